Source: an optimization exercise on an open RTL-to-GDS flow (aim: small area and a short achievable clock period). Production flows keep margins and buffers that such runs may drop. Where RTL was checked, it was by simulation tests only, not by an equivalence proof against the original. Runs are listed by start time; runs that overlapped did not see each other's results, and the first one shown may already differ from the original design. Some runs may be left out. An edit can pass the tests and still lose a function that they never use. The RTL of runs 8, 10 and 16 to 18 was laid out without a check of its function.

===== design.v =====
module stepper_channel #(
    parameter        HALF      = 1,           
    parameter        TRACK_POS = 0,           
    parameter [31:0] TIME_UNIT = 32'd1000000,
    parameter [15:0] MIN_RATE  = 16'd1,
    parameter [15:0] MAX_RATE  = 16'd1000,
    parameter [15:0] MOVE_RATE = 16'd500,
    parameter [31:0] MAX_RUN   = 32'h7fffffff
) (
    input  wire        clk,
    input  wire        rst,
    input  wire [31:0] now,
    input  wire        set_rate,       
    input  wire [31:0] rate_arg,       
    input  wire        move,           
    input  wire        move_abs,       
    input  wire [31:0] move_arg,       
    input  wire        wd_stop,        
    output reg  [2:0]  phase,
    output reg  [15:0] rate,
    output reg         energized,
    output reg         moving,
    output reg  [31:0] pos,
    output wire [3:0]  coils
);
    localparam [2:0] NPH_MAX = HALF ? 3'd7 : 3'd3;
    reg [31:0] last;
    reg [31:0] target;
    wire        arg_neg = rate_arg[31];
    wire [31:0] arg_mag = arg_neg ? (~rate_arg + 32'd1) : rate_arg;
    wire [15:0] clamp_mag = (arg_mag < {16'd0, MIN_RATE}) ? MIN_RATE :
                            (arg_mag > {16'd0, MAX_RATE}) ? MAX_RATE :
                            arg_mag[15:0];
    wire [15:0] set_rate_val = (rate_arg == 32'd0) ? 16'd0 :
                               arg_neg ? (~clamp_mag + 16'd1) : clamp_mag;
    wire signed [32:0] delta_raw = move_abs ?
        ($signed({move_arg[31], move_arg}) - $signed({pos[31], pos})) :
        $signed({move_arg[31], move_arg});
    wire signed [32:0] max_run_s = $signed({1'b0, MAX_RUN});
    wire signed [32:0] delta = (delta_raw >  max_run_s) ?  max_run_s :
                               (delta_raw < -max_run_s) ? -max_run_s :
                               delta_raw;
    wire        delta_zero = (delta == 33'sd0);
    wire        delta_neg  = delta[32];
    wire [31:0] move_target = pos + delta[31:0];
    reg [2:0]  phase_n;
    reg [15:0] rate_n;
    reg        en_n;
    reg        moving_n;
    reg [31:0] pos_n;
    reg [31:0] last_n;
    reg [31:0] target_n;
    localparam IW = $clog2(TIME_UNIT + 1);
    localparam MW = $clog2(MAX_RATE + 1);
    reg [15:0]   mag;
    reg [IW-1:0] interval;
    reg [31:0]   elapsed;
    always @(*) begin
        phase_n  = phase;
        rate_n   = rate;
        en_n     = energized;
        moving_n = moving;
        pos_n    = pos;
        last_n   = last;
        target_n = target;
        if (set_rate) begin
            rate_n   = set_rate_val;
            moving_n = 1'b0;
            if (set_rate_val == 16'd0) begin
                en_n = 1'b0;
            end else begin
                if (!en_n) last_n = now;
                en_n = 1'b1;
            end
        end else if (move && TRACK_POS) begin
            if (delta_zero) begin
                rate_n   = 16'd0;
                moving_n = 1'b0;
                en_n     = 1'b0;
            end else begin
                target_n = move_target;
                rate_n   = delta_neg ? (~MOVE_RATE + 16'd1) : MOVE_RATE;
                if (!en_n) last_n = now;
                en_n     = 1'b1;
                moving_n = 1'b1;
            end
        end
        if (wd_stop) begin
            rate_n   = 16'd0;
            moving_n = 1'b0;
            en_n     = 1'b0;
        end
        mag      = rate_n[15] ? (~rate_n + 16'd1) : rate_n;
        interval = TIME_UNIT[IW-1:0] / ((mag == 16'd0) ? {{(MW-1){1'b0}}, 1'b1} : mag[MW-1:0]);
        elapsed  = now - last_n;
        if (rate_n != 16'd0 && elapsed >= {{(32-IW){1'b0}}, interval}) begin
            if (moving_n && pos_n == target_n) begin
                rate_n   = 16'd0;
                moving_n = 1'b0;
                en_n     = 1'b0;
            end else begin
                if (rate_n[15])
                    phase_n = (phase_n == 3'd0) ? NPH_MAX : phase_n - 3'd1;
                else
                    phase_n = (phase_n == NPH_MAX) ? 3'd0 : phase_n + 3'd1;
                if (TRACK_POS)
                    pos_n = rate_n[15] ? pos_n - 32'd1 : pos_n + 32'd1;
                last_n = now;
            end
        end
    end
    always @(posedge clk) begin
        if (rst) begin
            phase     <= 3'd0;
            rate      <= 16'd0;
            energized <= 1'b0;
            moving    <= 1'b0;
            pos       <= 32'd0;
        end else begin
            phase     <= phase_n;
            rate      <= rate_n;
            energized <= en_n;
            moving    <= TRACK_POS ? moving_n : 1'b0;
            pos       <= TRACK_POS ? pos_n : 32'd0;
        end
        last   <= last_n;
        target <= target_n;
    end
    reg [3:0] pattern;
    always @(*) begin
        if (HALF) begin
            case (phase)
                3'd0: pattern = 4'h1;
                3'd1: pattern = 4'h3;
                3'd2: pattern = 4'h2;
                3'd3: pattern = 4'h6;
                3'd4: pattern = 4'h4;
                3'd5: pattern = 4'hC;
                3'd6: pattern = 4'h8;
                default: pattern = 4'h9;
            endcase
        end else begin
            case (phase[1:0])
                2'd0: pattern = 4'h1;
                2'd1: pattern = 4'h2;
                2'd2: pattern = 4'h4;
                default: pattern = 4'h8;
            endcase
        end
    end
    assign coils = energized ? pattern : 4'h0;
endmodule
module stepper_seq (
    input  wire        clk,
    input  wire        rst,           
    input  wire [31:0] now,           
    input  wire        rx_valid,      
    input  wire [7:0]  rx_byte,
    output wire [7:0]  dig,           
    output reg         ev_valid,      
    output reg  [3:0]  ev_code,       
    output reg  [2:0]  st_phase0,
    output reg  [15:0] st_rate0,
    output reg         st_en0,
    output reg         st_moving0,
    output reg  [31:0] st_pos0,
    output reg  [2:0]  st_phase1,
    output reg  [15:0] st_rate1,
    output reg         st_en1,
    output reg  [3:0]  st_preset
);
    localparam [31:0] TIMEOUT   = 32'd500000;
    localparam [31:0] JOG_STEPS = 32'd10;
    localparam [3:0] EV_WD_TIMEOUT = 4'd3;
    localparam [3:0] EV_STATUS     = 4'd4;
    reg [3:0]  preset_idx;
    reg        wd_armed;
    reg        wd_forced;
    reg [31:0] wd_last_valid;
    wire [7:0] b = rx_byte;
    wire is_fwd   = rx_valid && (b == 8'h77 || b == 8'h57);             
    wire is_rev   = rx_valid && (b == 8'h73 || b == 8'h53);             
    wire is_left  = rx_valid && (b == 8'h61 || b == 8'h41);             
    wire is_right = rx_valid && (b == 8'h64 || b == 8'h44);             
    wire is_stop  = rx_valid && (b == 8'h78 || b == 8'h58 || b == 8'h20);  
    wire is_pre   = rx_valid && (b >= 8'h31 && b <= 8'h33);             
    wire is_query = rx_valid && (b == 8'h3F);                           
    wire is_jogf  = rx_valid && (b == 8'h2B);                           
    wire is_jogr  = rx_valid && (b == 8'h2D);                           
    wire is_home  = rx_valid && (b == 8'h68 || b == 8'h48);             
    wire drive    = is_fwd | is_rev | is_left | is_right;
    wire valid_dir = drive | is_stop | is_pre | is_query | is_jogf | is_jogr | is_home;
    reg [31:0] preset_rate;
    always @(*) begin
        case (preset_idx)
            4'd0:    preset_rate = 32'd200;
            4'd1:    preset_rate = 32'd500;
            default: preset_rate = 32'd800;
        endcase
    end
    wire [31:0] neg_preset = ~preset_rate + 32'd1;
    wire [31:0] rate0_arg = (is_fwd | is_right) ? preset_rate :
                            (is_rev | is_left)  ? neg_preset  : 32'd0;
    wire [31:0] rate1_arg = (is_fwd | is_left)  ? preset_rate :
                            (is_rev | is_right) ? neg_preset  : 32'd0;
    wire set0 = drive | is_stop;
    wire set1 = drive | is_stop;
    wire        move0     = is_jogf | is_jogr | is_home;
    wire        move0_abs = is_home;
    wire [31:0] move0_arg = is_jogf ? JOG_STEPS :
                            is_jogr ? (~JOG_STEPS + 32'd1) : 32'd0;
    wire        armed_a  = wd_armed | valid_dir;
    wire        forced_a = valid_dir ? 1'b0 : wd_forced;
    wire [31:0] lastv_a  = valid_dir ? now : wd_last_valid;
    wire [31:0] wd_elapsed = now - lastv_a;
    wire        wd_trip  = armed_a && !forced_a && (wd_elapsed > TIMEOUT);
    wire [2:0]  phase0, phase1;
    wire [15:0] rate0, rate1;
    wire        en0, en1;
    wire        moving0, moving1;
    wire [31:0] pos0, pos1;
    wire [3:0]  coils0, coils1;
    stepper_channel #(.HALF(1), .TRACK_POS(1)) u_ch0 (
        .clk(clk), .rst(rst), .now(now),
        .set_rate(set0), .rate_arg(rate0_arg),
        .move(move0), .move_abs(move0_abs), .move_arg(move0_arg),
        .wd_stop(wd_trip),
        .phase(phase0), .rate(rate0), .energized(en0), .moving(moving0),
        .pos(pos0), .coils(coils0)
    );
    stepper_channel #(.HALF(0), .TRACK_POS(0)) u_ch1 (
        .clk(clk), .rst(rst), .now(now),
        .set_rate(set1), .rate_arg(rate1_arg),
        .move(1'b0), .move_abs(1'b0), .move_arg(32'd0),
        .wd_stop(wd_trip),
        .phase(phase1), .rate(rate1), .energized(en1), .moving(moving1),
        .pos(pos1), .coils(coils1)
    );
    assign dig = {coils1, coils0};
    always @(posedge clk) begin
        if (rst) begin
            preset_idx <= 4'd0;
            wd_armed   <= 1'b0;
            wd_forced  <= 1'b0;
            ev_valid   <= 1'b0;
            ev_code    <= 4'd0;
        end else begin
            if (is_pre)
                preset_idx <= {1'b0, b[2:0]} - 4'd1;
            wd_armed  <= armed_a;
            wd_forced <= forced_a | wd_trip;
            ev_valid  <= is_query | wd_trip;
            ev_code   <= is_query ? EV_STATUS : wd_trip ? EV_WD_TIMEOUT : 4'd0;
        end
        wd_last_valid <= lastv_a;
    end
    always @(posedge clk) begin
        if (!rst && is_query) begin
            st_phase0  <= phase0;
            st_rate0   <= rate0;
            st_en0     <= en0;
            st_moving0 <= moving0;
            st_pos0    <= pos0;
            st_phase1  <= phase1;
            st_rate1   <= rate1;
            st_en1     <= en1;
            st_preset  <= preset_idx;
        end
    end
endmodule

===== constraint.sdc =====
create_clock -name core_clock -period 65.0 [get_ports {clk}]
set_input_delay 13.0000 -clock core_clock [delete_from_list [all_inputs] [get_ports {clk}]]
set_output_delay 13.0000 -clock core_clock [all_outputs]
set_load 0.01 [all_outputs]

===== config.mk =====
export PLATFORM = sky130hd
export DESIGN_NAME = stepper_seq
export DESIGN_NICKNAME = stepper_seq
export VERILOG_FILES = /design/flow/design.v
export SDC_FILE = /design/flow/constraint.sdc
export NUM_CORES = 4
export LEC_CHECK = 0
export CAP_MARGIN = 20
export CORE_MARGIN = 2
export CORE_UTILIZATION = 40
export SLEW_MARGIN = 20

===== run.sh =====
#!/bin/bash
# synth_recipe.tcl (not shown) runs the flow's synth.tcl, then flattens the netlist and writes it again
# the make line also repeats each setting of config.mk as NAME=value (left out here)
make -C /OpenROAD-flow-scripts/flow DESIGN_CONFIG=/design/flow/config.mk WORK_HOME=/design/flow/orfs CLKGATE_MAP_FILE= SYNTH_SCRIPT=/design/flow/synth_recipe.tcl finish

==> summary.md, run 1 <==
| Metric | Value |
|---|---|
| Outcome | finished clean |
| Post-Syn Area | 42300 µm² |
| Post-synth EDFFs | 77 |
| Most common cell after layout, fill and taps aside | nor2_1 |
| Vias in the first global route | 39900 |
| Post-Route WL | 141000 µm |
| Global-route wire length before repair | 217000 µm |
| Critical-path top delay cell | or4_1 |
| Worst setup EP type | register |
| Post-DRT Antenna Nets | 0 |
| # nets final | 6437 |
| Die H | 329 µm |
| Starting DRT DRC Count | 3122 |
| Total gr overflow | 0 |
| Hold crit path type | register to register |
| Final setup violation count | 0 |
| Largest net degree at the start of global routing | 68 |
| Syn Inst Count | 5653 |
| Core Area | 105000 µm² |
| Drt wl/cell | 19.3 µm |
| Layout overhead on the synthesized area | 14.6% |
| Top FF cell, synth | dfxtp_1 |
| Placed inst area | 46100 µm² |
| Async set or reset register ratio after synthesis | 0 |
| Drt via density | 5.91 |
| CP max stage delay | 0.53 ns |
| Final Cell Area | 48400 µm² |
| Clk pin slew, worst setup/hold paths | 0.07 ns |
| Initial antenna violation count | 5 |
| Drt drc | 0 |
| PortBufs | 131 |
| Global Route Usage Sum | 0.245 |
| Post-synthesis area per instance | 7.48 µm² |
| Worst Path Max Fanout | 18 |
| Hold Vio Cnt, Final | 0 |
| GPL Wtd Cong | 0.953 |
| Initial Util | 0.402 |
| Slew margin rel. | 0.159 |
| Root Buffer | clkbuf_16 |
| Worst EP required | 65.42 ns |
| CTS buffer count | 36 |
| CP Launch Type | primary input |
| First drt pass iteration count | 12 |
| CTS tree | done |
| Fmax achieved | 0.0161 GHz |
| Die area | 108000 µm² |
| Final Max Slew Viols | 0 |
| Post-synthesis sequential area ratio | 0.154 |
| Fin crit share | 0.955 |
| Count of yosys warnings during synthesis | 3 |
| Hold slack | 0.425 ns |
| Sinks on Clock Net | 287 |
| Vias | 43100 |
| Crit Path Class | primary input to register |
| Period minus WS final | 62.06 ns |
| Site Rows | 119 |
| Pre-CTS WS | -3.88 ns |
| Synth unique cells | 128 |
| # IOs | 133 |
| HPWL after DPL | 107000 µm |
| Final Worst Setup Slack | 2.94 ns |
| CTS Buffer Depth | 3 |
| Hold buffers post-CTS | 0 |
| Fraction of layout cells with a size suffix above 1 | 0.109 |
| Latest clock arrival within the worst-skew pair | 0.57 ns |
| Most frequent cells in the layout | nor2_1, ha_1, a21oi_1, nand2_1, o21ai_0 |
| FF+latch count, synth | 287 |
| CP most frequent cell | o21ai_0 |
| Die W | 329 µm |
| Clock skew | 0.0279 ns |
| Htree depth | 2 |
| Slew of the pin with the lowest slew margin | 1.26 ns |
| Data arrival time of the worst path | 62.48 ns |
| Max Cap Viol | 0 |
==> metrics by stage <==
stage / std cells / util / TNS (ns)
global placement: 7169 / 0.438 / -276.84
CTS: 7249 / 0.451 / 0
floorplan: 5653 / - / 0
detailed placement: 7169 / 0.438 / -298.27
finish: 7288 / 0.461 / 0
global route: 7285 / 0.461 / -18.75
==> registers in the layout (all words and copies together) (netlist names), 4 cells and up <==
name,cells
preset_idx,4
st_pos0,32
st_preset,4
st_rate0,16
st_rate1,16
u_ch0.last,32
u_ch0.pos,32
u_ch0.rate,16
u_ch0.target,32
u_ch1.last,32
u_ch1.rate,16
wd_last_valid,32
==> final timing paths <==
check,startpoint,end,slack [ns],depth (start not counted)
max,rx_byte[1],u_ch0.phase[1],2.94,259
min,u_ch1.rate[8],st_rate1[8],0.42,0
max reg2reg,u_ch0.pos[1],u_ch0.phase[1],16.11,252
min reg2reg,u_ch1.rate[8],st_rate1[8],0.42,0
==> cells in the mapped netlist (56+ instances only) <==
cell	instances	area, µm²
o21ai_0	397	1990
o31ai_1	61	458
xor2_1	89	780
and2_1	65	407
o21a_1	128	961
dfxtp_1	210	4200
a31oi_1	56	350
mux2i_1	145	1450
ha_1	519	6490
nand4_1	61	382
nand2_1	462	1730
nand2b_1	97	607
mux2_2	90	1010
a21oi_1	495	2480
nor2b_1	73	457
nor3_1	116	581
nand3_1	115	576
xnor2_1	256	2240
edfxtp_1	77	2310
nor2_1	550	2060
clkbuf_1	136	510
a21o_1	173	1300
inv_1	335	1260
==> logic make-up (layout without fill, tap and decap cells) <==
| kind of cell | after synthesis | in the layout | share of synthesized area |
|---|---|---|---|
| muxes | 240 | 240 | 0.0600 |
| DFF | 287 | 287 | 0.154 |
| xor gates and xnor gates | 345 | 345 | 0.0714 |
| buffers and inverters | 538 | 772 | 0.0488 |
| adders and majority gates | 527 | 527 | 0.157 |
| AOI/OAI and AO/OA | 1865 | 1872 | 0.292 |
| other | 1 | 4 | 0.0000887 |
| and+or+nand+nor | 1850 | 1850 | 0.217 |
==> per-layer routing <==
layer / up-vias / track usage / wire length [µm]
met3: 241 / 0.0243 / 7700
met2: 1227 / 0.425 / 66500
met1: 20300 / 0.322 / 62500
met5: - / 0 / 13
met4: 2 / 0.0697 / 4150
li1: 21400 / - / -
==> timing repair <==
| item | 4_1_cts | 5_1_grt |
|---|---|---|
| setup endpoints to repair | 85 | 120 |
| cloned | 3 | 4 |
| setup buffers | 12 | 32 |
| pin swaps | 5 | 28 |
| resized for setup | 38 | 173 |
==> area by class of cell <==
class / count / area (µm²)
Fill cell: 10600 / 56700
Multi-Input combinational cell: 4835 / 34700
Sequential cell: 287 / 6520
Timing Repair Buffer: 353 / 3040
Tap cell: 1391 / 1740
Inverter: 354 / 1360
Clock buffer: 47 / 983
Clock inverter: 18 / 131
Antenna cell: 3 / 7.51
==> worst max-delay path: cells and delay by family <==
| family | cells | cell delay [ns] |
|---|---|---|
| compound gates | 116 | 22.19 |
| simple gates | 90 | 13.92 |
| fa+ha+maj | 22 | 6.93 |
| buf+inv | 23 | 3.86 |
| mux | 7 | 2.20 |
| xor+xnor | 1 | 0.19 |
Power of run 1 is not shown: default switching activity piles up to over one toggle a cycle in this logic, so the estimate is an artifact.
==> run 2: changes to the inputs <==
==> design.v (replaced) <==
module stepper_channel (
    input  wire        clk,
    input  wire [31:0] now,
    input  wire [1:0]  mcode,      
    input  wire        load,       
    output wire        due         
);
    reg [31:0] last;
    wire [31:0] elapsed = now - last;
    wire        hi   = |elapsed[31:13];
    wire        ge5000 = hi | (elapsed[12:0] >= 13'd5000);
    wire        ge2000 = hi | (elapsed[12:0] >= 13'd2000);
    wire        ge1250 = hi | (elapsed[12:0] >= 13'd1250);
    assign due = mcode[1] ? ge1250 : mcode[0] ? ge2000 : ge5000;
    always @(posedge clk)
        if (load) last <= now;
endmodule
module stepper_seq (
    input  wire        clk,
    input  wire        rst,           
    input  wire [31:0] now,           
    input  wire        rx_valid,      
    input  wire [7:0]  rx_byte,
    output wire [7:0]  dig,           
    output wire        ev_valid,      
    output wire [3:0]  ev_code,       
    output wire [2:0]  st_phase0,
    output wire [15:0] st_rate0,
    output wire        st_en0,
    output wire        st_moving0,
    output wire [31:0] st_pos0,
    output wire [2:0]  st_phase1,
    output wire [15:0] st_rate1,
    output wire        st_en1,
    output wire [3:0]  st_preset
);
    localparam [31:0] TIMEOUT = 32'd500000;
    reg  [1:0]  preset;         
    reg         wd_watch;       
    reg  [31:0] wd_last_valid;
    reg         evv, evq;       
    reg         en0, s0, mv0, hm0, sp0, ls0, cp0;
    reg  [1:0]  m0;
    reg  [3:0]  rem0;
    reg  [31:0] q0;
    reg         en1, s1, ls1;
    reg  [1:0]  m1;
    reg  [1:0]  q1;
    wire [31:0] pos = q0 + {{31{ls0 & s0}}, ls0};
    wire [1:0]  ph1 = q1 + {ls1 & s1, ls1};
    wire [7:0] b = rx_byte;
    wire is_fwd   = rx_valid && (b == 8'h77 || b == 8'h57);             
    wire is_rev   = rx_valid && (b == 8'h73 || b == 8'h53);             
    wire is_left  = rx_valid && (b == 8'h61 || b == 8'h41);             
    wire is_right = rx_valid && (b == 8'h64 || b == 8'h44);             
    wire is_stop  = rx_valid && (b == 8'h78 || b == 8'h58 || b == 8'h20);  
    wire is_pre   = rx_valid && (b >= 8'h31 && b <= 8'h33);             
    wire is_query = rx_valid && (b == 8'h3F);                           
    wire is_jogf  = rx_valid && (b == 8'h2B);                           
    wire is_jogr  = rx_valid && (b == 8'h2D);                           
    wire is_home  = rx_valid && (b == 8'h68 || b == 8'h48);             
    wire drive     = is_fwd | is_rev | is_left | is_right;
    wire set_rate  = drive | is_stop;
    wire jog       = is_jogf | is_jogr;
    wire valid_dir = set_rate | is_pre | is_query | jog | is_home;
    wire [31:0] wd_elapsed = now - wd_last_valid;
    wire        wd_trip = wd_watch & ~valid_dir & (wd_elapsed > TIMEOUT);
    wire pos_zero = (pos == 32'd0);
    wire pos_ones = (pos == 32'hFFFFFFFF);
    wire pos_min  = (pos == 32'h80000000);
    wire mv_start = jog | (is_home & ~pos_zero);      
    wire mv_stop  = is_home & pos_zero;               
    wire       en0_d = set_rate ? drive : mv_start ? 1'b1 : mv_stop ? 1'b0 : en0;
    wire       s0_d  = set_rate ? (is_rev | is_left) :
                       mv_start ? (jog ? is_jogr : ~pos[31]) : s0;
    wire [1:0] m0_d  = set_rate ? preset : mv_start ? 2'd1 : m0;
    wire       mv0_d = mv_start | (mv0 & ~set_rate & ~mv_stop);
    wire       new0  = ~en0 & (drive | mv_start);     
    wire at_tgt0 = mv0 & ~set_rate & ~is_home & ~jog &
                   (hm0 ? (sp0 ? pos_ones : pos_zero) : (rem0 == 4'd0));
    wire       en1_d = set_rate ? drive : en1;
    wire       s1_d  = set_rate ? (is_rev | is_right) : s1;
    wire [1:0] m1_d  = set_rate ? preset : m1;
    wire       new1  = ~en1 & drive;
    wire due0, due1;
    wire tick0 = en0_d & ~wd_trip & ~new0 & due0;
    wire tick1 = en1_d & ~wd_trip & ~new1 & due1;
    wire done0 = tick0 & at_tgt0;
    wire step0 = tick0 & ~at_tgt0;
    wire step1 = tick1;
    stepper_channel u_t0 (.clk(clk), .now(now), .mcode(m0_d),
                          .load(new0 | step0), .due(due0));
    stepper_channel u_t1 (.clk(clk), .now(now), .mcode(m1_d),
                          .load(new1 | step1), .due(due1));
    wire [3:0] rem0_b = jog ? 4'd10 : rem0;
    always @(posedge clk) begin
        if (rst) begin
            preset   <= 2'd0;
            wd_watch <= 1'b0;
            evv      <= 1'b0;
            en0      <= 1'b0;
            mv0      <= 1'b0;
            ls0      <= 1'b0;
            q0       <= 32'd0;
            en1      <= 1'b0;
            ls1      <= 1'b0;
            q1       <= 2'd0;
        end else begin
            if (is_pre)
                preset <= {b[1] & b[0], b[1] & ~b[0]};
            wd_watch <= valid_dir | (wd_watch & ~wd_trip);
            evv      <= is_query | wd_trip;
            en0      <= en0_d & ~wd_trip & ~done0;
            mv0      <= mv0_d & ~wd_trip & ~done0;
            ls0      <= step0;
            q0       <= pos;
            en1      <= en1_d & ~wd_trip;
            ls1      <= step1;
            q1       <= ph1;
        end
        if (valid_dir)
            wd_last_valid <= now;
        evq  <= is_query;
        cp0  <= done0;
        s0   <= s0_d;
        m0   <= m0_d;
        s1   <= s1_d;
        m1   <= m1_d;
        if (mv_start) begin
            hm0 <= is_home;
            sp0 <= pos_min;
        end
        rem0 <= step0 ? rem0_b - 4'd1 : rem0_b;
    end
    reg [3:0] pat0;
    always @(*) begin
        case (pos[2:0])
            3'd0: pat0 = 4'h1;
            3'd1: pat0 = 4'h3;
            3'd2: pat0 = 4'h2;
            3'd3: pat0 = 4'h6;
            3'd4: pat0 = 4'h4;
            3'd5: pat0 = 4'hC;
            3'd6: pat0 = 4'h8;
            default: pat0 = 4'h9;
        endcase
    end
    wire [3:0] pat1 = 4'h1 << ph1;
    assign dig = {en1 ? pat1 : 4'h0, en0 ? pat0 : 4'h0};
    assign ev_valid = evv;
    assign ev_code  = {1'b0, evq, ~evq, ~evq};
    function [15:0] rate_val(input en, input s, input [1:0] m);
        reg [15:0] mag;
        begin
            mag = m[1] ? 16'd800 : m[0] ? 16'd500 : 16'd200;
            rate_val = ~en ? 16'd0 : s ? (~mag + 16'd1) : mag;
        end
    endfunction
    assign st_pos0    = q0;
    assign st_phase0  = q0[2:0];
    assign st_en0     = en0 | cp0;
    assign st_moving0 = mv0 | cp0;
    assign st_rate0   = rate_val(en0 | cp0, s0, m0);
    assign st_phase1  = {1'b0, q1};
    assign st_en1     = en1;
    assign st_rate1   = rate_val(en1, s1, m1);
    assign st_preset  = {2'b00, preset};
endmodule
==> run 2 against run 1 <==
Global-route usage is 3.7 points lower. Critical path type unchanged. Fmax grew to 3.5 times the previous value. Highest routed layer is now met4. Clock-buffer cell count shrank 29. First-iteration DRC count fell by 71%. Design area fell by 68%. Cell count is 70% lower. Sequential share of layout area rose by 13 points. Still clean on timing, DRC and antenna.
==> summary.md, run 2 <==
| Metric | Value |
|---|---|
| Post-DRT Antenna Nets | 0 |
| Global-route wire length before repair | 59800 µm |
| # IOs | 133 |
| Synth unique cells | 86 |
| Clk pin slew, worst setup/hold paths | 0.07 ns |
| Total gr overflow | 0 |
| CP most frequent cell | or4_1 |
| Initial antenna violation count | 0 |
| CP max stage delay | 0.75 ns |
| Postcts setup bufs | 0 |
| Fmax achieved | 0.0565 GHz |
| CP Launch Type | primary input |
| CTS Buffer Depth | 2 |
| Latest clock arrival within the worst-skew pair | 0.46 ns |
| Fin crit share | 0.272 |
| Hold crit path type | register to register |
| Post-Syn Area | 13500 µm² |
| Worst Path Max Fanout | 32 |
| Area leader, netlist | edfxtp_1 |
| Drt drc | 0 |
| Post-synth EDFFs | 100 |
| Placed inst area | 15000 µm² |
| Global Route Usage Sum | 0.208 |
| Post-synthesis area per instance | 8.19 µm² |
| HPWL after DPL | 28600 µm |
| Top FF cell, synth | edfxtp_1 |
| Max Cap Viol | 0 |
| Die H | 188 µm |
| Worst setup EP type | register |
| Final setup violation count | 0 |
| Core Area | 33400 µm² |
| Count of yosys warnings during synthesis | 2 |
| Final Worst Setup Slack | 47.31 ns |
| RSZ-0062 raised after global routing | no |
| Slew of the pin with the lowest slew margin | 0.815 ns |
| Sinks on Clock Net | 153 |
| Root Buffer | clkbuf_16 |
| GPL Wtd Cong | 0.925 |
| Syn Inst Count | 1652 |
| Largest net degree at the start of global routing | 42 |
| R2R depth | 18 |
| First drt pass iteration count | 5 |
| Drt wl/cell | 17.0 µm |
| Synth top area share | 0.222 |
| Clock skew | 0.0130 ns |
| Worst setup path startpoint | now[1] |
| Period minus WS final | 17.69 ns |
| Hold path depth | 2 |
| Starting DRT DRC Count | 894 |
| Drt via density | 5.71 |
| Die area | 35300 µm² |
| FF+latch count, synth | 153 |
| Most frequent cells in the layout | nor2_1, inv_1, clkdlybuf4s50_1, nand2_1, a21oi_1 |
| Fill cells | 3246 |
| Data arrival time of the worst path | 17.86 ns |
| Min-delay src | wd_watch |
| Fraction of layout cells with a size suffix above 1 | 0.0410 |
| Site Rows | 67 |
| PortBufs | 124 |
| Htree depth | 4 |
| Commonest cells post-synth | nor2_1, inv_1, nand2_1 |
| Outcome | finished clean |
| Slew margin rel. | 0.451 |
| Final Max Slew Viols | 0 |
| Most common cell after layout, fill and taps aside | nor2_1 |
| Hold buffers post-CTS | 0 |
| FF-to-FF Start | s0 |
| Final Cell Area | 15600 µm² |
| Critical path, cell by cell | clkdlybuf4s50_1 > ha_1 > nor2b_1 > o21a_1 > o21ai_1 > a21o_1 > a21oi_1 > a31o_2 > a21boi_1 > xnor2_1 > or4_1 > or4_1 > nor4_1 > a41oi_1 > a22o_1 > buf_4 |
| Synth area leaders | edfxtp_1, ha_1, dfxtp_1, a21oi_1, nor2_1 |
| Die W | 188 µm |
| Vias in the first global route | 11800 |
| # nets final | 1865 |
| Top-count cell post-synth | nor2_1 |
| Initial Util | 0.405 |
| Post-synthesis sequential area ratio | 0.300 |
| Layout overhead on the synthesized area | 15.2% |
| Worst EP required | 65.17 ns |
| Antenna Cells | 0 |
| Number of gates resized after CTS | 0 |
| Pre-CTS WS | 46.80 ns |
| CTS tree | done |
| Vias | 12400 |
| Crit Path Class | primary input to register |
| Async set or reset register ratio after synthesis | 0 |
| CTS buffer count | 17 |
| Critical-path top delay cell | clkdlybuf4s50_1 |
| Placed insts | 2148 |
| Setup TNS | 0 ns |
| Hold Vio Cnt, Final | 0 |
| Post-Route WL | 37000 µm |
| Finished Layout Cells | 2181 |
run 2: cell types whose count changed after synthesis, moves of 102 or more:
cell     delta
o21a_1    -102
dfxtp_1   -157
a21oi_1   -382
ha_1      -420
inv_1     -209
nand2_1   -341
a21o_1    -132
o21ai_0   -307
mux2i_1   -125
xnor2_1   -200
nor2_1    -412
run 2: routing by layer:
layer	GRT usage	part of all wire
met1	0.259	0.45
met2	0.365	0.49
met3	0.0356	0.044
met4	0.0657	0.021
met5	0	0
run 2: layout make-up:
type	count	area [µm²]	area share
Multi-Input combinational cell	1289	8610	0.552
Sequential cell	153	4060	0.261
Timing Repair Buffer	132	1320	0.0847
Tap cell	448	561	0.0359
Inverter	127	477	0.0306
Clock buffer	18	429	0.0275
Clock inverter	14	136	0.00874
run 2: per-stage QoR:
stage / util / hold WS (ns)
after global routing: 0.466 / 0.513
after floorplan: - / 0.437
final: 0.466 / 0.472
after CTS: 0.465 / 0.474
after global placement: 0.449 / 0.462
after detailed placement: 0.449 / 0.457
run 2: cells by family after synthesis:
family,share of synthesized area
buffers and inverters,0.0664
multiplexers,0.0156
XOR/XNOR,0.0718
flip-flops,0.300
adder cells (fa/ha/maj),0.0960
AND/OR/NAND/NOR,0.232
AO/OA/AOI/OAI,0.218
other,0.000277
run 2: worst paths after layout:
check                               endpoint  slack [ns]
worst max register to register  u_t0.last[8]       59.24
worst max-delay path            u_t1.last[6]       47.31
worst min register to register      wd_watch        0.47
worst min-delay path                wd_watch        0.47
run 2: worst max-delay path, delay by kind of cell:
kind / cells / cell delay [ns]
and+or+nand+nor: 4 / 1.46
AOI/OAI and AO/OA: 8 / 1.95
buffers and inverters: 2 / 1.01
adders and majority gates: 1 / 0.30
xor gates and xnor gates: 1 / 0.09
Power of run 2 is not shown: the default activity estimate is doubtful for this run.
==> run 3: changes to the inputs <==
--- a/design.v
+++ b/design.v
@@ -6,14 +6,36 @@
     output wire        due         
 );
     reg [31:0] last;
-    wire [31:0] elapsed = now - last;
-    wire        hi   = |elapsed[31:13];
-    wire        ge5000 = hi | (elapsed[12:0] >= 13'd5000);
-    wire        ge2000 = hi | (elapsed[12:0] >= 13'd2000);
-    wire        ge1250 = hi | (elapsed[12:0] >= 13'd1250);
-    assign due = mcode[1] ? ge1250 : mcode[0] ? ge2000 : ge5000;
+    wire [12:0] y;
+    wire        hz;
+    wsub_split #(.LO(13)) u_w (.a(now), .b(last), .lo(y), .hi_zero(hz));
+    wire lt5000 = hz & (y < 13'd5000);
+    wire lt2000 = hz & (y < 13'd2000);
+    wire lt1250 = hz & (y < 13'd1250);
+    assign due = ~(mcode[1] ? lt1250 : mcode[0] ? lt2000 : lt5000);
     always @(posedge clk)
         if (load) last <= now;
+endmodule
+module wsub_split #(
+    parameter LO = 13
+) (
+    input  wire [31:0]   a,
+    input  wire [31:0]   b,
+    output wire [LO-1:0] lo,
+    output wire          hi_zero
+);
+    localparam HI = 32 - LO;
+    wire [LO:0] dl = {1'b0, a[LO-1:0]} - {1'b0, b[LO-1:0]};
+    assign lo = dl[LO-1:0];
+    wire borrow = dl[LO];
+    wire [HI-1:0] ah = a[31:LO], bh = b[31:LO];
+    wire [HI-1:0] f;
+    assign f[0] = ah[0] ^ bh[0] ^ borrow;
+    genvar i;
+    generate for (i = 1; i < HI; i = i + 1) begin : g_hi
+        assign f[i] = ah[i] ^ bh[i] ^ (bh[i-1] & ~ah[i-1]);
+    end endgenerate
+    assign hi_zero = ~|f;
 endmodule
 module stepper_seq (
     input  wire        clk,
@@ -46,7 +68,14 @@
     reg         en1, s1, ls1;
     reg  [1:0]  m1;
     reg  [1:0]  q1;
-    wire [31:0] pos = q0 + {{31{ls0 & s0}}, ls0};
+    wire [32:0] pc;
+    wire [31:0] pos;
+    assign pc[0] = ls0;
+    genvar gi;
+    generate for (gi = 0; gi < 32; gi = gi + 1) begin : g_pos
+        assign pos[gi]  = q0[gi] ^ pc[gi];
+        assign pc[gi+1] = pc[gi] & (q0[gi] ^ s0);
+    end endgenerate
     wire [1:0]  ph1 = q1 + {ls1 & s1, ls1};
     wire [7:0] b = rx_byte;
     wire is_fwd   = rx_valid && (b == 8'h77 || b == 8'h57);             
@@ -63,8 +92,10 @@
     wire set_rate  = drive | is_stop;
     wire jog       = is_jogf | is_jogr;
     wire valid_dir = set_rate | is_pre | is_query | jog | is_home;
-    wire [31:0] wd_elapsed = now - wd_last_valid;
-    wire        wd_trip = wd_watch & ~valid_dir & (wd_elapsed > TIMEOUT);
+    wire [18:0] wd_lo;
+    wire        wd_hz;
+    wsub_split #(.LO(19)) u_wd (.a(now), .b(wd_last_valid), .lo(wd_lo), .hi_zero(wd_hz));
+    wire        wd_trip = wd_watch & ~valid_dir & ~(wd_hz & (wd_lo <= TIMEOUT[18:0]));
     wire pos_zero = (pos == 32'd0);
     wire pos_ones = (pos == 32'hFFFFFFFF);
     wire pos_min  = (pos == 32'h80000000);
--- a/config.mk
+++ b/config.mk
@@ -7,5 +7,7 @@
 export LEC_CHECK = 0
 export CAP_MARGIN = 20
 export CORE_MARGIN = 2
-export CORE_UTILIZATION = 40
+export CORE_UTILIZATION = 65
+export CTS_BUF_LIST = sky130_fd_sc_hd__clkbuf_4 sky130_fd_sc_hd__clkbuf_8
+export PLACE_DENSITY = 0.75
 export SLEW_MARGIN = 20
==> run 3 against run 2 <==
Still clean on timing, DRC and antenna. Synthesized cell count down 20%. First-iteration DRC count down 27%. Worst setup slack better by 0.18 ns. Cell count down 25%. Non-clock buffer count down 1. Clock-buffer cell count up 1. Die area down 45%. Critical path depth down 3. Via count down 18%. Fmax up 1.0%.
==> summary.md, run 3 <==
| Metric | Value |
|---|---|
| CTS Buffer Depth | 2 |
| Post-DRT Antenna Nets | 0 |
| FF+latch count, synth | 153 |
| Die W | 139 µm |
| Latest clock arrival within the worst-skew pair | 0.47 ns |
| Drt drc | 0 |
| First drt pass iteration count | 5 |
| Syn Inst Count | 1322 |
| # nets final | 1539 |
| Fill cells | 1347 |
| Vias in the first global route | 9596 |
| Drt via density | 6.21 |
| CP Launch Type | primary input |
| Core Area | 18000 µm² |
| Data arrival time of the worst path | 17.70 ns |
| PortBufs | 124 |
| Global-route wire length before repair | 47100 µm |
| RSZ-0062 raised after global routing | no |
| Top-count cell post-synth | nor2_1 |
| Root Buffer | clkbuf_8 |
| Post-synthesis sequential area ratio | 0.342 |
| GPL Wtd Cong | 0.902 |
| Synth unique cells | 89 |
| Final setup violation count | 0 |
| Worst EP required | 65.19 ns |
| Hold path depth | 2 |
| Hold Vio Cnt, Final | 0 |
| Period minus WS final | 17.51 ns |
| Site Rows | 49 |
| Worst setup EP type | register |
| Clock skew | 0.0225 ns |
| Count of yosys warnings during synthesis | 2 |
| CTS tree | done |
| Top FF cell, synth | edfxtp_1 |
| Most common cell after layout, fill and taps aside | clkdlybuf4s50_1 |
| Post-Route WL | 28200 µm |
| Setup TNS | 0 ns |
| Die area | 19400 µm² |
| Total gr overflow | 0 |
| R2R depth | 12 |
| Clk pin slew, worst setup/hold paths | 0.08 ns |
| Most frequent cells in the layout | clkdlybuf4s50_1, nor2_1, edfxtp_1, ha_1, inv_1 |
| HPWL after DPL | 20700 µm |
| Worst Path Max Fanout | 24 |
| Fmax achieved | 0.0571 GHz |
| Layout overhead on the synthesized area | 14.5% |
| Die H | 139 µm |
| Async set or reset register ratio after synthesis | 0 |
| Crit Path Class | primary input to register |
| Fraction of layout cells with a size suffix above 1 | 0.0539 |
| Max Cap Viol | 0 |
| # IOs | 133 |
| Synth area leaders | edfxtp_1, ha_1, dfxtp_1, xnor2_1, nor2_1 |
| Largest net degree at the start of global routing | 74 |
| CTS buffer count | 17 |
| Outcome | finished clean |
| Drt wl/cell | 17.2 µm |
| Slew margin rel. | 0.415 |
| Hold buffers post-CTS | 0 |
| Htree depth | 4 |
| Number of gates resized after CTS | 0 |
| Antenna Cells | 0 |
| Initial Util | 0.661 |
| Final Max Slew Viols | 0 |
| Starting DRT DRC Count | 657 |
| Post-synthesis area per instance | 8.98 µm² |
| Commonest cells post-synth | nor2_1, edfxtp_1, ha_1 |
| Post-Syn Area | 11900 µm² |
| Area leader, netlist | edfxtp_1 |
| Hold crit path type | register to register |
| Postcts setup bufs | 0 |
| Global Route Usage Sum | 0.295 |
| Vias | 10200 |
| Synth top area share | 0.253 |
| Fin crit share | 0.269 |
| Sinks on Clock Net | 153 |
| Initial antenna violation count | 0 |
| Post-synth EDFFs | 100 |
| Slew of the pin with the lowest slew margin | 0.871 ns |
==> run 3: stage by stage <==
| step | cell area [µm²] | setup slack (ns) | cells | util | hold slack [ns] |
|---|---|---|---|---|---|
| finish | 13600 | 47.49 | 1640 | 0.756 | 0.472 |
| CTS | 13600 | 47.66 | 1640 | 0.756 | 0.472 |
| global route | 13600 | 47.22 | 1640 | 0.756 | 0.512 |
| global placement | 13100 | 47.34 | 1608 | 0.731 | 0.441 |
| detailed placement | 13100 | 47.20 | 1608 | 0.731 | 0.450 |
| floorplan | 11900 | 46.65 | 1329 | - | 0.437 |
==> run 3: area by class of cell <==
class,instances,area [µm²],share of cell area
Multi-Input combinational cell,1001,7130,0.524
Sequential cell,153,4060,0.299
Timing Repair Buffer,131,1290,0.0952
Inverter,94,353,0.0260
Tap cell,229,287,0.0211
Clock buffer,19,249,0.0183
Clock inverter,13,215,0.0158
==> run 3: per-layer routing <==
layer	vias to the layer above	global-route usage	share of wire
met5	-	0	0
met4	0	0.0856	0.019
met3	51	0.0501	0.061
met2	368	0.503	0.48
met1	4817	0.389	0.44
li1	4951	-	-
==> run 3: critical path, cell delays in order <==
cell and delay, ns:
clkdlybuf4s50_1 0.54, ha_1 0.42, o21a_1 0.14, a21boi_0 0.51
o31a_1 0.34, o21ai_0 0.23, or3b_2 0.53, a311oi_1 0.27
nor4bb_1 0.68, nor2_1 0.17, nor2_1 0.30, o32ai_4 0.24
buf_4 0.33
==> run 3: path summary, 6_finish.rpt <==
kind,startpoint,endpoint,slack (ns)
setup / recovery,now[2],u_t1.last[6],47.49
hold / removal,wd_watch,wd_watch,0.47
setup reg to reg,s0,u_t0.last[6],59.33
hold reg to reg,wd_watch,wd_watch,0.47
==> run 3: cell families (layout without fill, tap and decap cells) <==
kind of cell,Yosys count,count (layout),synth area share
multiplexers,12,12,0.0114
other,1,8,0.000316
AND/OR/NAND/NOR,476,476,0.222
XOR/XNOR,126,126,0.0930
buffers and inverters,175,257,0.0621
adder cells (fa/ha/maj),98,98,0.105
AO/OA/AOI/OAI,281,281,0.164
flip-flops,153,153,0.342
Power of run 3 is not shown: the default activity estimate is doubtful for this run.
==> run 4: changes to the inputs <==
--- a/config.mk
+++ b/config.mk
@@ -7,7 +7,5 @@
 export LEC_CHECK = 0
 export CAP_MARGIN = 20
 export CORE_MARGIN = 2
-export CORE_UTILIZATION = 65
-export CTS_BUF_LIST = sky130_fd_sc_hd__clkbuf_4 sky130_fd_sc_hd__clkbuf_8
-export PLACE_DENSITY = 0.75
+export CORE_UTILIZATION = 40
 export SLEW_MARGIN = 20
==> run 4 against run 3 <==
Global-route usage down 10 points. Cell count increased by 9.8%. Worst setup slack lost 0.11 ns. Critical path depth stayed put. Design area is 2.5% higher. First-iteration DRC count is 14% higher. Register-to-register slack got worse by 0.58 ns. Synthesized area unchanged. Synthesized cell count did not move.
==> summary.md, run 4 <==
| Metric | Value |
|---|---|
| Outcome | finished clean |
| Vias in the first global route | 9285 |
| Hold crit path type | register to register |
| Die H | 176 µm |
| Core Area | 29400 µm² |
| Sinks on Clock Net | 153 |
| Most frequent cells in the layout | clkdlybuf4s50_1, nor2_1, edfxtp_1, ha_1, inv_1 |
| Post-synthesis area per instance | 8.98 µm² |
| Final setup violation count | 0 |
| Post-synthesis sequential area ratio | 0.342 |
| Post-DRT Antenna Nets | 0 |
| Initial antenna violation count | 0 |
| Post-Route WL | 29900 µm |
| Global-route wire length before repair | 48500 µm |
| Starting DRT DRC Count | 749 |
| Post-synth EDFFs | 100 |
| Fin crit share | 0.271 |
| Slew margin rel. | 0.359 |
| PortBufs | 124 |
| Fraction of layout cells with a size suffix above 1 | 0.0546 |
| Most common cell after layout, fill and taps aside | clkdlybuf4s50_1 |
| Footprint of the multi-input gates | 7130 µm² |
| CP Launch Type | primary input |
| Worst EP required | 65.12 ns |
| Setup TNS | 0 ns |
| Clock skew | 0.0172 ns |
| Slew of the pin with the lowest slew margin | 0.962 ns |
| Pre-CTS WS | 46.91 ns |
| Commonest cells post-synth | nor2_1, edfxtp_1, ha_1 |
| Critical-path top delay cell | o31ai_4 |
| Worst setup EP type | register |
| Hold Vio Cnt, Final | 0 |
| GPL Wtd Cong | 0.874 |
| Latest clock arrival within the worst-skew pair | 0.45 ns |
| First drt pass iteration count | 5 |
| Fill cells | 2789 |
| Global Route Usage Sum | 0.195 |
| Syn Inst Count | 1322 |
| Data arrival time of the worst path | 17.75 ns |
| Post-Syn Area | 11900 µm² |
| Area leader, netlist | edfxtp_1 |
| Die area | 31100 µm² |
| # nets final | 1539 |
| Antenna Cells | 0 |
| Sequential Area | 4060 µm² |
| CP most frequent cell | and3_1 |
| HPWL after DPL | 22100 µm |
| Count of yosys warnings during synthesis | 2 |
| Worst Path Max Fanout | 18 |
| CTS tree | done |
| Drt via density | 5.54 |
| CP max stage delay | 0.89 ns |
| Top FF cell, synth | edfxtp_1 |
| Drt wl/cell | 16.6 µm |
| Total gr overflow | 0 |
| Critical path, cell by cell | clkdlybuf4s50_1 > ha_1 > a2111oi_0 > a22oi_1 > and3_1 > nor4_1 > and3_1 > o211ai_1 > nor4bb_1 > o21bai_1 > o211ai_2 > o31ai_4 > buf_4 |
| CTS Buffer Depth | 2 |
| Vias | 9982 |
| Crit Path Class | primary input to register |
| Fmax achieved | 0.0567 GHz |
| Die W | 176 µm |
| CTS buffer count | 17 |
| Top-count cell post-synth | nor2_1 |
| Synth unique cells | 89 |
| Synth top area share | 0.253 |
| Final Max Slew Viols | 0 |
| Site Rows | 63 |
| Layout overhead on the synthesized area | 17.4% |
| # IOs | 133 |
| Buffer and inverter count on the worst path | 2 |
| Synth area leaders | edfxtp_1, ha_1, dfxtp_1, xnor2_1, nor2_1 |
| Drt drc | 0 |
| Root Buffer | clkbuf_16 |
| Largest net degree at the start of global routing | 74 |
| Clk pin slew, worst setup/hold paths | 0.07 ns |
| Postcts setup bufs | 0 |
| RSZ-0062 raised after global routing | no |
| Max Cap Viol | 0 |
| FF+latch count, synth | 153 |
| Hold buffers post-CTS | 0 |
| Htree depth | 4 |
| Initial Util | 0.404 |
| Final Worst Setup Slack | 47.37 ns |
| Period minus WS final | 17.63 ns |
| Number of gates resized after CTS | 0 |
| CP top delay family | compound AO/OA/AOI/OAI gates |
| Async set or reset register ratio after synthesis | 0 |
run 4: final timing paths:
path                 start            end  slack, ns  cells after the start
setup / recovery   now[12]  u_t0.last[21]      47.37                     13
hold / removal    wd_watch       wd_watch       0.46                      2
setup reg to reg        s0  u_t0.last[21]      58.75                     12
hold reg to reg   wd_watch       wd_watch       0.46                      2
run 4: kinds of logic (layout without fill, tap and decap cells):
kind of cell    count (synthesis)  after routing  share of synthesized area
compound gates                281            281                      0.164
xor+xnor                      126            126                     0.0930
fa+ha+maj                      98             98                      0.105
buf+inv                       175            257                     0.0621
flops                         153            153                      0.342
mux                            12             12                     0.0114
other cells                     1              8                   0.000316
simple gates                  476            476                      0.222
run 4: worst register-to-register path, cell delays in order (launching register included):
cell      delay [ns]
edfxtp_1        0.32
buf_4           0.58
nor3b_2         0.42
o221ai_4        0.31
nor3_1          0.70
xnor2_1         0.22
nand4_1         0.14
or4b_1          0.57
or4_1           0.70
o31a_1          0.43
mux2i_4         0.25
o31ai_4         0.85
buf_4           0.43
run 4: cell type report:
cell class | instances | share of cell area
clock buffers | 19 | 0.0325
well taps | 390 | 0.0350
flip-flops and latches | 153 | 0.292
repair buffers | 131 | 0.0929
multi-input cells | 1001 | 0.512
clock inverters | 13 | 0.0110
inverters | 94 | 0.0253
run 4: metal layers:
layer | vias to the layer above | part of all wire | GRT usage
met5 | - | 0 | 0
met4 | 0 | 0.015 | 0.0537
met3 | 31 | 0.057 | 0.0362
met2 | 288 | 0.45 | 0.313
met1 | 4707 | 0.48 | 0.270
li1 | 4956 | - | -
run 4: stage by stage:
step,utilization,cells,hold slack (ns),instance area (µm²)
final,0.474,1801,0.462,13900
after global routing,0.474,1801,0.503,13900
after CTS,0.474,1801,0.464,13900
after detailed placement,0.453,1769,0.454,13300
after global placement,0.453,1769,0.442,13300
after floorplan,-,1329,0.437,11900
Power of run 4 is not shown: the default activity estimate is doubtful for this run.
==> run 5: changes to the inputs <==
==> flow/run.sh (new file) <==
#!/bin/bash
# The standard layout, with the port buffers made of the smallest buffer cell
# (buffer_ports otherwise picks sky130_fd_sc_hd__clkdlybuf4s50_1).
set -euo pipefail
export BUFFER_PORTS_ARGS="-buffer_cell sky130_fd_sc_hd__buf_1"
bash standard.sh > standard.log 2>&1
==> standard.sh (new file) <==
#!/bin/bash
# synth_recipe.tcl (not shown) runs the flow's synth.tcl, then flattens the netlist and writes it again
# the make line also repeats each setting of config.mk as NAME=value (left out here)
make -C /OpenROAD-flow-scripts/flow DESIGN_CONFIG=/design/flow/config.mk WORK_HOME=/design/flow/orfs CLKGATE_MAP_FILE= SYNTH_SCRIPT=/design/flow/synth_recipe.tcl "${@:-finish}"
--- a/config.mk
+++ b/config.mk
@@ -5,7 +5,10 @@
 export SDC_FILE = /design/flow/constraint.sdc
 export NUM_CORES = 4
 export LEC_CHECK = 0
+export ABC_AREA = 1
 export CAP_MARGIN = 20
 export CORE_MARGIN = 2
-export CORE_UTILIZATION = 40
+export CORE_UTILIZATION = 65
+export CTS_BUF_LIST = sky130_fd_sc_hd__clkbuf_4 sky130_fd_sc_hd__clkbuf_8
+export PLACE_DENSITY = 0.75
 export SLEW_MARGIN = 20
removed: run.sh
==> run 5 against run 4 <==
Critical endpoint is now u_t0.last[15]. Register-to-register slack better by 1.5 ns. Fmax increased by 5.0%. Non-clock buffer count down 3. Worst hold slack improved by 0.014 ns. Die area down 45%. Largest cell class unchanged. Critical path type unchanged. Via count shrank 14%. Sequential cell count unchanged. Sequential share of layout area increased by 6.1 points. Utilization increased by 25 points.
==> summary.md, run 5 <==
| Metric | Value |
|---|---|
| Outcome | finished clean |
| Total gr overflow | 0 |
| Worst setup path startpoint | now[1] |
| Synth unique cells | 53 |
| Worst Path Max Fanout | 32 |
| Worst EP required | 65.11 ns |
| CP Capture Point | u_t0.last[15] |
| CP Launch Type | primary input |
| Antenna Cells | 0 |
| Slew of the pin with the lowest slew margin | 0.920 ns |
| Fin crit share | 0.258 |
| Post-synth EDFFs | 100 |
| Count of yosys warnings during synthesis | 2 |
| Critical path depth | 20 |
| Global Route Usage Sum | 0.269 |
| GPL Wtd Cong | 0.896 |
| CP max stage delay | 0.48 ns |
| Dominant combinational cell family by area after synthesis | simple AND/OR/NAND/NOR gates |
| Final Max Slew Viols | 0 |
| FF+latch count, synth | 153 |
| Vias in the first global route | 7913 |
| Period minus WS final | 16.79 ns |
| Post-Syn Area | 10500 µm² |
| CP top delay family | simple AND/OR/NAND/NOR gates |
| Critical-path top delay cell | fa_1 |
| Crit Path Class | primary input to register |
| Site Rows | 46 |
| Layout overhead on the synthesized area | 9.82% |
| Root Buffer | clkbuf_8 |
| Worst r2r dst | u_t0.last[15] |
| RSZ-0062 raised after global routing | no |
| Worst reg2reg setup slack | 60.29 ns |
| Clock skew | 0.0161 ns |
| HPWL after DPL | 17200 µm |
| Latest clock arrival within the worst-skew pair | 0.47 ns |
| Die H | 131 µm |
| Die area | 17200 µm² |
| Max Cap Viol | 0 |
| Async set or reset register ratio after synthesis | 0 |
| Synth area leaders | edfxtp_1, ha_1, dfxtp_1, inv_1, nand2_1 |
| Fraction of layout cells with a size suffix above 1 | 0.0594 |
| First drt pass iteration count | 5 |
| CP most frequent cell | nand2_1 |
| Post-synthesis sequential area ratio | 0.387 |
| Worst setup EP type | register |
| Drt via density | 5.33 |
| Hold crit path type | register to register |
| Buffer and inverter count on the worst path | 4 |
| Fmax achieved | 0.0596 GHz |
| Post-synthesis area per instance | 8.32 µm² |
| Hold Vio Cnt, Final | 0 |
| XOR/XNOR Fraction of Synth Area | 0.0858 |
| Top FF cell, synth | edfxtp_1 |
| Initial antenna violation count | 0 |
| Post-DRT Antenna Nets | 0 |
| Final setup violation count | 0 |
| # IOs | 133 |
| Initial Util | 0.663 |
| Starting DRT DRC Count | 486 |
| # nets final | 1526 |
| Area leader, netlist | edfxtp_1 |
| Top-count cell post-synth | inv_1 |
| FF-to-FF Start | s0 |
| Simple-Gate Fraction of Synth Area | 0.235 |
| Number of gates resized after CTS | 0 |
| Hold buffers post-CTS | 0 |
| CTS Buffer Depth | 2 |
| Global-route wire length before repair | 36000 µm |
| Syn Inst Count | 1261 |
| Adder-Cell Fraction of Synth Area | 0.119 |
| Largest net degree at the start of global routing | 42 |
| Sinks on Clock Net | 153 |
| CTS tree | done |
| Drt drc | 0 |
| Drt wl/cell | 14.1 µm |
| Vias | 8609 |
| CTS buffer count | 17 |
| Multiplexer share of the synthesized area | 0 |
| Slew margin rel. | 0.386 |
| Die W | 131 µm |
| Compound-Gate Fraction of Synth Area | 0.0714 |
| R2R depth | 24 |
| Most frequent cells in the layout | inv_1, nand2_1, buf_1, nor2_1, edfxtp_1 |
| Core Area | 15800 µm² |
| Data arrival time of the worst path | 16.90 ns |
| Post-Route WL | 22800 µm |
| Postcts setup bufs | 0 |
| Htree depth | 4 |
| Critical path, cell by cell | buf_1 > inv_1 > fa_1 > inv_1 > a31oi_1 > o21ai_0 > a31oi_1 > o21bai_1 > a21oi_1 > xnor2_1 > nand3_1 > nand3b_1 > nand2_1 > nand2_1 > nand2_1 > nand3_1 > nor2_8 > nand3_4 > nand2_1 > buf_4 |
| Setup TNS | 0 ns |
| PortBufs | 124 |
| Clk pin slew, worst setup/hold paths | 0.08 ns |
| Commonest cells post-synth | inv_1, nand2_1, nor2_1 |
| Synth top area share | 0.286 |
| Most common cell after layout, fill and taps aside | inv_1 |
-- run 5: changes by cell type after synthesis, moves of 25 or more --
cell / delta
nor2b_1: -26
xnor2_1: -58
nand4_1: +26
nand2_1: +156
nand3_1: +32
nand2b_1: -25
xor2_1: +33
clkbuf_1: -42
inv_1: +131
-- run 5: kinds of logic after synthesis --
group	after synthesis
simple gates	519
buf+inv	257
flops	153
compound gates	131
xor+xnor	102
fa+ha+maj	98
other cells	1
-- run 5: worst reg2reg max path, stage by stage (launching register included) --
cell	delay (ns)
edfxtp_1	0.36
buf_4	0.24
inv_6	0.29
nand3_4	0.12
nand2_4	0.14
nand3_2	0.11
nor2_4	0.18
nand4_4	0.14
nor2_8	0.19
nand4_4	0.14
nor2_4	0.23
nand3_2	0.13
nor2_4	0.14
nand2_1	0.11
xor2_2	0.30
nand3_2	0.16
nand2_2	0.12
nand2_2	0.10
or2_1	0.23
nand2_2	0.08
inv_2	0.06
nor2_8	0.16
nand3_4	0.12
nand2_1	0.09
buf_4	0.42
-- run 5: layout make-up --
class / count / area, µm²
tap: 216 / 270
clock buffer: 17 / 234
sequential: 153 / 4060
inverter: 227 / 857
multi-input combinational: 858 / 5390
clock inverter: 15 / 213
fill: 1319 / 4300
timing repair buffer: 128 / 497
-- run 5: worst min path at each step --
stage	cells after the start	to	slack [ns]	from
5_1_grt	2	wd_watch	0.51	wd_watch
2_1_floorplan	2	wd_watch	0.44	wd_watch
3_3_place_gp	2	wd_watch	0.45	wd_watch
3_5_place_dp	2	wd_watch	0.47	wd_watch
4_1_cts	2	wd_watch	0.48	wd_watch
6_report	2	wd_watch	0.48	wd_watch
-- run 5: routing by layer --
metal,GRT usage,routed length (µm)
met1,0.343,10200
met5,0,0
met3,0.0503,1360
met2,0.455,10700
met4,0.102,520
-- run 5: per-stage QoR --
| stage | setup WS (ns) | area (µm²) | instances | utilization | hold slack, ns |
|---|---|---|---|---|---|
| 5_1_grt | 47.87 | 11500 | 1614 | 0.728 | 0.507 |
| 6_report | 48.21 | 11500 | 1614 | 0.728 | 0.476 |
| 3_5_place_dp | 47.74 | 11100 | 1582 | 0.700 | 0.466 |
| 2_1_floorplan | 48.22 | 10500 | 1268 | - | 0.441 |
| 3_3_place_gp | 47.91 | 11100 | 1582 | 0.700 | 0.453 |
| 4_1_cts | 48.23 | 11500 | 1614 | 0.728 | 0.478 |
Power of run 5 is not shown: the default activity estimate is doubtful for this run.
==> run 6: changes to the inputs <==
--- a/design.v
+++ b/design.v
@@ -1,41 +1,45 @@
+module tick_delta (
+    input  wire [31:0] now,
+    input  wire [31:0] prev,
+    output wire [18:0] d,
+    output wire        z13, o13,
+    output wire        z19, o19
+);
+    wire [19:0] dl = {1'b0, now[18:0]} - {1'b0, prev[18:0]};
+    assign d = dl[18:0];
+    wire borrow = dl[19];
+    wire [12:0] a = now[31:19], p = prev[31:19];
+    wire [12:0] fz, fo;
+    assign fz[0] = a[0] ^ p[0] ^ borrow;
+    assign fo[0] = ~(a[0] ^ p[0] ^ borrow);
+    genvar i;
+    generate for (i = 1; i < 13; i = i + 1) begin : g_hi
+        assign fz[i] = a[i] ^ p[i] ^ (p[i-1] & ~a[i-1]);
+        assign fo[i] = a[i] ^ p[i] ^ (a[i-1] & ~p[i-1]);
+    end endgenerate
+    assign z19 = ~|fz;
+    assign o19 = ~|fo;
+    assign z13 = z19 & ~|d[18:13];
+    assign o13 = o19 & (&d[18:13]);
+endmodule
 module stepper_channel (
     input  wire        clk,
-    input  wire [31:0] now,
+    input  wire [12:0] d,          
+    input  wire        z13,        
+    input  wire        o13,        
     input  wire [1:0]  mcode,      
     input  wire        load,       
     output wire        due         
 );
-    reg [31:0] last;
-    wire [12:0] y;
-    wire        hz;
-    wsub_split #(.LO(13)) u_w (.a(now), .b(last), .lo(y), .hi_zero(hz));
-    wire lt5000 = hz & (y < 13'd5000);
-    wire lt2000 = hz & (y < 13'd2000);
-    wire lt1250 = hz & (y < 13'd1250);
+    reg [12:0] elapsed;
+    wire [13:0] t = {1'b0, elapsed} + {1'b0, d};
+    wire        in_win = t[13] ? o13 : z13;     
+    wire lt5000 = in_win & (t[12:0] < 13'd5000);
+    wire lt2000 = in_win & (t[12:0] < 13'd2000);
+    wire lt1250 = in_win & (t[12:0] < 13'd1250);
     assign due = ~(mcode[1] ? lt1250 : mcode[0] ? lt2000 : lt5000);
     always @(posedge clk)
-        if (load) last <= now;
-endmodule
-module wsub_split #(
-    parameter LO = 13
-) (
-    input  wire [31:0]   a,
-    input  wire [31:0]   b,
-    output wire [LO-1:0] lo,
-    output wire          hi_zero
-);
-    localparam HI = 32 - LO;
-    wire [LO:0] dl = {1'b0, a[LO-1:0]} - {1'b0, b[LO-1:0]};
-    assign lo = dl[LO-1:0];
-    wire borrow = dl[LO];
-    wire [HI-1:0] ah = a[31:LO], bh = b[31:LO];
-    wire [HI-1:0] f;
-    assign f[0] = ah[0] ^ bh[0] ^ borrow;
-    genvar i;
-    generate for (i = 1; i < HI; i = i + 1) begin : g_hi
-        assign f[i] = ah[i] ^ bh[i] ^ (bh[i-1] & ~ah[i-1]);
-    end endgenerate
-    assign hi_zero = ~|f;
+        elapsed <= load ? 13'd0 : t[12:0];
 endmodule
 module stepper_seq (
     input  wire        clk,
@@ -59,7 +63,8 @@
     localparam [31:0] TIMEOUT = 32'd500000;
     reg  [1:0]  preset;         
     reg         wd_watch;       
-    reg  [31:0] wd_last_valid;
+    reg  [18:0] wd_elapsed;     
+    reg  [31:0] now_prev;       
     reg         evv, evq;       
     reg         en0, s0, mv0, hm0, sp0, ls0, cp0;
     reg  [1:0]  m0;
@@ -92,10 +97,13 @@
     wire set_rate  = drive | is_stop;
     wire jog       = is_jogf | is_jogr;
     wire valid_dir = set_rate | is_pre | is_query | jog | is_home;
-    wire [18:0] wd_lo;
-    wire        wd_hz;
-    wsub_split #(.LO(19)) u_wd (.a(now), .b(wd_last_valid), .lo(wd_lo), .hi_zero(wd_hz));
-    wire        wd_trip = wd_watch & ~valid_dir & ~(wd_hz & (wd_lo <= TIMEOUT[18:0]));
+    wire [18:0] dt;
+    wire        z13, o13, z19, o19;
+    tick_delta u_dt (.now(now), .prev(now_prev), .d(dt),
+                     .z13(z13), .o13(o13), .z19(z19), .o19(o19));
+    wire [19:0] wd_t     = {1'b0, wd_elapsed} + {1'b0, dt};
+    wire        wd_small = wd_t[19] ? o19 : z19;    
+    wire        wd_trip  = wd_watch & ~valid_dir & ~(wd_small & (wd_t[18:0] <= TIMEOUT[18:0]));
     wire pos_zero = (pos == 32'd0);
     wire pos_ones = (pos == 32'hFFFFFFFF);
     wire pos_min  = (pos == 32'h80000000);
@@ -119,9 +127,9 @@
     wire done0 = tick0 & at_tgt0;
     wire step0 = tick0 & ~at_tgt0;
     wire step1 = tick1;
-    stepper_channel u_t0 (.clk(clk), .now(now), .mcode(m0_d),
+    stepper_channel u_t0 (.clk(clk), .d(dt[12:0]), .z13(z13), .o13(o13), .mcode(m0_d),
                           .load(new0 | step0), .due(due0));
-    stepper_channel u_t1 (.clk(clk), .now(now), .mcode(m1_d),
+    stepper_channel u_t1 (.clk(clk), .d(dt[12:0]), .z13(z13), .o13(o13), .mcode(m1_d),
                           .load(new1 | step1), .due(due1));
     wire [3:0] rem0_b = jog ? 4'd10 : rem0;
     always @(posedge clk) begin
@@ -149,8 +157,8 @@
             ls1      <= step1;
             q1       <= ph1;
         end
-        if (valid_dir)
-            wd_last_valid <= now;
+        now_prev   <= now;
+        wd_elapsed <= valid_dir ? 19'd0 : wd_t[18:0];
         evq  <= is_query;
         cp0  <= done0;
         s0   <= s0_d;
==> run 6 against run 5 <==
Sequential share of layout area decreased by 9.5 points. Via count decreased by 0.88%. Fmax decreased by 3.3%. Sequential cell count decreased by 19. Design area decreased by 8.5%. First-iteration DRC count decreased by 1.0%. Clock skew increased by 0.0018 ns. Critical path depth increased by 13. Die area decreased by 8.8%. Worst hold slack improved by 0.0031 ns. Synthesized cell count increased by 5.1%. Global-route usage decreased by 0.49 points. Critical endpoint is now u_t0.elapsed[3].
==> summary.md, run 6 <==
| Metric | Value |
|---|---|
| Syn Inst Count | 1325 |
| Top FF cell, synth | dfxtp_1 |
| Fill cells | 1224 |
| Starting DRT DRC Count | 481 |
| Final Max Slew Viols | 0 |
| Min-delay src | wd_watch |
| Synth unique cells | 50 |
| Commonest cells post-synth | nand2_1, inv_1, nor2_1 |
| # nets final | 1582 |
| Sinks on Clock Net | 134 |
| PortBufs | 124 |
| Clock skew | 0.0179 ns |
| Post-Syn Area | 9540 µm² |
| Placed inst area | 10000 µm² |
| Area leader, netlist | dfxtp_1 |
| HPWL after DPL | 15900 µm |
| Vias | 8533 |
| Site Rows | 44 |
| Htree depth | 4 |
| Hold path endpoint | wd_watch |
| Setup TNS | 0 ns |
| Layout overhead on the synthesized area | 10.6% |
| Data arrival time of the worst path | 17.69 ns |
| Period minus WS final | 17.36 ns |
| Largest net degree at the start of global routing | 44 |
| Die H | 125 µm |
| R2R depth | 31 |
| Drt wl/cell | 12.3 µm |
| Fin crit share | 0.267 |
| Footprint of the multi-input gates | 5790 µm² |
| Synth top area share | 0.273 |
| CP Launch Type | primary input |
| Slew margin rel. | 0.355 |
| Most common cell after layout, fill and taps aside | nand2_1 |
| Drt via density | 5.20 |
| Number of gates resized after CTS | 0 |
| Final setup violation count | 0 |
| First drt pass iteration count | 7 |
| Fmax achieved | 0.0576 GHz |
| CTS Buffer Depth | 2 |
| CTS buffer count | 17 |
| Outcome | finished clean |
| Count of yosys warnings during synthesis | 2 |
| Drt drc | 0 |
| Global-route wire length before repair | 34600 µm |
| Worst r2r dst | u_t0.elapsed[3] |
| FF+latch count, synth | 134 |
| Initial antenna violation count | 0 |
| Latest clock arrival within the worst-skew pair | 0.46 ns |
| CTS tree | done |
| Most frequent cells in the layout | nand2_1, inv_1, nor2_1, dfxtp_1, buf_1 |
| Initial Util | 0.662 |
| Post-DRT Antenna Nets | 0 |
| Async set or reset register ratio after synthesis | 0 |
| Post-Route WL | 20200 µm |
| GPL Wtd Cong | 0.893 |
| CP max stage delay | 0.36 ns |
| Postcts setup bufs | 0 |
| Worst reg2reg setup slack | 60.03 ns |
| Fraction of layout cells with a size suffix above 1 | 0.0598 |
| Worst setup EP type | register |
| Clk pin slew, worst setup/hold paths | 0.07 ns |
| # IOs | 133 |
| FF-to-FF Start | now_prev[0] |
| CP most frequent cell | nand2_1 |
| Critical-path top delay cell | xor2_1 |
| Worst EP required | 65.33 ns |
| Sequential Area | 2720 µm² |
| Core Area | 14400 µm² |
| RSZ-0062 raised after global routing | no |
| Final Cell Area | 10600 µm² |
| Post-synth EDFFs | 4 |
| Global Route Usage Sum | 0.264 |
| Synth area leaders | dfxtp_1, ha_1, nand2_1, inv_1, nor2_1 |
| Hold path depth | 2 |
| Antenna Cells | 0 |
| Top Registers | now_prev (32), q0 (32), wd_elapsed (19) |
| Max Cap Viol | 0 |
| Slew of the pin with the lowest slew margin | 0.967 ns |
| Post-synthesis sequential area ratio | 0.285 |
| Die area | 15700 µm² |
| Hold Vio Cnt, Final | 0 |
| Top-count cell post-synth | nand2_1 |
| Post-synthesis area per instance | 7.20 µm² |
| Die W | 125 µm |
| Vias in the first global route | 7914 |
| Total gr overflow | 0 |
| Crit Path Class | primary input to register |
| Hold buffers post-CTS | 0 |
| Worst Path Max Fanout | 13 |
| Root Buffer | clkbuf_8 |
| Hold crit path type | register to register |
## run 6: logic make-up after synthesis
kind of cell / synth area share
other: 0.000393
AOI/OAI and AO/OA: 0.0970
xor gates and xnor gates: 0.0881
adders and majority gates: 0.129
buffers and inverters: 0.111
and+or+nand+nor: 0.289
DFF: 0.285
## run 6: worst max-delay path by stage
stage	start	endpoint	slack, ns
2_1_floorplan	now[0]	u_t0.elapsed[10]	48.03
3_3_place_gp	now[0]	u_t0.elapsed[5]	47.47
3_5_place_dp	now[0]	u_t0.elapsed[3]	47.27
4_1_cts	now[0]	u_t0.elapsed[3]	47.75
5_1_grt	now[0]	u_t0.elapsed[3]	47.17
6_report	now[0]	u_t0.elapsed[3]	47.64
## run 6: area by class of cell
| cell class | count | share of cell area |
|---|---|---|
| clock inverters | 12 | 0.0237 |
| clock buffers | 20 | 0.0243 |
| well taps | 184 | 0.0218 |
| repair buffers | 125 | 0.0449 |
| flip-flops and latches | 134 | 0.258 |
| inverters | 221 | 0.0788 |
| multi-input cells | 944 | 0.548 |
## run 6: worst max-delay path: cells and delay by family
| family | cells | cell delay, ns |
|---|---|---|
| AOI/OAI and AO/OA | 7 | 1.10 |
| xor gates and xnor gates | 2 | 0.55 |
| adders and majority gates | 3 | 0.79 |
| buffers and inverters | 4 | 0.34 |
| and+or+nand+nor | 17 | 1.90 |
## run 6: metal layers
layer,GRT usage,share of wire
met5,0,0
met4,0.0928,0.019
met3,0.0445,0.038
met2,0.453,0.47
met1,0.336,0.47
## run 6: stage by stage
step	hold slack (ns)	std cells	utilization	setup WS, ns
floorplan	0.441	1332	-	48.03
global placement	0.452	1608	0.696	47.47
detailed placement	0.463	1608	0.696	47.27
CTS	0.476	1640	0.732	47.75
global route	0.487	1640	0.732	47.17
finish	0.479	1640	0.732	47.64
Power of run 6 is not shown: the default activity estimate is doubtful for this run.
==> run 7: changes to the inputs <==
--- a/design.v
+++ b/design.v
@@ -1,45 +1,68 @@
-module tick_delta (
-    input  wire [31:0] now,
-    input  wire [31:0] prev,
-    output wire [18:0] d,
-    output wire        z13, o13,
-    output wire        z19, o19
-);
-    wire [19:0] dl = {1'b0, now[18:0]} - {1'b0, prev[18:0]};
-    assign d = dl[18:0];
-    wire borrow = dl[19];
-    wire [12:0] a = now[31:19], p = prev[31:19];
-    wire [12:0] fz, fo;
-    assign fz[0] = a[0] ^ p[0] ^ borrow;
-    assign fo[0] = ~(a[0] ^ p[0] ^ borrow);
+module hi_step #(
+    parameter LO = 13
+) (
+    input  wire [31:LO] now_hi,
+    input  wire [31:LO] prev_hi,
+    output wire         eq0,
+    output wire         eqp,      
+    output wire         eqm       
+);
+    localparam W = 32 - LO;
+    wire [W-1:0] x = now_hi ^ prev_hi;
+    wire [W-1:0] ones, zeros;       
     genvar i;
-    generate for (i = 1; i < 13; i = i + 1) begin : g_hi
-        assign fz[i] = a[i] ^ p[i] ^ (p[i-1] & ~a[i-1]);
-        assign fo[i] = a[i] ^ p[i] ^ (a[i-1] & ~p[i-1]);
+    generate for (i = 0; i < W; i = i + 1) begin : g_pre
+        if (i == 0) begin : g0
+            assign ones[i]  = 1'b1;
+            assign zeros[i] = 1'b1;
+        end else begin : gi
+            assign ones[i]  = &prev_hi[LO+i-1:LO];
+            assign zeros[i] = ~|prev_hi[LO+i-1:LO];
+        end
     end endgenerate
-    assign z19 = ~|fz;
-    assign o19 = ~|fo;
-    assign z13 = z19 & ~|d[18:13];
-    assign o13 = o19 & (&d[18:13]);
+    assign eq0 = ~|x;
+    assign eqp = ~|(x ^ ones);
+    assign eqm = ~|(x ^ zeros);
+endmodule
+module lo_diff #(
+    parameter LO = 13
+) (
+    input  wire [LO-1:0] now_lo,
+    input  wire [LO-1:0] last_lo,
+    input  wire          dh,
+    input  wire          eq0, eqp, eqm,
+    output wire [LO-1:0] y,
+    output wire          b,         
+    output wire          in_win     
+);
+    wire [LO:0] d = {1'b0, now_lo} - {1'b0, last_lo};
+    assign y = d[LO-1:0];
+    assign b = d[LO];
+    assign in_win = (b == dh) ? eq0 : b ? eqp : eqm;
 endmodule
 module stepper_channel (
     input  wire        clk,
-    input  wire [12:0] d,          
-    input  wire        z13,        
-    input  wire        o13,        
-    input  wire [1:0]  mcode,      
-    input  wire        load,       
-    output wire        due         
-);
-    reg [12:0] elapsed;
-    wire [13:0] t = {1'b0, elapsed} + {1'b0, d};
-    wire        in_win = t[13] ? o13 : z13;     
-    wire lt5000 = in_win & (t[12:0] < 13'd5000);
-    wire lt2000 = in_win & (t[12:0] < 13'd2000);
-    wire lt1250 = in_win & (t[12:0] < 13'd1250);
+    input  wire [12:0] now_lo,
+    input  wire        eq0, eqp, eqm,  
+    input  wire [1:0]  mcode,          
+    input  wire        load,           
+    output wire        due             
+);
+    reg [12:0] last_lo;
+    reg        dh;
+    wire [12:0] y;
+    wire        b, in_win;
+    lo_diff #(.LO(13)) u_d (.now_lo(now_lo), .last_lo(last_lo), .dh(dh),
+                            .eq0(eq0), .eqp(eqp), .eqm(eqm),
+                            .y(y), .b(b), .in_win(in_win));
+    wire lt5000 = in_win & (y < 13'd5000);
+    wire lt2000 = in_win & (y < 13'd2000);
+    wire lt1250 = in_win & (y < 13'd1250);
     assign due = ~(mcode[1] ? lt1250 : mcode[0] ? lt2000 : lt5000);
-    always @(posedge clk)
-        elapsed <= load ? 13'd0 : t[12:0];
+    always @(posedge clk) begin
+        if (load) last_lo <= now_lo;
+        dh <= ~load & b;
+    end
 endmodule
 module stepper_seq (
     input  wire        clk,
@@ -63,8 +86,9 @@
     localparam [31:0] TIMEOUT = 32'd500000;
     reg  [1:0]  preset;         
     reg         wd_watch;       
-    reg  [18:0] wd_elapsed;     
-    reg  [31:0] now_prev;       
+    reg  [18:0] wd_last_lo;     
+    reg         wd_dh;          
+    reg  [31:13] now_prev;      
     reg         evv, evq;       
     reg         en0, s0, mv0, hm0, sp0, ls0, cp0;
     reg  [1:0]  m0;
@@ -97,13 +121,17 @@
     wire set_rate  = drive | is_stop;
     wire jog       = is_jogf | is_jogr;
     wire valid_dir = set_rate | is_pre | is_query | jog | is_home;
-    wire [18:0] dt;
-    wire        z13, o13, z19, o19;
-    tick_delta u_dt (.now(now), .prev(now_prev), .d(dt),
-                     .z13(z13), .o13(o13), .z19(z19), .o19(o19));
-    wire [19:0] wd_t     = {1'b0, wd_elapsed} + {1'b0, dt};
-    wire        wd_small = wd_t[19] ? o19 : z19;    
-    wire        wd_trip  = wd_watch & ~valid_dir & ~(wd_small & (wd_t[18:0] <= TIMEOUT[18:0]));
+    wire        c_eq0, c_eqp, c_eqm, w_eq0, w_eqp, w_eqm;
+    hi_step #(.LO(13)) u_hc (.now_hi(now[31:13]), .prev_hi(now_prev[31:13]),
+                             .eq0(c_eq0), .eqp(c_eqp), .eqm(c_eqm));
+    hi_step #(.LO(19)) u_hw (.now_hi(now[31:19]), .prev_hi(now_prev[31:19]),
+                             .eq0(w_eq0), .eqp(w_eqp), .eqm(w_eqm));
+    wire [18:0] wd_y;
+    wire        wd_b, wd_in;
+    lo_diff #(.LO(19)) u_wd (.now_lo(now[18:0]), .last_lo(wd_last_lo), .dh(wd_dh),
+                             .eq0(w_eq0), .eqp(w_eqp), .eqm(w_eqm),
+                             .y(wd_y), .b(wd_b), .in_win(wd_in));
+    wire        wd_trip = wd_watch & ~valid_dir & ~(wd_in & (wd_y <= TIMEOUT[18:0]));
     wire pos_zero = (pos == 32'd0);
     wire pos_ones = (pos == 32'hFFFFFFFF);
     wire pos_min  = (pos == 32'h80000000);
@@ -127,9 +155,11 @@
     wire done0 = tick0 & at_tgt0;
     wire step0 = tick0 & ~at_tgt0;
     wire step1 = tick1;
-    stepper_channel u_t0 (.clk(clk), .d(dt[12:0]), .z13(z13), .o13(o13), .mcode(m0_d),
+    stepper_channel u_t0 (.clk(clk), .now_lo(now[12:0]),
+                          .eq0(c_eq0), .eqp(c_eqp), .eqm(c_eqm), .mcode(m0_d),
                           .load(new0 | step0), .due(due0));
-    stepper_channel u_t1 (.clk(clk), .d(dt[12:0]), .z13(z13), .o13(o13), .mcode(m1_d),
+    stepper_channel u_t1 (.clk(clk), .now_lo(now[12:0]),
+                          .eq0(c_eq0), .eqp(c_eqp), .eqm(c_eqm), .mcode(m1_d),
                           .load(new1 | step1), .due(due1));
     wire [3:0] rem0_b = jog ? 4'd10 : rem0;
     always @(posedge clk) begin
@@ -157,8 +187,10 @@
             ls1      <= step1;
             q1       <= ph1;
         end
-        now_prev   <= now;
-        wd_elapsed <= valid_dir ? 19'd0 : wd_t[18:0];
+        now_prev <= now[31:13];
+        if (valid_dir)
+            wd_last_lo <= now[18:0];
+        wd_dh <= ~valid_dir & wd_b;
         evq  <= is_query;
         cp0  <= done0;
         s0   <= s0_d;
==> run 7 against run 6 <==
Still clean on timing, DRC and antenna. Sequential share of layout area is 2.5 points higher. Synthesized cell count up 4.5%. Routed wire length up 6.4%. Non-clock buffer count unchanged. Critical path depth decreased by 14. Via count rose by 5.4%. Design area fell by 0.47%. Die area increased by 0.10%. Utilization decreased by 0.35 points. Worst setup slack better by 0.75 ns. Worst hold slack got worse by 0.015 ns. Clock-buffer cell count is 3 higher. Highest routed layer unchanged.
==> summary.md, run 7 <==
| Metric | Value |
|---|---|
| Outcome | finished clean |
| Buffer and inverter count on the worst path | 3 |
| Antenna Cells | 0 |
| Top-count cell post-synth | inv_1 |
| Synth unique cells | 58 |
| Synth top area share | 0.157 |
| Post-synthesis area per instance | 6.90 µm² |
| Setup TNS | 0 ns |
| Fmax achieved | 0.0602 GHz |
| # IOs | 133 |
| Pre-CTS WS | 47.87 ns |
| Drt wl/cell | 12.6 µm |
| Root Buffer | clkbuf_8 |
| Top Registers | q0 (32), now_prev (19), wd_last_lo (19) |
| Final setup violation count | 0 |
| Layout overhead on the synthesized area | 9.94% |
| HPWL after DPL | 16600 µm |
| Hold crit path type | register to register |
| Finished Layout Cells | 1701 |
| Fill cells | 1273 |
| Data arrival time of the worst path | 16.73 ns |
| Critical path depth | 19 |
| Worst r2r dst | u_t0.last_lo[7] |
| Die area | 15700 µm² |
| Most common cell after layout, fill and taps aside | inv_1 |
| Starting DRT DRC Count | 575 |
| Final Max Slew Viols | 0 |
| CTS Buffer Depth | 2 |
| Number of gates resized after CTS | 0 |
| First drt pass iteration count | 5 |
| R2R depth | 22 |
| Critical-path top delay cell | fa_1 |
| Slew of the pin with the lowest slew margin | 1.01 ns |
| Drt via density | 5.29 |
| Fraction of layout cells with a size suffix above 1 | 0.0547 |
| Most frequent cells in the layout | inv_1, nand2_1, nor2_1, buf_1, dfxtp_1 |
| Largest net degree at the start of global routing | 44 |
| Syn Inst Count | 1384 |
| GPL Wtd Cong | 0.900 |
| CTS tree | done |
| Synth area leaders | dfxtp_1, edfxtp_1, inv_1, nand2_1, nor2_1 |
| Initial Util | 0.662 |
| Core Area | 14400 µm² |
| CP Capture Point | u_t0.last_lo[7] |
| Count of yosys warnings during synthesis | 2 |
| Top FF cell, synth | dfxtp_1 |
| Worst setup EP type | register |
| PortBufs | 124 |
| Placed insts | 1669 |
| Total gr overflow | 0 |
| RSZ-0062 raised after global routing | no |
| Slew margin rel. | 0.328 |
| Fin crit share | 0.256 |
| Worst setup path startpoint | now[1] |
| Global-route wire length before repair | 36900 µm |
| Period minus WS final | 16.61 ns |
| Max Cap Viol | 0 |
| Die W | 125 µm |
| Htree depth | 4 |
| Footprint of the multi-input gates | 5360 µm² |
| Latest clock arrival within the worst-skew pair | 0.46 ns |
| Worst Path Max Fanout | 14 |
| Critical path, cell by cell | buf_1 > inv_1 > fa_1 > inv_1 > a31oi_1 > o21ai_0 > a31oi_1 > o21ai_0 > xnor2_1 > nand4_1 > nor2_1 > nand2_1 > o21ai_0 > nand2_1 > nand2_1 > nand3_2 > nor2_8 > nand3_4 > nand2_2 |
| Commonest cells post-synth | inv_1, nand2_1, nor2_1 |
| Max reg flops | 32 |
| Final Worst Setup Slack | 48.39 ns |
| Clock skew | 0.0168 ns |
| Vias | 8997 |
| Drt drc | 0 |
| CTS buffer count | 17 |
| Die H | 125 µm |
| CP Launch Type | primary input |
| Initial antenna violation count | 0 |
| Worst EP required | 65.12 ns |
| Sequential Area | 2970 µm² |
| Biggest register | q0 |
| Vias in the first global route | 8271 |
| Clk pin slew, worst setup/hold paths | 0.07 ns |
| # nets final | 1597 |
| Postcts setup bufs | 0 |
| Hold buffers post-CTS | 0 |
| Post-synth EDFFs | 49 |
| Async set or reset register ratio after synthesis | 0 |
| Post-Syn Area | 9550 µm² |
| FF-to-FF Start | s0 |
| Global Route Usage Sum | 0.281 |
| CP top delay family | simple AND/OR/NAND/NOR gates |
| Hold slack | 0.464 ns |
| Post-Route WL | 21500 µm |
| Post-synthesis sequential area ratio | 0.311 |
| Hold Vio Cnt, Final | 0 |
| FF+latch count, synth | 124 |
| Area leader, netlist | dfxtp_1 |
| CP max stage delay | 0.48 ns |
| Site Rows | 44 |
| Worst reg2reg setup slack | 60.25 ns |
| Post-DRT Antenna Nets | 0 |
| Sinks on Clock Net | 124 |
| Crit Path Class | primary input to register |
## run 7: how the worst min path moves through the flow
| stage | slack [ns] | cells after the start | end | from |
|---|---|---|---|---|
| floorplan | 0.44 | 2 | wd_watch | wd_watch |
| global placement | 0.45 | 2 | wd_watch | wd_watch |
| detailed placement | 0.46 | 2 | wd_watch | wd_watch |
| CTS | 0.47 | 2 | wd_watch | wd_watch |
| global route | 0.48 | 2 | wd_watch | wd_watch |
| finish | 0.46 | 2 | wd_watch | wd_watch |
## run 7: per-stage QoR
stage               utilization  cell area [µm²]
floorplan                     -             9580
global placement          0.699            10100
detailed placement        0.699            10100
CTS                       0.728            10500
global route              0.728            10500
finish                    0.728            10500
## run 7: worst min-delay path, cell delays in order (launching register included)
cell	delay (ns)
dfxtp_1	0.31
nand2_1	0.06
a21oi_1	0.05
## run 7: metal layers
layer | track usage | vias up | share of wire
met2 | 0.469 | 248 | 0.46
met1 | 0.377 | 4035 | 0.46
li1 | - | 4681 | -
met4 | 0.0837 | 0 | 0.017
met3 | 0.0505 | 33 | 0.055
met5 | 0 | - | 0
## run 7: cell type report
type,count,share of cell area
Multi-Input combinational cell,958,0.510
Sequential cell,124,0.283
Clock buffer,23,0.0295
Inverter,278,0.0996
Timing Repair Buffer,125,0.0452
Clock inverter,9,0.0104
Tap cell,184,0.0219
## run 7: cells by family after synthesis
family                   Yosys count  synth area share
AO/OA/AOI/OAI                    169             0.105
XOR/XNOR                          83            0.0761
adder cells (fa/ha/maj)           50            0.0678
buffers and inverters            309             0.130
flip-flops                       124             0.311
other                              1          0.000393
AND/OR/NAND/NOR                  648             0.309
Power of run 7 is not shown: the default activity estimate is doubtful for this run.
==> run 8: changes to the inputs <==
--- a/design.v
+++ b/design.v
@@ -24,6 +24,30 @@
     assign eqp = ~|(x ^ ones);
     assign eqm = ~|(x ^ zeros);
 endmodule
+module hi_step_ext (
+    input  wire [5:0] now_mid,
+    input  wire [5:0] prev_mid,
+    input  wire       hi_eq0, hi_eqp, hi_eqm,
+    output wire       eq0, eqp, eqm
+);
+    wire [5:0] x = now_mid ^ prev_mid;
+    wire [5:0] ones, zeros;
+    genvar i;
+    generate for (i = 0; i < 6; i = i + 1) begin : g_pre
+        if (i == 0) begin : g0
+            assign ones[i]  = 1'b1;
+            assign zeros[i] = 1'b1;
+        end else begin : gi
+            assign ones[i]  = &prev_mid[i-1:0];
+            assign zeros[i] = ~|prev_mid[i-1:0];
+        end
+    end endgenerate
+    wire top = &prev_mid;
+    wire bot = ~|prev_mid;
+    assign eq0 = hi_eq0 & ~|x;
+    assign eqp = ~|(x ^ ones) & (top ? hi_eqp : hi_eq0);
+    assign eqm = ~|(x ^ zeros) & (bot ? hi_eqm : hi_eq0);
+endmodule
 module lo_diff #(
     parameter LO = 13
 ) (
@@ -35,9 +59,23 @@
     output wire          b,         
     output wire          in_win     
 );
-    wire [LO:0] d = {1'b0, now_lo} - {1'b0, last_lo};
-    assign y = d[LO-1:0];
-    assign b = d[LO];
+    wire [LO-1:0] nn = ~now_lo;
+    wire [LO-1:0] g0 = last_lo & nn;
+    wire [LO-1:0] p0 = last_lo ^ nn;
+    reg  [LO-1:0] G, P;
+    integer lvl, j;
+    always @(*) begin
+        G = g0; P = p0;
+        for (lvl = 1; lvl < LO; lvl = lvl * 2)
+            for (j = LO - 1; j >= 0; j = j - 1)
+                if ((j / lvl) % 2 == 1) begin
+                    G[j] = G[j] | (P[j] & G[(j / lvl) * lvl - 1]);
+                    P[j] = P[j] & P[(j / lvl) * lvl - 1];
+                end
+    end
+    wire [LO:0] c = {G, 1'b0};           
+    assign y = ~(p0 ^ c[LO-1:0]);
+    assign b = c[LO];
     assign in_win = (b == dh) ? eq0 : b ? eqp : eqm;
 endmodule
 module stepper_channel (
@@ -122,10 +160,11 @@
     wire jog       = is_jogf | is_jogr;
     wire valid_dir = set_rate | is_pre | is_query | jog | is_home;
     wire        c_eq0, c_eqp, c_eqm, w_eq0, w_eqp, w_eqm;
-    hi_step #(.LO(13)) u_hc (.now_hi(now[31:13]), .prev_hi(now_prev[31:13]),
-                             .eq0(c_eq0), .eqp(c_eqp), .eqm(c_eqm));
     hi_step #(.LO(19)) u_hw (.now_hi(now[31:19]), .prev_hi(now_prev[31:19]),
                              .eq0(w_eq0), .eqp(w_eqp), .eqm(w_eqm));
+    hi_step_ext u_hc (.now_mid(now[18:13]), .prev_mid(now_prev[18:13]),
+                      .hi_eq0(w_eq0), .hi_eqp(w_eqp), .hi_eqm(w_eqm),
+                      .eq0(c_eq0), .eqp(c_eqp), .eqm(c_eqm));
     wire [18:0] wd_y;
     wire        wd_b, wd_in;
     lo_diff #(.LO(19)) u_wd (.now_lo(now[18:0]), .last_lo(wd_last_lo), .dh(wd_dh),
@@ -150,17 +189,18 @@
     wire [1:0] m1_d  = set_rate ? preset : m1;
     wire       new1  = ~en1 & drive;
     wire due0, due1;
-    wire tick0 = en0_d & ~wd_trip & ~new0 & due0;
-    wire tick1 = en1_d & ~wd_trip & ~new1 & due1;
+    wire tick0 = en0_d & ~new0 & due0;
+    wire tick1 = en1_d & ~new1 & due1;
     wire done0 = tick0 & at_tgt0;
-    wire step0 = tick0 & ~at_tgt0;
-    wire step1 = tick1;
+    wire adv0  = tick0 & ~at_tgt0;
+    wire step0 = adv0 & ~wd_trip;
+    wire step1 = tick1 & ~wd_trip;
     stepper_channel u_t0 (.clk(clk), .now_lo(now[12:0]),
                           .eq0(c_eq0), .eqp(c_eqp), .eqm(c_eqm), .mcode(m0_d),
-                          .load(new0 | step0), .due(due0));
+                          .load(new0 | due0), .due(due0));
     stepper_channel u_t1 (.clk(clk), .now_lo(now[12:0]),
                           .eq0(c_eq0), .eqp(c_eqp), .eqm(c_eqm), .mcode(m1_d),
-                          .load(new1 | step1), .due(due1));
+                          .load(new1 | due1), .due(due1));
     wire [3:0] rem0_b = jog ? 4'd10 : rem0;
     always @(posedge clk) begin
         if (rst) begin
@@ -201,7 +241,7 @@
             hm0 <= is_home;
             sp0 <= pos_min;
         end
-        rem0 <= step0 ? rem0_b - 4'd1 : rem0_b;
+        rem0 <= adv0 ? rem0_b - 4'd1 : rem0_b;
     end
     reg [3:0] pat0;
     always @(*) begin
==> run 8 against run 7 <==
Global-route usage shrank 0.22 points. Design area shrank 9.4%. Highest routed layer unchanged. Clock-buffer cell count shrank 6. Clock skew shrank 0.0065 ns.
==> summary.md, run 8 <==
| Metric | Value |
|---|---|
| Hold Vio Cnt, Final | 0 |
| Post-synthesis sequential area ratio | 0.345 |
| Post-synthesis area per instance | 7.53 µm² |
| Vias in the first global route | 6855 |
| Setup TNS | 0 ns |
| First drt pass iteration count | 6 |
| Final Cell Area | 9520 µm² |
| Synth top area share | 0.174 |
| Drt drc | 0 |
| Multiplexer share of the synthesized area | 0 |
| Core Area | 13100 µm² |
| Final setup violation count | 0 |
| Drt via density | 5.22 |
| CTS buffer count | 17 |
| Biggest register | q0 |
| Hold buffers post-CTS | 0 |
| Starting DRT DRC Count | 588 |
| Sinks on Clock Net | 124 |
| Max Cap Viol | 0 |
| Site Rows | 42 |
| Latest clock arrival within the worst-skew pair | 0.46 ns |
| Worst EP required | 64.96 ns |
| Top Registers | q0 (32), now_prev (19), wd_last_lo (19) |
| Fraction of layout cells with a size suffix above 1 | 0.0635 |
| Data arrival time of the worst path | 16.49 ns |
| Post-Syn Area | 8620 µm² |
| Synth unique cells | 57 |
| Largest net degree at the start of global routing | 42 |
| Top FF cell, synth | dfxtp_1 |
| Layout overhead on the synthesized area | 10.4% |
| Dominant combinational cell family by area after synthesis | simple AND/OR/NAND/NOR gates |
| Final Max Slew Viols | 0 |
| Simple-Gate Fraction of Synth Area | 0.303 |
| HPWL after DPL | 14900 µm |
| Fmax achieved | 0.0605 GHz |
| Synth area leaders | dfxtp_1, edfxtp_1, nand2_1, inv_1, nor2_1 |
| Clk pin slew, worst setup/hold paths | 0.07 ns |
| Most common cell after layout, fill and taps aside | nand2_1 |
| Die W | 119 µm |
| RSZ-0062 raised after global routing | no |
| Initial antenna violation count | 0 |
| Placed inst area | 9110 µm² |
| Htree depth | 4 |
| Count of yosys warnings during synthesis | 4 |
| Syn Inst Count | 1146 |
| Compound-Gate Fraction of Synth Area | 0.0868 |
| Slew of the pin with the lowest slew margin | 0.936 ns |
| Hold crit path type | register to register |
| Top-count cell post-synth | nand2_1 |
| GPL Wtd Cong | 0.925 |
| Initial Util | 0.659 |
| CP Launch Type | primary input |
| Adder-Cell Fraction of Synth Area | 0.0926 |
| Crit Path Class | primary input to register |
| FF+latch count, synth | 124 |
| Fin crit share | 0.254 |
| Die H | 119 µm |
| # nets final | 1362 |
| # IOs | 133 |
| Global-route wire length before repair | 31900 µm |
| Max reg flops | 32 |
| Vias | 7574 |
| Period minus WS final | 16.53 ns |
| Worst setup EP type | register |
| Clock skew | 0.0103 ns |
| Most frequent cells in the layout | nand2_1, inv_1, nor2_1, buf_1, dfxtp_1 |
| Die area | 14200 µm² |
| PortBufs | 124 |
| Post-synth EDFFs | 49 |
| Antenna Cells | 0 |
| Slew margin rel. | 0.375 |
| Worst Path Max Fanout | 14 |
| Post-DRT Antenna Nets | 0 |
| Post-Route WL | 19000 µm |
| CTS tree | done |
| Area leader, netlist | dfxtp_1 |
| Drt wl/cell | 13.1 µm |
| Async set or reset register ratio after synthesis | 0 |
| Commonest cells post-synth | nand2_1, inv_1, nor2_1 |
| Total gr overflow | 0 |
| Global Route Usage Sum | 0.279 |
| XOR/XNOR Fraction of Synth Area | 0.0630 |
| Root Buffer | clkbuf_8 |
| Number of gates resized after CTS | 0 |
| Postcts setup bufs | 0 |
| CTS Buffer Depth | 2 |
| Outcome | finished clean |
run 8: cell types whose count changed in the layout (fill, tap and decap cells not counted), sizes merged, moves of 10 or more:
| cell | change |
|---|---|
| inv | -89 |
| nand2 | -32 |
| nor2 | -41 |
| a31oi | -10 |
| nand4 | -11 |
| fa | +10 |
| o21ai | -33 |
| xor2 | -17 |
run 8: critical path, stage by stage:
cell	delay (ns)
buf_1	0.25
inv_1	0.18
ha_1	0.32
nand2_1	0.06
nor2_1	0.04
a211oi_1	0.33
o21ai_0	0.20
a21o_1	0.22
a21oi_1	0.20
o21ai_0	0.15
a21o_1	0.21
a21o_1	0.18
a21o_1	0.18
nand2_1	0.08
a21oi_1	0.05
a21oi_1	0.19
nand4_1	0.66
run 8: cell families (layout without fill, tap and decap cells):
logic type | Yosys count | count (layout)
buffers and inverters | 224 | 347
AO/OA/AOI/OAI | 121 | 121
other | 1 | 8
AND/OR/NAND/NOR | 558 | 558
XOR/XNOR | 62 | 62
flip-flops | 124 | 124
adder cells (fa/ha/maj) | 56 | 56
run 8: final timing paths:
kind,startpoint,end,slack [ns],depth (start not counted)
worst max-delay path,now[2],u_t1.last_lo[11],48.47,17
worst min-delay path,wd_watch,wd_watch,0.46,2
worst max register to register,s0,u_t0.last_lo[11],60.27,21
worst min register to register,wd_watch,wd_watch,0.46,2
run 8: routing by layer:
layer | track usage | up-vias | routed length [µm]
met5 | 0 | - | 0
met4 | 0.0796 | 0 | 242
met3 | 0.0465 | 20 | 984
met2 | 0.466 | 201 | 8840
met1 | 0.375 | 3416 | 8900
li1 | - | 3937 | -
run 8: layout make-up:
cell class / instances / area [µm²]
clock buffers: 17 / 234
flip-flops and latches: 124 / 2970
multi-input cells: 805 / 4730
fillers: 1072 / 3560
repair buffers: 125 / 474
clock inverters: 15 / 173
well taps: 176 / 220
inverters: 190 / 716
run 8: through the flow:
stage / util / std cells / hold slack, ns / worst slack (ns)
after CTS: 0.728 / 1452 / 0.465 / 48.48
after global placement: 0.697 / 1420 / 0.451 / 48.12
after detailed placement: 0.697 / 1420 / 0.454 / 47.97
after floorplan: - / 1153 / 0.439 / 48.93
after global routing: 0.728 / 1452 / 0.492 / 48.00
final: 0.728 / 1452 / 0.464 / 48.47
Power of run 8 is not shown: the default activity estimate is doubtful for this run.
==> run 9: changes to the inputs <==
--- a/design.v
+++ b/design.v
@@ -59,23 +59,9 @@
     output wire          b,         
     output wire          in_win     
 );
-    wire [LO-1:0] nn = ~now_lo;
-    wire [LO-1:0] g0 = last_lo & nn;
-    wire [LO-1:0] p0 = last_lo ^ nn;
-    reg  [LO-1:0] G, P;
-    integer lvl, j;
-    always @(*) begin
-        G = g0; P = p0;
-        for (lvl = 1; lvl < LO; lvl = lvl * 2)
-            for (j = LO - 1; j >= 0; j = j - 1)
-                if ((j / lvl) % 2 == 1) begin
-                    G[j] = G[j] | (P[j] & G[(j / lvl) * lvl - 1]);
-                    P[j] = P[j] & P[(j / lvl) * lvl - 1];
-                end
-    end
-    wire [LO:0] c = {G, 1'b0};           
-    assign y = ~(p0 ^ c[LO-1:0]);
-    assign b = c[LO];
+    wire [LO:0] s = {1'b0, last_lo} + {1'b0, ~now_lo};
+    assign y = ~s[LO-1:0];
+    assign b = s[LO];
     assign in_win = (b == dh) ? eq0 : b ? eqp : eqm;
 endmodule
 module stepper_channel (
==> run 9 against run 8 <==
Synthesized area rose by 2.8%. Clock skew rose by 0.0018 ns. Non-clock buffer count stayed put. Cell count grew 6.1%. Design area is 3.2% higher. Clock-buffer cell count grew 2. Critical path depth down 1. First-iteration DRC count rose by 6.6%. Sequential cell count unchanged. Utilization is 1.2 points higher. Global-route usage is 0.24 points lower. Critical path type unchanged.
==> summary.md, run 9 <==
| Metric | Value |
|---|---|
| Vias | 8284 |
| GPL Wtd Cong | 0.900 |
| Biggest register | q0 |
| Drt via density | 5.38 |
| # IOs | 133 |
| Layout overhead on the synthesized area | 10.9% |
| Max Cap Viol | 0 |
| Slew margin rel. | 0.415 |
| Drt wl/cell | 13.0 µm |
| Die area | 14600 µm² |
| Clk pin slew, worst setup/hold paths | 0.07 ns |
| Latest clock arrival within the worst-skew pair | 0.47 ns |
| Initial Util | 0.667 |
| Hold buffers post-CTS | 0 |
| # nets final | 1445 |
| CTS buffer count | 17 |
| CTS tree | done |
| Number of gates resized after CTS | 0 |
| CP Launch Type | primary input |
| Global-route wire length before repair | 32500 µm |
| Starting DRT DRC Count | 627 |
| Final Max Slew Viols | 0 |
| Fraction of layout cells with a size suffix above 1 | 0.0623 |
| Syn Inst Count | 1230 |
| Commonest cells post-synth | nand2_1, inv_1, nor2_1 |
| Async set or reset register ratio after synthesis | 0 |
| Most common cell after layout, fill and taps aside | nand2_1 |
| Post-Route WL | 20000 µm |
| Post-DRT Antenna Nets | 0 |
| Global Route Usage Sum | 0.277 |
| Count of yosys warnings during synthesis | 2 |
| Worst setup EP type | register |
| Hold Vio Cnt, Final | 0 |
| Initial antenna violation count | 0 |
| Core Area | 13300 µm² |
| CTS Buffer Depth | 2 |
| PortBufs | 124 |
| Antenna Cells | 0 |
| Post-synthesis area per instance | 7.21 µm² |
| Sinks on Clock Net | 124 |
| Outcome | finished clean |
| Data arrival time of the worst path | 16.18 ns |
| Die H | 121 µm |
| Die W | 121 µm |
| Htree depth | 4 |
| Slew of the pin with the lowest slew margin | 0.877 ns |
| Root Buffer | clkbuf_8 |
| Most frequent cells in the layout | nand2_1, inv_1, nor2_1, buf_1, dfxtp_1 |
| First drt pass iteration count | 7 |
| Worst EP required | 64.98 ns |
| Top FF cell, synth | dfxtp_1 |
| Final setup violation count | 0 |
| Post-synthesis sequential area ratio | 0.335 |
| Fmax achieved | 0.0617 GHz |
| Crit Path Class | primary input to register |
| Post-synth EDFFs | 49 |
| FF+latch count, synth | 124 |
| HPWL after DPL | 15300 µm |
| Synth unique cells | 62 |
| Fin crit share | 0.249 |
| Top Registers | q0 (32), now_prev (19), wd_last_lo (19) |
| Post-Syn Area | 8860 µm² |
| Drt drc | 0 |
| Top-count cell post-synth | nand2_1 |
| Postcts setup bufs | 0 |
| Synth area leaders | dfxtp_1, edfxtp_1, nand2_1, inv_1, ha_1 |
| Vias in the first global route | 7221 |
| Hold crit path type | register to register |
| Site Rows | 42 |
| Worst Path Max Fanout | 14 |
| RSZ-0062 raised after global routing | no |
| Largest net degree at the start of global routing | 43 |
| Setup TNS | 0 ns |
| Period minus WS final | 16.20 ns |
| Synth top area share | 0.169 |
| Total gr overflow | 0 |
| Clock skew | 0.0121 ns |
| Area leader, netlist | dfxtp_1 |
| Max reg flops | 32 |
run 9: cell types whose count changed after synthesis, sizes merged, moves of 4 or more:
cell,change
a31oi,+5
o21ai,+13
nand4,+8
fa,-10
inv,+18
nand2,+24
a21oi,+13
ha,+4
nor2,+5
run 9: final cells by class:
class,count,area [µm²]
Clock buffer,19,255
Clock inverter,13,190
Fill cell,1093,3470
Inverter,209,787
Multi-Input combinational cell,875,4930
Sequential cell,124,2970
Tap cell,176,220
Timing Repair Buffer,125,473
run 9: final timing paths:
path / start / endpoint / slack (ns) / depth (start not counted)
max: now[1] / u_t1.last_lo[3] / 48.80 / 16
min: wd_watch / wd_watch / 0.47 / 2
max reg2reg: s0 / u_t0.last_lo[2] / 60.17 / 19
min reg2reg: wd_watch / wd_watch / 0.47 / 2
run 9: routing by layer:
layer  share of wire  global-route usage
met2            0.47               0.465
met4           0.016              0.0836
met3           0.054              0.0509
met5               0                   0
met1            0.46               0.364
run 9: cells by family (layout without fill, tap and decap cells):
family,count (synthesis),count (layout),share of synthesized area
flip-flops,124,124,0.335
buffers and inverters,238,366,0.111
XOR/XNOR,65,65,0.0651
adder cells (fa/ha/maj),50,50,0.0731
other,1,8,0.000423
AND/OR/NAND/NOR,595,595,0.307
AO/OA/AOI/OAI,157,157,0.108
run 9: stage by stage:
step	setup slack, ns	instance area (µm²)	hold WS (ns)	cells	utilization
after floorplan	49.26	8890	0.440	1237	-
after global placement	48.44	9380	0.458	1509	0.706
after detailed placement	48.28	9380	0.457	1509	0.706
after CTS	48.80	9830	0.467	1541	0.739
after global routing	48.38	9830	0.497	1541	0.739
final	48.80	9830	0.465	1541	0.739
run 9: worst max-delay path: stages:
cell and delay [ns]:
buf_1 0.32, inv_1 0.15, ha_1 0.31, a31oi_1 0.24, inv_1 0.09, a21oi_1 0.21, o21bai_1 0.10, a21oi_1 0.21
o21bai_1 0.11, a21o_1 0.19, nand2_1 0.06, nand2_1 0.04, a21oi_1 0.19, nand2_1 0.10, o221ai_1 0.23, nand3_1 0.63
Power of run 9 is not shown: the default activity estimate is doubtful for this run.
==> run 10: changes to the inputs <==
--- a/design.v
+++ b/design.v
@@ -59,9 +59,23 @@
     output wire          b,         
     output wire          in_win     
 );
-    wire [LO:0] s = {1'b0, last_lo} + {1'b0, ~now_lo};
-    assign y = ~s[LO-1:0];
-    assign b = s[LO];
+    wire [LO-1:0] nn = ~now_lo;
+    wire [LO-1:0] g0 = last_lo & nn;
+    wire [LO-1:0] p0 = last_lo ^ nn;
+    reg  [LO-1:0] G, P;
+    integer lvl, j;
+    always @(*) begin
+        G = g0; P = p0;
+        for (lvl = 1; lvl < LO; lvl = lvl * 2)
+            for (j = LO - 1; j >= 0; j = j - 1)
+                if ((j / lvl) % 2 == 1) begin
+                    G[j] = G[j] | (P[j] & G[(j / lvl) * lvl - 1]);
+                    P[j] = P[j] & P[(j / lvl) * lvl - 1];
+                end
+    end
+    wire [LO:0] c = {G, 1'b0};           
+    assign y = ~(p0 ^ c[LO-1:0]);
+    assign b = c[LO];
     assign in_win = (b == dh) ? eq0 : b ? eqp : eqm;
 endmodule
 module stepper_channel (
--- a/config.mk
+++ b/config.mk
@@ -9,6 +9,8 @@
 export CAP_MARGIN = 20
 export CORE_MARGIN = 2
 export CORE_UTILIZATION = 65
-export CTS_BUF_LIST = sky130_fd_sc_hd__clkbuf_4 sky130_fd_sc_hd__clkbuf_8
+export CTS_BUF_LIST = sky130_fd_sc_hd__clkbuf_4
+export CTS_CLUSTER_DIAMETER = 200
+export CTS_CLUSTER_SIZE = 40
 export PLACE_DENSITY = 0.75
 export SLEW_MARGIN = 20
==> run 10 against run 9 <==
Register-to-register slack better by 0.11 ns. Routed wire length is 5.5% lower. Fmax is 1.4% lower. Highest routed layer unchanged. Sequential cell count stayed put. Via count is 8.5% lower. Sequential share of layout area is 1.3 points higher. Design area is 4.2% lower. First-iteration DRC count is 8.3% lower. Worst hold slack better by 0.0046 ns. Global-route usage hardly changed.
==> summary.md, run 10 <==
| Metric | Value |
|---|---|
| R2R depth | 21 |
| Fraction of layout cells with a size suffix above 1 | 0.0635 |
| Period minus WS final | 16.43 ns |
| HPWL after DPL | 14900 µm |
| Largest net degree at the start of global routing | 42 |
| Post-DRT Antenna Nets | 0 |
| GPL Wtd Cong | 0.925 |
| Top Registers | q0 (32), now_prev (19), wd_last_lo (19) |
| CP most frequent cell | a21o_1 |
| Post-synth EDFFs | 49 |
| Slew margin rel. | 0.365 |
| CTS Buffer Depth | 2 |
| Clk pin slew, worst setup/hold paths | 0.11 ns |
| Worst setup EP type | register |
| Async set or reset register ratio after synthesis | 0 |
| Fmax achieved | 0.0609 GHz |
| CTS buffer count | 17 |
| Most frequent cells in the layout | nand2_1, inv_1, nor2_1, buf_1, dfxtp_1 |
| FF-to-FF Start | s0 |
| Biggest register | q0 |
| Most common cell after layout, fill and taps aside | nand2_1 |
| Worst reg2reg setup slack | 60.28 ns |
| First drt pass iteration count | 5 |
| Postcts setup bufs | 0 |
| Hold path endpoint | wd_watch |
| Total gr overflow | 0 |
| Fill cells | 1100 |
| Slew of the pin with the lowest slew margin | 0.952 ns |
| Top FF cell, synth | dfxtp_1 |
| Commonest cells post-synth | nand2_1, inv_1, nor2_1 |
| Die H | 119 µm |
| Clock skew | 0.0181 ns |
| Worst Path Max Fanout | 14 |
| CP Launch Type | primary input |
| Global Route Usage Sum | 0.277 |
| Post-synthesis area per instance | 7.53 µm² |
| Sinks on Clock Net | 124 |
| Site Rows | 42 |
| Starting DRT DRC Count | 575 |
| Worst EP required | 65.06 ns |
| Number of gates resized after CTS | 0 |
| Syn Inst Count | 1146 |
| Htree depth | 4 |
| Fin crit share | 0.253 |
| # IOs | 133 |
| Final setup violation count | 0 |
| Worst r2r dst | u_t0.last_lo[11] |
| Vias | 7577 |
| Core Area | 13100 µm² |
| Vias in the first global route | 6893 |
| PortBufs | 124 |
| Hold path depth | 2 |
| Latest clock arrival within the worst-skew pair | 0.57 ns |
| Critical path, cell by cell | buf_1 > inv_1 > ha_1 > nand2_1 > nor2_1 > a211oi_1 > o21ai_0 > a21o_1 > a21oi_1 > o21ai_0 > a21o_1 > a21o_1 > a21o_1 > nand2_1 > a21oi_1 > a21oi_1 > nand4_1 |
| FF+latch count, synth | 124 |
| Max Cap Viol | 0 |
| Post-Syn Area | 8620 µm² |
| Min-delay src | wd_watch |
| Max reg flops | 32 |
| Final Max Slew Viols | 0 |
| Crit Path Class | primary input to register |
| Global-route wire length before repair | 31700 µm |
| Drt via density | 5.21 |
| Top-count cell post-synth | nand2_1 |
| Area leader, netlist | dfxtp_1 |
| Setup TNS | 0 ns |
| Synth area leaders | dfxtp_1, edfxtp_1, nand2_1, inv_1, nor2_1 |
| Hold buffers post-CTS | 0 |
| # nets final | 1362 |
| Count of yosys warnings during synthesis | 4 |
| Hold crit path type | register to register |
| CP top delay family | compound AO/OA/AOI/OAI gates |
| Buffer and inverter count on the worst path | 2 |
| Die W | 119 µm |
| Data arrival time of the worst path | 16.49 ns |
| Drt wl/cell | 13.0 µm |
| Footprint of the multi-input gates | 4730 µm² |
| Drt drc | 0 |
| Post-Route WL | 18900 µm |
| Critical-path top delay cell | nand4_1 |
| Die area | 14200 µm² |
| Synth top area share | 0.174 |
| Hold Vio Cnt, Final | 0 |
| CTS tree | done |
| Post-synthesis sequential area ratio | 0.345 |
| Synth unique cells | 57 |
| Outcome | finished clean |
| Sequential Area | 2970 µm² |
| RSZ-0062 raised after global routing | no |
| CP max stage delay | 0.67 ns |
| Initial Util | 0.659 |
| Root Buffer | clkbuf_4 |
| Layout overhead on the synthesized area | 9.18% |
| Initial antenna violation count | 1 |
==> run 10: worst max-delay path by stage <==
stage / start / endpoint / slack, ns / cells after the start
floorplan: now[0] / u_t1.last_lo[0] / 48.93 / 16
global placement: now[2] / u_t1.last_lo[0] / 48.12 / 17
detailed placement: now[2] / u_t1.last_lo[0] / 47.97 / 17
CTS: now[2] / u_t1.last_lo[11] / 48.60 / 17
global route: now[2] / u_t0.last_lo[11] / 48.14 / 20
finish: now[2] / u_t1.last_lo[12] / 48.57 / 17
==> run 10: cell families (layout without fill, tap and decap cells) <==
logic type / after synthesis / in the layout / share of synthesized area
AO/OA/AOI/OAI: 121 / 121 / 0.0868
XOR/XNOR: 62 / 62 / 0.0630
adder cells (fa/ha/maj): 56 / 56 / 0.0926
buffers and inverters: 224 / 347 / 0.110
flip-flops: 124 / 124 / 0.345
other: 1 / 9 / 0.000435
AND/OR/NAND/NOR: 558 / 558 / 0.303
==> run 10: cell type report <==
type | count | share of cell area
inverters | 190 | 0.0760
clock buffers | 17 | 0.0136
multi-input cells | 805 | 0.502
diodes | 1 | 0.000266
well taps | 176 | 0.0234
repair buffers | 125 | 0.0504
clock inverters | 15 | 0.0183
flip-flops and latches | 124 | 0.316
==> run 10: through the flow <==
step / cells / cell area (µm²) / setup WS (ns) / util / hold WS (ns)
3_3_place_gp: 1420 / 9110 / 48.12 / 0.697 / 0.451
6_report: 1453 / 9420 / 48.57 / 0.720 / 0.470
3_5_place_dp: 1420 / 9110 / 47.97 / 0.697 / 0.454
5_1_grt: 1453 / 9420 / 48.14 / 0.720 / 0.498
2_1_floorplan: 1153 / 8650 / 48.93 / - / 0.439
4_1_cts: 1452 / 9410 / 48.60 / 0.719 / 0.470
==> run 10: tightest hold or removal path: cells and delay by family, from the launching register on <==
kind               cells  cell delay, ns
DFF                    1            0.32
AOI/OAI and AO/OA      1            0.05
and+or+nand+nor        1            0.06
==> run 10: per-layer routing <==
metal  share of wire  global-route usage  up-vias
li1                -                   -     3943
met1            0.47               0.373     3388
met2            0.45               0.453      214
met3           0.053              0.0460       32
met4           0.021              0.0975        0
met5               0                   0        -
Power of run 10 is not shown: the default activity estimate is doubtful for this run.
==> run 11: changes to the inputs <==
--- a/design.v
+++ b/design.v
@@ -197,10 +197,10 @@
     wire step1 = tick1 & ~wd_trip;
     stepper_channel u_t0 (.clk(clk), .now_lo(now[12:0]),
                           .eq0(c_eq0), .eqp(c_eqp), .eqm(c_eqm), .mcode(m0_d),
-                          .load(new0 | due0), .due(due0));
+                          .load(~en0 | due0), .due(due0));
     stepper_channel u_t1 (.clk(clk), .now_lo(now[12:0]),
                           .eq0(c_eq0), .eqp(c_eqp), .eqm(c_eqm), .mcode(m1_d),
-                          .load(new1 | due1), .due(due1));
+                          .load(~en1 | due1), .due(due1));
     wire [3:0] rem0_b = jog ? 4'd10 : rem0;
     always @(posedge clk) begin
         if (rst) begin
--- a/config.mk
+++ b/config.mk
@@ -8,9 +8,7 @@
 export ABC_AREA = 1
 export CAP_MARGIN = 20
 export CORE_MARGIN = 2
-export CORE_UTILIZATION = 65
-export CTS_BUF_LIST = sky130_fd_sc_hd__clkbuf_4
-export CTS_CLUSTER_DIAMETER = 200
-export CTS_CLUSTER_SIZE = 40
-export PLACE_DENSITY = 0.75
+export CORE_UTILIZATION = 80
+export CTS_BUF_LIST = sky130_fd_sc_hd__clkbuf_4 sky130_fd_sc_hd__clkbuf_8
+export PLACE_DENSITY = 0.88
 export SLEW_MARGIN = 20
==> run 11 against run 10 <==
Die area fell by 19%. Design area fell by 0.28%. Non-clock buffer count did not move. Register-to-register slack got worse by 1.0 ns. Critical path depth rose by 4. Highest routed layer unchanged.
==> summary.md, run 11 <==
| Metric | Value |
|---|---|
| Min-delay src | wd_watch |
| Top-count cell post-synth | nand2_1 |
| Outcome | finished clean |
| Synth top area share | 0.177 |
| Period minus WS final | 17.13 ns |
| CP Launch Type | primary input |
| Post-DRT Antenna Nets | 0 |
| PortBufs | 124 |
| Worst Path Max Fanout | 14 |
| Max Cap Viol | 0 |
| Worst EP required | 64.97 ns |
| Most common cell after layout, fill and taps aside | nand2_1 |
| FF-to-FF Start | s0 |
| Global-route wire length before repair | 38300 µm |
| Data arrival time of the worst path | 17.10 ns |
| Crit Path Class | primary input to register |
| Global Route Usage Sum | 0.429 |
| Post-synth EDFFs | 49 |
| Fin crit share | 0.264 |
| Slew margin rel. | 0.331 |
| RSZ-0062 raised after global routing | no |
| Slew of the pin with the lowest slew margin | 1.00 ns |
| Vias | 8534 |
| Number of gates resized after CTS | 0 |
| Root Buffer | clkbuf_8 |
| CTS Buffer Depth | 2 |
| Post-Syn Area | 8490 µm² |
| CTS tree | done |
| Antenna Cells | 0 |
| Post-Route WL | 23700 µm |
| CP most frequent cell | nand2_1 |
| Die area | 11500 µm² |
| Initial antenna violation count | 0 |
| Final Worst Setup Slack | 47.87 ns |
| Latest clock arrival within the worst-skew pair | 0.47 ns |
| # IOs | 133 |
| Fraction of layout cells with a size suffix above 1 | 0.0634 |
| Async set or reset register ratio after synthesis | 0 |
| GPL Wtd Cong | 0.921 |
| Site Rows | 37 |
| Hold crit path type | register to register |
| Worst setup path startpoint | now[2] |
| Fmax achieved | 0.0584 GHz |
| Drt wl/cell | 16.9 µm |
| First drt pass iteration count | 8 |
| Core Area | 10300 µm² |
| Largest net degree at the start of global routing | 41 |
| CTS buffer count | 17 |
| Hold Vio Cnt, Final | 0 |
| Starting DRT DRC Count | 1058 |
| Final setup violation count | 0 |
| Syn Inst Count | 1129 |
| Area leader, netlist | dfxtp_1 |
| Commonest cells post-synth | nand2_1, inv_1, nor2_1 |
| # nets final | 1347 |
| Count of yosys warnings during synthesis | 4 |
| Drt via density | 6.11 |
| Fill cells | 484 |
| CP max stage delay | 0.62 ns |
| Final Max Slew Viols | 0 |
| Worst reg2reg setup slack | 59.26 ns |
| Top FF cell, synth | dfxtp_1 |
| Clock skew | 0.0198 ns |
| Worst setup EP type | register |
| Pre-CTS WS | 47.80 ns |
| Total gr overflow | 0 |
| Clk pin slew, worst setup/hold paths | 0.08 ns |
| Postcts setup bufs | 0 |
| Layout overhead on the synthesized area | 10.6% |
| Post-synthesis area per instance | 7.52 µm² |
| Vias in the first global route | 8105 |
| Post-synthesis sequential area ratio | 0.350 |
| Synth area leaders | dfxtp_1, edfxtp_1, nand2_1, inv_1, nor2_1 |
| Hold buffers post-CTS | 0 |
| Drt drc | 0 |
| Max reg flops | 32 |
| FF+latch count, synth | 124 |
| Critical path, cell by cell | buf_1 > inv_1 > ha_1 > nand2_1 > nor2_1 > a211oi_1 > o21ai_0 > a21o_1 > a21oi_1 > o21ai_0 > nand2_1 > nand2_1 > nand2_1 > nand2_1 > xor2_1 > nor2_1 > nand2_1 > inv_1 > nand3_1 > nand3_2 > nand3_1 |
| Critical-path top delay cell | nand3_1 |
| Htree depth | 4 |
| Setup TNS | 0 ns |
| Synth unique cells | 59 |
| Die H | 107 µm |
| Sinks on Clock Net | 124 |
| Initial Util | 0.822 |
| HPWL after DPL | 15700 µm |
| Most frequent cells in the layout | nand2_1, inv_1, nor2_1, buf_1, dfxtp_1 |
| Top Registers | q0 (32), now_prev (19), wd_last_lo (19) |
| Die W | 107 µm |
| Biggest register | q0 |
==> run 11: cell types whose count changed in the layout (fill, tap and decap cells not counted), sizes merged, moves of 4 or more <==
| cell | change |
|---|---|
| a21oi | -7 |
| nand2 | -14 |
| o211ai | -4 |
| nor3 | +5 |
==> run 11: cell type report <==
cell class                 instances  area [µm²]  share of cell area
clock buffer                      21         283              0.0301
clock inverter                    11         164              0.0175
inverter                         194         728              0.0775
multi-input combinational        786        4600               0.490
sequential                       124        2970               0.317
tap                              136         170              0.0181
timing repair buffer             125         473              0.0504
==> run 11: per-stage QoR <==
stage | area [µm²] | utilization | cells | hold slack [ns]
final | 9390 | 0.910 | 1397 | 0.466
after global routing | 9390 | 0.910 | 1397 | 0.493
after CTS | 9390 | 0.910 | 1397 | 0.466
after detailed placement | 8940 | 0.866 | 1365 | 0.455
after global placement | 8940 | 0.866 | 1365 | 0.450
after floorplan | 8520 | - | 1136 | 0.439
==> run 11: path summary, 6_finish.rpt <==
kind,endpoint,cells after the start
worst max register to register,u_t0.last_lo[6],20
worst max-delay path,u_t0.last_lo[6],21
worst min register to register,wd_watch,2
worst min-delay path,wd_watch,2
==> run 11: cells by family after synthesis <==
kind of cell	Yosys count	synth area share
AND/OR/NAND/NOR	552	0.299
buffers and inverters	226	0.111
other	1	0.000442
XOR/XNOR	64	0.0660
adder cells (fa/ha/maj)	56	0.0940
AO/OA/AOI/OAI	106	0.0790
flip-flops	124	0.350
==> run 11: layer usage <==
metal / up-vias / GRT usage / routed length (µm)
met5: - / 0 / 0
met4: 0 / 0.243 / 1460
met1: 3789 / 0.506 / 8710
met3: 184 / 0.138 / 2650
li1: 3866 / - / -
met2: 695 / 0.692 / 10800
==> run 11: worst max-delay path, delay by kind of cell <==
kind,cells,cell delay (ns)
buf+inv,3,0.71
fa+ha+maj,1,0.35
simple gates,11,1.52
xor+xnor,1,0.16
compound gates,5,1.35
Power of run 11 is not shown: the default activity estimate is doubtful for this run.
==> run 12: changes to the inputs <==
--- a/config.mk
+++ b/config.mk
@@ -8,7 +8,7 @@
 export ABC_AREA = 1
 export CAP_MARGIN = 20
 export CORE_MARGIN = 2
-export CORE_UTILIZATION = 80
+export CORE_UTILIZATION = 65
 export CTS_BUF_LIST = sky130_fd_sc_hd__clkbuf_4 sky130_fd_sc_hd__clkbuf_8
-export PLACE_DENSITY = 0.88
+export PLACE_DENSITY = 0.75
 export SLEW_MARGIN = 20
==> run 12 against run 11 <==
Clock-buffer cell count did not move. Register-to-register slack gained 0.72 ns. Routed wire length down 19%. Global-route usage decreased by 14 points. Critical path type unchanged.
==> summary.md, run 12 <==
| Metric | Value |
|---|---|
| Biggest register | q0 |
| Top-count cell post-synth | nand2_1 |
| Vias | 7526 |
| Synth unique cells | 59 |
| Adder-Cell Fraction of Synth Area | 0.0940 |
| RSZ-0062 raised after global routing | no |
| Top Registers | q0 (32), now_prev (19), wd_last_lo (19) |
| Die H | 118 µm |
| Dominant combinational cell family by area after synthesis | simple AND/OR/NAND/NOR gates |
| Post-synth EDFFs | 49 |
| Number of gates resized after CTS | 0 |
| PortBufs | 124 |
| Layout overhead on the synthesized area | 11.2% |
| Drt wl/cell | 13.4 µm |
| R2R depth | 21 |
| Clock skew | 0.00975 ns |
| Hold crit path type | register to register |
| Initial antenna violation count | 0 |
| Post-DRT Antenna Nets | 0 |
| Antenna Cells | 0 |
| Max reg flops | 32 |
| Drt drc | 0 |
| Global Route Usage Sum | 0.287 |
| Fmax achieved | 0.0605 GHz |
| Most common cell after layout, fill and taps aside | nand2_1 |
| GPL Wtd Cong | 0.928 |
| Multiplexer share of the synthesized area | 0 |
| Simple-Gate Fraction of Synth Area | 0.299 |
| Latest clock arrival within the worst-skew pair | 0.47 ns |
| Async set or reset register ratio after synthesis | 0 |
| Synth area leaders | dfxtp_1, edfxtp_1, nand2_1, inv_1, nor2_1 |
| Period minus WS final | 16.52 ns |
| Fin crit share | 0.254 |
| CTS tree | done |
| Postcts setup bufs | 0 |
| Outcome | finished clean |
| XOR/XNOR Fraction of Synth Area | 0.0660 |
| Compound-Gate Fraction of Synth Area | 0.0790 |
| FF+latch count, synth | 124 |
| Commonest cells post-synth | nand2_1, inv_1, nor2_1 |
| Clk pin slew, worst setup/hold paths | 0.07 ns |
| Vias in the first global route | 7089 |
| Setup TNS | 0 ns |
| Htree depth | 4 |
| Worst Path Max Fanout | 14 |
| Hold path depth | 2 |
| CTS Buffer Depth | 2 |
| HPWL after DPL | 14600 µm |
| Slew margin rel. | 0.362 |
| First drt pass iteration count | 5 |
| Final Max Slew Viols | 0 |
| Global-route wire length before repair | 32300 µm |
| Post-Route WL | 19200 µm |
| Worst EP required | 64.98 ns |
| CP Launch Type | primary input |
| Fill cells | 1017 |
| Post-synthesis area per instance | 7.52 µm² |
| Largest net degree at the start of global routing | 41 |
| Initial Util | 0.670 |
| Total gr overflow | 0 |
| Drt via density | 5.25 |
| CTS buffer count | 17 |
| Top FF cell, synth | dfxtp_1 |
| Final setup violation count | 0 |
| Synth top area share | 0.177 |
| Data arrival time of the worst path | 16.50 ns |
| Die area | 14000 µm² |
| Starting DRT DRC Count | 595 |
| Fraction of layout cells with a size suffix above 1 | 0.0634 |
| Post-Syn Area | 8490 µm² |
| # nets final | 1348 |
| Die W | 118 µm |
| # IOs | 133 |
| Max Cap Viol | 0 |
| Worst setup EP type | register |
| Crit Path Class | primary input to register |
| Root Buffer | clkbuf_8 |
| Hold buffers post-CTS | 0 |
| Site Rows | 41 |
| Most frequent cells in the layout | nand2_1, inv_1, nor2_1, buf_1, dfxtp_1 |
| Hold Vio Cnt, Final | 0 |
| Count of yosys warnings during synthesis | 4 |
| Area leader, netlist | dfxtp_1 |
| Core Area | 12700 µm² |
| Post-synthesis sequential area ratio | 0.350 |
| Sinks on Clock Net | 124 |
| Syn Inst Count | 1129 |
| Slew of the pin with the lowest slew margin | 0.956 ns |
==> run 12: cell counts after synthesis <==
No cell type changed its count.
==> run 12: worst paths after layout <==
path	from	end	slack (ns)
min reg2reg	wd_watch	wd_watch	0.47
min	wd_watch	wd_watch	0.47
max	now[2]	u_t0.last_lo[3]	48.48
max reg2reg	s0	u_t0.last_lo[3]	59.98
==> run 12: per-layer routing <==
layer,vias to the layer above,track usage,share of wire,wire length [µm]
met5,-,0,0,0
met2,245,0.458,0.45,8600
met4,0,0.109,0.025,472
met1,3373,0.379,0.46,8860
li1,3869,-,-,-
met3,39,0.0656,0.065,1240
==> run 12: final cells by class <==
cell class,count,area [µm²],share of cell area
clock buffers,21,277,0.0293
clock inverters,11,168,0.0178
inverters,194,728,0.0771
multi-input cells,786,4600,0.487
flip-flops and latches,124,2970,0.315
well taps,172,215,0.0228
repair buffers,126,480,0.0509
==> run 12: worst max-delay path: stages <==
cell and delay, ns:
buf_1 0.26, inv_1 0.20, ha_1 0.34, nand2_1 0.08
nor2_1 0.04, a211oi_1 0.27, o21ai_0 0.21, a21o_1 0.21
a21oi_1 0.19, fa_1 0.45, inv_1 0.09, nor3_1 0.07
o31a_1 0.11, o31ai_1 0.21, nand2_1 0.10, nand3_2 0.09
nand3_1 0.59
==> run 12: metrics by stage <==
step | utilization | setup slack (ns) | cells | hold slack [ns] | cell area (µm²)
6_report | 0.745 | 48.48 | 1434 | 0.468 | 9440
5_1_grt | 0.745 | 48.08 | 1434 | 0.503 | 9440
3_5_place_dp | 0.710 | 48.04 | 1402 | 0.454 | 9000
3_3_place_gp | 0.710 | 48.18 | 1402 | 0.450 | 9000
2_1_floorplan | - | 48.91 | 1136 | 0.439 | 8520
4_1_cts | 0.745 | 48.47 | 1434 | 0.465 | 9440
==> run 12: cell families (layout without fill, tap and decap cells) <==
logic type	Yosys count	count (layout)
compound gates	106	106
xor+xnor	64	64
fa+ha+maj	56	56
buf+inv	226	352
flops	124	124
other cells	1	8
simple gates	552	552
Power of run 12 is not shown: the default activity estimate is doubtful for this run.
==> run 13: changes to the inputs <==
--- a/config.mk
+++ b/config.mk
@@ -6,9 +6,9 @@
 export NUM_CORES = 4
 export LEC_CHECK = 0
 export ABC_AREA = 1
-export CAP_MARGIN = 20
+export CAP_MARGIN = 40
 export CORE_MARGIN = 2
 export CORE_UTILIZATION = 65
 export CTS_BUF_LIST = sky130_fd_sc_hd__clkbuf_4 sky130_fd_sc_hd__clkbuf_8
 export PLACE_DENSITY = 0.75
-export SLEW_MARGIN = 20
+export SLEW_MARGIN = 60
==> run 13 against run 12 <==
Global-route usage down 0.15 points. Non-clock buffer count did not move. Worst setup slack gained 0.10 ns. First-iteration DRC count shrank 18%. Synthesized cell count unchanged. Sequential share of layout area rose by 0.059 points. Highest routed layer unchanged. Via count grew 0.74%. Clock-buffer cell count is 1 higher. Worst hold slack lost 0.0024 ns. Register-to-register slack better by 0.51 ns. Largest cell class unchanged. Synthesized area unchanged. Utilization down 0.14 points.
==> summary.md, run 13 <==
| Metric | Value |
|---|---|
| Outcome | finished clean |
| CTS tree | done |
| Min-delay src | wd_watch |
| Hold path endpoint | wd_watch |
| Critical path depth | 18 |
| Worst setup EP type | register |
| Post-DRT Antenna Nets | 0 |
| Final setup violation count | 0 |
| CTS Buffer Depth | 2 |
| CP max stage delay | 0.48 ns |
| Starting DRT DRC Count | 485 |
| RSZ-0062 raised after global routing | no |
| Synth top area share | 0.177 |
| Most frequent cells in the layout | nand2_1, inv_1, nor2_1, buf_1, dfxtp_1 |
| Die area | 14000 µm² |
| R2R depth | 21 |
| Layout overhead on the synthesized area | 11.0% |
| Site Rows | 41 |
| Root Buffer | clkbuf_8 |
| Clk pin slew, worst setup/hold paths | 0.07 ns |
| Hold crit path type | register to register |
| Vias | 7582 |
| Drt drc | 0 |
| Post-Route WL | 19300 µm |
| Drt via density | 5.29 |
| Placed inst area | 9010 µm² |
| Commonest cells post-synth | nand2_1, inv_1, nor2_1 |
| Critical-path top delay cell | or2_2 |
| Worst Path Max Fanout | 14 |
| Worst reg2reg setup slack | 60.49 ns |
| Total gr overflow | 0 |
| Slew margin rel. | 0.645 |
| Hold Vio Cnt, Final | 0 |
| Slew of the pin with the lowest slew margin | 0.532 ns |
| Async set or reset register ratio after synthesis | 0 |
| Number of gates resized after CTS | 0 |
| Post-Syn Area | 8490 µm² |
| Clock skew | 0.00815 ns |
| HPWL after DPL | 14700 µm |
| Global Route Usage Sum | 0.285 |
| Postcts setup bufs | 0 |
| Max Cap Viol | 0 |
| Synth unique cells | 59 |
| Buffer and inverter count on the worst path | 3 |
| Largest net degree at the start of global routing | 41 |
| # nets final | 1348 |
| CTS buffer count | 17 |
| PortBufs | 124 |
| Max reg flops | 32 |
| Fmax achieved | 0.0609 GHz |
| Worst EP required | 65.15 ns |
| Vias in the first global route | 7097 |
| First drt pass iteration count | 5 |
| Top-count cell post-synth | nand2_1 |
| Fraction of layout cells with a size suffix above 1 | 0.0666 |
| Top Registers | q0 (32), now_prev (19), wd_last_lo (19) |
| Count of yosys warnings during synthesis | 4 |
| FF-to-FF Start | s0 |
| Initial antenna violation count | 0 |
| Core Area | 12700 µm² |
| Antenna Cells | 0 |
| Most common cell after layout, fill and taps aside | nand2_1 |
| Finished Core Util | 0.744 |
| # IOs | 133 |
| Htree depth | 4 |
| Data arrival time of the worst path | 16.56 ns |
| Post-synthesis area per instance | 7.52 µm² |
| Syn Inst Count | 1129 |
| Drt wl/cell | 13.4 µm |
| Die W | 118 µm |
| Area leader, netlist | dfxtp_1 |
| Post-synth EDFFs | 49 |
| Latest clock arrival within the worst-skew pair | 0.45 ns |
| Final Max Slew Viols | 0 |
| CP top delay family | compound AO/OA/AOI/OAI gates |
| Fin crit share | 0.253 |
| Die H | 118 µm |
| FF+latch count, synth | 124 |
| Post-synthesis sequential area ratio | 0.350 |
| Initial Util | 0.670 |
| Crit Path Class | primary input to register |
| GPL Wtd Cong | 0.928 |
| Hold slack | 0.466 ns |
| Fill cells | 1060 |
| Global-route wire length before repair | 32400 µm |
| Synth area leaders | dfxtp_1, edfxtp_1, nand2_1, inv_1, nor2_1 |
| Biggest register | q0 |
| Top FF cell, synth | dfxtp_1 |
| Hold buffers post-CTS | 0 |
| Critical path, cell by cell | buf_1 > inv_1 > ha_1 > nand2_1 > nor2_1 > a211oi_1 > o21ai_0 > a21o_1 > a21oi_1 > fa_1 > a31o_2 > nand2_1 > inv_1 > o221ai_1 > nand3_1 > a21oi_1 > nand4_1 > or2_2 |
| Period minus WS final | 16.42 ns |
| Hold path depth | 2 |
| Sinks on Clock Net | 124 |
| Final Cell Area | 9420 µm² |
| Setup TNS | 0 ns |
| Worst r2r dst | u_t0.last_lo[3] |
| CP Launch Type | primary input |
[run 13: area by class of cell]
cell class / instances / area (µm²) / share of cell area
well taps: 172 / 215 / 0.0228
clock buffers: 22 / 278 / 0.0295
repair buffers: 126 / 480 / 0.0510
clock inverters: 9 / 120 / 0.0127
inverters: 194 / 731 / 0.0775
multi-input cells: 786 / 4630 / 0.491
flip-flops and latches: 124 / 2970 / 0.315
[run 13: cells by family (layout without fill, tap and decap cells)]
group | Yosys count | after routing | synth area share
adder cells (fa/ha/maj) | 56 | 56 | 0.0940
XOR/XNOR | 64 | 64 | 0.0660
buffers and inverters | 226 | 351 | 0.111
AND/OR/NAND/NOR | 552 | 552 | 0.299
AO/OA/AOI/OAI | 106 | 106 | 0.0790
other | 1 | 8 | 0.000442
flip-flops | 124 | 124 | 0.350
[run 13: routing by layer]
layer / global-route usage / share of wire
met4: 0.0896 / 0.020
met5: 0 / 0
met3: 0.0743 / 0.062
met1: 0.381 / 0.47
met2: 0.454 / 0.45
[run 13: stage by stage]
stage	worst slack, ns	cells
after floorplan	48.91	1136
after global placement	48.18	1402
after detailed placement	48.15	1402
after CTS	48.63	1433
after global routing	48.29	1433
final	48.58	1433
[run 13: worst max path at each step]
stage	from	endpoint	slack (ns)
6_report	now[2]	u_t1.last_lo[2]	48.58
5_1_grt	now[2]	u_t1.last_lo[1]	48.29
4_1_cts	now[2]	u_t1.last_lo[2]	48.63
3_5_place_dp	now[2]	u_t1.last_lo[3]	48.15
3_3_place_gp	now[2]	u_t0.last_lo[8]	48.18
2_1_floorplan	now[0]	u_t0.last_lo[0]	48.91
[run 13: worst min-delay path, stage by stage, from the launching register on]
cell and delay [ns]:
dfxtp_1 0.31, nand2_1 0.06, a21oi_1 0.05
Power of run 13 is not shown: the default activity estimate is doubtful for this run.
==> run 14: changes to the inputs <==
--- a/config.mk
+++ b/config.mk
@@ -6,9 +6,9 @@
 export NUM_CORES = 4
 export LEC_CHECK = 0
 export ABC_AREA = 1
-export CAP_MARGIN = 40
+export CAP_MARGIN = 70
 export CORE_MARGIN = 2
 export CORE_UTILIZATION = 65
 export CTS_BUF_LIST = sky130_fd_sc_hd__clkbuf_4 sky130_fd_sc_hd__clkbuf_8
 export PLACE_DENSITY = 0.75
-export SLEW_MARGIN = 60
+export SLEW_MARGIN = 85
==> run 14 against run 13 <==
Still clean. Utilization is 14 points higher. Global-route usage is 3.0 points higher. Critical path depth is 7 higher. Critical endpoint is now u_t0.last_lo[5].
==> summary.md, run 14 <==
| Metric | Value |
|---|---|
| Layout overhead on the synthesized area | 32.0% |
| Fin crit share | 0.313 |
| Outcome | finished clean |
| # nets final | 1406 |
| Top Registers | q0 (32), now_prev (19), wd_last_lo (19) |
| Die area | 14000 µm² |
| Top FF cell, synth | dfxtp_1 |
| Hold Vio Cnt, Final | 0 |
| Most frequent cells in the layout | nand2_1, inv_1, nor2_1, buf_1, nand3_1 |
| Hold buffers post-CTS | 0 |
| Worst setup path startpoint | now[22] |
| CTS tree | done |
| Vias in the first global route | 7790 |
| PortBufs | 124 |
| Worst EP required | 65.23 ns |
| Compound-Gate Fraction of Synth Area | 0.0790 |
| Commonest cells post-synth | nand2_1, inv_1, nor2_1 |
| Post-synthesis sequential area ratio | 0.350 |
| Starting DRT DRC Count | 1003 |
| Htree depth | 4 |
| GPL Wtd Cong | 0.928 |
| Period minus WS final | 20.37 ns |
| Setup TNS | 0 ns |
| Final Max Slew Viols | 0 |
| Post-synth EDFFs | 49 |
| FF-to-FF Start | now_prev[22] |
| Postcts setup bufs | 0 |
| R2R depth | 24 |
| Top-count cell post-synth | nand2_1 |
| Syn Inst Count | 1129 |
| HPWL after DPL | 16600 µm |
| FF+latch count, synth | 124 |
| Synth area leaders | dfxtp_1, edfxtp_1, nand2_1, inv_1, nor2_1 |
| Area leader, netlist | dfxtp_1 |
| Vias | 8842 |
| Biggest register | q0 |
| Drt wl/cell | 18.3 µm |
| Die W | 118 µm |
| Clk pin slew, worst setup/hold paths | 0.07 ns |
| Global-route wire length before repair | 35800 µm |
| Antenna Cells | 0 |
| Sinks on Clock Net | 124 |
| Synth unique cells | 59 |
| Fmax achieved | 0.0491 GHz |
| Fraction of layout cells with a size suffix above 1 | 0.219 |
| Core Area | 12700 µm² |
| Hold crit path type | register to register |
| Initial antenna violation count | 0 |
| Latest clock arrival within the worst-skew pair | 0.47 ns |
| Post-Route WL | 27200 µm |
| Adder-Cell Fraction of Synth Area | 0.0940 |
| Max Cap Viol | 0 |
| RSZ-0062 raised after global routing | no |
| Worst reg2reg setup slack | 56.88 ns |
| Worst setup EP type | register |
| Total gr overflow | 0 |
| First drt pass iteration count | 6 |
| Largest net degree at the start of global routing | 41 |
| Worst Path Max Fanout | 8 |
| Die H | 118 µm |
| CTS Buffer Depth | 2 |
| Max reg flops | 32 |
| Drt drc | 0 |
| XOR/XNOR Fraction of Synth Area | 0.0660 |
| Final setup violation count | 0 |
| Pre-CTS WS | 47.18 ns |
| Async set or reset register ratio after synthesis | 0 |
| Initial Util | 0.670 |
| Number of gates resized after CTS | 0 |
| Fill cells | 651 |
| Post-DRT Antenna Nets | 0 |
| Multiplexer share of the synthesized area | 0 |
| Most common cell after layout, fill and taps aside | nand2_1 |
| CTS buffer count | 17 |
| Crit Path Class | primary input to register |
| Final Worst Setup Slack | 44.63 ns |
| Root Buffer | clkbuf_8 |
| Synth top area share | 0.177 |
| Clock skew | 0.0138 ns |
| Count of yosys warnings during synthesis | 4 |
| # IOs | 133 |
| Post-Syn Area | 8490 µm² |
| Worst r2r dst | u_t0.last_lo[5] |
| Simple-Gate Fraction of Synth Area | 0.299 |
| CP Capture Point | u_t0.last_lo[5] |
| Drt via density | 5.93 |
| Global Route Usage Sum | 0.315 |
| CP Launch Type | primary input |
| Site Rows | 41 |
| Post-synthesis area per instance | 7.52 µm² |
| Data arrival time of the worst path | 20.60 ns |
| Dominant combinational cell family by area after synthesis | simple AND/OR/NAND/NOR gates |
[run 14: cell counts after synthesis]
Identical to the previous run, type by type.
[run 14: how the worst min path moves through the flow]
| stage | start | to | slack [ns] | depth (start not counted) |
|---|---|---|---|---|
| 2_1_floorplan | wd_watch | wd_watch | 0.44 | 2 |
| 3_3_place_gp | wd_watch | wd_watch | 0.45 | 2 |
| 3_5_place_dp | wd_watch | wd_watch | 0.51 | 2 |
| 4_1_cts | wd_watch | wd_watch | 0.52 | 2 |
| 5_1_grt | wd_watch | wd_watch | 0.53 | 2 |
| 6_report | wd_watch | wd_watch | 0.52 | 2 |
[run 14: cell families (layout without fill, tap and decap cells)]
kind of cell             count (synthesis)  after routing
AO/OA/AOI/OAI                          106            106
XOR/XNOR                                64             64
adder cells (fa/ha/maj)                 56             56
buffers and inverters                  226            410
flip-flops                             124            124
other                                    1              8
AND/OR/NAND/NOR                        552            552
[run 14: layer usage]
layer | track usage | vias up | wire, µm
li1 | - | 3978 | -
met1 | 0.392 | 4130 | 10100
met2 | 0.541 | 577 | 13200
met3 | 0.0584 | 157 | 2330
met4 | 0.125 | 0 | 1570
met5 | 0 | - | 0
[run 14: critical path, stage by stage]
cell and delay, ns:
buf_2 0.13, xor2_4 0.21, clkbuf_2 0.19, nor3_2 0.04
clkdlybuf4s50_1 0.48, a2111oi_4 0.30, clkdlybuf4s50_1 0.54, clkdlybuf4s50_1 0.49
clkdlybuf4s50_1 0.50, clkdlybuf4s50_1 0.51, clkdlybuf4s50_1 0.53, clkdlybuf4s50_1 0.53
clkdlybuf4s50_1 0.50, nand4_1 0.14, a21oi_1 0.23, nand4_1 0.19
nand2_1 0.12, o211ai_1 0.10, clkdlybuf4s50_1 0.48, clkdlybuf4s50_1 0.47
nor2_1 0.21, nor2_2 0.09, a21oi_4 0.20, nand3_4 0.20
buf_6 0.21
[run 14: layout make-up]
cell class,count,area (µm²),share of cell area
flip-flops and latches,124,3010,0.269
well taps,172,215,0.0192
repair buffers,184,1030,0.0919
inverters,194,751,0.0670
clock inverters,9,96.3,0.00860
multi-input cells,786,5820,0.519
clock buffers,23,285,0.0255
[run 14: stage by stage]
step	cell area (µm²)	util	hold WS (ns)	std cells
final	11200	0.884	0.521	1492
after global routing	11200	0.884	0.533	1492
after CTS	10500	0.825	0.515	1478
after detailed placement	10100	0.795	0.506	1446
after global placement	9000	0.710	0.450	1402
after floorplan	8520	-	0.439	1136
Power of run 14 is not shown: the default activity estimate is doubtful for this run.
==> run 15: changes to the inputs <==
==> flow/run.sh (replaced) <==
#!/bin/bash
# The standard layout, with two changes to how it is made:
# - the port buffers are the smallest buffer cell (buffer_ports otherwise
#   picks sky130_fd_sc_hd__clkdlybuf4s50_1);
# - clock tree synthesis adds no dummy loads to balance the tree.
set -euo pipefail
export BUFFER_PORTS_ARGS="-buffer_cell sky130_fd_sc_hd__buf_1"
export CTS_ARGS="-sink_clustering_enable -repair_clock_nets -dont_use_dummy_load -buf_list sky130_fd_sc_hd__clkbuf_8"
bash standard.sh > standard.log 2>&1
--- a/config.mk
+++ b/config.mk
@@ -6,9 +6,9 @@
 export NUM_CORES = 4
 export LEC_CHECK = 0
 export ABC_AREA = 1
-export CAP_MARGIN = 70
+export CAP_MARGIN = 40
 export CORE_MARGIN = 2
 export CORE_UTILIZATION = 65
 export CTS_BUF_LIST = sky130_fd_sc_hd__clkbuf_4 sky130_fd_sc_hd__clkbuf_8
 export PLACE_DENSITY = 0.75
-export SLEW_MARGIN = 85
+export SLEW_MARGIN = 60
==> run 15 against run 14 <==
Cell count is 4.9% lower. Sequential cell count is the same. Critical endpoint is now u_t1.last_lo[1]. Global-route usage decreased by 3.5 points. Design area down 17%. Worst setup slack better by 4.0 ns. Worst hold slack worse by 0.057 ns. Sequential share of layout area increased by 5.3 points. Critical path depth shrank 7. Highest routed layer unchanged. Fmax rose by 24%.
==> summary.md, run 15 <==
| Metric | Value |
|---|---|
| Initial Util | 0.670 |
| CP top delay family | compound AO/OA/AOI/OAI gates |
| Max reg flops | 32 |
| Worst setup EP type | register |
| Postcts setup bufs | 0 |
| First drt pass iteration count | 5 |
| R2R depth | 21 |
| Hold Vio Cnt, Final | 0 |
| Clk pin slew, worst setup/hold paths | 0.06 ns |
| Total gr overflow | 0 |
| Post-DRT Antenna Nets | 0 |
| Die W | 118 µm |
| Post-Route WL | 18900 µm |
| Synth top area share | 0.177 |
| CTS buffer count | 17 |
| CP max stage delay | 0.48 ns |
| Max Cap Viol | 0 |
| RSZ-0062 raised after global routing | no |
| Post-synthesis sequential area ratio | 0.350 |
| Sinks on Clock Net | 124 |
| Top Registers | q0 (32), now_prev (19), wd_last_lo (19) |
| Hold crit path type | register to register |
| Htree depth | 4 |
| Worst Path Max Fanout | 14 |
| Pre-CTS WS | 48.15 ns |
| Vias in the first global route | 7026 |
| GPL Wtd Cong | 0.928 |
| Global-route wire length before repair | 31900 µm |
| Area leader, netlist | dfxtp_1 |
| Fraction of layout cells with a size suffix above 1 | 0.0577 |
| Starting DRT DRC Count | 485 |
| Hold buffers post-CTS | 0 |
| Most frequent cells in the layout | nand2_1, inv_1, nor2_1, buf_1, dfxtp_1 |
| Slew of the pin with the lowest slew margin | 0.534 ns |
| # nets final | 1348 |
| Root Buffer | clkbuf_8 |
| CP Launch Type | primary input |
| Post-synth EDFFs | 49 |
| Final setup violation count | 0 |
| # IOs | 133 |
| Final Cell Area | 9260 µm² |
| Crit Path Class | primary input to register |
| FF+latch count, synth | 124 |
| Commonest cells post-synth | nand2_1, inv_1, nor2_1 |
| Fill cells | 1080 |
| Fin crit share | 0.253 |
| Global Route Usage Sum | 0.280 |
| Setup TNS | 0 ns |
| Buffer and inverter count on the worst path | 3 |
| Core Area | 12700 µm² |
| Count of yosys warnings during synthesis | 4 |
| Post-Syn Area | 8490 µm² |
| Drt drc | 0 |
| Worst r2r dst | u_t0.last_lo[2] |
| Critical path, cell by cell | buf_1 > inv_1 > ha_1 > nand2_1 > nor2_1 > a211oi_1 > o21ai_0 > a21o_1 > a21oi_1 > fa_1 > a31o_2 > nand2_1 > inv_1 > o221ai_1 > nand3_1 > a21oi_1 > nand4_1 > or2_2 |
| FF-to-FF Start | s0 |
| Hold path endpoint | wd_watch |
| Initial antenna violation count | 0 |
| Synth unique cells | 59 |
| Final Max Slew Viols | 0 |
| Post-synthesis area per instance | 7.52 µm² |
| Fmax achieved | 0.0609 GHz |
| Async set or reset register ratio after synthesis | 0 |
| Period minus WS final | 16.42 ns |
| Min-delay src | wd_watch |
| Site Rows | 41 |
| Most common cell after layout, fill and taps aside | nand2_1 |
| Die H | 118 µm |
| Drt via density | 5.29 |
| CTS tree | done |
| CTS Buffer Depth | 2 |
| Number of gates resized after CTS | 0 |
| Vias | 7503 |
| Slew margin rel. | 0.644 |
| Drt wl/cell | 13.3 µm |
| Largest net degree at the start of global routing | 41 |
| Antenna Cells | 0 |
| Placed inst area | 9010 µm² |
| Latest clock arrival within the worst-skew pair | 0.45 ns |
| Critical path depth | 18 |
| Synth area leaders | dfxtp_1, edfxtp_1, nand2_1, inv_1, nor2_1 |
| Biggest register | q0 |
| Top-count cell post-synth | nand2_1 |
| Layout overhead on the synthesized area | 9.06% |
| Top FF cell, synth | dfxtp_1 |
| Die area | 14000 µm² |
| Worst reg2reg setup slack | 60.52 ns |
| PortBufs | 124 |
| Data arrival time of the worst path | 16.55 ns |
| HPWL after DPL | 14700 µm |
| Worst EP required | 65.14 ns |
| Final Worst Setup Slack | 48.58 ns |
| Outcome | finished clean |
| Hold path depth | 2 |
| Critical-path top delay cell | or2_2 |
| Syn Inst Count | 1129 |
| Clock skew | 0.0120 ns |
==> run 15: logic make-up (layout without fill, tap and decap cells) <==
family,after synthesis,in the layout,synth area share
simple gates,552,552,0.299
buf+inv,226,337,0.111
flops,124,124,0.350
compound gates,106,106,0.0790
xor+xnor,64,64,0.0660
fa+ha+maj,56,56,0.0940
other cells,1,8,0.000442
==> run 15: how the worst max path moves through the flow <==
stage	startpoint	to	slack (ns)
global placement	now[2]	u_t0.last_lo[8]	48.18
finish	now[2]	u_t1.last_lo[1]	48.58
detailed placement	now[2]	u_t1.last_lo[3]	48.15
global route	now[2]	u_t1.last_lo[1]	48.27
CTS	now[2]	u_t1.last_lo[1]	48.63
floorplan	now[0]	u_t0.last_lo[0]	48.91
==> run 15: worst register-to-register path: stages, from the launching register on <==
cell and delay, ns:
edfxtp_1 0.37, buf_4 0.23, inv_4 0.32, nand3_1 0.13, nand2_1 0.24, nand3_4 0.16
nor2_8 0.16, nand4_4 0.13, nor2_8 0.19, nand4_4 0.15, nor2_4 0.21, nand3_2 0.13
nor2_4 0.14, nand2_1 0.07, xor2_1 0.34, nand3_2 0.22, nand2_2 0.11, nand4_1 0.13
nand2_1 0.13, nand2_1 0.07, nand3_2 0.10, nand3_2 0.36
==> run 15: stage by stage <==
| step | instances | util | hold WS [ns] |
|---|---|---|---|
| global route | 1419 | 0.731 | 0.501 |
| floorplan | 1136 | - | 0.439 |
| detailed placement | 1402 | 0.711 | 0.454 |
| CTS | 1419 | 0.730 | 0.464 |
| global placement | 1402 | 0.710 | 0.450 |
| finish | 1419 | 0.731 | 0.465 |
==> run 15: metal layers <==
| layer | track usage | up-vias | wire length (µm) |
|---|---|---|---|
| li1 | - | 3859 | - |
| met4 | 0.0828 | 0 | 306 |
| met3 | 0.0695 | 25 | 1290 |
| met5 | 0 | - | 0 |
| met2 | 0.451 | 246 | 8570 |
| met1 | 0.374 | 3373 | 8710 |
==> run 15: cell type report <==
| class | count | area [µm²] | share of cell area |
|---|---|---|---|
| flip-flops and latches | 124 | 2970 | 0.321 |
| multi-input cells | 786 | 4630 | 0.500 |
| inverters | 194 | 731 | 0.0789 |
| well taps | 172 | 215 | 0.0232 |
| clock buffers | 17 | 234 | 0.0253 |
| repair buffers | 126 | 480 | 0.0519 |
Power of run 15 is not shown: the default activity estimate is doubtful for this run.
==> run 16: changes to the inputs <==
--- a/design.v
+++ b/design.v
@@ -52,16 +52,15 @@
     parameter LO = 13
 ) (
     input  wire [LO-1:0] now_lo,
-    input  wire [LO-1:0] last_lo,
+    input  wire [LO-1:0] nlast_lo,    
     input  wire          dh,
     input  wire          eq0, eqp, eqm,
     output wire [LO-1:0] y,
-    output wire          b,         
-    output wire          in_win     
-);
-    wire [LO-1:0] nn = ~now_lo;
-    wire [LO-1:0] g0 = last_lo & nn;
-    wire [LO-1:0] p0 = last_lo ^ nn;
+    output wire          b,           
+    output wire          in_win       
+);
+    wire [LO-1:0] g0 = now_lo & nlast_lo;     
+    wire [LO-1:0] p0 = now_lo ^ nlast_lo;     
     reg  [LO-1:0] G, P;
     integer lvl, j;
     always @(*) begin
@@ -73,9 +72,9 @@
                     P[j] = P[j] & P[(j / lvl) * lvl - 1];
                 end
     end
-    wire [LO:0] c = {G, 1'b0};           
-    assign y = ~(p0 ^ c[LO-1:0]);
-    assign b = c[LO];
+    wire [LO:0] c = {G | P, 1'b1};
+    assign y = p0 ^ c[LO-1:0];
+    assign b = ~c[LO];
     assign in_win = (b == dh) ? eq0 : b ? eqp : eqm;
 endmodule
 module stepper_channel (
@@ -86,11 +85,11 @@
     input  wire        load,           
     output wire        due             
 );
-    reg [12:0] last_lo;
+    reg [12:0] nlast_lo;    
     reg        dh;
     wire [12:0] y;
     wire        b, in_win;
-    lo_diff #(.LO(13)) u_d (.now_lo(now_lo), .last_lo(last_lo), .dh(dh),
+    lo_diff #(.LO(13)) u_d (.now_lo(now_lo), .nlast_lo(nlast_lo), .dh(dh),
                             .eq0(eq0), .eqp(eqp), .eqm(eqm),
                             .y(y), .b(b), .in_win(in_win));
     wire lt5000 = in_win & (y < 13'd5000);
@@ -98,7 +97,7 @@
     wire lt1250 = in_win & (y < 13'd1250);
     assign due = ~(mcode[1] ? lt1250 : mcode[0] ? lt2000 : lt5000);
     always @(posedge clk) begin
-        if (load) last_lo <= now_lo;
+        if (load) nlast_lo <= ~now_lo;
         dh <= ~load & b;
     end
 endmodule
@@ -124,7 +123,7 @@
     localparam [31:0] TIMEOUT = 32'd500000;
     reg  [1:0]  preset;         
     reg         wd_watch;       
-    reg  [18:0] wd_last_lo;     
+    reg  [18:0] wd_nlast_lo;    
     reg         wd_dh;          
     reg  [31:13] now_prev;      
     reg         evv, evq;       
@@ -167,7 +166,7 @@
                       .eq0(c_eq0), .eqp(c_eqp), .eqm(c_eqm));
     wire [18:0] wd_y;
     wire        wd_b, wd_in;
-    lo_diff #(.LO(19)) u_wd (.now_lo(now[18:0]), .last_lo(wd_last_lo), .dh(wd_dh),
+    lo_diff #(.LO(19)) u_wd (.now_lo(now[18:0]), .nlast_lo(wd_nlast_lo), .dh(wd_dh),
                              .eq0(w_eq0), .eqp(w_eqp), .eqm(w_eqm),
                              .y(wd_y), .b(wd_b), .in_win(wd_in));
     wire        wd_trip = wd_watch & ~valid_dir & ~(wd_in & (wd_y <= TIMEOUT[18:0]));
@@ -229,7 +228,7 @@
         end
         now_prev <= now[31:13];
         if (valid_dir)
-            wd_last_lo <= now[18:0];
+            wd_nlast_lo <= ~now[18:0];
         wd_dh <= ~valid_dir & wd_b;
         evq  <= is_query;
         cp0  <= done0;
--- a/flow/run.sh
+++ b/flow/run.sh
@@ -5,5 +5,5 @@
 # - clock tree synthesis adds no dummy loads to balance the tree.
 set -euo pipefail
 export BUFFER_PORTS_ARGS="-buffer_cell sky130_fd_sc_hd__buf_1"
-export CTS_ARGS="-sink_clustering_enable -repair_clock_nets -dont_use_dummy_load -buf_list sky130_fd_sc_hd__clkbuf_8"
+export CTS_ARGS="-sink_clustering_enable -repair_clock_nets -dont_use_dummy_load -buf_list sky130_fd_sc_hd__clkbuf_4"
 bash standard.sh > standard.log 2>&1
==> run 16 against run 15 <==
Synthesized area increased by 5.0%. Critical path type unchanged. Via count increased by 8.6%. Routed wire length rose by 0.34%. Largest cell class unchanged. Clock-buffer cell count stayed put. First-iteration DRC count increased by 7.8%. Non-clock buffer count increased by 2. Worst hold slack better by 0.010 ns. Sequential cell count unchanged.
==> summary.md, run 16 <==
| Metric | Value |
|---|---|
| Fin crit share | 0.243 |
| Initial Util | 0.671 |
| Data arrival time of the worst path | 16.00 ns |
| Latest clock arrival within the worst-skew pair | 0.56 ns |
| Layout overhead on the synthesized area | 7.49% |
| Post-DRT Antenna Nets | 0 |
| Initial antenna violation count | 0 |
| RSZ-0062 raised after global routing | no |
| Root Buffer | clkbuf_4 |
| Worst EP required | 65.22 ns |
| Fill cells | 1163 |
| Sinks on Clock Net | 124 |
| Worst r2r dst | u_t0.nlast_lo[0] |
| HPWL after DPL | 15000 µm |
| Clock skew | 0.0360 ns |
| Synth unique cells | 55 |
| Commonest cells post-synth | nand2_1, inv_1, nor2_1 |
| Hold crit path type | register to register |
| CTS tree | done |
| PortBufs | 124 |
| Syn Inst Count | 1251 |
| CP most frequent cell | nand2_1 |
| Crit Path Class | primary input to register |
| Slew margin rel. | 0.615 |
| # nets final | 1466 |
| Most frequent cells in the layout | nand2_1, inv_1, nor2_1, buf_1 |
| M3 GR Usage | 0.0625 |
| Post-synthesis area per instance | 7.13 µm² |
| Biggest register | q0 |
| Global Route Usage Sum | 0.269 |
| Synth area leaders | dfxtp_1, edfxtp_1, nand2_1, inv_1, ha_1 |
| Vias | 8151 |
| Critical-path top delay cell | ha_1 |
| Worst Path Max Fanout | 8 |
| Number of gates resized after CTS | 0 |
| Starting DRT DRC Count | 523 |
| Worst reg2reg setup slack | 60.58 ns |
| Fmax achieved | 0.0634 GHz |
| Drt drc | 0 |
| R2R depth | 21 |
| Core Area | 13300 µm² |
| Site Rows | 42 |
| FF-to-FF Start | s0 |
| Area leader, netlist | dfxtp_1 |
| Hold buffers post-CTS | 0 |
| Post-Route WL | 19000 µm |
| Top FF cell, synth | dfxtp_1 |
| CP max stage delay | 0.31 ns |
| Period minus WS final | 15.78 ns |
| Postcts setup bufs | 0 |
| Global-route wire length before repair | 31700 µm |
| Final setup violation count | 0 |
| Fraction of layout cells with a size suffix above 1 | 0.0628 |
| Slew of the pin with the lowest slew margin | 0.575 ns |
| Max reg flops | 32 |
| Hold path depth | 2 |
| Die W | 121 µm |
| Largest net degree at the start of global routing | 41 |
| First drt pass iteration count | 5 |
| Post-Syn Area | 8910 µm² |
| # IOs | 133 |
| Outcome | finished clean |
| Antenna Cells | 0 |
| Sequential Area | 2970 µm² |
| Post-synthesis sequential area ratio | 0.333 |
| Min-delay src | wd_watch |
| FF+latch count, synth | 124 |
| Count of yosys warnings during synthesis | 4 |
| Most common cell after layout, fill and taps aside | nand2_1 |
| Worst setup EP type | register |
| Htree depth | 4 |
| Total gr overflow | 0 |
| Footprint of the multi-input gates | 4950 µm² |
| Pre-CTS WS | 48.70 ns |
| Top Registers | q0 (32), now_prev (19), wd_nlast_lo (19) |
| Clk pin slew, worst setup/hold paths | 0.07 ns |
| Synth top area share | 0.168 |
| CTS buffer count | 17 |
| Die area | 14700 µm² |
| Met1 Use GR | 0.350 |
| Setup TNS | 0 ns |
| CTS Buffer Depth | 2 |
| Drt via density | 5.27 |
| Vias in the first global route | 7185 |
| Die H | 121 µm |
| Async set or reset register ratio after synthesis | 0 |
| Hold Vio Cnt, Final | 0 |
| Global Route met2 Usage | 0.447 |
| CP Launch Type | primary input |
| Top-count cell post-synth | nand2_1 |
| Max Cap Viol | 0 |
| GPL Wtd Cong | 0.879 |
| Layer with the highest usage | met2 |
| Post-synth EDFFs | 49 |
| Hold path endpoint | wd_watch |
| Drt wl/cell | 12.3 µm |
| Final Worst Setup Slack | 49.22 ns |
| Final Max Slew Viols | 0 |
[run 16: cell count changes after synthesis, moves of 5 or more]
cell | before | now
a21oi_1 | 35 | 42
fa_1 | 13 | 0
ha_1 | 43 | 51
inv_1 | 188 | 213
nand2_1 | 221 | 265
nand2_2 | 4 | 9
nand3_1 | 57 | 76
nor2_1 | 154 | 159
nor2_4 | 3 | 9
o21ai_0 | 22 | 45
[run 16: worst max-delay path, delay by kind of cell]
kind | cells | cell delay (ns)
AOI/OAI and AO/OA | 2 | 0.31
and+or+nand+nor | 19 | 1.42
adders and majority gates | 1 | 0.31
buffers and inverters | 4 | 0.75
xor gates and xnor gates | 1 | 0.20
[run 16: through the flow]
stage          instances   util  hold slack, ns  instance area, µm²
3_5_place_dp        1529  0.710           0.474                9440
5_1_grt             1546  0.721           0.521                9580
3_3_place_gp        1525  0.707           0.451                9390
2_1_floorplan       1258      -           0.439                8940
4_1_cts             1546  0.720           0.485                9570
6_report            1546  0.721           0.475                9580
[run 16: area by class of cell]
type / count / share of cell area
inverters: 215 / 0.0845
repair buffers: 128 / 0.0520
flip-flops and latches: 124 / 0.310
well taps: 176 / 0.0230
clock buffers: 17 / 0.0133
multi-input cells: 886 / 0.517
[run 16: routing by layer]
layer,wire [µm],part of all wire,up-vias
li1,-,-,4263
met1,8900,0.47,3618
met2,8590,0.45,236
met3,1060,0.056,34
met4,398,0.021,0
met5,0,0,-
[run 16: worst max-delay path by stage]
stage	start	to	cells after the start
floorplan	now[1]	u_t1.nlast_lo[0]	23
global placement	now[0]	u_t1.nlast_lo[0]	25
detailed placement	now[0]	u_t1.nlast_lo[0]	27
CTS	now[0]	u_t1.nlast_lo[0]	27
global route	now[0]	u_t1.nlast_lo[0]	27
finish	now[0]	u_t1.nlast_lo[0]	27
[run 16: cells by family after synthesis]
| kind of cell | after synthesis | share of synthesized area |
|---|---|---|
| AOI/OAI and AO/OA | 130 | 0.0874 |
| DFF | 124 | 0.333 |
| and+or+nand+nor | 637 | 0.330 |
| other | 1 | 0.000421 |
| xor gates and xnor gates | 60 | 0.0598 |
| buffers and inverters | 248 | 0.117 |
| adders and majority gates | 51 | 0.0716 |
Power of run 16 is not shown: the default activity estimate is doubtful for this run.
==> run 17: changes to the inputs <==
--- a/design.v
+++ b/design.v
@@ -52,15 +52,16 @@
     parameter LO = 13
 ) (
     input  wire [LO-1:0] now_lo,
-    input  wire [LO-1:0] nlast_lo,    
+    input  wire [LO-1:0] last_lo,
     input  wire          dh,
     input  wire          eq0, eqp, eqm,
     output wire [LO-1:0] y,
-    output wire          b,           
-    output wire          in_win       
-);
-    wire [LO-1:0] g0 = now_lo & nlast_lo;     
-    wire [LO-1:0] p0 = now_lo ^ nlast_lo;     
+    output wire          b,         
+    output wire          in_win     
+);
+    wire [LO-1:0] nn = ~now_lo;
+    wire [LO-1:0] g0 = last_lo & nn;
+    wire [LO-1:0] p0 = last_lo ^ nn;
     reg  [LO-1:0] G, P;
     integer lvl, j;
     always @(*) begin
@@ -72,9 +73,9 @@
                     P[j] = P[j] & P[(j / lvl) * lvl - 1];
                 end
     end
-    wire [LO:0] c = {G | P, 1'b1};
-    assign y = p0 ^ c[LO-1:0];
-    assign b = ~c[LO];
+    wire [LO:0] c = {G, 1'b0};           
+    assign y = ~(p0 ^ c[LO-1:0]);
+    assign b = c[LO];
     assign in_win = (b == dh) ? eq0 : b ? eqp : eqm;
 endmodule
 module stepper_channel (
@@ -85,19 +86,19 @@
     input  wire        load,           
     output wire        due             
 );
-    reg [12:0] nlast_lo;    
+    reg [12:0] last_lo;
     reg        dh;
     wire [12:0] y;
     wire        b, in_win;
-    lo_diff #(.LO(13)) u_d (.now_lo(now_lo), .nlast_lo(nlast_lo), .dh(dh),
+    lo_diff #(.LO(13)) u_d (.now_lo(now_lo), .last_lo(last_lo), .dh(dh),
                             .eq0(eq0), .eqp(eqp), .eqm(eqm),
                             .y(y), .b(b), .in_win(in_win));
     wire lt5000 = in_win & (y < 13'd5000);
     wire lt2000 = in_win & (y < 13'd2000);
     wire lt1250 = in_win & (y < 13'd1250);
-    assign due = ~(mcode[1] ? lt1250 : mcode[0] ? lt2000 : lt5000);
+    assign due = ~(mcode[1] ? (mcode[0] ? lt1250 : lt2000) : lt5000);
     always @(posedge clk) begin
-        if (load) nlast_lo <= ~now_lo;
+        if (load) last_lo <= now_lo;
         dh <= ~load & b;
     end
 endmodule
@@ -123,15 +124,15 @@
     localparam [31:0] TIMEOUT = 32'd500000;
     reg  [1:0]  preset;         
     reg         wd_watch;       
-    reg  [18:0] wd_nlast_lo;    
+    reg  [18:0] wd_last_lo;     
     reg         wd_dh;          
     reg  [31:13] now_prev;      
     reg         evv, evq;       
-    reg         en0, s0, mv0, hm0, sp0, ls0, cp0;
+    reg         s0, mv0, ls0, cp0;
     reg  [1:0]  m0;
     reg  [3:0]  rem0;
     reg  [31:0] q0;
-    reg         en1, s1, ls1;
+    reg         s1, ls1;
     reg  [1:0]  m1;
     reg  [1:0]  q1;
     wire [32:0] pc;
@@ -143,6 +144,8 @@
         assign pc[gi+1] = pc[gi] & (q0[gi] ^ s0);
     end endgenerate
     wire [1:0]  ph1 = q1 + {ls1 & s1, ls1};
+    wire        en0 = |m0;
+    wire        en1 = |m1;
     wire [7:0] b = rx_byte;
     wire is_fwd   = rx_valid && (b == 8'h77 || b == 8'h57);             
     wire is_rev   = rx_valid && (b == 8'h73 || b == 8'h53);             
@@ -166,7 +169,7 @@
                       .eq0(c_eq0), .eqp(c_eqp), .eqm(c_eqm));
     wire [18:0] wd_y;
     wire        wd_b, wd_in;
-    lo_diff #(.LO(19)) u_wd (.now_lo(now[18:0]), .nlast_lo(wd_nlast_lo), .dh(wd_dh),
+    lo_diff #(.LO(19)) u_wd (.now_lo(now[18:0]), .last_lo(wd_last_lo), .dh(wd_dh),
                              .eq0(w_eq0), .eqp(w_eqp), .eqm(w_eqm),
                              .y(wd_y), .b(wd_b), .in_win(wd_in));
     wire        wd_trip = wd_watch & ~valid_dir & ~(wd_in & (wd_y <= TIMEOUT[18:0]));
@@ -175,17 +178,19 @@
     wire pos_min  = (pos == 32'h80000000);
     wire mv_start = jog | (is_home & ~pos_zero);      
     wire mv_stop  = is_home & pos_zero;               
-    wire       en0_d = set_rate ? drive : mv_start ? 1'b1 : mv_stop ? 1'b0 : en0;
     wire       s0_d  = set_rate ? (is_rev | is_left) :
                        mv_start ? (jog ? is_jogr : ~pos[31]) : s0;
-    wire [1:0] m0_d  = set_rate ? preset : mv_start ? 2'd1 : m0;
+    wire [1:0] m0_d  = set_rate ? (drive ? preset : 2'd0) :
+                       mv_start ? 2'd2 : mv_stop ? 2'd0 : m0;
+    wire       en0_d = |m0_d;
     wire       mv0_d = mv_start | (mv0 & ~set_rate & ~mv_stop);
     wire       new0  = ~en0 & (drive | mv_start);     
+    wire home0   = &rem0[3:1];
     wire at_tgt0 = mv0 & ~set_rate & ~is_home & ~jog &
-                   (hm0 ? (sp0 ? pos_ones : pos_zero) : (rem0 == 4'd0));
-    wire       en1_d = set_rate ? drive : en1;
+                   (home0 ? (rem0[0] ? pos_zero : pos_ones) : (rem0 == 4'd0));
     wire       s1_d  = set_rate ? (is_rev | is_right) : s1;
-    wire [1:0] m1_d  = set_rate ? preset : m1;
+    wire [1:0] m1_d  = set_rate ? (drive ? preset : 2'd0) : m1;
+    wire       en1_d = |m1_d;
     wire       new1  = ~en1 & drive;
     wire due0, due1;
     wire tick0 = en0_d & ~new0 & due0;
@@ -200,47 +205,43 @@
     stepper_channel u_t1 (.clk(clk), .now_lo(now[12:0]),
                           .eq0(c_eq0), .eqp(c_eqp), .eqm(c_eqm), .mcode(m1_d),
                           .load(~en1 | due1), .due(due1));
-    wire [3:0] rem0_b = jog ? 4'd10 : rem0;
     always @(posedge clk) begin
         if (rst) begin
-            preset   <= 2'd0;
+            preset   <= 2'd1;
             wd_watch <= 1'b0;
             evv      <= 1'b0;
-            en0      <= 1'b0;
+            m0       <= 2'd0;
             mv0      <= 1'b0;
             ls0      <= 1'b0;
             q0       <= 32'd0;
-            en1      <= 1'b0;
+            m1       <= 2'd0;
             ls1      <= 1'b0;
             q1       <= 2'd0;
         end else begin
             if (is_pre)
-                preset <= {b[1] & b[0], b[1] & ~b[0]};
+                preset <= b[1:0];
             wd_watch <= valid_dir | (wd_watch & ~wd_trip);
             evv      <= is_query | wd_trip;
-            en0      <= en0_d & ~wd_trip & ~done0;
+            m0       <= (wd_trip | done0) ? 2'd0 : m0_d;
             mv0      <= mv0_d & ~wd_trip & ~done0;
             ls0      <= step0;
             q0       <= pos;
-            en1      <= en1_d & ~wd_trip;
+            m1       <= wd_trip ? 2'd0 : m1_d;
             ls1      <= step1;
             q1       <= ph1;
         end
         now_prev <= now[31:13];
         if (valid_dir)
-            wd_nlast_lo <= ~now[18:0];
+            wd_last_lo <= now[18:0];
         wd_dh <= ~valid_dir & wd_b;
         evq  <= is_query;
         cp0  <= done0;
         s0   <= s0_d;
-        m0   <= m0_d;
         s1   <= s1_d;
-        m1   <= m1_d;
-        if (mv_start) begin
-            hm0 <= is_home;
-            sp0 <= pos_min;
-        end
-        rem0 <= adv0 ? rem0_b - 4'd1 : rem0_b;
+        if (mv_start)
+            rem0 <= jog ? (adv0 ? 4'd9 : 4'd10) : {3'b111, ~pos_min};
+        else if (adv0 & ~home0)
+            rem0 <= rem0 - 4'd1;
     end
     reg [3:0] pat0;
     always @(*) begin
@@ -259,20 +260,21 @@
     assign dig = {en1 ? pat1 : 4'h0, en0 ? pat0 : 4'h0};
     assign ev_valid = evv;
     assign ev_code  = {1'b0, evq, ~evq, ~evq};
-    function [15:0] rate_val(input en, input s, input [1:0] m);
+    function [15:0] rate_val(input s, input [1:0] m);
         reg [15:0] mag;
         begin
-            mag = m[1] ? 16'd800 : m[0] ? 16'd500 : 16'd200;
-            rate_val = ~en ? 16'd0 : s ? (~mag + 16'd1) : mag;
+            mag = (m == 2'd3) ? 16'd800 : (m == 2'd2) ? 16'd500 :
+                  (m == 2'd1) ? 16'd200 : 16'd0;
+            rate_val = s ? (~mag + 16'd1) : mag;
         end
     endfunction
     assign st_pos0    = q0;
     assign st_phase0  = q0[2:0];
     assign st_en0     = en0 | cp0;
     assign st_moving0 = mv0 | cp0;
-    assign st_rate0   = rate_val(en0 | cp0, s0, m0);
+    assign st_rate0   = rate_val(s0, cp0 ? 2'd2 : m0);
     assign st_phase1  = {1'b0, q1};
     assign st_en1     = en1;
-    assign st_rate1   = rate_val(en1, s1, m1);
-    assign st_preset  = {2'b00, preset};
-endmodule
+    assign st_rate1   = rate_val(s1, m1);
+    assign st_preset  = {2'b00, preset - 2'd1};
+endmodule
==> run 17 against run 16 <==
Die area is 2.1% lower. Worst setup slack worse by 0.74 ns. Critical path depth shrank 8. Cell count decreased by 6.5%. Fmax shrank 4.5%. Worst hold slack lost 0.00097 ns. Clock skew decreased by 0.0074 ns. Design area shrank 2.4%. Sequential cell count decreased by 4. Critical endpoint is now u_t1.last_lo[4]. Largest cell class unchanged.
==> summary.md, run 17 <==
| Metric | Value |
|---|---|
| Outcome | finished clean |
| Hold Vio Cnt, Final | 0 |
| Core Area | 13200 µm² |
| Drt via density | 5.24 |
| Vias | 7578 |
| Site Rows | 42 |
| Worst setup EP type | register |
| Post-synthesis area per instance | 7.53 µm² |
| Biggest register | q0 |
| Area leader, netlist | edfxtp_1 |
| Synth top area share | 0.176 |
| PortBufs | 124 |
| Initial Util | 0.661 |
| Fmax achieved | 0.0605 GHz |
| Fin crit share | 0.254 |
| Final setup violation count | 0 |
| Hold crit path type | register to register |
| Fraction of layout cells with a size suffix above 1 | 0.0599 |
| HPWL after DPL | 14500 µm |
| Crit Path Class | primary input to register |
| Number of gates resized after CTS | 0 |
| CTS tree | done |
| Post-Route WL | 18400 µm |
| Setup TNS | 0 ns |
| Data arrival time of the worst path | 16.68 ns |
| Largest net degree at the start of global routing | 40 |
| Initial antenna violation count | 2 |
| Period minus WS final | 16.52 ns |
| Latest clock arrival within the worst-skew pair | 0.53 ns |
| First drt pass iteration count | 5 |
| Post-synth EDFFs | 51 |
| Most frequent cells in the layout | nand2_1, inv_1, nor2_1, buf_1, dfxtp_1 |
| Top-count cell post-synth | nand2_1 |
| Synth unique cells | 58 |
| Htree depth | 4 |
| Slew margin rel. | 0.642 |
| Top Registers | q0 (32), now_prev (19), wd_last_lo (19) |
| Drt wl/cell | 12.7 µm |
| Total gr overflow | 0 |
| Hold buffers post-CTS | 0 |
| FF+latch count, synth | 120 |
| Worst reg2reg setup slack | 60.60 ns |
| Top FF cell, synth | dfxtp_1 |
| Die H | 120 µm |
| GPL Wtd Cong | 0.953 |
| Count of yosys warnings during synthesis | 4 |
| Min-delay src | wd_watch |
| CTS buffer count | 17 |
| FF-to-FF Start | s0 |
| Die W | 120 µm |
| Global Route Usage Sum | 0.262 |
| Max reg flops | 32 |
| Post-synthesis sequential area ratio | 0.334 |
| Hold path endpoint | wd_watch |
| Vias in the first global route | 6816 |
| R2R depth | 24 |
| Post-Syn Area | 8720 µm² |
| Worst Path Max Fanout | 13 |
| Root Buffer | clkbuf_4 |
| Synth area leaders | edfxtp_1, dfxtp_1, nand2_1, inv_1, ha_1 |
| Worst EP required | 65.17 ns |
| Drt drc | 0 |
| Max Cap Viol | 0 |
| # IOs | 133 |
| Die area | 14400 µm² |
| Final Max Slew Viols | 0 |
| CP Launch Type | primary input |
| Starting DRT DRC Count | 489 |
| Post-DRT Antenna Nets | 0 |
| Global-route wire length before repair | 30400 µm |
| # nets final | 1379 |
| Slew of the pin with the lowest slew margin | 0.533 ns |
| Commonest cells post-synth | nand2_1, inv_1, nor2_1 |
| RSZ-0062 raised after global routing | no |
| Sinks on Clock Net | 120 |
| Postcts setup bufs | 0 |
| Hold path depth | 2 |
| Most common cell after layout, fill and taps aside | nand2_1 |
| Layout overhead on the synthesized area | 7.17% |
| Clock skew | 0.0286 ns |
| Async set or reset register ratio after synthesis | 0 |
| Worst r2r dst | rem0[0] |
| Clk pin slew, worst setup/hold paths | 0.10 ns |
| CTS Buffer Depth | 2 |
| Syn Inst Count | 1158 |
[run 17: changes by cell type in the layout (fill, tap and decap cells not counted), moves of 5 or more]
cell | before | now
fa_1 | 0 | 13
dfxtp_1 | 75 | 69
or2_2 | 13 | 8
o21ai_0 | 43 | 33
nand2_1 | 265 | 247
inv_1 | 212 | 183
nor2_1 | 159 | 138
nor3_1 | 35 | 27
nand3_1 | 75 | 62
[run 17: critical path: stages]
cell and delay, ns:
buf_1 0.26, inv_1 0.17, ha_1 0.32, nand2_1 0.06, nor2_1 0.04, a211oi_1 0.30, o21ai_0 0.21, a21o_1 0.22
a21oi_1 0.23, fa_1 0.23, xnor2_1 0.09, nor3_1 0.24, o211ai_1 0.12, nand2_1 0.10, a21oi_1 0.06, nor2_1 0.10
nor2_1 0.04, o21ai_0 0.43, or2_2 0.45
[run 17: worst max-delay path by stage]
stage | start | to | slack, ns | cells past startpoint
after global placement | now[2] | u_t1.last_lo[4] | 48.01 | 19
after CTS | now[2] | u_t1.last_lo[4] | 48.50 | 19
after global routing | now[2] | u_t1.last_lo[4] | 48.18 | 19
after floorplan | now[0] | rem0[0] | 48.90 | 20
final | now[2] | u_t1.last_lo[4] | 48.48 | 19
after detailed placement | now[2] | u_t1.last_lo[3] | 47.93 | 19
[run 17: per-stage QoR]
stage | utilization | std cells | hold slack (ns) | setup WS, ns | instance area, µm²
6_report | 0.709 | 1446 | 0.474 | 48.48 | 9350
5_1_grt | 0.709 | 1446 | 0.520 | 48.18 | 9350
4_1_cts | 0.706 | 1445 | 0.472 | 48.50 | 9320
3_5_place_dp | 0.697 | 1428 | 0.459 | 47.93 | 9190
3_3_place_gp | 0.695 | 1428 | 0.452 | 48.01 | 9170
2_1_floorplan | - | 1165 | 0.442 | 48.90 | 8750
[run 17: cell families after synthesis]
family          count (synthesis)  synth area share
buf+inv                       226             0.113
xor+xnor                       56            0.0562
other cells                     1          0.000430
fa+ha+maj                      65             0.104
compound gates                122            0.0836
flops                         120             0.334
simple gates                  568             0.308
[run 17: routing by layer]
metal	GRT usage	vias to the layer above	share of wire
li1	-	3950	-
met1	0.339	3438	0.47
met2	0.449	157	0.48
met3	0.0447	33	0.038
met4	0.0816	0	0.018
met5	0	-	0
[run 17: area by class of cell]
type / count / area [µm²]
Antenna cell: 1 / 2.50
Clock buffer: 17 / 128
Timing Repair Buffer: 125 / 477
Sequential cell: 120 / 2910
Fill cell: 1191 / 3840
Tap cell: 176 / 220
Multi-Input combinational cell: 819 / 4900
Inverter: 188 / 713
Power of run 17 is not shown: the default activity estimate is doubtful for this run.
==> run 18: changes to the inputs <==
--- a/design.v
+++ b/design.v
@@ -78,6 +78,35 @@
     assign b = c[LO];
     assign in_win = (b == dh) ? eq0 : b ? eqp : eqm;
 endmodule
+module lo_diff_n #(
+    parameter LO = 13
+) (
+    input  wire [LO-1:0] now_lo,
+    input  wire [LO-1:0] nlast_lo,    
+    input  wire          dh,
+    input  wire          eq0, eqp, eqm,
+    output wire [LO-1:0] y,
+    output wire          b,           
+    output wire          in_win       
+);
+    wire [LO-1:0] g0 = now_lo & nlast_lo;     
+    wire [LO-1:0] p0 = now_lo ^ nlast_lo;     
+    reg  [LO-1:0] G, P;
+    integer lvl, j;
+    always @(*) begin
+        G = g0; P = p0;
+        for (lvl = 1; lvl < LO; lvl = lvl * 2)
+            for (j = LO - 1; j >= 0; j = j - 1)
+                if ((j / lvl) % 2 == 1) begin
+                    G[j] = G[j] | (P[j] & G[(j / lvl) * lvl - 1]);
+                    P[j] = P[j] & P[(j / lvl) * lvl - 1];
+                end
+    end
+    wire [LO:0] c = {G | P, 1'b1};
+    assign y = p0 ^ c[LO-1:0];
+    assign b = ~c[LO];
+    assign in_win = (b == dh) ? eq0 : b ? eqp : eqm;
+endmodule
 module stepper_channel (
     input  wire        clk,
     input  wire [12:0] now_lo,
@@ -86,19 +115,19 @@
     input  wire        load,           
     output wire        due             
 );
-    reg [12:0] last_lo;
+    reg [12:0] nlast_lo;    
     reg        dh;
     wire [12:0] y;
     wire        b, in_win;
-    lo_diff #(.LO(13)) u_d (.now_lo(now_lo), .last_lo(last_lo), .dh(dh),
+    lo_diff_n #(.LO(13)) u_d (.now_lo(now_lo), .nlast_lo(nlast_lo), .dh(dh),
                             .eq0(eq0), .eqp(eqp), .eqm(eqm),
                             .y(y), .b(b), .in_win(in_win));
     wire lt5000 = in_win & (y < 13'd5000);
     wire lt2000 = in_win & (y < 13'd2000);
     wire lt1250 = in_win & (y < 13'd1250);
-    assign due = ~(mcode[1] ? (mcode[0] ? lt1250 : lt2000) : lt5000);
+    assign due = ~(mcode[1] ? lt1250 : mcode[0] ? lt2000 : lt5000);
     always @(posedge clk) begin
-        if (load) last_lo <= now_lo;
+        if (load) nlast_lo <= ~now_lo;
         dh <= ~load & b;
     end
 endmodule
@@ -128,11 +157,11 @@
     reg         wd_dh;          
     reg  [31:13] now_prev;      
     reg         evv, evq;       
-    reg         s0, mv0, ls0, cp0;
+    reg         en0, s0, mv0, hm0, sp0, ls0, cp0;
     reg  [1:0]  m0;
     reg  [3:0]  rem0;
     reg  [31:0] q0;
-    reg         s1, ls1;
+    reg         en1, s1, ls1;
     reg  [1:0]  m1;
     reg  [1:0]  q1;
     wire [32:0] pc;
@@ -144,8 +173,6 @@
         assign pc[gi+1] = pc[gi] & (q0[gi] ^ s0);
     end endgenerate
     wire [1:0]  ph1 = q1 + {ls1 & s1, ls1};
-    wire        en0 = |m0;
-    wire        en1 = |m1;
     wire [7:0] b = rx_byte;
     wire is_fwd   = rx_valid && (b == 8'h77 || b == 8'h57);             
     wire is_rev   = rx_valid && (b == 8'h73 || b == 8'h53);             
@@ -178,19 +205,17 @@
     wire pos_min  = (pos == 32'h80000000);
     wire mv_start = jog | (is_home & ~pos_zero);      
     wire mv_stop  = is_home & pos_zero;               
+    wire       en0_d = set_rate ? drive : mv_start ? 1'b1 : mv_stop ? 1'b0 : en0;
     wire       s0_d  = set_rate ? (is_rev | is_left) :
                        mv_start ? (jog ? is_jogr : ~pos[31]) : s0;
-    wire [1:0] m0_d  = set_rate ? (drive ? preset : 2'd0) :
-                       mv_start ? 2'd2 : mv_stop ? 2'd0 : m0;
-    wire       en0_d = |m0_d;
+    wire [1:0] m0_d  = set_rate ? preset : mv_start ? 2'd1 : m0;
     wire       mv0_d = mv_start | (mv0 & ~set_rate & ~mv_stop);
     wire       new0  = ~en0 & (drive | mv_start);     
-    wire home0   = &rem0[3:1];
     wire at_tgt0 = mv0 & ~set_rate & ~is_home & ~jog &
-                   (home0 ? (rem0[0] ? pos_zero : pos_ones) : (rem0 == 4'd0));
+                   (hm0 ? (sp0 ? pos_ones : pos_zero) : (rem0 == 4'd0));
+    wire       en1_d = set_rate ? drive : en1;
     wire       s1_d  = set_rate ? (is_rev | is_right) : s1;
-    wire [1:0] m1_d  = set_rate ? (drive ? preset : 2'd0) : m1;
-    wire       en1_d = |m1_d;
+    wire [1:0] m1_d  = set_rate ? preset : m1;
     wire       new1  = ~en1 & drive;
     wire due0, due1;
     wire tick0 = en0_d & ~new0 & due0;
@@ -205,28 +230,29 @@
     stepper_channel u_t1 (.clk(clk), .now_lo(now[12:0]),
                           .eq0(c_eq0), .eqp(c_eqp), .eqm(c_eqm), .mcode(m1_d),
                           .load(~en1 | due1), .due(due1));
+    wire [3:0] rem0_b = jog ? 4'd10 : rem0;
     always @(posedge clk) begin
         if (rst) begin
-            preset   <= 2'd1;
+            preset   <= 2'd0;
             wd_watch <= 1'b0;
             evv      <= 1'b0;
-            m0       <= 2'd0;
+            en0      <= 1'b0;
             mv0      <= 1'b0;
             ls0      <= 1'b0;
             q0       <= 32'd0;
-            m1       <= 2'd0;
+            en1      <= 1'b0;
             ls1      <= 1'b0;
             q1       <= 2'd0;
         end else begin
             if (is_pre)
-                preset <= b[1:0];
+                preset <= {b[1] & b[0], b[1] & ~b[0]};
             wd_watch <= valid_dir | (wd_watch & ~wd_trip);
             evv      <= is_query | wd_trip;
-            m0       <= (wd_trip | done0) ? 2'd0 : m0_d;
+            en0      <= en0_d & ~wd_trip & ~done0;
             mv0      <= mv0_d & ~wd_trip & ~done0;
             ls0      <= step0;
             q0       <= pos;
-            m1       <= wd_trip ? 2'd0 : m1_d;
+            en1      <= en1_d & ~wd_trip;
             ls1      <= step1;
             q1       <= ph1;
         end
@@ -237,11 +263,14 @@
         evq  <= is_query;
         cp0  <= done0;
         s0   <= s0_d;
+        m0   <= m0_d;
         s1   <= s1_d;
-        if (mv_start)
-            rem0 <= jog ? (adv0 ? 4'd9 : 4'd10) : {3'b111, ~pos_min};
-        else if (adv0 & ~home0)
-            rem0 <= rem0 - 4'd1;
+        m1   <= m1_d;
+        if (mv_start) begin
+            hm0 <= is_home;
+            sp0 <= pos_min;
+        end
+        rem0 <= adv0 ? rem0_b - 4'd1 : rem0_b;
     end
     reg [3:0] pat0;
     always @(*) begin
@@ -260,21 +289,20 @@
     assign dig = {en1 ? pat1 : 4'h0, en0 ? pat0 : 4'h0};
     assign ev_valid = evv;
     assign ev_code  = {1'b0, evq, ~evq, ~evq};
-    function [15:0] rate_val(input s, input [1:0] m);
+    function [15:0] rate_val(input en, input s, input [1:0] m);
         reg [15:0] mag;
         begin
-            mag = (m == 2'd3) ? 16'd800 : (m == 2'd2) ? 16'd500 :
-                  (m == 2'd1) ? 16'd200 : 16'd0;
-            rate_val = s ? (~mag + 16'd1) : mag;
+            mag = m[1] ? 16'd800 : m[0] ? 16'd500 : 16'd200;
+            rate_val = ~en ? 16'd0 : s ? (~mag + 16'd1) : mag;
         end
     endfunction
     assign st_pos0    = q0;
     assign st_phase0  = q0[2:0];
     assign st_en0     = en0 | cp0;
     assign st_moving0 = mv0 | cp0;
-    assign st_rate0   = rate_val(s0, cp0 ? 2'd2 : m0);
+    assign st_rate0   = rate_val(en0 | cp0, s0, m0);
     assign st_phase1  = {1'b0, q1};
     assign st_en1     = en1;
-    assign st_rate1   = rate_val(s1, m1);
-    assign st_preset  = {2'b00, preset - 2'd1};
-endmodule
+    assign st_rate1   = rate_val(en1, s1, m1);
+    assign st_preset  = {2'b00, preset};
+endmodule
==> run 18 against run 17 <==
Non-clock buffer count rose by 4. Synthesized area rose by 0.20%. Fmax rose by 2.4%. Largest cell class unchanged. Design area rose by 0.74%. Still clean on timing, DRC and antenna. Via count rose by 3.3%. Global-route usage rose by 1.4 points. Synthesized cell count rose by 3.7%. Worst hold slack barely moved. Die area rose by 0.20%.
==> summary.md, run 18 <==
| Metric | Value |
|---|---|
| Outcome | finished clean |
| RSZ-0062 raised after global routing | no |
| Hold Vio Cnt, Final | 0 |
| Slew margin rel. | 0.652 |
| Placed inst area | 9280 µm² |
| CP Launch Type | primary input |
| Slew of the pin with the lowest slew margin | 0.520 ns |
| Post-Syn Area | 8740 µm² |
| CTS tree | done |
| Count of yosys warnings during synthesis | 4 |
| Top Registers | q0 (32), now_prev (19), wd_last_lo (19) |
| Fmax achieved | 0.0620 GHz |
| Hold path depth | 2 |
| Htree depth | 4 |
| Latest clock arrival within the worst-skew pair | 0.53 ns |
| Syn Inst Count | 1201 |
| Site Rows | 42 |
| Most common cell after layout, fill and taps aside | nand2_1 |
| Most frequent cells in the layout | nand2_1, inv_1, nor2_1, buf_1, dfxtp_1 |
| Vias in the first global route | 6999 |
| CTS buffer count | 17 |
| Global Route Usage Sum | 0.277 |
| Drt via density | 5.22 |
| Worst EP required | 65.47 ns |
| Initial antenna violation count | 1 |
| Root Buffer | clkbuf_4 |
| Async set or reset register ratio after synthesis | 0 |
| Die W | 120 µm |
| Area leader, netlist | dfxtp_1 |
| Data arrival time of the worst path | 16.60 ns |
| Synth unique cells | 55 |
| Period minus WS final | 16.13 ns |
| Max Cap Viol | 0 |
| Setup TNS | 0 ns |
| Global-route wire length before repair | 31900 µm |
| PortBufs | 124 |
| Postcts setup bufs | 0 |
| Fraction of layout cells with a size suffix above 1 | 0.0643 |
| FF+latch count, synth | 124 |
| Vias | 7831 |
| Starting DRT DRC Count | 558 |
| Fin crit share | 0.248 |
| Max reg flops | 32 |
| CTS Buffer Depth | 2 |
| Drt drc | 0 |
| Number of gates resized after CTS | 0 |
| Clock skew | 0.0254 ns |
| Drt wl/cell | 12.8 µm |
| Die area | 14400 µm² |
| Biggest register | q0 |
| Post-synth EDFFs | 49 |
| Core Area | 13200 µm² |
| # nets final | 1421 |
| Worst setup EP type | register |
| Commonest cells post-synth | nand2_1, inv_1, nor2_1 |
| Layout overhead on the synthesized area | 7.74% |
| First drt pass iteration count | 5 |
| Post-Route WL | 19200 µm |
| Die H | 120 µm |
| # IOs | 133 |
| Initial Util | 0.663 |
| Post-synthesis area per instance | 7.28 µm² |
| Post-DRT Antenna Nets | 0 |
| Crit Path Class | primary input to register |
| Hold crit path type | register to register |
| Hold buffers post-CTS | 0 |
| Clk pin slew, worst setup/hold paths | 0.09 ns |
| Total gr overflow | 0 |
| Top-count cell post-synth | nand2_1 |
| Largest net degree at the start of global routing | 40 |
| Final Cell Area | 9420 µm² |
| Sinks on Clock Net | 124 |
| Top FF cell, synth | dfxtp_1 |
| Final setup violation count | 0 |
| Worst Path Max Fanout | 5 |
| Synth area leaders | dfxtp_1, edfxtp_1, nand2_1, inv_1, ha_1 |
| HPWL after DPL | 15100 µm |
| Post-synthesis sequential area ratio | 0.340 |
| R2R depth | 23 |
| Synth top area share | 0.172 |
| GPL Wtd Cong | 0.898 |
| Final Max Slew Viols | 0 |
-- run 18: cell types whose count changed in the layout (fill, tap and decap cells not counted), sizes merged, moves of 4 or more --
cell and change:
nand3 +7, a21oi +5, dfxtp +6, xor2 +5, fa -8, buf +4, nand2 +12, nor2 +9
o21ai +5, nor3 +9, inv +17
-- run 18: cells by family (layout without fill, tap and decap cells) --
| kind of cell | after synthesis | count (layout) | share of synthesized area |
|---|---|---|---|
| simple gates | 604 | 604 | 0.322 |
| buf+inv | 238 | 352 | 0.114 |
| xor+xnor | 61 | 61 | 0.0620 |
| compound gates | 119 | 119 | 0.0794 |
| flops | 124 | 124 | 0.340 |
| fa+ha+maj | 54 | 54 | 0.0816 |
| other cells | 1 | 9 | 0.000429 |
-- run 18: final cells by class --
class | count | area, µm²
Timing Repair Buffer | 129 | 502
Multi-Input combinational cell | 846 | 4810
Tap cell | 176 | 220
Clock buffer | 17 | 128
Inverter | 206 | 778
Fill cell | 1224 | 3770
Antenna cell | 1 | 2.50
Sequential cell | 124 | 2970
-- run 18: through the flow --
| stage | setup slack [ns] | hold WS, ns | cells | util |
|---|---|---|---|---|
| final | 48.87 | 0.474 | 1499 | 0.714 |
| after CTS | 48.96 | 0.473 | 1498 | 0.713 |
| after detailed placement | 48.37 | 0.461 | 1481 | 0.703 |
| after global routing | 48.46 | 0.500 | 1499 | 0.714 |
| after floorplan | 49.01 | 0.441 | 1208 | - |
| after global placement | 48.31 | 0.453 | 1476 | 0.700 |
-- run 18: worst paths after layout --
| path | slack, ns | end | startpoint |
|---|---|---|---|
| setup / recovery | 48.87 | mv0 | now[0] |
| hold / removal | 0.47 | wd_watch | wd_watch |
| setup reg to reg | 60.77 | u_t0.nlast_lo[10] | s0 |
| hold reg to reg | 0.47 | wd_watch | wd_watch |
-- run 18: worst max-delay path: stages --
cell       delay, ns
buf_1           0.17
inv_1           0.13
ha_1            0.21
inv_1           0.06
fa_1            0.18
inv_1           0.07
nand3_1         0.07
nand2_1         0.08
fa_1            0.49
nand2_1         0.05
o41ai_1         0.43
o2111ai_1       0.23
o21ai_0         0.25
nand3_1         0.10
nor3_1          0.19
nor2_1          0.06
o2111ai_1       0.23
o21ai_0         0.11
nand2_1         0.14
nand2_1         0.12
inv_1           0.07
nand2_1         0.06
nor2_1          0.08
-- run 18: per-layer routing --
metal,vias up,share of wire,wire [µm],track usage
met2,204,0.46,8770,0.443
met4,0,0.016,299,0.0941
met5,-,0,0,0
li1,4097,-,-,-
met1,3506,0.48,9190,0.380
met3,24,0.047,895,0.0461
Power of run 18 is not shown: the default activity estimate is doubtful for this run.
==> run 19: changes to the inputs <==
--- a/design.v
+++ b/design.v
@@ -78,35 +78,6 @@
     assign b = c[LO];
     assign in_win = (b == dh) ? eq0 : b ? eqp : eqm;
 endmodule
-module lo_diff_n #(
-    parameter LO = 13
-) (
-    input  wire [LO-1:0] now_lo,
-    input  wire [LO-1:0] nlast_lo,    
-    input  wire          dh,
-    input  wire          eq0, eqp, eqm,
-    output wire [LO-1:0] y,
-    output wire          b,           
-    output wire          in_win       
-);
-    wire [LO-1:0] g0 = now_lo & nlast_lo;     
-    wire [LO-1:0] p0 = now_lo ^ nlast_lo;     
-    reg  [LO-1:0] G, P;
-    integer lvl, j;
-    always @(*) begin
-        G = g0; P = p0;
-        for (lvl = 1; lvl < LO; lvl = lvl * 2)
-            for (j = LO - 1; j >= 0; j = j - 1)
-                if ((j / lvl) % 2 == 1) begin
-                    G[j] = G[j] | (P[j] & G[(j / lvl) * lvl - 1]);
-                    P[j] = P[j] & P[(j / lvl) * lvl - 1];
-                end
-    end
-    wire [LO:0] c = {G | P, 1'b1};
-    assign y = p0 ^ c[LO-1:0];
-    assign b = ~c[LO];
-    assign in_win = (b == dh) ? eq0 : b ? eqp : eqm;
-endmodule
 module stepper_channel (
     input  wire        clk,
     input  wire [12:0] now_lo,
@@ -115,11 +86,11 @@
     input  wire        load,           
     output wire        due             
 );
-    reg [12:0] nlast_lo;    
+    reg [12:0] last_lo;
     reg        dh;
     wire [12:0] y;
     wire        b, in_win;
-    lo_diff_n #(.LO(13)) u_d (.now_lo(now_lo), .nlast_lo(nlast_lo), .dh(dh),
+    lo_diff #(.LO(13)) u_d (.now_lo(now_lo), .last_lo(last_lo), .dh(dh),
                             .eq0(eq0), .eqp(eqp), .eqm(eqm),
                             .y(y), .b(b), .in_win(in_win));
     wire lt5000 = in_win & (y < 13'd5000);
@@ -127,7 +98,7 @@
     wire lt1250 = in_win & (y < 13'd1250);
     assign due = ~(mcode[1] ? lt1250 : mcode[0] ? lt2000 : lt5000);
     always @(posedge clk) begin
-        if (load) nlast_lo <= ~now_lo;
+        if (load) last_lo <= now_lo;
         dh <= ~load & b;
     end
 endmodule
==> run 19 against run 18 <==
Largest cell class unchanged. Worst hold slack got worse by 0.0052 ns. Register-to-register slack got worse by 0.26 ns. Synthesized area decreased by 2.9%. Sequential share of layout area increased by 0.90 points. Non-clock buffer count decreased by 3. Die area decreased by 2.8%. Highest routed layer unchanged. Fmax decreased by 1.2%.
==> summary.md, run 19 <==
| Metric | Value |
|---|---|
| Top FF cell, synth | dfxtp_1 |
| Top-count cell post-synth | nand2_1 |
| Initial antenna violation count | 1 |
| Final Cell Area | 9160 µm² |
| Largest net degree at the start of global routing | 41 |
| Clock skew | 0.0212 ns |
| Hold buffers post-CTS | 0 |
| Drt via density | 5.28 |
| Post-synthesis area per instance | 7.52 µm² |
| Worst setup EP type | register |
| Sinks on Clock Net | 124 |
| Global Route Usage Sum | 0.276 |
| Buffer and inverter count on the worst path | 3 |
| Die H | 118 µm |
| Root Buffer | clkbuf_4 |
| Syn Inst Count | 1129 |
| Setup TNS | 0 ns |
| GPL Wtd Cong | 0.928 |
| Placed inst area | 9010 µm² |
| Total gr overflow | 0 |
| Fmax achieved | 0.0612 GHz |
| RSZ-0062 raised after global routing | no |
| FF+latch count, synth | 124 |
| Postcts setup bufs | 0 |
| Post-Route WL | 18700 µm |
| First drt pass iteration count | 5 |
| Post-DRT Antenna Nets | 0 |
| CP max stage delay | 0.48 ns |
| # IOs | 133 |
| Commonest cells post-synth | nand2_1, inv_1, nor2_1 |
| Core Area | 12700 µm² |
| Pre-CTS WS | 48.15 ns |
| Fill cells | 1093 |
| Most common cell after layout, fill and taps aside | nand2_1 |
| Max Cap Viol | 0 |
| Die W | 118 µm |
| Post-synthesis sequential area ratio | 0.350 |
| Hold Vio Cnt, Final | 0 |
| Layout overhead on the synthesized area | 7.87% |
| Outcome | finished clean |
| Number of gates resized after CTS | 0 |
| Slew margin rel. | 0.647 |
| Final setup violation count | 0 |
| CP Launch Type | primary input |
| Async set or reset register ratio after synthesis | 0 |
| Worst Path Max Fanout | 14 |
| Drt drc | 0 |
| HPWL after DPL | 14700 µm |
| Global-route wire length before repair | 31700 µm |
| Synth unique cells | 59 |
| Biggest register | q0 |
| Count of yosys warnings during synthesis | 4 |
| Starting DRT DRC Count | 550 |
| Max reg flops | 32 |
| Top Registers | q0 (32), now_prev (19), wd_last_lo (19) |
| Site Rows | 41 |
| CTS buffer count | 17 |
| Critical-path top delay cell | or2_2 |
| Data arrival time of the worst path | 16.56 ns |
| Fraction of layout cells with a size suffix above 1 | 0.0577 |
| Most frequent cells in the layout | nand2_1, inv_1, nor2_1, buf_1, dfxtp_1 |
| Initial Util | 0.670 |
| Worst reg2reg setup slack | 60.51 ns |
| Post-Syn Area | 8490 µm² |
| Die area | 14000 µm² |
| # nets final | 1348 |
| Period minus WS final | 16.33 ns |
| Slew of the pin with the lowest slew margin | 0.528 ns |
| CP top delay family | compound AO/OA/AOI/OAI gates |
| Htree depth | 4 |
| Clk pin slew, worst setup/hold paths | 0.09 ns |
| Final Worst Setup Slack | 48.67 ns |
| Area leader, netlist | dfxtp_1 |
| Worst EP required | 65.23 ns |
| Hold crit path type | register to register |
| Crit Path Class | primary input to register |
| Synth top area share | 0.177 |
| Final Max Slew Viols | 0 |
| Drt wl/cell | 13.2 µm |
| PortBufs | 124 |
| Latest clock arrival within the worst-skew pair | 0.54 ns |
| Vias in the first global route | 6989 |
| CTS Buffer Depth | 2 |
| Post-synth EDFFs | 49 |
| CTS tree | done |
| Fin crit share | 0.251 |
| Vias | 7500 |
| Synth area leaders | dfxtp_1, edfxtp_1, nand2_1, inv_1, nor2_1 |
| Critical path, cell by cell | buf_1 > inv_1 > ha_1 > nand2_1 > nor2_1 > a211oi_1 > o21ai_0 > a21o_1 > a21oi_1 > fa_1 > a31o_2 > nand2_1 > inv_1 > o221ai_1 > nand3_1 > a21oi_1 > nand4_1 > or2_2 |
run 19: cell count changes in the layout (fill, tap and decap cells not counted), moves of 4 or more:
| cell | previous run | this run |
|---|---|---|
| ha_1 | 49 | 43 |
| inv_2 | 9 | 5 |
| nand2_2 | 10 | 4 |
| nand2_1 | 260 | 221 |
| a21oi_1 | 46 | 35 |
| inv_1 | 195 | 187 |
| nor2_1 | 146 | 153 |
| nand3_1 | 71 | 56 |
| a31oi_1 | 6 | 1 |
| fa_1 | 5 | 13 |
| o21ai_0 | 35 | 22 |
run 19: path summary, 6_finish.rpt:
kind                            cells past startpoint         endpoint      from
worst min-delay path                                2         wd_watch  wd_watch
worst max register to register                     21  u_t0.last_lo[1]        s0
worst min register to register                      2         wd_watch  wd_watch
worst max-delay path                               18  u_t1.last_lo[1]    now[2]
run 19: metal layers:
metal / part of all wire / GRT usage
met3: 0.060 / 0.0492
met5: 0 / 0
met2: 0.45 / 0.446
met4: 0.015 / 0.0926
met1: 0.47 / 0.376
run 19: logic make-up (layout without fill, tap and decap cells):
family | Yosys count | after routing | share of synthesized area
other cells | 1 | 10 | 0.000442
buf+inv | 226 | 337 | 0.111
flops | 124 | 124 | 0.350
xor+xnor | 64 | 64 | 0.0660
compound gates | 106 | 106 | 0.0790
simple gates | 552 | 552 | 0.299
fa+ha+maj | 56 | 56 | 0.0940
run 19: final cells by class:
| class | count | area [µm²] | area share |
|---|---|---|---|
| Inverter | 194 | 731 | 0.0798 |
| Clock buffer | 17 | 128 | 0.0139 |
| Sequential cell | 124 | 2970 | 0.325 |
| Tap cell | 172 | 215 | 0.0235 |
| Timing Repair Buffer | 126 | 480 | 0.0525 |
| Multi-Input combinational cell | 786 | 4630 | 0.505 |
| Antenna cell | 2 | 5.00 | 0.000547 |
run 19: worst register-to-register path, delay by kind of cell, from the launching register on:
kind          cells  cell delay (ns)
simple gates     18             2.81
flops             1             0.37
buf+inv           2             0.56
xor+xnor          1             0.34
run 19: per-stage QoR:
step | util | std cells | hold WS, ns
floorplan | - | 1136 | 0.439
global placement | 0.710 | 1402 | 0.450
detailed placement | 0.711 | 1402 | 0.454
CTS | 0.721 | 1419 | 0.468
global route | 0.723 | 1421 | 0.505
finish | 0.723 | 1421 | 0.469
Power of run 19 is not shown: the default activity estimate is doubtful for this run.
==> run 20: changes to the inputs <==
--- a/config.mk
+++ b/config.mk
@@ -11,4 +11,4 @@
 export CORE_UTILIZATION = 65
 export CTS_BUF_LIST = sky130_fd_sc_hd__clkbuf_4 sky130_fd_sc_hd__clkbuf_8
 export PLACE_DENSITY = 0.75
-export SLEW_MARGIN = 60
+export SLEW_MARGIN = 75
==> run 20 against run 19 <==
Still clean on timing, DRC and antenna. Fmax grew 2.2%. Sequential share of layout area fell by 0.66 points. Critical path depth increased by 8. Synthesized area did not move.
==> summary.md, run 20 <==
| Metric | Value |
|---|---|
| Outcome | finished clean |
| Vias in the first global route | 6918 |
| Max reg flops | 32 |
| Top Registers | q0 (32), now_prev (19), wd_last_lo (19) |
| Postcts setup bufs | 0 |
| Most frequent cells in the layout | nand2_1, inv_1, nor2_1, buf_1, dfxtp_1 |
| Global-route wire length before repair | 31500 µm |
| Final Worst Setup Slack | 49.01 ns |
| Worst setup EP type | register |
| Worst r2r dst | u_t0.last_lo[12] |
| CTS Buffer Depth | 2 |
| # IOs | 133 |
| GPL Wtd Cong | 0.928 |
| CTS tree | done |
| FF-to-FF Start | s0 |
| Post-DRT Antenna Nets | 0 |
| Core Area | 12700 µm² |
| Final setup violation count | 0 |
| Top-count cell post-synth | nand2_1 |
| Clk pin slew, worst setup/hold paths | 0.09 ns |
| Post-synthesis sequential area ratio | 0.350 |
| Site Rows | 41 |
| Syn Inst Count | 1129 |
| Fraction of layout cells with a size suffix above 1 | 0.0784 |
| Drt drc | 0 |
| Sinks on Clock Net | 124 |
| Critical-path top delay cell | fa_1 |
| RSZ-0062 raised after global routing | no |
| First drt pass iteration count | 6 |
| Fin crit share | 0.246 |
| Die area | 14000 µm² |
| Vias | 7572 |
| Placed insts | 1405 |
| Synth area leaders | dfxtp_1, edfxtp_1, nand2_1, inv_1, nor2_1 |
| Layout overhead on the synthesized area | 10.1% |
| CP most frequent cell | nand2_1 |
| Hold crit path type | register to register |
| Data arrival time of the worst path | 16.42 ns |
| Htree depth | 4 |
| Max Cap Viol | 0 |
| Total gr overflow | 0 |
| Post-Route WL | 19000 µm |
| Worst setup path startpoint | now[0] |
| Async set or reset register ratio after synthesis | 0 |
| Biggest register | q0 |
| Die W | 118 µm |
| Clock skew | 0.0330 ns |
| Pre-CTS WS | 48.32 ns |
| Root Buffer | clkbuf_4 |
| Commonest cells post-synth | nand2_1, inv_1, nor2_1 |
| Worst EP required | 65.44 ns |
| Initial Util | 0.670 |
| Latest clock arrival within the worst-skew pair | 0.56 ns |
| Worst reg2reg setup slack | 60.85 ns |
| # nets final | 1351 |
| Drt wl/cell | 13.4 µm |
| Global Route Usage Sum | 0.277 |
| FF+latch count, synth | 124 |
| Count of yosys warnings during synthesis | 4 |
| Period minus WS final | 15.99 ns |
| Finished Layout Cells | 1424 |
| Crit Path Class | primary input to register |
| Die H | 118 µm |
| PortBufs | 124 |
| Post-Syn Area | 8490 µm² |
| CP Capture Point | en0 |
| HPWL after DPL | 14800 µm |
| Starting DRT DRC Count | 602 |
| Fmax achieved | 0.0626 GHz |
| Largest net degree at the start of global routing | 41 |
| Hold Vio Cnt, Final | 0 |
| Initial antenna violation count | 2 |
| Hold buffers post-CTS | 0 |
| Most common cell after layout, fill and taps aside | nand2_1 |
| Drt via density | 5.32 |
| CP max stage delay | 0.48 ns |
| Final Max Slew Viols | 0 |
| Setup TNS | 0 ns |
| CTS buffer count | 17 |
| R2R depth | 22 |
| Synth top area share | 0.177 |
| Post-synth EDFFs | 49 |
| Min-delay src | wd_watch |
| Synth unique cells | 59 |
| Post-synthesis area per instance | 7.52 µm² |
| CP Launch Type | primary input |
| Number of gates resized after CTS | 0 |
| Top FF cell, synth | dfxtp_1 |
| Area leader, netlist | dfxtp_1 |
| Worst Path Max Fanout | 4 |
[run 20: cell counts after synthesis]
No cell type changed its count.
[run 20: cell type report]
cell class	instances	area, µm²
clock buffer	17	128
timing repair buffer	129	507
fill	1064	3320
antenna	2	5.00
sequential	124	2970
multi-input combinational	786	4790
inverter	194	736
tap	172	215
[run 20: logic make-up (layout without fill, tap and decap cells)]
family	Yosys count	in the layout	share of synthesized area
AOI/OAI and AO/OA	106	106	0.0790
xor gates and xnor gates	64	64	0.0660
adders and majority gates	56	56	0.0940
buffers and inverters	226	340	0.111
DFF	124	124	0.350
other	1	10	0.000442
and+or+nand+nor	552	552	0.299
[run 20: metrics by stage]
stage / hold WS (ns) / util / area (µm²)
after global placement: 0.450 / 0.710 / 9000
after floorplan: 0.439 / - / 8520
after CTS: 0.468 / 0.731 / 9260
after detailed placement: 0.454 / 0.721 / 9140
after global routing: 0.496 / 0.738 / 9350
final: 0.466 / 0.738 / 9350
[run 20: worst max-delay path, delay by kind of cell]
kind | cells | cell delay, ns
simple gates | 15 | 1.28
fa+ha+maj | 3 | 0.98
compound gates | 3 | 0.60
buf+inv | 5 | 0.54
[run 20: how the worst min path moves through the flow]
stage	cells after the start	slack [ns]	end
floorplan	2	0.44	wd_watch
global placement	2	0.45	wd_watch
detailed placement	2	0.45	wd_watch
CTS	2	0.47	wd_watch
global route	2	0.50	wd_watch
finish	2	0.47	wd_watch
[run 20: layer usage]
layer,routed length (µm),vias up,track usage
met4,310,0,0.0836
met1,8790,3428,0.374
met3,1190,30,0.0623
met5,0,-,0
met2,8720,247,0.447
li1,-,3867,-
Power of run 20 is not shown: the default activity estimate is doubtful for this run.
==> run 21: changes to the inputs <==
--- a/config.mk
+++ b/config.mk
@@ -7,8 +7,10 @@
 export LEC_CHECK = 0
 export ABC_AREA = 1
 export CAP_MARGIN = 40
+export CELL_PAD_IN_SITES_DETAIL_PLACEMENT = 0
+export CELL_PAD_IN_SITES_GLOBAL_PLACEMENT = 0
 export CORE_MARGIN = 2
-export CORE_UTILIZATION = 65
+export CORE_UTILIZATION = 70
 export CTS_BUF_LIST = sky130_fd_sc_hd__clkbuf_4 sky130_fd_sc_hd__clkbuf_8
-export PLACE_DENSITY = 0.75
-export SLEW_MARGIN = 75
+export PLACE_DENSITY = 0.8
+export SLEW_MARGIN = 60
==> run 21 against run 20 <==
Still clean on timing, DRC and antenna. Synthesized area unchanged. Design area down 2.3%. Synthesized cell count unchanged. Fmax down 2.3%. Global-route usage up 1.5 points. Non-clock buffer count down 2. Routed wire length down 4.2%. Critical path depth down 8. Worst setup slack worse by 0.38 ns. Clock-buffer cell count unchanged. First-iteration DRC count down 2.7%. Utilization up 2.9 points.
==> summary.md, run 21 <==
| Metric | Value |
|---|---|
| Syn Inst Count | 1129 |
| Synth unique cells | 59 |
| Area leader, netlist | dfxtp_1 |
| Starting DRT DRC Count | 586 |
| Core Area | 11900 µm² |
| # IOs | 133 |
| HPWL after DPL | 14200 µm |
| First drt pass iteration count | 5 |
| CP Launch Type | primary input |
| Fin crit share | 0.252 |
| Finished Core Util | 0.767 |
| Post-synthesis sequential area ratio | 0.350 |
| CTS tree | done |
| Die H | 114 µm |
| # nets final | 1349 |
| Final Max Slew Viols | 0 |
| Post-DRT Antenna Nets | 0 |
| Worst setup EP type | register |
| Global-route wire length before repair | 30400 µm |
| Vias in the first global route | 6756 |
| Sinks on Clock Net | 124 |
| Postcts setup bufs | 0 |
| Synth top area share | 0.177 |
| Drt via density | 5.39 |
| Hold buffers post-CTS | 0 |
| Fmax achieved | 0.0611 GHz |
| Synth area leaders | dfxtp_1, edfxtp_1, nand2_1, inv_1, nor2_1 |
| Most frequent cells in the layout | nand2_1, inv_1, nor2_1, buf_1, dfxtp_1 |
| Max Cap Viol | 0 |
| Initial Util | 0.713 |
| Die W | 114 µm |
| Latest clock arrival within the worst-skew pair | 0.53 ns |
| Biggest register | q0 |
| Largest net degree at the start of global routing | 41 |
| Site Rows | 40 |
| Max reg flops | 32 |
| Fraction of layout cells with a size suffix above 1 | 0.0577 |
| Top FF cell, synth | dfxtp_1 |
| GPL Wtd Cong | 0.943 |
| Most common cell after layout, fill and taps aside | nand2_1 |
| Final setup violation count | 0 |
| Hold Vio Cnt, Final | 0 |
| Drt wl/cell | 13.0 µm |
| Global Route Usage Sum | 0.293 |
| Hold crit path type | register to register |
| Slew margin rel. | 0.567 |
| Crit Path Class | primary input to register |
| Data arrival time of the worst path | 16.56 ns |
| Post-synth EDFFs | 49 |
| Htree depth | 4 |
| Layout overhead on the synthesized area | 7.58% |
| Period minus WS final | 16.37 ns |
| Clk pin slew, worst setup/hold paths | 0.10 ns |
| Total gr overflow | 0 |
| Drt drc | 0 |
| CTS Buffer Depth | 2 |
| PortBufs | 124 |
| Final Worst Setup Slack | 48.63 ns |
| Setup TNS | 0 ns |
| Fill cells | 918 |
| RSZ-0062 raised after global routing | no |
| Count of yosys warnings during synthesis | 4 |
| Outcome | finished clean |
| FF+latch count, synth | 124 |
| Root Buffer | clkbuf_4 |
| Pre-CTS WS | 48.17 ns |
| Worst EP required | 65.20 ns |
| Die area | 13000 µm² |
| Top Registers | q0 (32), now_prev (19), wd_last_lo (19) |
| Top-count cell post-synth | nand2_1 |
| Vias | 7529 |
| Post-Route WL | 18200 µm |
| CTS buffer count | 17 |
| Number of gates resized after CTS | 0 |
| Worst Path Max Fanout | 14 |
| Slew of the pin with the lowest slew margin | 0.643 ns |
| Clock skew | 0.0435 ns |
| Async set or reset register ratio after synthesis | 0 |
| Post-synthesis area per instance | 7.52 µm² |
| Commonest cells post-synth | nand2_1, inv_1, nor2_1 |
| Post-Syn Area | 8490 µm² |
| Hold slack | 0.470 ns |
| Initial antenna violation count | 1 |
[run 21: cell types whose count changed in the layout (fill, tap and decap cells not counted), moves of 3 or more]
| cell | delta |
|---|---|
| nor4_1 | +3 |
| clkbuf_2 | -3 |
| o21ai_0 | +3 |
| xor2_2 | -7 |
| o21ai_2 | -3 |
| nor3_1 | +3 |
| xor2_1 | +7 |
[run 21: final timing paths]
kind / start / to / slack [ns] / cells past startpoint
hold / removal: wd_watch / wd_watch / 0.47 / 2
setup reg to reg: s0 / u_t0.last_lo[0] / 60.57 / 20
setup / recovery: now[2] / u_t1.last_lo[0] / 48.63 / 18
hold reg to reg: wd_watch / wd_watch / 0.47 / 2
[run 21: critical path, cell delays in order]
cell      delay (ns)
buf_1           0.27
inv_1           0.19
ha_1            0.32
nand2_1         0.06
nor2_1          0.04
a211oi_1        0.28
o21ai_0         0.22
a21o_1          0.22
a21oi_1         0.22
fa_1            0.48
a31o_2          0.23
nand2_1         0.06
inv_1           0.04
o221ai_1        0.14
nand3_1         0.09
a21oi_1         0.13
nand4_1         0.10
or2_2           0.47
[run 21: final cells by class]
type                       count  area [µm²]  share of cell area
sequential                   124        2970               0.326
clock buffer                  17         128              0.0140
inverter                     194         731              0.0800
multi-input combinational    786        4620               0.506
antenna                        1        2.50            0.000274
timing repair buffer         127         495              0.0543
tap                          147         184              0.0201
[run 21: stage by stage]
stage               instances  instance area (µm²)
floorplan                1136                 8520
global placement         1376                 8960
detailed placement       1378                 9000
CTS                      1395                 9130
global route             1396                 9130
finish                   1396                 9130
[run 21: layer usage]
metal | part of all wire | up-vias | GRT usage
li1 | - | 3867 | -
met1 | 0.47 | 3389 | 0.406
met2 | 0.45 | 256 | 0.464
met3 | 0.065 | 17 | 0.0715
met4 | 0.0092 | 0 | 0.0748
met5 | 0 | - | 0
[run 21: cells by family after synthesis]
group / after synthesis / synth area share
buf+inv: 226 / 0.111
xor+xnor: 64 / 0.0660
other cells: 1 / 0.000442
flops: 124 / 0.350
fa+ha+maj: 56 / 0.0940
simple gates: 552 / 0.299
compound gates: 106 / 0.0790
Power of run 21 is not shown: the default activity estimate is doubtful for this run.

[re-timing with driven ports]
The flow's constraints put no driver on any port. The routed layouts listed below were extracted and timed again, unchanged, in two steps. Step 1 sets driving cells, clkbuf_16 on the clock port and buf_2 on the other inputs (assumed; they add their load-dependent delay and slew). Step 2 adds t to the input delays and takes it off the output delays; t is the mean of the earliest and latest rising clock arrival at the registers after step 1. Input paths then give back, and output paths get back, about the clock's delay inside the block. Three values: no drivers, after step 1, after step 2; two values: the first two.
run | shift t [ns] | setup slack, ns | worst setup path at the end
run 1 | 0.617 | 2.940 / 2.917 / 2.299 | input to register
run 2 | 0.504 | 47.306 / 47.337 / 46.834 | input to register
run 3 | 0.505 | 47.488 / 47.509 / 47.004 | input to register
run 4 | 0.487 | 47.375 / 47.401 / 46.914 | input to register
run 5 | 0.501 | 48.212 / 48.225 / 47.724 | input to register
run 6 | 0.486 | 47.640 / 47.656 / 47.170 | input to register
run 7 | 0.488 | 48.390 / 48.409 / 47.920 | input to register
run 8 | 0.494 | 48.469 / 48.480 / 47.986 | input to register
run 9 | 0.503 | 48.799 / 48.818 / 48.315 | input to register
run 10 | 0.597 | 48.569 / 48.583 / 47.986 | input to register
run 11 | 0.501 | 47.868 / 47.875 / 47.374 | input to register
run 12 | 0.501 | 48.478 / 48.493 / 47.992 | input to register
run 13 | 0.485 | 48.582 / 48.598 / 48.112 | input to register
run 14 | 0.506 | 44.627 / 44.646 / 44.140 | input to register
run 15 | 0.479 | 48.584 / 48.600 / 48.121 | input to register
run 16 | 0.576 | 49.220 / 49.237 / 48.661 | input to register
run 17 | 0.550 | 48.484 / 48.497 / 47.946 | input to register
run 18 | 0.558 | 48.866 / 48.886 / 48.327 | input to register
run 19 | 0.574 | 48.669 / 48.685 / 48.112 | input to register
run 20 | 0.583 | 49.015 / 49.031 / 48.448 | input to register
run 21 | 0.551 | 48.634 / 48.648 / 48.097 | input to register
After both steps every run listed still meets setup and hold. For run 1, which loses most, drivers alone change the setup slack by -0.023 ns; drivers and shift together by -0.641 ns.
